Context: an optimization exercise on an open-source flow, tuned for small area and a short achievable clock period. The choices shown serve that exercise and are no tape-out recipe. Only simulation tests tie the RTL to the original design; equivalence was not proved. The runs stand in the order in which they began. Some may have run side by side, so a run need not build on the results above it, and the first need not be the original design. Some runs may be left out. An edit can pass the tests and still lose a function that they never use.

--- flow/run.sh ---
#!/bin/bash
# synth_recipe.tcl (not shown) runs the flow's synth.tcl, then flattens the netlist and writes it again
# the make line also repeats each setting of config.mk as NAME=value (left out here)
make -C /OpenROAD-flow-scripts/flow DESIGN_CONFIG=/design/flow/config.mk WORK_HOME=/design/flow/orfs CLKGATE_MAP_FILE= SYNTH_SCRIPT=/design/flow/synth_recipe.tcl finish
--- flow/config.mk ---
export PLATFORM = sky130hd
export DESIGN_NAME = dse_core
export DESIGN_NICKNAME = dse_core
export VERILOG_FILES = /design/flow/design.v
export SDC_FILE = /design/flow/constraint.sdc
export NUM_CORES = 4
export LEC_CHECK = 0
export CAP_MARGIN = 20
export CORE_MARGIN = 2
export CORE_UTILIZATION = 40
export SLEW_MARGIN = 20
--- flow/constraint.sdc ---
create_clock -name core_clock -period 45.0 [get_ports {clk}]
set_input_delay 9.0000 -clock core_clock [delete_from_list [all_inputs] [get_ports {clk}]]
set_output_delay 9.0000 -clock core_clock [all_outputs]
set_load 0.01 [all_outputs]
--- flow/design.v ---
module dse_debounce #(
    parameter W = 16
) (
    input  wire         clk,
    input  wire         rst,
    input  wire         fine,
    input  wire         pin_n,      
    output wire         done,
    output wire [W-1:0] dur
);
    reg         pressed;
    reg         released;
    reg [W-1:0] held;
    wire         active     = ~pin_n;
    wire [W-1:0] held_inc   = (&held) ? held : held + 1'b1;
    wire         n_pressed  = active ? 1'b1 : pressed;
    wire         n_released = (!active && held != 0) ? 1'b1 : released;
    wire [W-1:0] n_held     = active ? held_inc : held;
    wire         complete   = n_pressed & n_released;
    assign done = fine & complete;
    assign dur  = n_held;
    always @(posedge clk) begin
        if (rst) begin
            pressed  <= 1'b0;
            released <= 1'b0;
            held     <= {W{1'b0}};
        end else if (fine) begin
            if (complete) begin
                pressed  <= 1'b0;
                released <= 1'b0;
                held     <= {W{1'b0}};
            end else begin
                pressed  <= n_pressed;
                released <= n_released;
                held     <= n_held;
            end
        end
    end
endmodule
module dse_compensate #(
    parameter signed [15:0] TRIM_CENTI = 16'sd0
) (
    input  wire        [19:0] raw,    
    input  wire        [15:0] t1,     
    input  wire signed [15:0] t2,
    input  wire signed [15:0] t3,
    output wire signed [15:0] temp
);
    wire signed [39:0] raw_s = {20'd0, raw};
    wire signed [39:0] t1_s  = {24'd0, t1};
    wire signed [39:0] t2_s  = {{24{t2[15]}}, t2};
    wire signed [39:0] t3_s  = {{24{t3[15]}}, t3};
    wire signed [39:0] a     = (raw_s >>> 3) - (t1_s <<< 1);
    wire signed [39:0] p1    = a * t2_s;
    wire signed [39:0] var1  = p1 >>> 11;
    wire signed [39:0] d     = (raw_s >>> 4) - t1_s;
    wire signed [39:0] dd    = (d * d) >>> 12;
    wire signed [39:0] p2    = dd * t3_s;
    wire signed [39:0] var2  = p2 >>> 14;
    wire signed [39:0] tfine = var1 + var2;
    wire signed [39:0] tc    = (tfine * 40'sd5 + 40'sd128) >>> 8;
    wire signed [39:0] tt    = tc + {{24{TRIM_CENTI[15]}}, TRIM_CENTI};
    assign temp = (tt < -40'sd4000) ? -16'sd4000 :
                  (tt >  40'sd8500) ?  16'sd8500 : tt[15:0];
endmodule
module dse_core (
    input  wire        clk,
    input  wire        rst,             
    input  wire        fine,            
    input  wire        coarse,          
    input  wire        sec,             
    input  wire        btnA_n,          
    input  wire        btnB_n,          
    input  wire        srst,            
    input  wire        bus_evt,         
    input  wire        bus_nack,
    input  wire        bus_data_ready,  
    input  wire        bus_stop,        
    input  wire [7:0]  bus_rdata,
    output wire [1:0]  mode_o,
    output wire        disp_req,
    output wire [4:0]  hours_o,
    output wire [5:0]  minutes_o,
    output wire [5:0]  seconds_o,
    output wire [15:0] avg_temp,
    output wire        avg_valid,
    output wire        sensor_fault,
    output wire [3:0]  sensor_state,
    output wire        cmd_valid,
    output wire [2:0]  cmd_kind,
    output wire [6:0]  cmd_addr,
    output wire [7:0]  cmd_data
);
    localparam integer HELD_W          = 16;
    localparam [6:0]   SLAVE_ADDR      = 7'h76;
    localparam [7:0]   REG_CALIB       = 8'h88;
    localparam [7:0]   REG_CTRL_MEAS   = 8'hF4;
    localparam [7:0]   CTRL_MEAS_VALUE = 8'h21;
    localparam [7:0]   REG_STATUS      = 8'hF3;
    localparam [7:0]   REG_TEMP        = 8'hFA;
    localparam [7:0]   READY_MASK      = 8'h01;
    localparam         READY_WHEN_SET  = 1'b1;
    localparam integer IDLE_TIMEOUT    = 300;
    localparam [1:0] M_TEMP = 2'd0, M_CLOCK = 2'd1, M_EHOUR = 2'd2, M_EMIN = 2'd3;
    localparam [3:0] PS_READ_CAL   = 4'd0,
                     PS_WRITE_CAL  = 4'd1,
                     PS_CFG_DONE   = 4'd2,
                     PS_STAT_CFG   = 4'd3,
                     PS_STATUS     = 4'd4,
                     PS_WAIT_MEAS  = 4'd5,
                     PS_START_READ = 4'd6,
                     PS_READING    = 4'd7,
                     PS_ERROR      = 4'd8;
    localparam [2:0] K_SEND_SINGLE = 3'b000,
                     K_SEND_START  = 3'b001,
                     K_SEND_FINISH = 3'b011,
                     K_RECV_SINGLE = 3'b100,
                     K_RECV_START  = 3'b101,
                     K_RECV_CONT   = 3'b110,
                     K_RECV_FINISH = 3'b111;
    wire              doneA, doneB;
    wire [HELD_W-1:0] durA, durB;
    dse_debounce #(.W(HELD_W)) u_dbA (
        .clk(clk), .rst(rst), .fine(fine), .pin_n(btnA_n), .done(doneA), .dur(durA));
    dse_debounce #(.W(HELD_W)) u_dbB (
        .clk(clk), .rst(rst), .fine(fine), .pin_n(btnB_n), .done(doneB), .dur(durB));
    reg [1:0] mode;
    reg [8:0] idle_cnt;
    wire durA_1_50   = (durA >= 1) && (durA <= 50);
    wire durA_1_90   = (durA >= 1) && (durA <= 90);
    wire durA_100_300 = (durA >= 100) && (durA <= 300);
    always @(posedge clk) begin
        if (rst) begin
            mode     <= M_TEMP;
            idle_cnt <= 9'd0;
        end else if (fine) begin
            if (mode == M_CLOCK) begin
                if (idle_cnt + 9'd1 == IDLE_TIMEOUT) begin
                    mode     <= M_TEMP;
                    idle_cnt <= 9'd0;
                end else begin
                    idle_cnt <= idle_cnt + 9'd1;
                end
            end else if (doneA) begin
                case (mode)
                    M_TEMP: begin
                        if (durA_1_90)         mode <= M_CLOCK;
                        else if (durA_100_300) mode <= M_EHOUR;
                    end
                    M_EHOUR: if (durA_1_50) mode <= M_EMIN;
                    M_EMIN:  if (durA_1_50) mode <= M_TEMP;
                    default: ;
                endcase
            end
        end
    end
    reg [4:0] hh;
    reg [5:0] mm, ss;
    reg [4:0] hh1;
    reg [5:0] mm1, ss1;
    always @(*) begin
        hh1 = hh; mm1 = mm; ss1 = ss;
        if (sec) begin
            if (ss == 6'd59) begin
                ss1 = 6'd0;
                if (mm == 6'd59) begin
                    mm1 = 6'd0;
                    hh1 = (hh == 5'd23) ? 5'd0 : hh + 5'd1;
                end else begin
                    mm1 = mm + 6'd1;
                end
            end else begin
                ss1 = ss + 6'd1;
            end
        end
    end
    wire inc_b = fine && doneB && (durB >= 1) && (durB <= 50);
    always @(posedge clk) begin
        if (rst) begin
            hh <= 5'd0;
            mm <= 6'd0;
            ss <= 6'd0;
        end else begin
            hh <= hh1;
            mm <= mm1;
            ss <= ss1;
            if (inc_b && mode == M_EHOUR)
                hh <= (hh1 == 5'd23) ? 5'd0 : hh1 + 5'd1;
            if (inc_b && mode == M_EMIN)
                mm <= (mm1 == 6'd59) ? 6'd0 : mm1 + 6'd1;
        end
    end
    reg  [3:0]  ps;
    reg  [2:0]  byte_idx;
    reg  [2:0]  burst_cnt;
    reg  [7:0]  scratch [0:5];
    reg  [15:0] cal_t1;
    reg  [15:0] cal_t2;
    reg  [15:0] cal_t3;
    reg         cal_valid;
    reg         cmd_v;
    reg  [2:0]  cmd_k;
    reg  [7:0]  cmd_d;
    wire ps_waiting = (ps == PS_WRITE_CAL) || (ps == PS_STAT_CFG) || (ps == PS_STATUS) ||
                      (ps == PS_WAIT_MEAS) || (ps == PS_START_READ) || (ps == PS_READING);
    wire ps_idle    = (ps == PS_READ_CAL) || (ps == PS_CFG_DONE);
    wire ev_srst   = srst;
    wire ev_nack   = !srst && bus_evt && bus_nack && (ps != PS_ERROR);
    wire ev_bus    = !srst && bus_evt && !bus_nack && ps_waiting;
    wire ev_coarse = coarse && ps_idle;    
    wire status_ready = READY_WHEN_SET ? ((bus_rdata & READY_MASK) != 8'd0)
                                       : ((bus_rdata & READY_MASK) == 8'd0);
    wire        sample_valid = ev_bus && (ps == PS_READING) && (byte_idx != 3'd0);
    wire [19:0] raw_code     = {scratch[0], bus_rdata, 4'b0000};
    wire signed [15:0] sample;
    dse_compensate u_comp (
        .raw(raw_code), .t1(cal_t1), .t2(cal_t2), .t3(cal_t3), .temp(sample));
    integer i;
    always @(posedge clk) begin
        if (rst) begin
            ps        <= PS_READ_CAL;
            byte_idx  <= 3'd0;
            burst_cnt <= 3'd0;
            for (i = 0; i < 6; i = i + 1)
                scratch[i] <= 8'd0;
            cal_t1    <= 16'd0;
            cal_t2    <= 16'd0;
            cal_t3    <= 16'd0;
            cal_valid <= 1'b0;
            cmd_v     <= 1'b0;
            cmd_k     <= 3'd0;
            cmd_d     <= 8'd0;
        end else begin
            cmd_v <= 1'b0;
            cmd_k <= 3'd0;
            cmd_d <= 8'd0;
            if (ev_srst) begin
                ps        <= cal_valid ? PS_CFG_DONE : PS_READ_CAL;
                byte_idx  <= 3'd0;
                burst_cnt <= 3'd0;
            end else if (ev_nack) begin
                ps <= PS_ERROR;
            end else if (ev_bus) begin
                case (ps)
                    PS_WRITE_CAL: begin
                        if (burst_cnt == 3'd0) begin
                            cmd_v <= 1'b1; cmd_k <= K_RECV_START; cmd_d <= 8'd0;
                            burst_cnt <= 3'd1;
                        end else begin
                            scratch[byte_idx] <= bus_rdata;
                            if (byte_idx == 3'd5) begin
                                cal_t1    <= {scratch[1], scratch[0]};
                                cal_t2    <= {scratch[3], scratch[2]};
                                cal_t3    <= {bus_rdata, scratch[4]};
                                cal_valid <= 1'b1;
                                ps        <= PS_CFG_DONE;
                                byte_idx  <= 3'd0;
                                burst_cnt <= 3'd0;
                            end else begin
                                byte_idx  <= byte_idx + 3'd1;
                                burst_cnt <= burst_cnt + 3'd1;
                                cmd_v <= 1'b1;
                                cmd_k <= (byte_idx == 3'd4) ? K_RECV_FINISH : K_RECV_CONT;
                                cmd_d <= 8'd0;
                            end
                        end
                    end
                    PS_STAT_CFG: begin
                        cmd_v <= 1'b1; cmd_k <= K_SEND_FINISH; cmd_d <= CTRL_MEAS_VALUE;
                        ps <= PS_STATUS;
                    end
                    PS_STATUS: begin
                        cmd_v <= 1'b1; cmd_k <= K_SEND_SINGLE; cmd_d <= REG_STATUS;
                        ps <= PS_WAIT_MEAS;
                        burst_cnt <= 3'd0;
                    end
                    PS_WAIT_MEAS: begin
                        if (burst_cnt == 3'd0) begin
                            cmd_v <= 1'b1; cmd_k <= K_RECV_SINGLE; cmd_d <= 8'd0;
                            burst_cnt <= 3'd1;
                        end else if (status_ready) begin
                            cmd_v <= 1'b1; cmd_k <= K_SEND_SINGLE; cmd_d <= REG_TEMP;
                            ps <= PS_START_READ;
                            burst_cnt <= 3'd0;
                        end else begin
                            cmd_v <= 1'b1; cmd_k <= K_SEND_SINGLE; cmd_d <= REG_STATUS;
                            burst_cnt <= 3'd0;
                        end
                    end
                    PS_START_READ: begin
                        cmd_v <= 1'b1; cmd_k <= K_RECV_START; cmd_d <= 8'd0;
                        ps <= PS_READING;
                        byte_idx  <= 3'd0;
                        burst_cnt <= 3'd1;
                    end
                    PS_READING: begin
                        scratch[byte_idx] <= bus_rdata;
                        if (byte_idx == 3'd0) begin
                            cmd_v <= 1'b1; cmd_k <= K_RECV_FINISH; cmd_d <= 8'd0;
                            byte_idx  <= 3'd1;
                            burst_cnt <= 3'd2;
                        end else begin
                            ps        <= PS_CFG_DONE;
                            byte_idx  <= 3'd0;
                            burst_cnt <= 3'd0;
                        end
                    end
                    default: ;
                endcase
            end else if (ev_coarse) begin
                if (ps == PS_READ_CAL) begin
                    cmd_v <= 1'b1; cmd_k <= K_SEND_SINGLE; cmd_d <= REG_CALIB;
                    ps <= PS_WRITE_CAL;
                end else begin
                    cmd_v <= 1'b1; cmd_k <= K_SEND_START; cmd_d <= REG_CTRL_MEAS;
                    ps <= PS_STAT_CFG;
                end
                byte_idx  <= 3'd0;
                burst_cnt <= 3'd0;
            end
        end
    end
    reg signed [15:0] win [0:9];
    reg        [3:0]  count;
    reg signed [15:0] avg;
    reg               avg_v;
    reg signed [19:0] win_sum;
    integer j;
    always @(*) begin
        win_sum = 20'sd0;
        for (j = 0; j < 10; j = j + 1)
            win_sum = win_sum + ((count == j) ? {{4{sample[15]}}, sample}
                                              : {{4{win[j][15]}}, win[j]});
    end
    wire signed [19:0] win_mean = win_sum / 20'sd10;    
    always @(posedge clk) begin
        if (rst) begin
            for (i = 0; i < 10; i = i + 1)
                win[i] <= 16'sd0;
            count <= 4'd0;
            avg   <= 16'sd0;
            avg_v <= 1'b0;
        end else if (sample_valid) begin
            win[count] <= sample;
            if (count == 4'd9) begin
                avg   <= win_mean[15:0];
                avg_v <= 1'b1;
                count <= 4'd0;
            end else begin
                count <= count + 4'd1;
            end
        end
    end
    assign mode_o       = mode;
    assign disp_req     = (mode != M_TEMP);
    assign hours_o      = hh;
    assign minutes_o    = mm;
    assign seconds_o    = ss;
    assign avg_temp     = avg;
    assign avg_valid    = avg_v;
    assign sensor_fault = (ps == PS_ERROR);
    assign sensor_state = ps;
    assign cmd_valid    = cmd_v;
    assign cmd_kind     = cmd_k;
    assign cmd_addr     = cmd_v ? SLAVE_ADDR : 7'd0;
    assign cmd_data     = cmd_d;
endmodule
==> tab_implementation.tex, run 1 <==
\begin{tabular}{lr}
\hline
Metric & Value \\
\hline
\multicolumn{2}{l}{\textbf{Timing}} \\
\quad Minimum clock period & 43.37 ns \\
\quad Number of setup violations in the final report & 0 \\
\quad Worst-case clock skew & between 0.02 and 0.025 ns \\
\quad Worst-Margin Slew & 1.244 ns \\
\quad Ratio of final minimum period to clock period & a little over nine tenths \\
\quad Hold Slack & 0.4495 ns \\
\quad Final number of max-transition violations & 0 \\
\quad Rel. slew slack & 16.49\% \\
\quad Number of hold violations in the final report & 0 \\
\quad Fmax & 0.02306 GHz \\
\multicolumn{2}{l}{\textbf{Placement}} \\
\quad Cell count after placement & roughly 8600 \\
\quad Total placed instance area & 0.06286 sq mm \\
\quad Detailed-placement wirelength estimate & approximately 120 mm \\
\quad IO Port Bufs & 76 \\
\quad Routability congestion estimate & 0.8790 \\
\multicolumn{2}{l}{\textbf{Global route}} \\
\quad Largest net degree at the start of global routing & 72 \\
\quad Antenna violations before repair & 10 \\
\quad Leftover overflow at the end of global routing & 0 \\
\quad Via count of the first global-routing pass & 46560 \\
\quad Global-route wire length before repair & 246.1 mm \\
\quad Aggregate global-route resource usage & 20.10\% \\
\multicolumn{2}{l}{\textbf{Floorplanning}} \\
\quad Initial Utilization & 40.20\% \\
\quad Core Footprint & 0.1473 sq mm \\
\quad Top-Level Pins & 81 \\
\quad Horiz. Die Dim & 388.8 microns \\
\quad Vertical extent of the die & 388.8 microns \\
\quad Row count & 141 \\
\quad Die area & between 0.15 and 0.2 sq mm \\
\multicolumn{2}{l}{\textbf{Worst setup path}} \\
\quad Endpoint of the most critical register-to-register path & avg[4] \\
\quad Worst reg-to-reg path cell count & 150 \\
\quad Reg2reg setup slack & 10.09 ns \\
\quad WP data required & approximately 45 ns \\
\quad Worst-path fanout max & 16 \\
\quad Crit path capture type & register \\
\quad Launching point of the worst reg2reg path & cal\_t1[1] \\
\quad CP Data Arrival Time & 43.83 ns \\
\quad Most common cell on crit path & sky130\_fd\_sc\_hd\_\_a21o\_1 \\
\quad Worst path max stage delay & 0.62 ns \\
\quad Class of the most critical setup path & in2reg \\
\quad Crit-path slowest cell & sky130\_fd\_sc\_hd\_\_fa\_2 \\
\quad Setup crit start kind & input pin \\
\multicolumn{2}{l}{\textbf{Route}} \\
\quad Number of nets still failing antenna checks after routing & 0 \\
\quad Avg WL per Cell & approximately 17 microns \\
\quad DR vias & approximately 45000 \\
\quad Detailed-routing iteration count for the pre-antenna-repair pass & 6 \\
\quad Final WL & between 100 and 150 mm \\
\quad Post-DR vias/cell & 5.206 \\
\quad Initial detailed-routing violation count & between 2000 and 3000 \\
\quad DRC violations left & 0 \\
\multicolumn{2}{l}{\textbf{Clock network}} \\
\quad TritonCTS clock tree & done \\
\quad Number of H-tree levels & 2 \\
\quad Clock sink total & $\sim$360 \\
\quad Number of buffers inserted during clock tree synthesis & 43 \\
\quad Root buf cell & sky130\_fd\_sc\_hd\_\_clkbuf\_16 \\
\quad Clock transition at path regs & 0.06 ns \\
\quad Latest clock arrival within the worst-skew pair & approximately 0.6 ns \\
\quad Worst-case clock buffer depth & 3 \\
\quad Total of hold buffers inserted after clock tree synthesis & 0 \\
\multicolumn{2}{l}{\textbf{Yosys}} \\
\quad Yosys warning count & 2 \\
\quad Post-Synthesis Cell Area & 0.05922 sq mm \\
\quad Library cells used by synthesis & 118 \\
\quad Register bit total from synthesis & 355 \\
\quad Proportion of register bits with asynchronous set or reset after synthesis & 0\% \\
\quad Most instantiated flip-flop cell in the synthesis netlist & sky130\_fd\_sc\_hd\_\_edfxtp\_1 \\
\quad EDFF count, synth & 200 \\
\quad Sequential element share of the synthesized area & 15.38\% \\
\quad Mapped Cells & approximately 6700 \\
\quad Mean cell area of the mapped netlist & 8.832 sq um \\
\multicolumn{2}{l}{\textbf{Finish}} \\
\quad Synthesis-to-layout area growth & 9.892\% \\
\quad \# nets final & 8216 \\
\quad Final non-filler cell total & 8710 \\
\quad Commonest cells after routing, fill and taps aside & 1266 x sky130\_fd\_sc\_hd\_\_inv\_1, 1025 x sky130\_fd\_sc\_hd\_\_fa\_1, 758 x sky130\_fd\_sc\_hd\_\_nand2\_1, 578 x sky130\_fd\_sc\_hd\_\_nor2\_1, 419 x sky130\_fd\_sc\_hd\_\_ha\_1 \\
\quad Final standard cell area without fillers & roughly 0.065 sq mm \\
\quad Final core area utilization & 44.18\% \\
\quad Share of cells above drive strength 1 & 7.095\% \\
\quad Most common cell after layout, fill and taps aside & sky130\_fd\_sc\_hd\_\_inv\_1 \\
\multicolumn{2}{l}{\textbf{Worst hold path}} \\
\quad Classification of the worst-slack hold path & reg2reg \\
\quad Min-Delay Endpoint & avg[10] \\
\quad Worst hold path startpoint & avg[10] \\
\quad Count of cells along the worst hold path & 2 \\
\multicolumn{2}{l}{\textbf{Job}} \\
\quad Max-capacitance violation count & 0 \\
\multicolumn{2}{l}{\textbf{Run status}} \\
\quad Result of the run & timing/DRC/antenna clean \\
\hline
\end{tabular}
## cell families after synthesis
group,share of synthesized area [%]
flip-flops,15.38
multiplexers,0.5683
buffers and inverters,10.04
other,0.006332
AO/OA/AOI/OAI,10.13
adder cells (fa/ha/maj),43.67
AND/OR/NAND/NOR,16.86
XOR/XNOR,3.353
## per-layer routing
layer	routed length (microns)	vias up	share of wire (%)	global-route usage, %
li1	-	21200	-	-
met1	65130	22850	44	27.35
met2	73160	1094	49	34.61
met3	7574	182	5.1	2.216
met4	3096	12	2.1	4.082
met5	76	-	0.051	0
## state kept, by name, indices dropped and copies added (netlist names), 4 cells and up
name / flops
avg: 16
cal_t1: 16
cal_t2: 16
cal_t3: 16
cmd_d: 7
count: 4
hh: 5
idle_cnt: 9
mm: 6
ps: 4
scratch: 40
ss: 6
u_dbA.held: 16
u_dbB.held: 16
win: 160
## cells in the mapped netlist (9+ instances only)
library cell,count,area (sq um)
sky130_fd_sc_hd__inv_1,1267,4756
sky130_fd_sc_hd__fa_1,1027,20560
sky130_fd_sc_hd__nand2_1,763,2864
sky130_fd_sc_hd__nor2_1,582,2185
sky130_fd_sc_hd__ha_1,422,5280
sky130_fd_sc_hd__a21oi_1,311,1556
sky130_fd_sc_hd__and2_1,282,1764
sky130_fd_sc_hd__clkbuf_1,268,1006
sky130_fd_sc_hd__edfxtp_1,200,6006
sky130_fd_sc_hd__xnor2_1,156,1366
sky130_fd_sc_hd__dfxtp_1,155,3103
sky130_fd_sc_hd__o21ai_0,152,760.7
sky130_fd_sc_hd__nor3_1,112,560.5
sky130_fd_sc_hd__a21o_1,92,690.7
sky130_fd_sc_hd__nand3_1,86,430.4
sky130_fd_sc_hd__xor2_1,67,586.8
sky130_fd_sc_hd__nor2b_1,56,350.3
sky130_fd_sc_hd__o21a_1,51,382.9
sky130_fd_sc_hd__and3_1,49,306.5
sky130_fd_sc_hd__nand2b_1,49,306.5
sky130_fd_sc_hd__nand4_1,40,250.2
sky130_fd_sc_hd__a211oi_1,39,292.8
sky130_fd_sc_hd__a31oi_1,33,206.5
sky130_fd_sc_hd__o21ai_1,31,155.2
sky130_fd_sc_hd__nor4_1,30,187.7
sky130_fd_sc_hd__o21bai_1,23,172.7
sky130_fd_sc_hd__a22oi_1,17,127.6
sky130_fd_sc_hd__mux2i_1,17,170.2
sky130_fd_sc_hd__o211ai_1,16,120.1
sky130_fd_sc_hd__o31ai_1,15,112.6
sky130_fd_sc_hd__or3_1,15,93.84
sky130_fd_sc_hd__or2_2,12,75.07
sky130_fd_sc_hd__a311oi_1,11,96.34
sky130_fd_sc_hd__nor3b_1,11,82.58
sky130_fd_sc_hd__or4_1,10,75.07
sky130_fd_sc_hd__a211o_1,9,78.83
sky130_fd_sc_hd__buf_1,9,33.78
sky130_fd_sc_hd__buf_4,9,67.56
sky130_fd_sc_hd__mux2_2,9,101.4
sky130_fd_sc_hd__nand3b_1,9,67.56
## final cells by class
type / instances / area (sq um)
Sequential cell: 355 / 9109
Inverter: 1276 / 4790
Clock buffer: 58 / 1207
Fill cell: 14380 / 82230
Clock inverter: 19 / 150.1
Antenna cell: 1 / 2.502
Timing Repair Buffer: 290 / 2426
Multi-Input combinational cell: 4781 / 44980
Tap cell: 1930 / 2415
## through the flow
step                      worst slack (ns)  setup TNS [ns]
after floorplan                      2.218               0
after global placement             -0.5058          -2.066
after detailed placement           -0.7817          -4.278
after CTS                          0.02296               0
after global routing               -0.2731          -1.066
final                                1.626               0
## what timing repair did
action | CTS | global route
setup buffers | 0 | 21
endpoints found under the setup margin | 6 | 16
gates resized for setup | 13 | 135
pin swaps | 0 | 32
hold endpoints to repair | 0 | 0
## worst max-delay path by stage
stage | start | end | slack, ns | cells past startpoint
3_5_place_dp | bus_rdata[0] | avg[12] | -0.78 | 148
3_3_place_gp | bus_rdata[0] | avg[12] | -0.51 | 155
5_1_grt | bus_rdata[1] | avg[4] | -0.27 | 149
6_report | bus_rdata[1] | avg[4] | 1.63 | 150
4_1_cts | bus_rdata[0] | avg[12] | 0.02 | 155
2_1_floorplan | bus_rdata[1] | avg[12] | 2.22 | 156
## critical path, delay by kind of cell
family / cells / cell delay, ns
fa+ha+maj: 27 / 11.74
buf+inv: 18 / 1.99
compound gates: 73 / 14.08
simple gates: 25 / 5.81
xor+xnor: 7 / 1.12
Power of run 1 is left out: the tool's default activity adds up to more than one toggle a clock period on the data nets, which glitch-free logic cannot reach.
==> inputs of run 2 (changes only) <==
==> flow/design.v (replaced) <==
module dse_debounce #(
    parameter W = 9
) (
    input  wire         clk,
    input  wire         rst,
    input  wire         fine,
    input  wire         pin_n,      
    output wire         done,
    output wire [W-1:0] dur
);
    reg [W-1:0] held;
    assign done = fine & pin_n & (|held);
    assign dur  = held;
    always @(posedge clk) begin
        if (rst)
            held <= {W{1'b0}};
        else if (fine)
            held <= pin_n ? {W{1'b0}} : ((&held) ? held : held + 1'b1);
    end
endmodule
module dse_mac (
    input  wire signed [20:0] x,
    input  wire signed [16:0] y,
    input  wire signed [38:0] z,
    output wire signed [38:0] p
);
    assign p = x * y + z;
endmodule
module dse_square (
    input  wire signed [16:0] d,
    output wire        [31:0] s
);
    wire        sg = d[16];
    wire [15:0] e  = d[15:0] ^ {16{sg}};
    reg  [31:0] acc;
    integer i;
    always @(*) begin
        acc = sg ? {15'd0, e, 1'b1} : 32'd0;
        for (i = 0; i < 16; i = i + 1)
            acc = acc + (e[i] ? ({16'd0, e} >> (i + 1) << (2 * i + 2)) | (32'd1 << (2 * i))
                              : 32'd0);
    end
    assign s = acc;
endmodule
module dse_var1 (
    input  wire signed [33:0] a,
    input  wire        [7:0]  b,
    input  wire signed [15:0] t2,
    output wire signed [23:0] u
);
    wire signed [8:0]  bs = {1'b0, b};
    wire signed [33:0] v  = a + bs * t2;
    assign u = v[33:10];
endmodule
module dse_core (
    input  wire        clk,
    input  wire        rst,             
    input  wire        fine,            
    input  wire        coarse,          
    input  wire        sec,             
    input  wire        btnA_n,          
    input  wire        btnB_n,          
    input  wire        srst,            
    input  wire        bus_evt,         
    input  wire        bus_nack,
    input  wire        bus_data_ready,  
    input  wire        bus_stop,        
    input  wire [7:0]  bus_rdata,
    output wire [1:0]  mode_o,
    output wire        disp_req,
    output wire [4:0]  hours_o,
    output wire [5:0]  minutes_o,
    output wire [5:0]  seconds_o,
    output wire [15:0] avg_temp,
    output wire        avg_valid,
    output wire        sensor_fault,
    output wire [3:0]  sensor_state,
    output wire        cmd_valid,
    output wire [2:0]  cmd_kind,
    output wire [6:0]  cmd_addr,
    output wire [7:0]  cmd_data
);
    localparam [6:0]   SLAVE_ADDR      = 7'h76;
    localparam [7:0]   REG_CALIB       = 8'h88;
    localparam [7:0]   REG_CTRL_MEAS   = 8'hF4;
    localparam [7:0]   CTRL_MEAS_VALUE = 8'h21;
    localparam [7:0]   REG_STATUS      = 8'hF3;
    localparam [7:0]   REG_TEMP        = 8'hFA;
    localparam integer IDLE_TIMEOUT    = 300;
    localparam [1:0] M_TEMP = 2'd0, M_CLOCK = 2'd1, M_EHOUR = 2'd2, M_EMIN = 2'd3;
    localparam [3:0] PS_READ_CAL   = 4'd0,
                     PS_WRITE_CAL  = 4'd1,
                     PS_CFG_DONE   = 4'd2,
                     PS_STAT_CFG   = 4'd3,
                     PS_STATUS     = 4'd4,
                     PS_WAIT_MEAS  = 4'd5,
                     PS_START_READ = 4'd6,
                     PS_READING    = 4'd7,
                     PS_ERROR      = 4'd8;
    localparam [2:0] K_SEND_SINGLE = 3'b000,
                     K_SEND_START  = 3'b001,
                     K_SEND_FINISH = 3'b011,
                     K_RECV_SINGLE = 3'b100,
                     K_RECV_START  = 3'b101,
                     K_RECV_CONT   = 3'b110,
                     K_RECV_FINISH = 3'b111;
    wire       doneA, doneB;
    wire [8:0] durA;
    wire [5:0] durB;
    dse_debounce #(.W(9)) u_dbA (
        .clk(clk), .rst(rst), .fine(fine), .pin_n(btnA_n), .done(doneA), .dur(durA));
    dse_debounce #(.W(6)) u_dbB (
        .clk(clk), .rst(rst), .fine(fine), .pin_n(btnB_n), .done(doneB), .dur(durB));
    reg [1:0] mode;
    reg [8:0] idle_cnt;
    wire durA_1_50    = (durA <= 9'd50);      
    wire durA_1_90    = (durA <= 9'd90);
    wire durA_100_300 = (durA >= 9'd100) && (durA <= 9'd300);
    always @(posedge clk) begin
        if (rst) begin
            mode     <= M_TEMP;
            idle_cnt <= 9'd0;
        end else if (fine) begin
            if (mode == M_CLOCK) begin
                if (idle_cnt == IDLE_TIMEOUT - 1) begin
                    mode     <= M_TEMP;
                    idle_cnt <= 9'd0;
                end else begin
                    idle_cnt <= idle_cnt + 9'd1;
                end
            end else if (doneA) begin
                case (mode)
                    M_TEMP: begin
                        if (durA_1_90)         mode <= M_CLOCK;
                        else if (durA_100_300) mode <= M_EHOUR;
                    end
                    M_EHOUR: if (durA_1_50) mode <= M_EMIN;
                    M_EMIN:  if (durA_1_50) mode <= M_TEMP;
                    default: ;
                endcase
            end
        end
    end
    reg [4:0] hh;
    reg [5:0] mm, ss;
    reg [4:0] hh1;
    reg [5:0] mm1, ss1;
    always @(*) begin
        hh1 = hh; mm1 = mm; ss1 = ss;
        if (sec) begin
            if (ss == 6'd59) begin
                ss1 = 6'd0;
                if (mm == 6'd59) begin
                    mm1 = 6'd0;
                    hh1 = (hh == 5'd23) ? 5'd0 : hh + 5'd1;
                end else begin
                    mm1 = mm + 6'd1;
                end
            end else begin
                ss1 = ss + 6'd1;
            end
        end
    end
    wire inc_b = doneB && (durB <= 6'd50);    
    always @(posedge clk) begin
        if (rst) begin
            hh <= 5'd0;
            mm <= 6'd0;
            ss <= 6'd0;
        end else begin
            hh <= hh1;
            mm <= mm1;
            ss <= ss1;
            if (inc_b && mode == M_EHOUR)
                hh <= (hh1 == 5'd23) ? 5'd0 : hh1 + 5'd1;
            if (inc_b && mode == M_EMIN)
                mm <= (mm1 == 6'd59) ? 6'd0 : mm1 + 6'd1;
        end
    end
    reg  [3:0]  ps;
    reg  [2:0]  byte_idx;
    reg         burst;         
    reg  [7:0]  raw_msb;
    reg  [15:0] cal_t1;
    reg  [15:0] cal_t2;
    reg  [15:0] cal_t3;
    reg         cal_valid;
    reg         cmd_v;
    reg  [2:0]  cmd_k;
    reg  [7:0]  cmd_d;
    wire ps_waiting = (ps == PS_WRITE_CAL) || (ps == PS_STAT_CFG) || (ps == PS_STATUS) ||
                      (ps == PS_WAIT_MEAS) || (ps == PS_START_READ) || (ps == PS_READING);
    wire ps_idle    = (ps == PS_READ_CAL) || (ps == PS_CFG_DONE);
    wire ev_srst   = srst;
    wire ev_nack   = !srst && bus_evt && bus_nack && (ps != PS_ERROR);
    wire ev_bus    = !srst && bus_evt && !bus_nack && ps_waiting;
    wire ev_coarse = coarse && ps_idle;    
    wire status_ready = bus_rdata[0];
    wire sample_valid = ev_bus && (ps == PS_READING) && byte_idx[0];
    always @(posedge clk) begin
        if (rst) begin
            ps        <= PS_READ_CAL;
            byte_idx  <= 3'd0;
            burst     <= 1'b0;
            cal_valid <= 1'b0;
            cmd_v     <= 1'b0;
            cmd_k     <= 3'd0;
            cmd_d     <= 8'd0;
        end else begin
            cmd_v <= 1'b0;
            cmd_k <= 3'd0;
            cmd_d <= 8'd0;
            if (ev_srst) begin
                ps       <= cal_valid ? PS_CFG_DONE : PS_READ_CAL;
                byte_idx <= 3'd0;
                burst    <= 1'b0;
            end else if (ev_nack) begin
                ps <= PS_ERROR;
            end else if (ev_bus) begin
                case (ps)
                    PS_WRITE_CAL: begin
                        if (!burst) begin
                            cmd_v <= 1'b1; cmd_k <= K_RECV_START;
                            burst <= 1'b1;
                        end else begin
                            case (byte_idx)
                                3'd0: cal_t1[7:0]  <= bus_rdata;
                                3'd1: cal_t1[15:8] <= bus_rdata;
                                3'd2: cal_t2[7:0]  <= bus_rdata;
                                3'd3: cal_t2[15:8] <= bus_rdata;
                                3'd4: cal_t3[7:0]  <= bus_rdata;
                                default: cal_t3[15:8] <= bus_rdata;
                            endcase
                            if (byte_idx == 3'd5) begin
                                cal_valid <= 1'b1;
                                ps        <= PS_CFG_DONE;
                                byte_idx  <= 3'd0;
                                burst     <= 1'b0;
                            end else begin
                                byte_idx <= byte_idx + 3'd1;
                                cmd_v <= 1'b1;
                                cmd_k <= (byte_idx == 3'd4) ? K_RECV_FINISH : K_RECV_CONT;
                            end
                        end
                    end
                    PS_STAT_CFG: begin
                        cmd_v <= 1'b1; cmd_k <= K_SEND_FINISH; cmd_d <= CTRL_MEAS_VALUE;
                        ps <= PS_STATUS;
                    end
                    PS_STATUS: begin
                        cmd_v <= 1'b1; cmd_k <= K_SEND_SINGLE; cmd_d <= REG_STATUS;
                        ps <= PS_WAIT_MEAS;
                        burst <= 1'b0;
                    end
                    PS_WAIT_MEAS: begin
                        if (!burst) begin
                            cmd_v <= 1'b1; cmd_k <= K_RECV_SINGLE;
                            burst <= 1'b1;
                        end else if (status_ready) begin
                            cmd_v <= 1'b1; cmd_k <= K_SEND_SINGLE; cmd_d <= REG_TEMP;
                            ps <= PS_START_READ;
                            burst <= 1'b0;
                        end else begin
                            cmd_v <= 1'b1; cmd_k <= K_SEND_SINGLE; cmd_d <= REG_STATUS;
                            burst <= 1'b0;
                        end
                    end
                    PS_START_READ: begin
                        cmd_v <= 1'b1; cmd_k <= K_RECV_START;
                        ps <= PS_READING;
                        byte_idx <= 3'd0;
                        burst    <= 1'b1;
                    end
                    PS_READING: begin
                        if (!byte_idx[0]) begin
                            raw_msb <= bus_rdata;
                            cmd_v <= 1'b1; cmd_k <= K_RECV_FINISH;
                            byte_idx <= 3'd1;
                        end else begin
                            ps       <= PS_CFG_DONE;
                            byte_idx <= 3'd0;
                            burst    <= 1'b0;
                        end
                    end
                    default: ;
                endcase
            end else if (ev_coarse) begin
                if (ps == PS_READ_CAL) begin
                    cmd_v <= 1'b1; cmd_k <= K_SEND_SINGLE; cmd_d <= REG_CALIB;
                    ps <= PS_WRITE_CAL;
                end else begin
                    cmd_v <= 1'b1; cmd_k <= K_SEND_START; cmd_d <= REG_CTRL_MEAS;
                    ps <= PS_STAT_CFG;
                end
                byte_idx <= 3'd0;
                burst    <= 1'b0;
            end
        end
    end
    reg signed [33:0] a_q;         
    reg signed [24:0] w_q;         
    reg               pend;        
    reg               pub;         
    reg        [3:0]  count;
    reg signed [15:0] q;
    reg        [3:0]  r;
    reg        [15:0] avg_hold;
    reg               avg_v;
    wire ph1 = byte_idx[0];        
    wire [7:0]         d_hi = ph1 ? raw_msb   : bus_rdata;
    wire [7:0]         d_lo = ph1 ? bus_rdata : 8'd0;
    wire signed [16:0] d_u  = {1'b0, d_hi, d_lo};
    wire signed [16:0] d_t1 = {1'b0, cal_t1};
    wire signed [16:0] dgen = d_u - d_t1;
    wire [31:0] sq;
    dse_square u_sq (.d(dgen), .s(sq));
    wire signed [23:0] u_c;
    dse_var1 u_v1 (.a(a_q), .b(bus_rdata), .t2(cal_t2), .u(u_c));
    wire signed [20:0] m_dd = {1'b0, sq[31:12]};
    wire signed [15:0] m_t2 = cal_t2;
    wire signed [15:0] m_t3 = cal_t3;
    wire signed [37:0] m_u  = {u_c, 14'd0};
    wire signed [34:0] m_q  = {q, 19'd0};
    wire signed [20:0] mx = ph1 ? m_dd : dgen;
    wire signed [16:0] my = ph1 ? m_t3 : m_t2;
    wire signed [38:0] mz = ph1 ? m_u : m_q;
    wire signed [38:0] mp;
    dse_mac u_mac (.x(mx), .y(my), .z(mz), .p(mp));
    wire signed [24:0] tfq  = w_q;
    wire signed [15:0] aq   = w_q[24:9];           
    wire        [8:0]  tb   = w_q[8:0];            
    wire        [11:0] t5   = {tb, 2'b00} + tb + 12'd128;
    wire        [3:0]  h    = t5[11:8];            
    wire        [4:0]  g    = r + h;
    wire               e0   = (g >= 5'd10);
    wire        [3:0]  rn   = e0 ? g - 5'd10 : g[3:0];
    wire signed [15:0] fq   = aq + e0;             
    wire signed [15:0] avg_u = fq + ((fq < 0) && (rn != 4'd0));
    wire signed [24:0] q512 = {q, 9'd0};
    wire               c_lo = (tfq < q512 - 25'sd204825);
    wire               c_hi = (tfq > q512 + 25'sd435225);
    wire signed [15:0] q_lo = q - 16'sd400;
    wire signed [15:0] q_hi = q + 16'sd850;
    wire signed [15:0] avg_lo = q_lo + ((q_lo < 0) && (r != 4'd0));
    wire signed [15:0] avg_hi = q_hi + ((q_hi < 0) && (r != 4'd0));
    wire        [15:0] avg_c = c_lo ? avg_lo : c_hi ? avg_hi : avg_u;
    always @(posedge clk) begin
        if (ev_bus && ps == PS_READING && !byte_idx[0])
            a_q <= mp[33:0];
        if (sample_valid)
            w_q <= mp[38:14];
    end
    always @(posedge clk) begin
        if (rst) begin
            pend     <= 1'b0;
            pub      <= 1'b0;
            count    <= 4'd0;
            q        <= 16'sd0;
            r        <= 4'd0;
            avg_hold <= 16'd0;
            avg_v    <= 1'b0;
        end else begin
            pend <= sample_valid;
            if (sample_valid) begin
                pub  <= (count == 4'd9);
                if (count == 4'd9) begin
                    avg_v <= 1'b1;
                    count <= 4'd0;
                end else begin
                    count <= count + 4'd1;
                end
            end
            if (pend) begin
                if (pub) begin
                    q        <= 16'sd0;
                    r        <= 4'd0;
                    avg_hold <= avg_c;
                end else begin
                    q <= c_lo ? q_lo : c_hi ? q_hi : fq;
                    r <= (c_lo || c_hi) ? r : rn;
                end
            end
        end
    end
    assign mode_o       = mode;
    assign disp_req     = (mode != M_TEMP);
    assign hours_o      = hh;
    assign minutes_o    = mm;
    assign seconds_o    = ss;
    assign avg_temp     = (pend && pub) ? avg_c : avg_hold;
    assign avg_valid    = avg_v;
    assign sensor_fault = (ps == PS_ERROR);
    assign sensor_state = ps;
    assign cmd_valid    = cmd_v;
    assign cmd_kind     = cmd_k;
    assign cmd_addr     = cmd_v ? SLAVE_ADDR : 7'd0;
    assign cmd_data     = cmd_d;
endmodule
==> tab_implementation.tex, run 2 <==
\begin{tabular}{lr}
\hline
Metric & Value \\
\hline
\multicolumn{2}{l}{\textbf{Timing}} \\
\quad Final number of max-transition violations & 0 \\
\quad Worst-case clock skew & 0.02375 ns \\
\quad Number of setup violations in the final report & 0 \\
\quad Fmax & between 0.03 and 0.04 GHz \\
\quad Number of hold violations in the final report & 0 \\
\quad Post-route worst setup slack & about 19 ns \\
\quad Worst-Margin Slew & 1.174 ns \\
\quad Ratio of final minimum period to clock period & 56.72\% \\
\quad RSZ-0062 raised after global routing & false \\
\quad Setup\_tns & 0 ns \\
\quad Rel. slew slack & 21.47\% \\
\quad Minimum clock period & 25.53 ns \\
\multicolumn{2}{l}{\textbf{Worst setup path}} \\
\quad Most common cell on crit path & sky130\_fd\_sc\_hd\_\_fa\_1 \\
\quad Launching point of the worst reg2reg path & byte\_idx[0] \\
\quad Crit-path slowest cell & sky130\_fd\_sc\_hd\_\_o31ai\_1 \\
\quad Reg2reg setup slack & roughly 28 ns \\
\quad Crit path capture type & register \\
\quad Setup crit start kind & input pin \\
\quad Worst reg-to-reg path cell count & 48 \\
\quad Worst-path fanout max & 27 \\
\quad WP data required & between 40 and 50 ns \\
\quad Endpoint of the most critical register-to-register path & a\_q[31] \\
\quad Class of the most critical setup path & in2reg \\
\quad CP Data Arrival Time & 25.94 ns \\
\quad Worst path max stage delay & 0.77 ns \\
\multicolumn{2}{l}{\textbf{Route}} \\
\quad Initial detailed-routing violation count & 2636 \\
\quad DRC violations left & 0 \\
\quad Post-DR vias/cell & 5.458 \\
\quad Number of nets still failing antenna checks after routing & 0 \\
\quad Detailed-routing iteration count for the pre-antenna-repair pass & 5 \\
\quad DR vias & $\sim$31000 \\
\quad Avg WL per Cell & 19.30 microns \\
\quad Final WL & between 100 and 150 mm \\
\multicolumn{2}{l}{\textbf{Worst hold path}} \\
\quad Count of cells along the worst hold path & 2 \\
\quad Worst hold path startpoint & cal\_valid \\
\quad Classification of the worst-slack hold path & reg2reg \\
\quad Min-Delay Endpoint & cal\_valid \\
\multicolumn{2}{l}{\textbf{Yosys}} \\
\quad Top post-synthesis cells by count & 743 x sky130\_fd\_sc\_hd\_\_inv\_1, 563 x sky130\_fd\_sc\_hd\_\_fa\_1, 393 x sky130\_fd\_sc\_hd\_\_nor2\_1 \\
\quad Post-synth top area share & 28.64\% \\
\quad Register bit total from synthesis & 221 \\
\quad Proportion of register bits with asynchronous set or reset after synthesis & 0\% \\
\quad Yosys warning count & 4 \\
\quad Mean cell area of the mapped netlist & 8.833 sq um \\
\quad Most frequent cell after synthesis & sky130\_fd\_sc\_hd\_\_inv\_1 \\
\quad Biggest area contributors in the synthesized netlist & sky130\_fd\_sc\_hd\_\_fa\_1 29\%, sky130\_fd\_sc\_hd\_\_ha\_1 12\%, sky130\_fd\_sc\_hd\_\_edfxtp\_1 8.8\% \\
\quad Mapped Cells & 4455 \\
\quad Sequential element share of the synthesized area & 14.17\% \\
\quad Post-Synthesis Cell Area & 0.03935 sq mm \\
\quad Library cells used by synthesis & 104 \\
\quad Top cell type by total area after synthesis & sky130\_fd\_sc\_hd\_\_fa\_1 \\
\quad Most instantiated flip-flop cell in the synthesis netlist & sky130\_fd\_sc\_hd\_\_edfxtp\_1 \\
\quad EDFF count, synth & between 100 and 150 \\
\multicolumn{2}{l}{\textbf{Finish}} \\
\quad Share of cells above drive strength 1 & under 10\% \\
\quad Registers with the most flip-flops & a\_q x34, w\_q x25 \\
\quad Flip-flop count of the largest register after layout & 34 \\
\quad Commonest cells after routing, fill and taps aside & 743 x sky130\_fd\_sc\_hd\_\_inv\_1, 563 x sky130\_fd\_sc\_hd\_\_fa\_1, 392 x sky130\_fd\_sc\_hd\_\_nor2\_1, 390 x sky130\_fd\_sc\_hd\_\_ha\_1, 363 x sky130\_fd\_sc\_hd\_\_nand2\_1 \\
\quad Antenna Diode Count & 0 \\
\quad Final standard cell area without fillers & 0.04241 sq mm \\
\quad Synthesis-to-layout area growth & 7.774\% \\
\quad Fill cells & 9753 \\
\quad Register name with the most flops & a\_q \\
\quad \# nets final & around 5400 \\
\quad Final core area utilization & 43.28\% \\
\quad Most common cell after layout, fill and taps aside & sky130\_fd\_sc\_hd\_\_inv\_1 \\
\multicolumn{2}{l}{\textbf{Clock network}} \\
\quad Root buf cell & sky130\_fd\_sc\_hd\_\_clkbuf\_16 \\
\quad Post-CTS setup buffer count & 0 \\
\quad Latest clock arrival within the worst-skew pair & 0.60 ns \\
\quad Worst-case clock buffer depth & 3 \\
\quad \# resized after CTS & 0 \\
\quad TritonCTS clock tree & done \\
\quad Clock sink total & 221 \\
\quad Clock transition at path regs & 0.06 ns \\
\quad Total of hold buffers inserted after clock tree synthesis & 0 \\
\quad Number of buffers inserted during clock tree synthesis & 28 \\
\quad Number of H-tree levels & 1 \\
\multicolumn{2}{l}{\textbf{Placement}} \\
\quad Detailed-placement wirelength estimate & 89.55 mm \\
\quad IO Port Bufs & 76 \\
\quad Routability congestion estimate & between 0.9 and 1 \\
\quad Placement-stage worst setup slack & 19.04 ns \\
\quad Total placed instance area & 0.04150 sq mm \\
\multicolumn{2}{l}{\textbf{Global route}} \\
\quad Via count of the first global-routing pass & around 32000 \\
\quad Antenna violations before repair & 2 \\
\quad Aggregate global-route resource usage & between 20\% and 30\% \\
\quad Largest net degree at the start of global routing & between 70 and 80 \\
\quad Leftover overflow at the end of global routing & 0 \\
\quad Global-route wire length before repair & roughly 180 mm \\
\multicolumn{2}{l}{\textbf{Floorplanning}} \\
\quad Row count & 115 \\
\quad Core Footprint & 0.09799 sq mm \\
\quad Top-Level Pins & 81 \\
\quad Die area & 0.1009 sq mm \\
\quad Initial Utilization & 40.16\% \\
\quad Horiz. Die Dim & 317.7 microns \\
\quad Vertical extent of the die & 317.7 microns \\
\multicolumn{2}{l}{\textbf{Run status}} \\
\quad Result of the run & timing/DRC/antenna clean \\
\multicolumn{2}{l}{\textbf{Job}} \\
\quad Max-capacitance violation count & 0 \\
\hline
\end{tabular}
==> run 2: cell types whose count changed after synthesis, moves of 118 or more <==
cell,previous run,this run
sky130_fd_sc_hd__nor2_1,582,393
sky130_fd_sc_hd__inv_1,1267,743
sky130_fd_sc_hd__clkbuf_1,268,121
sky130_fd_sc_hd__and2_1,282,112
sky130_fd_sc_hd__fa_1,1027,563
sky130_fd_sc_hd__a21oi_1,311,193
sky130_fd_sc_hd__nand2_1,763,363
==> run 2: area by class of cell <==
class	instances	area (sq um)	share of cell area (%)
clock inverters	20	193.9	0.4573
repair buffers	137	1214	2.862
flip-flops and latches	221	5579	13.15
well taps	1287	1610	3.797
clock buffers	31	711.9	1.679
multi-input cells	3314	30290	71.43
inverters	748	2808	6.620
==> run 2: layer usage <==
metal | GRT usage [%] | routed length, microns | vias to the layer above
li1 | - | - | 14690
met1 | 32.40 | 50400 | 15510
met2 | 35.44 | 49450 | 1023
met3 | 2.777 | 7481 | 205
met4 | 7.069 | 3808 | 0
met5 | 0 | 0 | -
==> run 2: critical path: cells and delay by family <==
family          cells  cell delay [ns]
fa+ha+maj          16             7.59
compound gates     19             5.50
simple gates        9             2.40
buf+inv             8             1.39
==> run 2: through the flow <==
step,hold WS [ns],instances
final,0.4797,5758
after global routing,0.5022,5758
after CTS,0.4826,5758
after detailed placement,0.4724,5707
after global placement,0.4562,5707
after floorplan,0.4526,4456
==> run 2: cell families (layout without fill, tap and decap cells) <==
kind of cell	Yosys count	after routing	share of synthesized area, %
buffers and inverters	921	936	9.004
AO/OA/AOI/OAI	730	730	12.65
adder cells (fa/ha/maj)	953	953	41.04
flip-flops	221	221	14.17
other	1	2	0.009529
AND/OR/NAND/NOR	1349	1349	16.62
XOR/XNOR	228	228	5.113
multiplexers	52	52	1.389
==> run 2: how the worst max path moves through the flow <==
stage | startpoint | endpoint | slack, ns | cells past startpoint
2_1_floorplan | bus_rdata[0] | a_q[31] | 22.04 | 53
3_3_place_gp | bus_rdata[0] | a_q[31] | 19.06 | 52
3_5_place_dp | bus_rdata[0] | a_q[31] | 19.04 | 52
4_1_cts | bus_rdata[0] | a_q[31] | 19.58 | 52
5_1_grt | bus_rdata[0] | w_q[17] | 18.70 | 52
6_report | bus_rdata[0] | a_q[31] | 19.47 | 52
Power of run 2 is not shown: the default activity estimate is doubtful for this run.
--- run 3: outline of the changes from run 2 ---
flow/design.v: 398 -> 1642 lines; modules unchanged: 1
  dse_square: edited, 16 -> 250 lines
  dse_mac: edited, 8 -> 696 lines, shown in part
  dse_var1: edited, 10 -> 327 lines, not shown
  dse_core: edited, 344 -> 349 lines
==> module dse_square as of run 3 <==
module dse_square (
    input  wire [16:0] d,
    output wire [31:0] sa,
    output wire [31:0] sb
);
    wire        sg = d[16];
    wire [15:0] e  = d[15:0] ^ {16{sg}};
    wire sq_s0 = (e[0] & e[15]) ^ (e[1] & e[14]);
    wire sq_c0 = (e[0] & e[15]) & (e[1] & e[14]);
    wire sq_s1 = (e[0] & e[9]) ^ (e[1] & e[8]);
    wire sq_c1 = (e[0] & e[9]) & (e[1] & e[8]);
    wire sq_s2 = (e[0] & e[10]) ^ (e[1] & e[9]);
    wire sq_c2 = (e[0] & e[10]) & (e[1] & e[9]);
    wire sq_s3 = (e[0] & e[11]) ^ (e[1] & e[10]) ^ (e[2] & e[9]);
    wire sq_c3 = ((e[0] & e[11]) & (e[1] & e[10])) | ((e[0] & e[11]) & (e[2] & e[9])) | ((e[1] & e[10]) & (e[2] & e[9]));
    wire sq_s4 = (e[3] & e[8]) ^ (e[4] & e[7]);
    wire sq_c4 = (e[3] & e[8]) & (e[4] & e[7]);
    wire sq_s5 = (e[0] & e[12]) ^ (e[1] & e[11]) ^ (e[2] & e[10]);
    wire sq_c5 = ((e[0] & e[12]) & (e[1] & e[11])) | ((e[0] & e[12]) & (e[2] & e[10])) | ((e[1] & e[11]) & (e[2] & e[10]));
    wire sq_s6 = (e[3] & e[9]) ^ (e[4] & e[8]);
    wire sq_c6 = (e[3] & e[9]) & (e[4] & e[8]);
    wire sq_s7 = (e[0] & e[13]) ^ (e[1] & e[12]) ^ (e[2] & e[11]);
    wire sq_c7 = ((e[0] & e[13]) & (e[1] & e[12])) | ((e[0] & e[13]) & (e[2] & e[11])) | ((e[1] & e[12]) & (e[2] & e[11]));
    wire sq_s8 = (e[3] & e[10]) ^ (e[4] & e[9]) ^ (e[5] & e[8]);
    wire sq_c8 = ((e[3] & e[10]) & (e[4] & e[9])) | ((e[3] & e[10]) & (e[5] & e[8])) | ((e[4] & e[9]) & (e[5] & e[8]));
    wire sq_s9 = (e[6] & e[7]) ^ e[7];
    wire sq_c9 = (e[6] & e[7]) & e[7];
    wire sq_s10 = (e[0] & e[14]) ^ (e[1] & e[13]) ^ (e[2] & e[12]);
    wire sq_c10 = ((e[0] & e[14]) & (e[1] & e[13])) | ((e[0] & e[14]) & (e[2] & e[12])) | ((e[1] & e[13]) & (e[2] & e[12]));
    wire sq_s11 = (e[3] & e[11]) ^ (e[4] & e[10]) ^ (e[5] & e[9]);
    wire sq_c11 = ((e[3] & e[11]) & (e[4] & e[10])) | ((e[3] & e[11]) & (e[5] & e[9])) | ((e[4] & e[10]) & (e[5] & e[9]));
    wire sq_s12 = (e[6] & e[8]) ^ (sg & e[14]);
    wire sq_c12 = (e[6] & e[8]) & (sg & e[14]);
    wire sq_s13 = (e[2] & e[13]) ^ (e[3] & e[12]) ^ (e[4] & e[11]);
    wire sq_c13 = ((e[2] & e[13]) & (e[3] & e[12])) | ((e[2] & e[13]) & (e[4] & e[11])) | ((e[3] & e[12]) & (e[4] & e[11]));
    wire sq_s14 = (e[5] & e[10]) ^ (e[6] & e[9]) ^ (e[7] & e[8]);
    wire sq_c14 = ((e[5] & e[10]) & (e[6] & e[9])) | ((e[5] & e[10]) & (e[7] & e[8])) | ((e[6] & e[9]) & (e[7] & e[8]));
    wire sq_s15 = e[8] ^ (sg & e[15]) ^ sq_s0;
    wire sq_c15 = (e[8] & (sg & e[15])) | (e[8] & sq_s0) | ((sg & e[15]) & sq_s0);
    wire sq_s16 = (e[1] & e[15]) ^ (e[2] & e[14]) ^ (e[3] & e[13]);
    wire sq_c16 = ((e[1] & e[15]) & (e[2] & e[14])) | ((e[1] & e[15]) & (e[3] & e[13])) | ((e[2] & e[14]) & (e[3] & e[13]));
    wire sq_s17 = (e[4] & e[12]) ^ (e[5] & e[11]) ^ (e[6] & e[10]);
    wire sq_c17 = ((e[4] & e[12]) & (e[5] & e[11])) | ((e[4] & e[12]) & (e[6] & e[10])) | ((e[5] & e[11]) & (e[6] & e[10]));
    wire sq_s18 = (e[7] & e[9]) ^ sq_c0;
    wire sq_c18 = (e[7] & e[9]) & sq_c0;
    wire sq_s19 = (e[2] & e[15]) ^ (e[3] & e[14]) ^ (e[4] & e[13]);
    wire sq_c19 = ((e[2] & e[15]) & (e[3] & e[14])) | ((e[2] & e[15]) & (e[4] & e[13])) | ((e[3] & e[14]) & (e[4] & e[13]));
    wire sq_s20 = (e[5] & e[12]) ^ (e[6] & e[11]) ^ (e[7] & e[10]);
    wire sq_c20 = ((e[5] & e[12]) & (e[6] & e[11])) | ((e[5] & e[12]) & (e[7] & e[10])) | ((e[6] & e[11]) & (e[7] & e[10]));
    wire sq_s21 = (e[8] & e[9]) ^ e[9];
    wire sq_c21 = (e[8] & e[9]) & e[9];
    wire sq_s22 = (e[3] & e[15]) ^ (e[4] & e[14]) ^ (e[5] & e[13]);
    wire sq_c22 = ((e[3] & e[15]) & (e[4] & e[14])) | ((e[3] & e[15]) & (e[5] & e[13])) | ((e[4] & e[14]) & (e[5] & e[13]));
    wire sq_s23 = (e[6] & e[12]) ^ (e[7] & e[11]);
    wire sq_c23 = (e[6] & e[12]) & (e[7] & e[11]);
    wire sq_s24 = (e[4] & e[15]) ^ (e[5] & e[14]) ^ (e[6] & e[13]);
    wire sq_c24 = ((e[4] & e[15]) & (e[5] & e[14])) | ((e[4] & e[15]) & (e[6] & e[13])) | ((e[5] & e[14]) & (e[6] & e[13]));
    wire sq_s25 = (e[7] & e[12]) ^ (e[8] & e[11]);
    wire sq_c25 = (e[7] & e[12]) & (e[8] & e[11]);
    wire sq_s26 = (e[5] & e[15]) ^ (e[6] & e[14]);
    wire sq_c26 = (e[5] & e[15]) & (e[6] & e[14]);
    wire sq_s27 = (e[6] & e[15]) ^ (e[7] & e[14]);
    wire sq_c27 = (e[6] & e[15]) & (e[7] & e[14]);
    wire sq_s28 = (e[0] & e[5]) ^ (e[1] & e[4]);
    wire sq_c28 = (e[0] & e[5]) & (e[1] & e[4]);
    wire sq_s29 = (e[0] & e[6]) ^ (e[1] & e[5]);
    wire sq_c29 = (e[0] & e[6]) & (e[1] & e[5]);
    wire sq_s30 = (e[0] & e[7]) ^ (e[1] & e[6]) ^ (e[2] & e[5]);
    wire sq_c30 = ((e[0] & e[7]) & (e[1] & e[6])) | ((e[0] & e[7]) & (e[2] & e[5])) | ((e[1] & e[6]) & (e[2] & e[5]));
    wire sq_s31 = (e[3] & e[4]) ^ e[4];
    wire sq_c31 = (e[3] & e[4]) & e[4];
    wire sq_s32 = (e[0] & e[8]) ^ (e[1] & e[7]) ^ (e[2] & e[6]);
    wire sq_c32 = ((e[0] & e[8]) & (e[1] & e[7])) | ((e[0] & e[8]) & (e[2] & e[6])) | ((e[1] & e[7]) & (e[2] & e[6]));
    wire sq_s33 = (e[3] & e[5]) ^ (sg & e[8]);
    wire sq_c33 = (e[3] & e[5]) & (sg & e[8]);
    wire sq_s34 = (e[2] & e[7]) ^ (e[3] & e[6]) ^ (e[4] & e[5]);
    wire sq_c34 = ((e[2] & e[7]) & (e[3] & e[6])) | ((e[2] & e[7]) & (e[4] & e[5])) | ((e[3] & e[6]) & (e[4] & e[5]));
    wire sq_s35 = e[5] ^ (sg & e[9]) ^ sq_s1;
    wire sq_c35 = (e[5] & (sg & e[9])) | (e[5] & sq_s1) | ((sg & e[9]) & sq_s1);
    wire sq_s36 = (e[2] & e[8]) ^ (e[3] & e[7]) ^ (e[4] & e[6]);
    wire sq_c36 = ((e[2] & e[8]) & (e[3] & e[7])) | ((e[2] & e[8]) & (e[4] & e[6])) | ((e[3] & e[7]) & (e[4] & e[6]));
    wire sq_s37 = (sg & e[10]) ^ sq_c1 ^ sq_s2;
    wire sq_c37 = ((sg & e[10]) & sq_c1) | ((sg & e[10]) & sq_s2) | (sq_c1 & sq_s2);
    wire sq_s38 = (e[5] & e[6]) ^ e[6] ^ (sg & e[11]);
    wire sq_c38 = ((e[5] & e[6]) & e[6]) | ((e[5] & e[6]) & (sg & e[11])) | (e[6] & (sg & e[11]));
    wire sq_s39 = sq_c2 ^ sq_s3 ^ sq_s4;
    wire sq_c39 = (sq_c2 & sq_s3) | (sq_c2 & sq_s4) | (sq_s3 & sq_s4);
    wire sq_s40 = (e[5] & e[7]) ^ (sg & e[12]) ^ sq_c3;
    wire sq_c40 = ((e[5] & e[7]) & (sg & e[12])) | ((e[5] & e[7]) & sq_c3) | ((sg & e[12]) & sq_c3);
    wire sq_s41 = sq_c4 ^ sq_s5 ^ sq_s6;
    wire sq_c41 = (sq_c4 & sq_s5) | (sq_c4 & sq_s6) | (sq_s5 & sq_s6);
    wire sq_s42 = (sg & e[13]) ^ sq_c5 ^ sq_c6;
    wire sq_c42 = ((sg & e[13]) & sq_c5) | ((sg & e[13]) & sq_c6) | (sq_c5 & sq_c6);
    wire sq_s43 = sq_s7 ^ sq_s8 ^ sq_s9;
    wire sq_c43 = (sq_s7 & sq_s8) | (sq_s7 & sq_s9) | (sq_s8 & sq_s9);
    wire sq_s44 = sq_c7 ^ sq_c8 ^ sq_c9;
    wire sq_c44 = (sq_c7 & sq_c8) | (sq_c7 & sq_c9) | (sq_c8 & sq_c9);
    wire sq_s45 = sq_s10 ^ sq_s11 ^ sq_s12;
    wire sq_c45 = (sq_s10 & sq_s11) | (sq_s10 & sq_s12) | (sq_s11 & sq_s12);
    wire sq_s46 = sq_c10 ^ sq_c11 ^ sq_c12;
    wire sq_c46 = (sq_c10 & sq_c11) | (sq_c10 & sq_c12) | (sq_c11 & sq_c12);
    wire sq_s47 = sq_s13 ^ sq_s14 ^ sq_s15;
    wire sq_c47 = (sq_s13 & sq_s14) | (sq_s13 & sq_s15) | (sq_s14 & sq_s15);
    wire sq_s48 = sq_c13 ^ sq_c14 ^ sq_s16;
    wire sq_c48 = (sq_c13 & sq_c14) | (sq_c13 & sq_s16) | (sq_c14 & sq_s16);
    wire sq_s49 = sq_s17 ^ sq_c15 ^ sq_s18;
    wire sq_c49 = (sq_s17 & sq_c15) | (sq_s17 & sq_s18) | (sq_c15 & sq_s18);
    wire sq_s50 = sq_c16 ^ sq_c17 ^ sq_s19;
    wire sq_c50 = (sq_c16 & sq_c17) | (sq_c16 & sq_s19) | (sq_c17 & sq_s19);
    wire sq_s51 = sq_s20 ^ sq_s21 ^ sq_c18;
    wire sq_c51 = (sq_s20 & sq_s21) | (sq_s20 & sq_c18) | (sq_s21 & sq_c18);
    wire sq_s52 = (e[8] & e[10]) ^ sq_c19 ^ sq_c20;
    wire sq_c52 = ((e[8] & e[10]) & sq_c19) | ((e[8] & e[10]) & sq_c20) | (sq_c19 & sq_c20);
    wire sq_s53 = sq_c21 ^ sq_s22 ^ sq_s23;
    wire sq_c53 = (sq_c21 & sq_s22) | (sq_c21 & sq_s23) | (sq_s22 & sq_s23);
    wire sq_s54 = (e[9] & e[10]) ^ e[10] ^ sq_c22;
    wire sq_c54 = ((e[9] & e[10]) & e[10]) | ((e[9] & e[10]) & sq_c22) | (e[10] & sq_c22);
    wire sq_s55 = sq_c23 ^ sq_s24 ^ sq_s25;
    wire sq_c55 = (sq_c23 & sq_s24) | (sq_c23 & sq_s25) | (sq_s24 & sq_s25);
    wire sq_s56 = (e[7] & e[13]) ^ (e[8] & e[12]) ^ (e[9] & e[11]);
    wire sq_c56 = ((e[7] & e[13]) & (e[8] & e[12])) | ((e[7] & e[13]) & (e[9] & e[11])) | ((e[8] & e[12]) & (e[9] & e[11]));
    wire sq_s57 = sq_c24 ^ sq_c25 ^ sq_s26;
    wire sq_c57 = (sq_c24 & sq_c25) | (sq_c24 & sq_s26) | (sq_c25 & sq_s26);
    wire sq_s58 = (e[8] & e[13]) ^ (e[9] & e[12]) ^ (e[10] & e[11]);
    wire sq_c58 = ((e[8] & e[13]) & (e[9] & e[12])) | ((e[8] & e[13]) & (e[10] & e[11])) | ((e[9] & e[12]) & (e[10] & e[11]));
    wire sq_s59 = e[11] ^ sq_c26 ^ sq_s27;
    wire sq_c59 = (e[11] & sq_c26) | (e[11] & sq_s27) | (sq_c26 & sq_s27);
    wire sq_s60 = (e[7] & e[15]) ^ (e[8] & e[14]) ^ (e[9] & e[13]);
    wire sq_c60 = ((e[7] & e[15]) & (e[8] & e[14])) | ((e[7] & e[15]) & (e[9] & e[13])) | ((e[8] & e[14]) & (e[9] & e[13]));
    wire sq_s61 = (e[10] & e[12]) ^ sq_c27;
    wire sq_c61 = (e[10] & e[12]) & sq_c27;
    wire sq_s62 = (e[8] & e[15]) ^ (e[9] & e[14]) ^ (e[10] & e[13]);
    wire sq_c62 = ((e[8] & e[15]) & (e[9] & e[14])) | ((e[8] & e[15]) & (e[10] & e[13])) | ((e[9] & e[14]) & (e[10] & e[13]));
    wire sq_s63 = (e[11] & e[12]) ^ e[12];
    wire sq_c63 = (e[11] & e[12]) & e[12];
    wire sq_s64 = (e[9] & e[15]) ^ (e[10] & e[14]);
    wire sq_c64 = (e[9] & e[15]) & (e[10] & e[14]);
    wire sq_s65 = (e[10] & e[15]) ^ (e[11] & e[14]);
    wire sq_c65 = (e[10] & e[15]) & (e[11] & e[14]);
    wire sq_s66 = (e[0] & e[3]) ^ (e[1] & e[2]);
    wire sq_c66 = (e[0] & e[3]) & (e[1] & e[2]);
    wire sq_s67 = (e[0] & e[4]) ^ (e[1] & e[3]);
    wire sq_c67 = (e[0] & e[4]) & (e[1] & e[3]);
    wire sq_s68 = (e[2] & e[3]) ^ e[3] ^ (sg & e[5]);
    wire sq_c68 = ((e[2] & e[3]) & e[3]) | ((e[2] & e[3]) & (sg & e[5])) | (e[3] & (sg & e[5]));
    wire sq_s69 = (e[2] & e[4]) ^ (sg & e[6]) ^ sq_c28;
    wire sq_c69 = ((e[2] & e[4]) & (sg & e[6])) | ((e[2] & e[4]) & sq_c28) | ((sg & e[6]) & sq_c28);
    wire sq_s70 = (sg & e[7]) ^ sq_c29 ^ sq_s30;
    wire sq_c70 = ((sg & e[7]) & sq_c29) | ((sg & e[7]) & sq_s30) | (sq_c29 & sq_s30);
    wire sq_s71 = sq_c30 ^ sq_c31 ^ sq_s32;
    wire sq_c71 = (sq_c30 & sq_c31) | (sq_c30 & sq_s32) | (sq_c31 & sq_s32);
    wire sq_s72 = sq_c32 ^ sq_c33 ^ sq_s34;
    wire sq_c72 = (sq_c32 & sq_c33) | (sq_c32 & sq_s34) | (sq_c33 & sq_s34);
    wire sq_s73 = sq_c34 ^ sq_s36 ^ sq_c35;
    wire sq_c73 = (sq_c34 & sq_s36) | (sq_c34 & sq_c35) | (sq_s36 & sq_c35);
    wire sq_s74 = sq_c36 ^ sq_s38 ^ sq_c37;
    wire sq_c74 = (sq_c36 & sq_s38) | (sq_c36 & sq_c37) | (sq_s38 & sq_c37);
    wire sq_s75 = sq_c38 ^ sq_c39 ^ sq_s40;
    wire sq_c75 = (sq_c38 & sq_c39) | (sq_c38 & sq_s40) | (sq_c39 & sq_s40);
    wire sq_s76 = sq_c40 ^ sq_c41 ^ sq_s42;
    wire sq_c76 = (sq_c40 & sq_c41) | (sq_c40 & sq_s42) | (sq_c41 & sq_s42);
    wire sq_s77 = sq_c42 ^ sq_c43 ^ sq_s44;
    wire sq_c77 = (sq_c42 & sq_c43) | (sq_c42 & sq_s44) | (sq_c43 & sq_s44);
    wire sq_s78 = sq_c44 ^ sq_c45 ^ sq_s46;
    wire sq_c78 = (sq_c44 & sq_c45) | (sq_c44 & sq_s46) | (sq_c45 & sq_s46);
    wire sq_s79 = sq_c46 ^ sq_s48 ^ sq_c47;
    wire sq_c79 = (sq_c46 & sq_s48) | (sq_c46 & sq_c47) | (sq_s48 & sq_c47);
    wire sq_s80 = sq_c48 ^ sq_s50 ^ sq_c49;
    wire sq_c80 = (sq_c48 & sq_s50) | (sq_c48 & sq_c49) | (sq_s50 & sq_c49);
    wire sq_s81 = sq_c50 ^ sq_s52 ^ sq_s53;
    wire sq_c81 = (sq_c50 & sq_s52) | (sq_c50 & sq_s53) | (sq_s52 & sq_s53);
    wire sq_s82 = sq_c52 ^ sq_c53 ^ sq_s54;
    wire sq_c82 = (sq_c52 & sq_c53) | (sq_c52 & sq_s54) | (sq_c53 & sq_s54);
    wire sq_s83 = sq_s56 ^ sq_c54 ^ sq_c55;
    wire sq_c83 = (sq_s56 & sq_c54) | (sq_s56 & sq_c55) | (sq_c54 & sq_c55);
    wire sq_s84 = sq_c56 ^ sq_s58 ^ sq_c57;
    wire sq_c84 = (sq_c56 & sq_s58) | (sq_c56 & sq_c57) | (sq_s58 & sq_c57);
    wire sq_s85 = sq_c58 ^ sq_s60 ^ sq_c59;
    wire sq_c85 = (sq_c58 & sq_s60) | (sq_c58 & sq_c59) | (sq_s60 & sq_c59);
    wire sq_s86 = sq_c60 ^ sq_s62 ^ sq_s63;
    wire sq_c86 = (sq_c60 & sq_s62) | (sq_c60 & sq_s63) | (sq_s62 & sq_s63);
    wire sq_s87 = (e[11] & e[13]) ^ sq_c62 ^ sq_c63;
    wire sq_c87 = ((e[11] & e[13]) & sq_c62) | ((e[11] & e[13]) & sq_c63) | (sq_c62 & sq_c63);
    wire sq_s88 = (e[12] & e[13]) ^ e[13] ^ sq_c64;
    wire sq_c88 = ((e[12] & e[13]) & e[13]) | ((e[12] & e[13]) & sq_c64) | (e[13] & sq_c64);
    wire sq_s89 = (e[11] & e[15]) ^ (e[12] & e[14]);
    wire sq_c89 = (e[11] & e[15]) & (e[12] & e[14]);
    wire sq_s90 = (e[12] & e[15]) ^ (e[13] & e[14]);
    wire sq_c90 = (e[12] & e[15]) & (e[13] & e[14]);
    wire sq_s91 = (e[0] & e[1]) ^ e[1];
    wire sq_c91 = (e[0] & e[1]) & e[1];
    wire sq_s92 = (e[0] & e[2]) ^ (sg & e[2]);
    wire sq_c92 = (e[0] & e[2]) & (sg & e[2]);
    wire sq_s93 = e[2] ^ (sg & e[3]) ^ sq_s66;
    wire sq_c93 = (e[2] & (sg & e[3])) | (e[2] & sq_s66) | ((sg & e[3]) & sq_s66);
    wire sq_s94 = (sg & e[4]) ^ sq_c66 ^ sq_s67;
    wire sq_c94 = ((sg & e[4]) & sq_c66) | ((sg & e[4]) & sq_s67) | (sq_c66 & sq_s67);
    wire sq_s95 = sq_c67 ^ sq_s68 ^ sq_s28;
    wire sq_c95 = (sq_c67 & sq_s68) | (sq_c67 & sq_s28) | (sq_s68 & sq_s28);
    wire sq_s96 = sq_c68 ^ sq_s29 ^ sq_s69;
    wire sq_c96 = (sq_c68 & sq_s29) | (sq_c68 & sq_s69) | (sq_s29 & sq_s69);
    wire sq_s97 = sq_s31 ^ sq_c69 ^ sq_s70;
    wire sq_c97 = (sq_s31 & sq_c69) | (sq_s31 & sq_s70) | (sq_c69 & sq_s70);
    wire sq_s98 = sq_s33 ^ sq_c70 ^ sq_s71;
    wire sq_c98 = (sq_s33 & sq_c70) | (sq_s33 & sq_s71) | (sq_c70 & sq_s71);
    wire sq_s99 = sq_c71 ^ sq_s72 ^ sq_s35;
    wire sq_c99 = (sq_c71 & sq_s72) | (sq_c71 & sq_s35) | (sq_s72 & sq_s35);
    wire sq_s100 = sq_c72 ^ sq_s37 ^ sq_s73;
    wire sq_c100 = (sq_c72 & sq_s37) | (sq_c72 & sq_s73) | (sq_s37 & sq_s73);
    wire sq_s101 = sq_s39 ^ sq_c73 ^ sq_s74;
    wire sq_c101 = (sq_s39 & sq_c73) | (sq_s39 & sq_s74) | (sq_c73 & sq_s74);
    wire sq_s102 = sq_s41 ^ sq_c74 ^ sq_s75;
    wire sq_c102 = (sq_s41 & sq_c74) | (sq_s41 & sq_s75) | (sq_c74 & sq_s75);
    wire sq_s103 = sq_s43 ^ sq_c75 ^ sq_s76;
    wire sq_c103 = (sq_s43 & sq_c75) | (sq_s43 & sq_s76) | (sq_c75 & sq_s76);
    wire sq_s104 = sq_s45 ^ sq_c76 ^ sq_s77;
    wire sq_c104 = (sq_s45 & sq_c76) | (sq_s45 & sq_s77) | (sq_c76 & sq_s77);
    wire sq_s105 = sq_c77 ^ sq_s78 ^ sq_s47;
    wire sq_c105 = (sq_c77 & sq_s78) | (sq_c77 & sq_s47) | (sq_s78 & sq_s47);
    wire sq_s106 = sq_c78 ^ sq_s49 ^ sq_s79;
    wire sq_c106 = (sq_c78 & sq_s49) | (sq_c78 & sq_s79) | (sq_s49 & sq_s79);
    wire sq_s107 = sq_s51 ^ sq_c79 ^ sq_s80;
    wire sq_c107 = (sq_s51 & sq_c79) | (sq_s51 & sq_s80) | (sq_c79 & sq_s80);
    wire sq_s108 = sq_s81 ^ sq_c51 ^ sq_c80;
    wire sq_c108 = (sq_s81 & sq_c51) | (sq_s81 & sq_c80) | (sq_c51 & sq_c80);
    wire sq_s109 = sq_s55 ^ sq_c81 ^ sq_s82;
    wire sq_c109 = (sq_s55 & sq_c81) | (sq_s55 & sq_s82) | (sq_c81 & sq_s82);
    wire sq_s110 = sq_s57 ^ sq_c82 ^ sq_s83;
    wire sq_c110 = (sq_s57 & sq_c82) | (sq_s57 & sq_s83) | (sq_c82 & sq_s83);
    wire sq_s111 = sq_s59 ^ sq_c83 ^ sq_s84;
    wire sq_c111 = (sq_s59 & sq_c83) | (sq_s59 & sq_s84) | (sq_c83 & sq_s84);
    wire sq_s112 = sq_s61 ^ sq_c84 ^ sq_s85;
    wire sq_c112 = (sq_s61 & sq_c84) | (sq_s61 & sq_s85) | (sq_c84 & sq_s85);
    wire sq_s113 = sq_s86 ^ sq_c61 ^ sq_c85;
    wire sq_c113 = (sq_s86 & sq_c61) | (sq_s86 & sq_c85) | (sq_c61 & sq_c85);
    wire sq_s114 = sq_s64 ^ sq_c86 ^ sq_s87;
    wire sq_c114 = (sq_s64 & sq_c86) | (sq_s64 & sq_s87) | (sq_c86 & sq_s87);
    wire sq_s115 = sq_s65 ^ sq_c87 ^ sq_s88;
    wire sq_c115 = (sq_s65 & sq_c87) | (sq_s65 & sq_s88) | (sq_c87 & sq_s88);
    wire sq_s116 = sq_s89 ^ sq_c65 ^ sq_c88;
    wire sq_c116 = (sq_s89 & sq_c65) | (sq_s89 & sq_c88) | (sq_c65 & sq_c88);
    wire sq_s117 = e[14] ^ sq_c89 ^ sq_s90;
    wire sq_c117 = (e[14] & sq_c89) | (e[14] & sq_s90) | (sq_c89 & sq_s90);
    wire sq_s118 = (e[13] & e[15]) ^ sq_c90;
    wire sq_c118 = (e[13] & e[15]) & sq_c90;
    wire sq_s119 = (e[14] & e[15]) ^ e[15];
    wire sq_c119 = (e[14] & e[15]) & e[15];
    assign sa = {sq_c119, sq_c118, sq_c117, sq_c116, sq_c115, sq_c114, sq_c113, sq_c112, sq_c111, sq_c110, sq_c109, sq_c108, sq_c107, sq_c106, sq_c105, sq_c104, sq_c103, sq_c102, sq_c101, sq_c100, sq_c99, sq_c98, sq_c97, sq_c96, sq_c95, sq_c94, sq_c93, sq_c92, sq_c91, sq_s91, (sg & e[0]), e[0]};
    assign sb = {1'b0, sq_s119, sq_s118, sq_s117, sq_s116, sq_s115, sq_s114, sq_s113, sq_s112, sq_s111, sq_s110, sq_s109, sq_s108, sq_s107, sq_s106, sq_s105, sq_s104, sq_s103, sq_s102, sq_s101, sq_s100, sq_s99, sq_s98, sq_s97, sq_s96, sq_s95, sq_s94, sq_s93, sq_s92, (sg & e[1]), 1'b0, sg};
endmodule
==> module dse_mac, changes in run 3, first 32 of 702 lines <==
@@ -1,8 +1,696 @@
 module dse_mac (
-    input  wire signed [20:0] x,
-    input  wire signed [16:0] y,
-    input  wire signed [38:0] z,
-    output wire signed [38:0] p
+    input  wire [20:0] x,
+    input  wire [15:0] y,
+    input  wire [37:0] za,
+    input  wire [37:0] zb,
+    input  wire        zc,
+    output wire [37:0] pa,
+    output wire [37:0] pb
 );
-    assign p = x * y + z;
+    wire mc_s0 = (x[0] & y[12]) ^ (x[1] & y[11]);
+    wire mc_c0 = (x[0] & y[12]) & (x[1] & y[11]);
+    wire mc_s1 = (x[0] & y[13]) ^ (x[1] & y[12]) ^ (x[2] & y[11]);
+    wire mc_c1 = ((x[0] & y[13]) & (x[1] & y[12])) | ((x[0] & y[13]) & (x[2] & y[11])) | ((x[1] & y[12]) & (x[2] & y[11]));
+    wire mc_s2 = (x[3] & y[10]) ^ (x[4] & y[9]);
+    wire mc_c2 = (x[3] & y[10]) & (x[4] & y[9]);
+    wire mc_s3 = (x[0] & y[14]) ^ (x[1] & y[13]) ^ (x[2] & y[12]);
+    wire mc_c3 = ((x[0] & y[14]) & (x[1] & y[13])) | ((x[0] & y[14]) & (x[2] & y[12])) | ((x[1] & y[13]) & (x[2] & y[12]));
+    wire mc_s4 = (x[3] & y[11]) ^ (x[4] & y[10]) ^ (x[5] & y[9]);
+    wire mc_c4 = ((x[3] & y[11]) & (x[4] & y[10])) | ((x[3] & y[11]) & (x[5] & y[9])) | ((x[4] & y[10]) & (x[5] & y[9]));
+    wire mc_s5 = (x[6] & y[8]) ^ (x[7] & y[7]) ^ (x[8] & y[6]);
+    wire mc_c5 = ((x[6] & y[8]) & (x[7] & y[7])) | ((x[6] & y[8]) & (x[8] & y[6])) | ((x[7] & y[7]) & (x[8] & y[6]));
+    wire mc_s6 = (x[9] & y[5]) ^ (x[10] & y[4]);
+    wire mc_c6 = (x[9] & y[5]) & (x[10] & y[4]);
+    wire mc_s7 = ~(x[0] & y[15]) ^ (x[1] & y[14]) ^ (x[2] & y[13]);
+    wire mc_c7 = (~(x[0] & y[15]) & (x[1] & y[14])) | (~(x[0] & y[15]) & (x[2] & y[13])) | ((x[1] & y[14]) & (x[2] & y[13]));
+    wire mc_s8 = (x[3] & y[12]) ^ (x[4] & y[11]) ^ (x[5] & y[10]);
==> module dse_core, changes in run 3 <==
@@ -244,6 +244,7 @@
         end
     end
-    reg signed [33:0] a_q;         
-    reg signed [24:0] w_q;         
+    reg        [33:0] aa_q, ab_q;  
+    reg        [23:0] wa_q, wb_q;   
+    reg               wc_q;
     reg               pend;        
     reg               pub;         
@@ -254,26 +255,36 @@
     reg               avg_v;
     wire ph1 = byte_idx[0];        
-    wire [7:0]         d_hi = ph1 ? raw_msb   : bus_rdata;
-    wire [7:0]         d_lo = ph1 ? bus_rdata : 8'd0;
-    wire signed [16:0] d_u  = {1'b0, d_hi, d_lo};
-    wire signed [16:0] d_t1 = {1'b0, cal_t1};
-    wire signed [16:0] dgen = d_u - d_t1;
-    wire [31:0] sq;
-    dse_square u_sq (.d(dgen), .s(sq));
-    wire signed [23:0] u_c;
-    dse_var1 u_v1 (.a(a_q), .b(bus_rdata), .t2(cal_t2), .u(u_c));
-    wire signed [20:0] m_dd = {1'b0, sq[31:12]};
-    wire signed [15:0] m_t2 = cal_t2;
-    wire signed [15:0] m_t3 = cal_t3;
-    wire signed [37:0] m_u  = {u_c, 14'd0};
-    wire signed [34:0] m_q  = {q, 19'd0};
-    wire signed [20:0] mx = ph1 ? m_dd : dgen;
-    wire signed [16:0] my = ph1 ? m_t3 : m_t2;
-    wire signed [38:0] mz = ph1 ? m_u : m_q;
-    wire signed [38:0] mp;
-    dse_mac u_mac (.x(mx), .y(my), .z(mz), .p(mp));
-    wire signed [24:0] tfq  = w_q;
-    wire signed [15:0] aq   = w_q[24:9];           
-    wire        [8:0]  tb   = w_q[8:0];            
+    wire [7:0]  d_hi = ph1 ? raw_msb   : bus_rdata;
+    wire [7:0]  d_lo = ph1 ? bus_rdata : 8'd0;
+    wire [16:0] dgen = {1'b0, d_hi, d_lo} - {1'b0, cal_t1};
+    wire [31:0] sqa, sqb;
+    dse_square u_sq (.d(dgen), .sa(sqa), .sb(sqb));
+    wire [31:0] sq = sqa + sqb;
+    wire [33:0] va, vb;
+    dse_var1 u_v1 (.a(aa_q), .a2(ab_q), .b(bus_rdata), .t(cal_t2), .va(va), .vb(vb));
+    wire [10:0] vlo = {1'b0, va[9:0]} + {1'b0, vb[9:0]};
+    wire [20:0] mx = ph1 ? {1'b0, sq[31:12]} : {{4{dgen[16]}}, dgen};
+    wire [15:0] my = ph1 ? cal_t3 : cal_t2;
+    wire [37:0] za = ph1 ? {va[33:10], 14'd0} : {{3{q[15]}}, q, 19'd0};
+    wire [37:0] zb = ph1 ? {vb[33:10], 14'd0} : 38'd0;
+    wire        zc = ph1 & vlo[10];
+    wire [37:0] pa, pb;
+    dse_mac u_mac (.x(mx), .y(my), .za(za), .zb(zb), .zc(zc), .pa(pa), .pb(pb));
+    wire [14:0] wlo = {1'b0, pa[13:0]} + {1'b0, pb[13:0]};
+    always @(posedge clk) begin
+        if (ev_bus && ps == PS_READING && !byte_idx[0])
+        begin
+            aa_q <= pa[33:0];
+            ab_q <= pb[33:0];
+        end
+        if (sample_valid) begin
+            wa_q <= pa[37:14];
+            wb_q <= pb[37:14];
+            wc_q <= wlo[14];
+        end
+    end
+    wire signed [23:0] tfq  = wa_q + wb_q + wc_q;
+    wire signed [15:0] aq   = {tfq[23], tfq[23:9]};  
+    wire        [8:0]  tb   = tfq[8:0];             
     wire        [11:0] t5   = {tb, 2'b00} + tb + 12'd128;
     wire        [3:0]  h    = t5[11:8];            
@@ -292,10 +303,4 @@
     wire        [15:0] avg_c = c_lo ? avg_lo : c_hi ? avg_hi : avg_u;
     always @(posedge clk) begin
-        if (ev_bus && ps == PS_READING && !byte_idx[0])
-            a_q <= mp[33:0];
-        if (sample_valid)
-            w_q <= mp[38:14];
-    end
-    always @(posedge clk) begin
         if (rst) begin
             pend     <= 1'b0;
==> tab_implementation.tex, run 3 <==
\begin{tabular}{lr}
\hline
Metric & Value \\
\hline
\multicolumn{2}{l}{\textbf{Clock network}} \\
\quad Post-CTS setup buffer count & 0 \\
\quad Clock transition at path regs & 0.06 ns \\
\quad Worst-case clock buffer depth & 3 \\
\quad \# resized after CTS & 0 \\
\quad Number of buffers inserted during clock tree synthesis & 34 \\
\quad Root buf cell & sky130\_fd\_sc\_hd\_\_clkbuf\_16 \\
\quad Clock sink total & roughly 280 \\
\quad Latest clock arrival within the worst-skew pair & 0.58 ns \\
\quad Total of hold buffers inserted after clock tree synthesis & 0 \\
\quad Number of H-tree levels & 2 \\
\quad TritonCTS clock tree & done \\
\multicolumn{2}{l}{\textbf{Floorplanning}} \\
\quad Horiz. Die Dim & 306.5 microns \\
\quad Top-Level Pins & 81 \\
\quad Die area & approximately 0.094 sq mm \\
\quad Row count & 110 \\
\quad Core Footprint & between 0.09 and 0.1 sq mm \\
\quad Vertical extent of the die & 306.5 microns \\
\quad Initial Utilization & 40.54\% \\
\multicolumn{2}{l}{\textbf{Finish}} \\
\quad \# nets final & 4794 \\
\quad Flip-flop count of the largest register after layout & 34 \\
\quad Share of cells above drive strength 1 & 6.923\% \\
\quad Final non-filler cell total & 5177 \\
\quad Register name with the most flops & aa\_q \\
\quad Combined area of the multi-input logic cells & 0.02614 sq mm \\
\quad Reg area & around 0.0073 sq mm \\
\quad Fill cells & 8770 \\
\quad Antenna Diode Count & 0 \\
\quad Most common cell after layout, fill and taps aside & sky130\_fd\_sc\_hd\_\_inv\_1 \\
\quad Synthesis-to-layout area growth & 8.494\% \\
\quad Registers with the most flip-flops & aa\_q x34, ab\_q x32 \\
\quad Commonest cells after routing, fill and taps aside & 680 x sky130\_fd\_sc\_hd\_\_inv\_1, 525 x sky130\_fd\_sc\_hd\_\_fa\_1, 406 x sky130\_fd\_sc\_hd\_\_nor2\_1, 304 x sky130\_fd\_sc\_hd\_\_nand2\_1, 274 x sky130\_fd\_sc\_hd\_\_ha\_1 \\
\multicolumn{2}{l}{\textbf{Worst setup path}} \\
\quad Worst path max stage delay & 0.89 ns \\
\quad Endpoint of the most critical register-to-register path & ab\_q[19] \\
\quad Setup crit start kind & input pin \\
\quad Worst-path fanout max & 27 \\
\quad Number of cells on the critical path & 46 \\
\quad CP Data Arrival Time & 21.52 ns \\
\quad Crit-path slowest cell & sky130\_fd\_sc\_hd\_\_a31oi\_1 \\
\quad Crit path capture type & register \\
\quad WP data required & $\sim$45 ns \\
\quad Reg2reg setup slack & 32.12 ns \\
\quad Destination of the critical timing path & ab\_q[19] \\
\quad Most common cell on crit path & sky130\_fd\_sc\_hd\_\_fa\_1 \\
\quad Worst reg-to-reg path cell count & 41 \\
\quad Launching instance or port of the critical path & bus\_rdata[0] \\
\quad Class of the most critical setup path & in2reg \\
\quad Gate family responsible for the most delay along the worst path & adder cells \\
\quad Launching point of the worst reg2reg path & byte\_idx[0] \\
\quad Buffers and inverters on the worst path & 11 \\
\multicolumn{2}{l}{\textbf{Route}} \\
\quad Detailed-routing iteration count for the pre-antenna-repair pass & 5 \\
\quad Post-DR vias/cell & 5.296 \\
\quad Number of nets still failing antenna checks after routing & 0 \\
\quad Initial detailed-routing violation count & about 2100 \\
\quad DR vias & roughly 27000 \\
\quad Avg WL per Cell & 18.90 microns \\
\quad Final WL & $\sim$98 mm \\
\quad DRC violations left & 0 \\
\multicolumn{2}{l}{\textbf{Placement}} \\
\quad Cell count after placement & 5115 \\
\quad IO Port Bufs & 76 \\
\quad Detailed-placement wirelength estimate & around 76 mm \\
\quad Routability congestion estimate & 0.9287 \\
\multicolumn{2}{l}{\textbf{Timing}} \\
\quad Fmax & between 0.04 and 0.05 GHz \\
\quad Worst-Margin Slew & $\sim$1.2 ns \\
\quad Ratio of final minimum period to clock period & 47.19\% \\
\quad Setup\_tns & 0 ns \\
\quad Worst-case clock skew & 0.02481 ns \\
\quad RSZ-0062 raised after global routing & false \\
\quad Rel. slew slack & approximately 21\% \\
\quad Number of hold violations in the final report & 0 \\
\quad Minimum clock period & 21.24 ns \\
\quad Final number of max-transition violations & 0 \\
\quad Number of setup violations in the final report & 0 \\
\multicolumn{2}{l}{\textbf{Job}} \\
\quad Max-capacitance violation count & 0 \\
\multicolumn{2}{l}{\textbf{Run status}} \\
\quad Result of the run & timing/DRC/antenna clean \\
\multicolumn{2}{l}{\textbf{Global route}} \\
\quad Antenna violations before repair & 1 \\
\quad Largest net degree at the start of global routing & 79 \\
\quad Global-route wire length before repair & 155.7 mm \\
\quad Via count of the first global-routing pass & 27740 \\
\quad Leftover overflow at the end of global routing & 0 \\
\quad Aggregate global-route resource usage & between 20\% and 30\% \\
\multicolumn{2}{l}{\textbf{Yosys}} \\
\quad Yosys warning count & 3 \\
\quad EDFF count, synth & $\sim$170 \\
\quad Library cells used by synthesis & 115 \\
\quad Register bit total from synthesis & 277 \\
\quad Proportion of register bits with asynchronous set or reset after synthesis & 0\% \\
\quad Mean cell area of the mapped netlist & 9.204 sq um \\
\quad Biggest area contributors in the synthesized netlist & sky130\_fd\_sc\_hd\_\_fa\_1 29\%, sky130\_fd\_sc\_hd\_\_edfxtp\_1 14\%, sky130\_fd\_sc\_hd\_\_ha\_1 9.4\% \\
\quad Top cell type by total area after synthesis & sky130\_fd\_sc\_hd\_\_fa\_1 \\
\quad Mapped Cells & around 4000 \\
\quad Top post-synthesis cells by count & 681 x sky130\_fd\_sc\_hd\_\_inv\_1, 525 x sky130\_fd\_sc\_hd\_\_fa\_1, 406 x sky130\_fd\_sc\_hd\_\_nor2\_1 \\
\quad Post-Synthesis Cell Area & 0.03660 sq mm \\
\quad Sequential element share of the synthesized area & around a fifth \\
\quad Most frequent cell after synthesis & sky130\_fd\_sc\_hd\_\_inv\_1 \\
\quad Post-synth top area share & 28.71\% \\
\quad Most instantiated flip-flop cell in the synthesis netlist & sky130\_fd\_sc\_hd\_\_edfxtp\_1 \\
\multicolumn{2}{l}{\textbf{Worst hold path}} \\
\quad Count of cells along the worst hold path & 2 \\
\quad Classification of the worst-slack hold path & reg2reg \\
\quad Worst hold path startpoint & idle\_cnt[1] \\
\hline
\end{tabular}
[run 3: changes by cell type after synthesis, moves of 51 or more]
cell / change
sky130_fd_sc_hd__xnor2_1: -58
sky130_fd_sc_hd__edfxtp_1: +56
sky130_fd_sc_hd__nand2_1: -59
sky130_fd_sc_hd__inv_1: -62
sky130_fd_sc_hd__a21oi_1: -51
sky130_fd_sc_hd__ha_1: -116
[run 3: cells by family (layout without fill, tap and decap cells)]
logic type | count (synthesis) | in the layout | share of synthesized area (%)
flip-flops | 277 | 277 | 19.83
AO/OA/AOI/OAI | 589 | 589 | 11.21
other | 1 | 2 | 0.01025
multiplexers | 38 | 38 | 1.087
buffers and inverters | 856 | 879 | 8.949
adder cells (fa/ha/maj) | 799 | 799 | 38.08
XOR/XNOR | 169 | 169 | 4.208
AND/OR/NAND/NOR | 1248 | 1248 | 16.63
[run 3: worst reg2reg max path, delay by kind of cell, from the launching register on]
| kind | cells | cell delay (ns) |
|---|---|---|
| adder cells (fa/ha/maj) | 13 | 6.19 |
| AO/OA/AOI/OAI | 9 | 2.66 |
| AND/OR/NAND/NOR | 8 | 1.61 |
| buffers and inverters | 9 | 1.10 |
| flip-flops | 1 | 0.50 |
| multiplexers | 1 | 0.44 |
| XOR/XNOR | 1 | 0.09 |
[run 3: per-layer routing]
layer	track usage [%]	share of wire, %
met5	0	0
met4	6.566	3.3
met3	3.205	6.1
met2	34.54	47
met1	28.50	44
[run 3: how the worst min path moves through the flow]
stage,to,slack (ns)
6_report,idle_cnt[1],0.47
3_3_place_gp,cal_valid,0.45
4_1_cts,cal_valid,0.47
5_1_grt,cal_valid,0.49
2_1_floorplan,cal_valid,0.43
3_5_place_dp,cal_valid,0.45
[run 3: layout make-up]
type / instances / area share [%]
Multi-Input combinational cell: 2845 / 65.82
Sequential cell: 277 / 18.28
Inverter: 686 / 6.490
Tap cell: 1176 / 3.705
Timing Repair Buffer: 131 / 2.943
Clock buffer: 40 / 2.259
Clock inverter: 22 / 0.4947
[run 3: metrics by stage]
stage	worst slack (ns)	utilization, %	hold slack, ns	instance area, sq um
floorplan	24.66	-	0.4322	36610
global placement	23.30	42.76	0.4539	38610
detailed placement	23.25	42.77	0.4542	38610
CTS	23.85	43.98	0.4724	39710
global route	23.15	43.98	0.4889	39710
finish	23.76	43.98	0.4730	39710
Power of run 3 is not shown: the default activity estimate is doubtful for this run.
==> inputs of run 4 (changes only) <==
--- a/flow/design.v
+++ b/flow/design.v
@@ -1543,12 +1543,16 @@
     reg               pub;         
     reg        [3:0]  count;
-    reg signed [15:0] q;
+    reg signed [13:0] q;
     reg        [3:0]  r;
     reg        [15:0] avg_hold;
     reg               avg_v;
     wire ph1 = byte_idx[0];        
-    wire [7:0]  d_hi = ph1 ? raw_msb   : bus_rdata;
     wire [7:0]  d_lo = ph1 ? bus_rdata : 8'd0;
-    wire [16:0] dgen = {1'b0, d_hi, d_lo} - {1'b0, cal_t1};
+    wire [8:0]  lo9  = {1'b0, d_lo} - {1'b0, cal_t1[7:0]};
+    wire [8:0]  hr0  = {1'b0, raw_msb} - {1'b0, cal_t1[15:8]};
+    wire [8:0]  hr1  = hr0 - 9'd1;
+    wire [8:0]  hk   = {1'b0, bus_rdata} - {1'b0, cal_t1[15:8]} - {8'd0, |cal_t1[7:0]};
+    wire [8:0]  hi9  = ph1 ? (lo9[8] ? hr1 : hr0) : hk;
+    wire [16:0] dgen = {hi9, lo9[7:0]};
     wire [31:0] sqa, sqb;
     dse_square u_sq (.d(dgen), .sa(sqa), .sb(sqb));
@@ -1559,5 +1563,5 @@
     wire [20:0] mx = ph1 ? {1'b0, sq[31:12]} : {{4{dgen[16]}}, dgen};
     wire [15:0] my = ph1 ? cal_t3 : cal_t2;
-    wire [37:0] za = ph1 ? {va[33:10], 14'd0} : {{3{q[15]}}, q, 19'd0};
+    wire [37:0] za = ph1 ? {va[33:10], 14'd0} : 38'd0;
     wire [37:0] zb = ph1 ? {vb[33:10], 14'd0} : 38'd0;
     wire        zc = ph1 & vlo[10];
@@ -1571,28 +1575,21 @@
             ab_q <= pb[33:0];
         end
-        if (sample_valid) begin
-            wa_q <= pa[37:14];
-            wb_q <= pb[37:14];
-            wc_q <= wlo[14];
-        end
+        wa_q <= pa[37:14];
+        wb_q <= pb[37:14];
+        wc_q <= wlo[14];
     end
-    wire signed [23:0] tfq  = wa_q + wb_q + wc_q;
-    wire signed [15:0] aq   = {tfq[23], tfq[23:9]};  
-    wire        [8:0]  tb   = tfq[8:0];             
-    wire        [11:0] t5   = {tb, 2'b00} + tb + 12'd128;
-    wire        [3:0]  h    = t5[11:8];            
-    wire        [4:0]  g    = r + h;
-    wire               e0   = (g >= 5'd10);
-    wire        [3:0]  rn   = e0 ? g - 5'd10 : g[3:0];
-    wire signed [15:0] fq   = aq + e0;             
-    wire signed [15:0] avg_u = fq + ((fq < 0) && (rn != 4'd0));
-    wire signed [24:0] q512 = {q, 9'd0};
-    wire               c_lo = (tfq < q512 - 25'sd204825);
-    wire               c_hi = (tfq > q512 + 25'sd435225);
-    wire signed [15:0] q_lo = q - 16'sd400;
-    wire signed [15:0] q_hi = q + 16'sd850;
-    wire signed [15:0] avg_lo = q_lo + ((q_lo < 0) && (r != 4'd0));
-    wire signed [15:0] avg_hi = q_hi + ((q_hi < 0) && (r != 4'd0));
-    wire        [15:0] avg_c = c_lo ? avg_lo : c_hi ? avg_hi : avg_u;
+    wire signed [23:0] tf    = wa_q + wb_q + wc_q;
+    wire               c_lo  = (tf < -24'sd204825);
+    wire               c_hi  = (tf >  24'sd435225);
+    wire        [8:0]  b9    = tf[8:0];
+    wire        [11:0] t5    = {b9, 2'b00} + b9 + 12'd128;
+    wire        [3:0]  h     = (c_lo || c_hi) ? 4'd0 : t5[11:8];
+    wire signed [10:0] a_sel = c_lo ? -11'sd400 : c_hi ? 11'sd850 : tf[19:9];
+    wire        [4:0]  g     = r + h;
+    wire               e0    = (g >= 5'd10);
+    wire        [3:0]  rn    = e0 ? g - 5'd10 : g[3:0];
+    wire signed [1:0]  e0s   = {1'b0, e0};
+    wire signed [15:0] fq    = q + a_sel + e0s;       
+    wire signed [15:0] avg_c = fq + ((fq < 0) && (rn != 4'd0));
     always @(posedge clk) begin
         if (rst) begin
@@ -1600,5 +1597,5 @@
             pub      <= 1'b0;
             count    <= 4'd0;
-            q        <= 16'sd0;
+            q        <= 14'sd0;
             r        <= 4'd0;
             avg_hold <= 16'd0;
@@ -1617,10 +1614,10 @@
             if (pend) begin
                 if (pub) begin
-                    q        <= 16'sd0;
+                    q        <= 14'sd0;
                     r        <= 4'd0;
                     avg_hold <= avg_c;
                 end else begin
-                    q <= c_lo ? q_lo : c_hi ? q_hi : fq;
-                    r <= (c_lo || c_hi) ? r : rn;
+                    q <= fq[13:0];
+                    r <= rn;
                 end
             end
==> tab_implementation.tex, run 4 <==
\begin{tabular}{lr}
\hline
Metric & Value \\
\hline
\multicolumn{2}{l}{\textbf{Route}} \\
\quad Post-DR vias/cell & 5.314 \\
\quad Final WL & about 94 mm \\
\quad Number of nets still failing antenna checks after routing & 0 \\
\quad Detailed-routing iteration count for the pre-antenna-repair pass & 6 \\
\quad Avg WL per Cell & just under 20 microns \\
\quad Initial detailed-routing violation count & 1940 \\
\quad DR vias & 25730 \\
\quad DRC violations left & 0 \\
\multicolumn{2}{l}{\textbf{Floorplanning}} \\
\quad Row count & 106 \\
\quad Initial Utilization & between 40\% and 50\% \\
\quad Horiz. Die Dim & 294.4 microns \\
\quad Die area & 0.08669 sq mm \\
\quad Core Footprint & $\sim$0.084 sq mm \\
\quad Vertical extent of the die & 294.4 microns \\
\quad Top-Level Pins & 81 \\
\multicolumn{2}{l}{\textbf{Timing}} \\
\quad RSZ-0062 raised after global routing & false \\
\quad Rel. slew slack & a little under a quarter \\
\quad Number of setup violations in the final report & 0 \\
\quad Ratio of final minimum period to clock period & 51.15\% \\
\quad Minimum clock period & 23.02 ns \\
\quad Final number of max-transition violations & 0 \\
\quad Worst-case clock skew & roughly 0.043 ns \\
\quad Number of hold violations in the final report & 0 \\
\quad Fmax & 0.04345 GHz \\
\quad Setup\_tns & 0 ns \\
\quad Worst-Margin Slew & 1.162 ns \\
\multicolumn{2}{l}{\textbf{Yosys}} \\
\quad Mean cell area of the mapped netlist & 9.144 sq um \\
\quad Post-synth top area share & 31.44\% \\
\quad Most frequent cell after synthesis & sky130\_fd\_sc\_hd\_\_inv\_1 \\
\quad Mapped Cells & 3690 \\
\quad Biggest area contributors in the synthesized netlist & sky130\_fd\_sc\_hd\_\_fa\_1 31\%, sky130\_fd\_sc\_hd\_\_edfxtp\_1 11\%, sky130\_fd\_sc\_hd\_\_dfxtp\_1 9.1\% \\
\quad Synthesized-area fraction occupied by xor and xnor cells & 3.556\% \\
\quad Proportion of register bits with asynchronous set or reset after synthesis & 0\% \\
\quad Main combinational cell family by area after synthesis & adder cells \\
\quad Top post-synthesis cells by count & 694 x sky130\_fd\_sc\_hd\_\_inv\_1, 530 x sky130\_fd\_sc\_hd\_\_fa\_1, 423 x sky130\_fd\_sc\_hd\_\_nor2\_1 \\
\quad Top cell type by total area after synthesis & sky130\_fd\_sc\_hd\_\_fa\_1 \\
\quad Register bit total from synthesis & 275 \\
\quad Area share of fa/ha/maj cells after synthesis & 40.38\% \\
\quad Post-Synthesis Cell Area & 0.03374 sq mm \\
\quad Fraction of the mapped netlist area in simple logic gates & about 16\% \\
\quad Sequential element share of the synthesized area & about a fifth \\
\quad Compound-gate portion of the synthesized area & just over 10\% \\
\quad Most instantiated flip-flop cell in the synthesis netlist & sky130\_fd\_sc\_hd\_\_dfxtp\_1 \\
\quad EDFF count, synth & between 100 and 150 \\
\quad Yosys warning count & 3 \\
\quad Share of synthesized area spent on multiplexers & less than 1\% \\
\quad Library cells used by synthesis & 84 \\
\multicolumn{2}{l}{\textbf{Placement}} \\
\quad Routability congestion estimate & between 0.9 and 1 \\
\quad Total placed instance area & approximately 0.036 sq mm \\
\quad Detailed-placement wirelength estimate & 73.08 mm \\
\quad IO Port Bufs & 76 \\
\multicolumn{2}{l}{\textbf{Finish}} \\
\quad Commonest cells after routing, fill and taps aside & 694 x sky130\_fd\_sc\_hd\_\_inv\_1, 530 x sky130\_fd\_sc\_hd\_\_fa\_1, 423 x sky130\_fd\_sc\_hd\_\_nor2\_1, 279 x sky130\_fd\_sc\_hd\_\_nand2\_1, 241 x sky130\_fd\_sc\_hd\_\_ha\_1 \\
\quad Share of cells above drive strength 1 & under 10\% \\
\quad Flip-flop count of the largest register after layout & 34 \\
\quad Synthesis-to-layout area growth & 9.708\% \\
\quad Final core area utilization & 44.30\% \\
\quad Antenna Diode Count & 0 \\
\quad \# nets final & 4526 \\
\quad Register name with the most flops & aa\_q \\
\quad Registers with the most flip-flops & aa\_q x34, ab\_q x32 \\
\quad Most common cell after layout, fill and taps aside & sky130\_fd\_sc\_hd\_\_inv\_1 \\
\quad Final standard cell area without fillers & about 0.037 sq mm \\
\quad Fill cells & between 8000 and 9000 \\
\multicolumn{2}{l}{\textbf{Worst setup path}} \\
\quad CP Data Arrival Time & 23.29 ns \\
\quad Worst path max stage delay & $\sim$0.87 ns \\
\quad Most common cell on crit path & sky130\_fd\_sc\_hd\_\_fa\_1 \\
\quad Number of cells on the critical path & 40 \\
\quad WP data required & 45.27 ns \\
\quad Gate family responsible for the most delay along the worst path & adder cells \\
\quad Crit path capture type & register \\
\quad Worst reg-to-reg path cell count & 40 \\
\quad Class of the most critical setup path & in2reg \\
\quad Setup crit start kind & input pin \\
\quad Buffers and inverters on the worst path & 9 \\
\quad Crit-path slowest cell & sky130\_fd\_sc\_hd\_\_xor2\_1 \\
\quad Worst-path fanout max & 20 \\
\multicolumn{2}{l}{\textbf{Clock network}} \\
\quad Clock sink total & 275 \\
\quad Post-CTS setup buffer count & 0 \\
\quad \# resized after CTS & 0 \\
\quad Number of buffers inserted during clock tree synthesis & 35 \\
\quad TritonCTS clock tree & done \\
\quad Clock transition at path regs & about 0.060 ns \\
\quad Latest clock arrival within the worst-skew pair & 0.58 ns \\
\quad Root buf cell & sky130\_fd\_sc\_hd\_\_clkbuf\_16 \\
\quad Total of hold buffers inserted after clock tree synthesis & 0 \\
\quad Number of H-tree levels & 2 \\
\quad Worst-case clock buffer depth & 3 \\
\multicolumn{2}{l}{\textbf{Global route}} \\
\quad Via count of the first global-routing pass & 26510 \\
\quad Largest net degree at the start of global routing & 74 \\
\quad Antenna violations before repair & 2 \\
\quad Aggregate global-route resource usage & 22.46\% \\
\quad Global-route wire length before repair & 150.7 mm \\
\quad Leftover overflow at the end of global routing & 0 \\
\multicolumn{2}{l}{\textbf{Worst hold path}} \\
\quad Count of cells along the worst hold path & 2 \\
\quad Classification of the worst-slack hold path & reg2reg \\
\multicolumn{2}{l}{\textbf{Run status}} \\
\quad Result of the run & timing/DRC/antenna clean \\
\multicolumn{2}{l}{\textbf{Job}} \\
\quad Max-capacitance violation count & 0 \\
\hline
\end{tabular}
==> run 4: changes by cell type in the layout (fill, tap and decap cells not counted), moves of 30 or more <==
cell / previous run / this run
sky130_fd_sc_hd__nor3_1: 69 / 33
sky130_fd_sc_hd__edfxtp_1: 171 / 122
sky130_fd_sc_hd__dfxtp_1: 105 / 152
sky130_fd_sc_hd__and2_1: 105 / 75
sky130_fd_sc_hd__xnor2_1: 103 / 70
sky130_fd_sc_hd__or2_2: 66 / 24
sky130_fd_sc_hd__a21oi_1: 140 / 170
sky130_fd_sc_hd__ha_1: 274 / 241
==> run 4: worst min-delay path, stage by stage, from the launching register on <==
cell                      delay, ns
sky130_fd_sc_hd__dfxtp_1       0.29
sky130_fd_sc_hd__nand2_1       0.07
sky130_fd_sc_hd__a21oi_1       0.06
==> run 4: path summary, 6_finish.rpt <==
kind                                    from     endpoint  slack (ns)
worst max-delay path            bus_rdata[1]     ab_q[21]       21.98
worst min-delay path             avg_hold[1]  avg_hold[1]        0.47
worst max register to register   byte_idx[0]     ab_q[21]       30.52
worst min register to register   avg_hold[1]  avg_hold[1]        0.47
==> run 4: metal layers <==
metal | wire length [microns] | part of all wire, % | track usage (%) | up-vias
met4 | 2799 | 3.0 | 6.720 | 0
met5 | 0 | 0 | 0 | -
met1 | 41510 | 44 | 31.35 | 12780
met3 | 7691 | 8.2 | 3.831 | 153
met2 | 42270 | 45 | 35.72 | 969
li1 | - | - | - | 11830
==> run 4: layout make-up <==
class,count,area [sq um],area share (%)
Clock buffer,49,1011,2.731
Clock inverter,15,173.9,0.4698
Inverter,697,2616,7.068
Multi-Input combinational cell,2585,23890,64.54
Sequential cell,275,6730,18.18
Tap cell,1080,1351,3.650
Timing Repair Buffer,141,1244,3.360
==> run 4: kinds of logic after synthesis <==
| kind of cell | Yosys count |
|---|---|
| adder cells (fa/ha/maj) | 771 |
| buffers and inverters | 831 |
| other | 1 |
| XOR/XNOR | 137 |
| AND/OR/NAND/NOR | 1126 |
| AO/OA/AOI/OAI | 522 |
| flip-flops | 275 |
| multiplexers | 27 |
==> run 4: metrics by stage <==
| stage | instances | hold WS, ns | worst slack, ns |
|---|---|---|---|
| 3_5_place_dp | 4778 | 0.4609 | 21.64 |
| 5_1_grt | 4842 | 0.4937 | 21.32 |
| 3_3_place_gp | 4778 | 0.4486 | 21.70 |
| 6_report | 4842 | 0.4674 | 21.98 |
| 4_1_cts | 4842 | 0.4693 | 22.18 |
| 2_1_floorplan | 3691 | 0.4371 | 24.46 |
Power of run 4 is not shown: the default activity estimate is doubtful for this run.
==> inputs of run 5 (changes only) <==
--- a/flow/config.mk
+++ b/flow/config.mk
@@ -8,4 +8,4 @@
 export CAP_MARGIN = 20
 export CORE_MARGIN = 2
-export CORE_UTILIZATION = 40
+export CORE_UTILIZATION = 60
 export SLEW_MARGIN = 20
==> tab_implementation.tex, run 5 <==
\begin{tabular}{lr}
\hline
Metric & Value \\
\hline
\multicolumn{2}{l}{\textbf{Global route}} \\
\quad Largest net degree at the start of global routing & 75 \\
\quad Aggregate global-route resource usage & 34.57\% \\
\quad Via count of the first global-routing pass & roughly 27000 \\
\quad Leftover overflow at the end of global routing & 0 \\
\quad Global-route wire length before repair & 152.1 mm \\
\quad Antenna violations before repair & 2 \\
\multicolumn{2}{l}{\textbf{Worst setup path}} \\
\quad CP Data Arrival Time & 23.12 ns \\
\quad Class of the most critical setup path & in2reg \\
\quad Destination of the critical timing path & ab\_q[21] \\
\quad Crit path capture type & register \\
\quad Worst path max stage delay & 0.70 ns \\
\quad Endpoint of the most critical register-to-register path & ab\_q[21] \\
\quad Worst reg-to-reg path cell count & 41 \\
\quad Launching point of the worst reg2reg path & byte\_idx[0] \\
\quad Gate family responsible for the most delay along the worst path & adder cells \\
\quad Setup crit start kind & input pin \\
\quad WP data required & 45.26 ns \\
\quad Worst-path fanout max & 27 \\
\quad Launching instance or port of the critical path & bus\_rdata[0] \\
\quad Crit-path slowest cell & sky130\_fd\_sc\_hd\_\_xor2\_1 \\
\quad Most common cell on crit path & sky130\_fd\_sc\_hd\_\_fa\_1 \\
\quad Number of cells on the critical path & 42 \\
\quad Reg2reg setup slack & 30.82 ns \\
\quad Buffers and inverters on the worst path & 12 \\
\multicolumn{2}{l}{\textbf{Route}} \\
\quad Avg WL per Cell & $\sim$21 microns \\
\quad Post-DR vias/cell & 5.807 \\
\quad Final WL & $\sim$96 mm \\
\quad DR vias & 26160 \\
\quad Number of nets still failing antenna checks after routing & 0 \\
\quad DRC violations left & 0 \\
\quad Initial detailed-routing violation count & about 2100 \\
\quad Detailed-routing iteration count for the pre-antenna-repair pass & 6 \\
\multicolumn{2}{l}{\textbf{Clock network}} \\
\quad Post-CTS setup buffer count & 0 \\
\quad Root buf cell & sky130\_fd\_sc\_hd\_\_clkbuf\_16 \\
\quad Number of H-tree levels & 2 \\
\quad Clock transition at path regs & $\sim$0.060 ns \\
\quad Worst-case clock buffer depth & 3 \\
\quad Latest clock arrival within the worst-skew pair & 0.59 ns \\
\quad Clock sink total & roughly 280 \\
\quad Total of hold buffers inserted after clock tree synthesis & 0 \\
\quad TritonCTS clock tree & done \\
\quad Number of buffers inserted during clock tree synthesis & 35 \\
\quad \# resized after CTS & 0 \\
\multicolumn{2}{l}{\textbf{Timing}} \\
\quad Number of hold violations in the final report & 0 \\
\quad Fmax & 0.04374 GHz \\
\quad Worst-case clock skew & 0.04034 ns \\
\quad Setup\_tns & 0 ns \\
\quad Minimum clock period & between 20 and 25 ns \\
\quad Rel. slew slack & 18.11\% \\
\quad Final number of max-transition violations & 0 \\
\quad Ratio of final minimum period to clock period & 50.81\% \\
\quad RSZ-0062 raised after global routing & false \\
\quad Number of setup violations in the final report & 0 \\
\quad Worst-Margin Slew & 1.204 ns \\
\multicolumn{2}{l}{\textbf{Yosys}} \\
\quad Register bit total from synthesis & $\sim$280 \\
\quad Mean cell area of the mapped netlist & between 9 and 10 sq um \\
\quad Post-synth top area share & roughly a third \\
\quad Proportion of register bits with asynchronous set or reset after synthesis & 0\% \\
\quad Post-Synthesis Cell Area & 0.03374 sq mm \\
\quad Most frequent cell after synthesis & sky130\_fd\_sc\_hd\_\_inv\_1 \\
\quad Library cells used by synthesis & 84 \\
\quad EDFF count, synth & 122 \\
\quad Sequential element share of the synthesized area & 19.93\% \\
\quad Yosys warning count & 3 \\
\quad Top cell type by total area after synthesis & sky130\_fd\_sc\_hd\_\_fa\_1 \\
\quad Biggest area contributors in the synthesized netlist & sky130\_fd\_sc\_hd\_\_fa\_1 31\%, sky130\_fd\_sc\_hd\_\_edfxtp\_1 11\%, sky130\_fd\_sc\_hd\_\_dfxtp\_1 9.1\% \\
\quad Mapped Cells & 3690 \\
\quad Most instantiated flip-flop cell in the synthesis netlist & sky130\_fd\_sc\_hd\_\_dfxtp\_1 \\
\quad Top post-synthesis cells by count & 694 x sky130\_fd\_sc\_hd\_\_inv\_1, 530 x sky130\_fd\_sc\_hd\_\_fa\_1, 423 x sky130\_fd\_sc\_hd\_\_nor2\_1 \\
\multicolumn{2}{l}{\textbf{Job}} \\
\quad Max-capacitance violation count & 0 \\
\multicolumn{2}{l}{\textbf{Floorplanning}} \\
\quad Horiz. Die Dim & about 240 microns \\
\quad Vertical extent of the die & between 200 and 250 microns \\
\quad Top-Level Pins & 81 \\
\quad Die area & 0.05815 sq mm \\
\quad Initial Utilization & 61.01\% \\
\quad Core Footprint & roughly 0.055 sq mm \\
\quad Row count & 86 \\
\multicolumn{2}{l}{\textbf{Finish}} \\
\quad Combined area of the multi-input logic cells & around 0.024 sq mm \\
\quad Fill cells & approximately 4600 \\
\quad Antenna Diode Count & 0 \\
\quad Synthesis-to-layout area growth & 8.651\% \\
\quad Final core area utilization & 66.29\% \\
\quad Reg area & between 0.006 and 0.007 sq mm \\
\quad Most common cell after layout, fill and taps aside & sky130\_fd\_sc\_hd\_\_inv\_1 \\
\quad \# nets final & 4521 \\
\quad Flip-flop count of the largest register after layout & 34 \\
\quad Share of cells above drive strength 1 & 4.711\% \\
\quad Registers with the most flip-flops & aa\_q x34, ab\_q x32 \\
\quad Commonest cells after routing, fill and taps aside & 694 x sky130\_fd\_sc\_hd\_\_inv\_1, 530 x sky130\_fd\_sc\_hd\_\_fa\_1, 423 x sky130\_fd\_sc\_hd\_\_nor2\_1, 279 x sky130\_fd\_sc\_hd\_\_nand2\_1, 241 x sky130\_fd\_sc\_hd\_\_ha\_1 \\
\quad Register name with the most flops & aa\_q \\
\multicolumn{2}{l}{\textbf{Run status}} \\
\quad Result of the run & timing/DRC/antenna clean \\
\multicolumn{2}{l}{\textbf{Placement}} \\
\quad Detailed-placement wirelength estimate & 75.41 mm \\
\quad IO Port Bufs & 76 \\
\quad Routability congestion estimate & 0.9808 \\
\multicolumn{2}{l}{\textbf{Worst hold path}} \\
\quad Classification of the worst-slack hold path & reg2reg \\
\hline
\end{tabular}
==> run 5: cell families after synthesis <==
group	synth area share, %
other	0.01111
AO/OA/AOI/OAI	10.18
adder cells (fa/ha/maj)	40.38
flip-flops	19.93
buffers and inverters	9.352
XOR/XNOR	3.556
AND/OR/NAND/NOR	15.77
multiplexers	0.8195
==> run 5: stage by stage <==
step | instance area (sq um) | std cells | setup slack, ns | hold slack [ns]
final | 36660 | 4505 | 22.14 | 0.4594
after global routing | 36660 | 4505 | 21.48 | 0.4952
after CTS | 36660 | 4505 | 22.22 | 0.4648
after detailed placement | 35380 | 4441 | 21.72 | 0.4561
after global placement | 35370 | 4441 | 22.05 | 0.4496
after floorplan | 33750 | 3691 | 24.46 | 0.4371
==> run 5: final cells by class <==
class	instances	area share (%)
Tap cell	748	2.553
Clock inverter	25	0.9624
Clock buffer	39	2.543
Inverter	697	7.136
Multi-Input combinational cell	2585	65.16
Timing Repair Buffer	136	3.290
Sequential cell	275	18.36
==> run 5: worst min-delay path by stage <==
stage                    to  slack (ns)  cells after the start          from
3_3_place_gp   avg_hold[15]        0.45                      2  avg_hold[15]
4_1_cts        avg_hold[15]        0.46                      2  avg_hold[15]
3_5_place_dp   avg_hold[15]        0.46                      2  avg_hold[15]
6_report       avg_hold[15]        0.46                      2  avg_hold[15]
5_1_grt        avg_hold[15]        0.50                      2  avg_hold[15]
2_1_floorplan     cal_valid        0.44                      2     cal_valid
==> run 5: routing by layer <==
metal / global-route usage, % / vias to the layer above / routed length, microns
met4: 13.32 / 4 / 4155
met3: 8.006 / 271 / 9481
met5: 0.5892 / - / 53
li1: - / 11800 / -
met1: 46.75 / 12930 / 38920
met2: 54.27 / 1150 / 43060
==> run 5: tightest hold or removal path, stage by stage, from the launching register on <==
cell and delay (ns):
sky130_fd_sc_hd__dfxtp_1 0.30, sky130_fd_sc_hd__nand2_1 0.06, sky130_fd_sc_hd__a21oi_1 0.05
Power of run 5 is not shown: the default activity estimate is doubtful for this run.
==> run 6: too many edits to list; what changed since run 5 <==
flow/design.v: 1639 -> 1674 lines; modules unchanged: 2
  dse_mac: edited, 696 -> 646 lines, shown in part
  dse_var1: edited, 327 -> 396 lines, not shown
  dse_core: edited, 346 -> 362 lines
==> module dse_mac as of run 6, first 27 of 646 lines <==
module dse_mac (
    input  wire [20:0] x,
    input  wire [15:0] y,
    input  wire [37:0] za,
    output wire [37:0] pa,
    output wire [37:0] pb
);
    wire mc_s0 = (x[0] & y[12]) ^ (x[1] & y[11]);
    wire mc_c0 = (x[0] & y[12]) & (x[1] & y[11]);
    wire mc_s1 = (x[0] & y[13]) ^ (x[1] & y[12]) ^ (x[2] & y[11]);
    wire mc_c1 = ((x[0] & y[13]) & (x[1] & y[12])) | ((x[0] & y[13]) & (x[2] & y[11])) | ((x[1] & y[12]) & (x[2] & y[11]));
    wire mc_s2 = (x[3] & y[10]) ^ (x[4] & y[9]);
    wire mc_c2 = (x[3] & y[10]) & (x[4] & y[9]);
    wire mc_s3 = (x[0] & y[14]) ^ (x[1] & y[13]) ^ (x[2] & y[12]);
    wire mc_c3 = ((x[0] & y[14]) & (x[1] & y[13])) | ((x[0] & y[14]) & (x[2] & y[12])) | ((x[1] & y[13]) & (x[2] & y[12]));
    wire mc_s4 = (x[3] & y[11]) ^ (x[4] & y[10]) ^ (x[5] & y[9]);
    wire mc_c4 = ((x[3] & y[11]) & (x[4] & y[10])) | ((x[3] & y[11]) & (x[5] & y[9])) | ((x[4] & y[10]) & (x[5] & y[9]));
    wire mc_s5 = (x[6] & y[8]) ^ (x[7] & y[7]);
    wire mc_c5 = (x[6] & y[8]) & (x[7] & y[7]);
    wire mc_s6 = ~(x[0] & y[15]) ^ (x[1] & y[14]) ^ (x[2] & y[13]);
    wire mc_c6 = (~(x[0] & y[15]) & (x[1] & y[14])) | (~(x[0] & y[15]) & (x[2] & y[13])) | ((x[1] & y[14]) & (x[2] & y[13]));
    wire mc_s7 = (x[3] & y[12]) ^ (x[4] & y[11]) ^ (x[5] & y[10]);
    wire mc_c7 = ((x[3] & y[12]) & (x[4] & y[11])) | ((x[3] & y[12]) & (x[5] & y[10])) | ((x[4] & y[11]) & (x[5] & y[10]));
    wire mc_s8 = (x[6] & y[9]) ^ (x[7] & y[8]) ^ (x[8] & y[7]);
    wire mc_c8 = ((x[6] & y[9]) & (x[7] & y[8])) | ((x[6] & y[9]) & (x[8] & y[7])) | ((x[7] & y[8]) & (x[8] & y[7]));
    wire mc_s9 = (x[9] & y[6]) ^ (x[10] & y[5]) ^ (x[11] & y[4]);
    wire mc_c9 = ((x[9] & y[6]) & (x[10] & y[5])) | ((x[9] & y[6]) & (x[11] & y[4])) | ((x[10] & y[5]) & (x[11] & y[4]));
==> module dse_core, changes in run 6 <==
@@ -127,5 +127,5 @@
     reg  [2:0]  byte_idx;
     reg         burst;         
-    reg  [7:0]  raw_msb;
+    reg  [16:0] d0_q;          
     reg  [15:0] cal_t1;
     reg  [15:0] cal_t2;
@@ -220,8 +220,10 @@
                     PS_READING: begin
                         if (!byte_idx[0]) begin
-                            raw_msb <= bus_rdata;
+                            d0_q <= {{1'b0, bus_rdata} - {1'b0, cal_t1[15:8]} - {8'd0, |cal_t1[7:0]},
+                                     8'd0 - cal_t1[7:0]};
                             cmd_v <= 1'b1; cmd_k <= K_RECV_FINISH;
                             byte_idx <= 3'd1;
                         end else begin
+                            d0_q     <= 17'd0;
                             ps       <= PS_CFG_DONE;
                             byte_idx <= 3'd0;
@@ -244,7 +246,7 @@
         end
     end
-    reg        [33:0] aa_q, ab_q;  
-    reg        [23:0] wa_q, wb_q;   
-    reg               wc_q;
+    reg        [19:0] dd_q;        
+    reg        [23:0] u_q;         
+    reg        [15:0] y_q;         
     reg               pend;        
     reg               pub;         
@@ -254,49 +256,63 @@
     reg        [15:0] avg_hold;
     reg               avg_v;
-    wire ph1 = byte_idx[0];        
-    wire [7:0]  d_lo = ph1 ? bus_rdata : 8'd0;
-    wire [8:0]  lo9  = {1'b0, d_lo} - {1'b0, cal_t1[7:0]};
-    wire [8:0]  hr0  = {1'b0, raw_msb} - {1'b0, cal_t1[15:8]};
-    wire [8:0]  hr1  = hr0 - 9'd1;
-    wire [8:0]  hk   = {1'b0, bus_rdata} - {1'b0, cal_t1[15:8]} - {8'd0, |cal_t1[7:0]};
-    wire [8:0]  hi9  = ph1 ? (lo9[8] ? hr1 : hr0) : hk;
+    wire [8:0]  lo9  = {1'b0, d0_q[7:0]} + {1'b0, bus_rdata};
+    wire [8:0]  hr1  = d0_q[16:8] + 9'd1;
+    wire [8:0]  hi9  = lo9[8] ? hr1 : d0_q[16:8];
     wire [16:0] dgen = {hi9, lo9[7:0]};
     wire [31:0] sqa, sqb;
     dse_square u_sq (.d(dgen), .sa(sqa), .sb(sqb));
     wire [31:0] sq = sqa + sqb;
-    wire [33:0] va, vb;
-    dse_var1 u_v1 (.a(aa_q), .a2(ab_q), .b(bus_rdata), .t(cal_t2), .va(va), .vb(vb));
-    wire [10:0] vlo = {1'b0, va[9:0]} + {1'b0, vb[9:0]};
-    wire [20:0] mx = ph1 ? {1'b0, sq[31:12]} : {{4{dgen[16]}}, dgen};
-    wire [15:0] my = ph1 ? cal_t3 : cal_t2;
-    wire [37:0] za = ph1 ? {va[33:10], 14'd0} : 38'd0;
-    wire [37:0] zb = ph1 ? {vb[33:10], 14'd0} : 38'd0;
-    wire        zc = ph1 & vlo[10];
+    wire [20:0] mx = {1'b0, dd_q} | {{4{d0_q[16]}}, d0_q};
+    wire [15:0] my = y_q;
+    wire [37:0] za = {u_q, 14'd0};
     wire [37:0] pa, pb;
-    dse_mac u_mac (.x(mx), .y(my), .za(za), .zb(zb), .zc(zc), .pa(pa), .pb(pb));
-    wire [14:0] wlo = {1'b0, pa[13:0]} + {1'b0, pb[13:0]};
+    dse_mac u_mac (.x(mx), .y(my), .za(za), .pa(pa), .pb(pb));
+    wire [33:0] va, vb;
+    wire [33:0] q19 = {q[13], q, 19'd0};
+    dse_var1 u_v1 (.a(pa[33:0]), .a2(pb[33:0]), .a3(q19), .b(bus_rdata), .t(cal_t2),
+                   .va(va), .vb(vb));
+    wire [33:0] v = va + vb;
     always @(posedge clk) begin
-        if (ev_bus && ps == PS_READING && !byte_idx[0])
-        begin
-            aa_q <= pa[33:0];
-            ab_q <= pb[33:0];
-        end
-        wa_q <= pa[37:14];
-        wb_q <= pb[37:14];
-        wc_q <= wlo[14];
+        dd_q <= sample_valid ? sq[31:12] : 20'd0;
+        y_q  <= sample_valid ? cal_t3 : cal_t2;
+        u_q  <= sample_valid ? v[33:10]  : 24'd0;
     end
-    wire signed [23:0] tf    = wa_q + wb_q + wc_q;
-    wire               c_lo  = (tf < -24'sd204825);
-    wire               c_hi  = (tf >  24'sd435225);
-    wire        [8:0]  b9    = tf[8:0];
-    wire        [11:0] t5    = {b9, 2'b00} + b9 + 12'd128;
-    wire        [3:0]  h     = (c_lo || c_hi) ? 4'd0 : t5[11:8];
-    wire signed [10:0] a_sel = c_lo ? -11'sd400 : c_hi ? 11'sd850 : tf[19:9];
+    wire [37:0]        w     = pa + pb;
+    wire signed [14:0] s0    = w[37:23];              
+    wire        [8:0]  b9    = w[22:14];
+    wire        [11:0] th;                            
+    assign th[0]  = 1'b1;
+    assign th[11] = 1'b0;
+    assign th[1] = (b9 >= 9'd26);
+    assign th[2] = (b9 >= 9'd77);
+    assign th[3] = (b9 >= 9'd128);
+    assign th[4] = (b9 >= 9'd180);
+    assign th[5] = (b9 >= 9'd231);
+    assign th[6] = (b9 >= 9'd282);
+    assign th[7] = (b9 >= 9'd333);
+    assign th[8] = (b9 >= 9'd384);
+    assign th[9] = (b9 >= 9'd436);
+    assign th[10] = (b9 >= 9'd487);
+    wire        [3:0]  h     = th[1] + th[2] + th[3] + th[4] + th[5] +
+                               th[6] + th[7] + th[8] + th[9] + th[10];
+    wire        [3:0]  r10   = 4'd10 - r;
+    wire               e0    = th[r10];               
+    wire               g0    = (r == 4'd0) && !th[1];             
+    wire               g10   = th[r10] && !th[r10 + 4'd1];        
     wire        [4:0]  g     = r + h;
-    wire               e0    = (g >= 5'd10);
     wire        [3:0]  rn    = e0 ? g - 5'd10 : g[3:0];
-    wire signed [1:0]  e0s   = {1'b0, e0};
-    wire signed [15:0] fq    = q + a_sel + e0s;       
-    wire signed [15:0] avg_c = fq + ((fq < 0) && (rn != 4'd0));
+    wire               neg   = s0[14] && !((&s0) && e0);
+    wire        [1:0]  inc   = {1'b0, e0} + {1'b0, neg && !g0 && !g10};
+    wire signed [15:0] s0x   = {s0[14], s0};
+    wire signed [15:0] fq    = s0x + e0;
+    wire signed [15:0] avg_u = s0x + inc;
+    wire signed [15:0] q_lo  = q - 16'sd400;
+    wire signed [15:0] q_hi  = q + 16'sd850;
+    wire signed [15:0] q_lm  = q - 16'sd401;
+    wire               c_lo  = (s0x < q_lm) || ((s0x == q_lm) && !th[10]);
+    wire               c_hi  = (s0x > q_hi) || ((s0x == q_hi) && th[1]);
+    wire signed [15:0] avg_lo = q_lo + ((q_lo < 0) && (r != 4'd0));
+    wire signed [15:0] avg_hi = q_hi + ((q_hi < 0) && (r != 4'd0));
+    wire        [15:0] avg_c = c_lo ? avg_lo : c_hi ? avg_hi : avg_u;
     always @(posedge clk) begin
         if (rst) begin
@@ -325,6 +341,6 @@
                     avg_hold <= avg_c;
                 end else begin
-                    q <= fq[13:0];
-                    r <= rn;
+                    q <= c_lo ? q_lo[13:0] : c_hi ? q_hi[13:0] : fq[13:0];
+                    r <= (c_lo || c_hi) ? r : rn;
                 end
             end
--- a/flow/config.mk
+++ b/flow/config.mk
@@ -8,4 +8,4 @@
 export CAP_MARGIN = 20
 export CORE_MARGIN = 2
-export CORE_UTILIZATION = 60
+export CORE_UTILIZATION = 40
 export SLEW_MARGIN = 20
==> tab_implementation.tex, run 6 <==
\begin{tabular}{lr}
\hline
Metric & Value \\
\hline
\multicolumn{2}{l}{\textbf{Finish}} \\
\quad Synthesis-to-layout area growth & 7.837\% \\
\quad Flip-flop count of the largest register after layout & 24 \\
\quad Register name with the most flops & u\_q \\
\quad Final standard cell area without fillers & roughly 0.038 sq mm \\
\quad Registers with the most flip-flops & u\_q x24, dd\_q x20, d0\_q x17 \\
\quad Share of cells above drive strength 1 & under 10\% \\
\quad \# nets final & 4849 \\
\quad Final non-filler cell total & 5192 \\
\quad Commonest cells after routing, fill and taps aside & 720 x sky130\_fd\_sc\_hd\_\_inv\_1, 523 x sky130\_fd\_sc\_hd\_\_fa\_1, 398 x sky130\_fd\_sc\_hd\_\_nand2\_1, 321 x sky130\_fd\_sc\_hd\_\_nor2\_1, 291 x sky130\_fd\_sc\_hd\_\_ha\_1 \\
\quad Antenna Diode Count & 0 \\
\quad Most common cell after layout, fill and taps aside & sky130\_fd\_sc\_hd\_\_inv\_1 \\
\multicolumn{2}{l}{\textbf{Clock network}} \\
\quad Clock sink total & 229 \\
\quad Number of H-tree levels & 1 \\
\quad Number of buffers inserted during clock tree synthesis & 28 \\
\quad Total of hold buffers inserted after clock tree synthesis & 0 \\
\quad Worst-case clock buffer depth & 3 \\
\quad TritonCTS clock tree & done \\
\quad Root buf cell & sky130\_fd\_sc\_hd\_\_clkbuf\_16 \\
\quad Latest clock arrival within the worst-skew pair & 0.63 ns \\
\quad Clock transition at path regs & 0.07 ns \\
\quad Post-CTS setup buffer count & 0 \\
\quad \# resized after CTS & 0 \\
\multicolumn{2}{l}{\textbf{Worst setup path}} \\
\quad Gate family responsible for the most delay along the worst path & adder cells \\
\quad Setup crit start kind & register \\
\quad WP data required & approximately 36 ns \\
\quad Most common cell on crit path & sky130\_fd\_sc\_hd\_\_fa\_1 \\
\quad Endpoint of the most critical register-to-register path & r[3] \\
\quad Launching point of the worst reg2reg path & d0\_q[8] \\
\quad Worst path max stage delay & 0.77 ns \\
\quad Class of the most critical setup path & reg2out \\
\quad Buffers and inverters on the worst path & 5 \\
\quad Crit path capture type & output port \\
\quad CP Data Arrival Time & between 10 and 15 ns \\
\quad Destination of the critical timing path & avg\_temp[6] \\
\quad Worst-path fanout max & 9 \\
\quad Crit-path slowest cell & sky130\_fd\_sc\_hd\_\_nor3\_1 \\
\quad Number of cells on the critical path & 33 \\
\quad Worst reg-to-reg path cell count & 31 \\
\quad Launching instance or port of the critical path & d0\_q[8] \\
\quad Reg2reg setup slack & 33.89 ns \\
\multicolumn{2}{l}{\textbf{Global route}} \\
\quad Via count of the first global-routing pass & 27950 \\
\quad Global-route wire length before repair & 152.0 mm \\
\quad Antenna violations before repair & 1 \\
\quad Aggregate global-route resource usage & between 20\% and 30\% \\
\quad Leftover overflow at the end of global routing & 0 \\
\quad Largest net degree at the start of global routing & 60 \\
\multicolumn{2}{l}{\textbf{Yosys}} \\
\quad Biggest area contributors in the synthesized netlist & sky130\_fd\_sc\_hd\_\_fa\_1 30\%, sky130\_fd\_sc\_hd\_\_ha\_1 10\%, sky130\_fd\_sc\_hd\_\_dfxtp\_1 9.4\% \\
\quad Post-Synthesis Cell Area & 0.03479 sq mm \\
\quad Yosys warning count & 3 \\
\quad Most instantiated flip-flop cell in the synthesis netlist & sky130\_fd\_sc\_hd\_\_dfxtp\_1 \\
\quad Top post-synthesis cells by count & 720 x sky130\_fd\_sc\_hd\_\_inv\_1, 523 x sky130\_fd\_sc\_hd\_\_fa\_1, 398 x sky130\_fd\_sc\_hd\_\_nand2\_1 \\
\quad Register bit total from synthesis & 229 \\
\quad Most frequent cell after synthesis & sky130\_fd\_sc\_hd\_\_inv\_1 \\
\quad EDFF count, synth & 65 \\
\quad Top cell type by total area after synthesis & sky130\_fd\_sc\_hd\_\_fa\_1 \\
\quad Proportion of register bits with asynchronous set or reset after synthesis & 0\% \\
\quad Sequential element share of the synthesized area & 15.05\% \\
\quad Library cells used by synthesis & 93 \\
\quad Mapped Cells & just over 4000 \\
\quad Post-synth top area share & 30.10\% \\
\quad Mean cell area of the mapped netlist & 8.583 sq um \\
\multicolumn{2}{l}{\textbf{Placement}} \\
\quad Routability congestion estimate & 0.8981 \\
\quad Total placed instance area & 0.03654 sq mm \\
\quad IO Port Bufs & 76 \\
\quad Cell count after placement & 5140 \\
\quad Detailed-placement wirelength estimate & a little over 70 mm \\
\multicolumn{2}{l}{\textbf{Route}} \\
\quad Met1 WL & 41.83 mm \\
\quad Detailed-routing iteration count for the pre-antenna-repair pass & 6 \\
\quad Post-DR vias/cell & a little over 5 \\
\quad Total met3 wirelength after detailed routing & roughly 5 mm \\
\quad DRC violations left & 0 \\
\quad Detail Route met2 WL & between 40 and 50 mm \\
\quad Number of nets still failing antenna checks after routing & 0 \\
\quad Final WL & 92.42 mm \\
\quad Max layer used & met4 \\
\quad DR vias & 26710 \\
\quad Avg WL per Cell & between 15 and 20 microns \\
\quad Initial detailed-routing violation count & 1409 \\
\multicolumn{2}{l}{\textbf{Floorplanning}} \\
\quad Horiz. Die Dim & 298.9 microns \\
\quad Top-Level Pins & 81 \\
\quad Vertical extent of the die & $\sim$300 microns \\
\quad Row count & 108 \\
\quad Initial Utilization & roughly two fifths \\
\quad Core Footprint & 0.08648 sq mm \\
\quad Die area & between 0.08 and 0.09 sq mm \\
\multicolumn{2}{l}{\textbf{Timing}} \\
\quad Setup\_tns & 0 ns \\
\quad Worst-Margin Slew & 1.117 ns \\
\quad Fmax & about 0.048 GHz \\
\quad Number of setup violations in the final report & 0 \\
\quad Hold Slack & 0.4208 ns \\
\quad RSZ-0062 raised after global routing & false \\
\quad Number of hold violations in the final report & 0 \\
\quad Rel. slew slack & between 20\% and 30\% \\
\quad Worst-case clock skew & 0.07386 ns \\
\quad Final number of max-transition violations & 0 \\
\quad Minimum clock period & 20.72 ns \\
\quad Ratio of final minimum period to clock period & 46.04\% \\
\multicolumn{2}{l}{\textbf{Job}} \\
\quad Max-capacitance violation count & 0 \\
\multicolumn{2}{l}{\textbf{Worst hold path}} \\
\quad Classification of the worst-slack hold path & reg2reg \\
\multicolumn{2}{l}{\textbf{Run status}} \\
\quad Result of the run & timing/DRC/antenna clean \\
\hline
\end{tabular}
-- run 6: kinds of logic after synthesis --
family,Yosys count,synth area share [%]
AOI/OAI and AO/OA,499,9.201
buffers and inverters,904,9.899
xor gates and xnor gates,200,5.036
and+or+nand+nor,1382,19.52
DFF,229,15.05
adders and majority gates,814,40.57
muxes,24,0.7158
other,1,0.01078
-- run 6: worst min path at each step --
| stage | cells after the start | from | end | slack (ns) |
|---|---|---|---|---|
| after global placement | 2 | cal_t3[14] | y_q[14] | 0.41 |
| after detailed placement | 2 | cal_t3[9] | y_q[9] | 0.42 |
| after CTS | 2 | cal_t3[15] | y_q[15] | 0.43 |
| after floorplan | 2 | cal_t3[0] | y_q[0] | 0.41 |
| final | 2 | cal_t3[15] | y_q[15] | 0.42 |
| after global routing | 2 | cal_t3[15] | y_q[15] | 0.45 |
-- run 6: layout make-up --
| class | count | area [sq um] |
|---|---|---|
| clock buffers | 31 | 721.9 |
| flip-flops and latches | 229 | 5235 |
| fillers | 8794 | 48970 |
| clock inverters | 21 | 242.7 |
| inverters | 726 | 2725 |
| repair buffers | 109 | 1003 |
| multi-input cells | 2921 | 26140 |
| well taps | 1155 | 1445 |
-- run 6: per-stage QoR --
stage / util (%) / setup WS [ns]
3_3_place_gp: 42.25 / 25.08
4_1_cts: 43.36 / 24.28
3_5_place_dp: 42.25 / 25.08
2_1_floorplan: - / 27.05
5_1_grt: 43.38 / 23.75
6_report: 43.38 / 24.28
-- run 6: routing by layer --
metal  track usage (%)  vias to the layer above
met5                 0                        -
met4             5.488                        0
met3             2.646                      133
met2             35.59                      690
met1             29.11                    13190
li1                  -                    12700
-- run 6: worst min-delay path, cell delays in order (launching register included) --
cell	delay, ns
sky130_fd_sc_hd__edfxtp_1	0.32
sky130_fd_sc_hd__nand2_1	0.04
sky130_fd_sc_hd__nand2_1	0.04
Power of run 6 is not shown: the default activity estimate is doubtful for this run.
==> inputs of run 7 (changes only) <==
--- a/flow/config.mk
+++ b/flow/config.mk
@@ -6,6 +6,6 @@
 export NUM_CORES = 4
 export LEC_CHECK = 0
-export CAP_MARGIN = 20
+export CAP_MARGIN = 60
 export CORE_MARGIN = 2
 export CORE_UTILIZATION = 40
-export SLEW_MARGIN = 20
+export SLEW_MARGIN = 60
==> tab_implementation.tex, run 7 <==
\begin{tabular}{lr}
\hline
Metric & Value \\
\hline
\multicolumn{2}{l}{\textbf{Route}} \\
\quad Avg WL per Cell & 17.89 microns \\
\quad Final WL & 92.91 mm \\
\quad DR vias & 26740 \\
\quad Post-DR vias/cell & 5.148 \\
\quad DRC violations left & 0 \\
\quad Detailed-routing iteration count for the pre-antenna-repair pass & 5 \\
\quad Number of nets still failing antenna checks after routing & 0 \\
\quad Initial detailed-routing violation count & about 1500 \\
\multicolumn{2}{l}{\textbf{Clock network}} \\
\quad \# resized after CTS & 0 \\
\quad Post-CTS setup buffer count & 0 \\
\quad TritonCTS clock tree & done \\
\quad Root buf cell & sky130\_fd\_sc\_hd\_\_clkbuf\_16 \\
\quad Worst-case clock buffer depth & 3 \\
\quad Clock sink total & 229 \\
\quad Clock transition at path regs & approximately 0.070 ns \\
\quad Number of H-tree levels & 1 \\
\quad Latest clock arrival within the worst-skew pair & 0.65 ns \\
\quad Number of buffers inserted during clock tree synthesis & 28 \\
\quad Total of hold buffers inserted after clock tree synthesis & 0 \\
\multicolumn{2}{l}{\textbf{Yosys}} \\
\quad Post-synth top area share & 30.10\% \\
\quad Main combinational cell family by area after synthesis & adder cells \\
\quad Most instantiated flip-flop cell in the synthesis netlist & sky130\_fd\_sc\_hd\_\_dfxtp\_1 \\
\quad Synthesized-area fraction occupied by xor and xnor cells & 5.036\% \\
\quad Mean cell area of the mapped netlist & $\sim$8.6 sq um \\
\quad Yosys warning count & 3 \\
\quad Biggest area contributors in the synthesized netlist & sky130\_fd\_sc\_hd\_\_fa\_1 30\%, sky130\_fd\_sc\_hd\_\_ha\_1 10\%, sky130\_fd\_sc\_hd\_\_dfxtp\_1 9.4\% \\
\quad Library cells used by synthesis & 93 \\
\quad Fraction of the mapped netlist area in simple logic gates & 19.52\% \\
\quad Register bit total from synthesis & 229 \\
\quad Sequential element share of the synthesized area & 15.05\% \\
\quad Compound-gate portion of the synthesized area & 9.201\% \\
\quad EDFF count, synth & 65 \\
\quad Post-Synthesis Cell Area & roughly 0.035 sq mm \\
\quad Mapped Cells & 4053 \\
\quad Area share of fa/ha/maj cells after synthesis & 40.57\% \\
\quad Share of synthesized area spent on multiplexers & less than 1\% \\
\quad Top cell type by total area after synthesis & sky130\_fd\_sc\_hd\_\_fa\_1 \\
\quad Top post-synthesis cells by count & 720 x sky130\_fd\_sc\_hd\_\_inv\_1, 523 x sky130\_fd\_sc\_hd\_\_fa\_1, 398 x sky130\_fd\_sc\_hd\_\_nand2\_1 \\
\quad Proportion of register bits with asynchronous set or reset after synthesis & 0\% \\
\quad Most frequent cell after synthesis & sky130\_fd\_sc\_hd\_\_inv\_1 \\
\multicolumn{2}{l}{\textbf{Floorplanning}} \\
\quad Horiz. Die Dim & 298.9 microns \\
\quad Die area & 0.08934 sq mm \\
\quad Core Footprint & 0.08648 sq mm \\
\quad Row count & between 100 and 150 \\
\quad Vertical extent of the die & 298.9 microns \\
\quad Initial Utilization & 40.22\% \\
\quad Top-Level Pins & 81 \\
\multicolumn{2}{l}{\textbf{Finish}} \\
\quad Commonest cells after routing, fill and taps aside & 719 x sky130\_fd\_sc\_hd\_\_inv\_1, 523 x sky130\_fd\_sc\_hd\_\_fa\_1, 397 x sky130\_fd\_sc\_hd\_\_nand2\_1, 318 x sky130\_fd\_sc\_hd\_\_nor2\_1, 276 x sky130\_fd\_sc\_hd\_\_ha\_1 \\
\quad Final non-filler cell total & 5194 \\
\quad Register name with the most flops & u\_q \\
\quad Antenna Diode Count & 0 \\
\quad Share of cells above drive strength 1 & 5.472\% \\
\quad Registers with the most flip-flops & u\_q x24, dd\_q x20, d0\_q x17 \\
\quad Flip-flop count of the largest register after layout & 24 \\
\quad Most common cell after layout, fill and taps aside & sky130\_fd\_sc\_hd\_\_inv\_1 \\
\quad Synthesis-to-layout area growth & 8.445\% \\
\quad Fill cells & 8717 \\
\quad \# nets final & 4852 \\
\multicolumn{2}{l}{\textbf{Timing}} \\
\quad Number of hold violations in the final report & 0 \\
\quad Hold Slack & 0.4195 ns \\
\quad Number of setup violations in the final report & 0 \\
\quad Rel. slew slack & around 60\% \\
\quad Final number of max-transition violations & 0 \\
\quad Worst-Margin Slew & just over 0.6 ns \\
\quad Minimum clock period & 20.30 ns \\
\quad Fmax & around 0.049 GHz \\
\quad Ratio of final minimum period to clock period & 45.11\% \\
\quad Worst-case clock skew & 0.09294 ns \\
\quad RSZ-0062 raised after global routing & false \\
\quad Post-route worst setup slack & between 20 and 25 ns \\
\quad Setup\_tns & 0 ns \\
\multicolumn{2}{l}{\textbf{Worst hold path}} \\
\quad Classification of the worst-slack hold path & reg2reg \\
\multicolumn{2}{l}{\textbf{Placement}} \\
\quad IO Port Bufs & 76 \\
\quad Placement-stage worst setup slack & 25.45 ns \\
\quad Detailed-placement wirelength estimate & a little over 70 mm \\
\quad Cell count after placement & 5142 \\
\quad Routability congestion estimate & between 0.8 and 0.9 \\
\multicolumn{2}{l}{\textbf{Run status}} \\
\quad Result of the run & timing/DRC/antenna clean \\
\multicolumn{2}{l}{\textbf{Worst setup path}} \\
\quad Class of the most critical setup path & reg2out \\
\quad Gate family responsible for the most delay along the worst path & adder cells \\
\quad Setup crit start kind & register \\
\quad Worst-path fanout max & 17 \\
\quad Worst path max stage delay & 0.56 ns \\
\quad WP data required & 36.00 ns \\
\quad CP Data Arrival Time & 11.30 ns \\
\quad Buffers and inverters on the worst path & 5 \\
\quad Crit path capture type & output port \\
\quad Most common cell on crit path & sky130\_fd\_sc\_hd\_\_fa\_1 \\
\quad Crit-path slowest cell & sky130\_fd\_sc\_hd\_\_ha\_1 \\
\multicolumn{2}{l}{\textbf{Global route}} \\
\quad Antenna violations before repair & 0 \\
\quad Via count of the first global-routing pass & 28230 \\
\quad Aggregate global-route resource usage & a little over a fifth \\
\quad Leftover overflow at the end of global routing & 0 \\
\quad Global-route wire length before repair & 153.0 mm \\
\quad Largest net degree at the start of global routing & 60 \\
\multicolumn{2}{l}{\textbf{Job}} \\
\quad Max-capacitance violation count & 0 \\
\hline
\end{tabular}
## run 7: cell type report
class                   instances  area (sq um)  share of cell area (%)
well taps                    1155          1445                   3.831
flip-flops and latches        229          5250                   13.92
inverters                     726          2725                   7.224
clock buffers                  36         760.7                   2.017
multi-input cells            2921         26330                   69.80
repair buffers                112          1026                   2.720
clock inverters                15         185.2                  0.4909
## run 7: tightest hold or removal path: stages (launching register included)
cell and delay [ns]:
sky130_fd_sc_hd__edfxtp_1 0.32, sky130_fd_sc_hd__nand2_1 0.04, sky130_fd_sc_hd__nand2_1 0.04
## run 7: cell families after synthesis
group | Yosys count
compound gates | 499
xor+xnor | 200
fa+ha+maj | 814
buf+inv | 904
flops | 229
mux | 24
other cells | 1
simple gates | 1382
## run 7: worst paths after layout
path / from / endpoint / slack, ns / cells after the start
setup reg to reg: d0_q[1] / r[3] / 34.35 / 32
hold / removal: cal_t3[15] / y_q[15] / 0.42 / 2
hold reg to reg: cal_t3[15] / y_q[15] / 0.42 / 2
setup / recovery: d0_q[1] / avg_temp[7] / 24.70 / 33
## run 7: metal layers
layer	vias up	global-route usage [%]	part of all wire (%)
li1	12710	-	-
met1	13230	29.24	45
met2	651	35.28	46
met3	151	2.886	5.3
met4	0	6.476	3.1
met5	-	0	0
## run 7: through the flow
stage,util (%),instance area [sq um]
after floorplan,-,34790
after global placement,42.25,36540
after detailed placement,42.45,36710
after CTS,43.54,37660
after global routing,43.62,37720
final,43.62,37720
Power of run 7 is not shown: the default activity estimate is doubtful for this run.
==> inputs of run 8 (changes only) <==
--- a/flow/config.mk
+++ b/flow/config.mk
@@ -6,6 +6,6 @@
 export NUM_CORES = 4
 export LEC_CHECK = 0
-export CAP_MARGIN = 60
+export CAP_MARGIN = 90
 export CORE_MARGIN = 2
 export CORE_UTILIZATION = 40
-export SLEW_MARGIN = 60
+export SLEW_MARGIN = 90
==> tab_implementation.tex, run 8 <==
\begin{tabular}{lr}
\hline
Metric & Value \\
\hline
\multicolumn{2}{l}{\textbf{Clock network}} \\
\quad Post-CTS setup buffer count & 0 \\
\quad Root buf cell & sky130\_fd\_sc\_hd\_\_clkbuf\_16 \\
\quad \# resized after CTS & 0 \\
\quad Worst-case clock buffer depth & 3 \\
\quad Number of buffers inserted during clock tree synthesis & 28 \\
\quad Clock sink total & 229 \\
\quad Number of H-tree levels & 1 \\
\quad Total of hold buffers inserted after clock tree synthesis & 0 \\
\multicolumn{2}{l}{\textbf{Floorplanning}} \\
\quad Horiz. Die Dim & about 300 microns \\
\quad Top-Level Pins & 81 \\
\quad Row count & 108 \\
\quad Initial Utilization & 40.22\% \\
\quad Vertical extent of the die & 298.9 microns \\
\multicolumn{2}{l}{\textbf{Yosys}} \\
\quad Yosys warning count & 3 \\
\quad Post-Synthesis Cell Area & $\sim$0.035 sq mm \\
\quad Most frequent cell after synthesis & sky130\_fd\_sc\_hd\_\_inv\_1 \\
\quad Mean cell area of the mapped netlist & around 8.6 sq um \\
\quad Biggest area contributors in the synthesized netlist & sky130\_fd\_sc\_hd\_\_fa\_1 30\%, sky130\_fd\_sc\_hd\_\_ha\_1 10\%, sky130\_fd\_sc\_hd\_\_dfxtp\_1 9.4\% \\
\quad Sequential element share of the synthesized area & between 10\% and 20\% \\
\quad Register bit total from synthesis & about 230 \\
\quad Top cell type by total area after synthesis & sky130\_fd\_sc\_hd\_\_fa\_1 \\
\quad Post-synth top area share & 30.10\% \\
\quad Proportion of register bits with asynchronous set or reset after synthesis & 0\% \\
\quad EDFF count, synth & 65 \\
\quad Library cells used by synthesis & 93 \\
\quad Top post-synthesis cells by count & 720 x sky130\_fd\_sc\_hd\_\_inv\_1, 523 x sky130\_fd\_sc\_hd\_\_fa\_1, 398 x sky130\_fd\_sc\_hd\_\_nand2\_1 \\
\quad Mapped Cells & $\sim$4100 \\
\quad Most instantiated flip-flop cell in the synthesis netlist & sky130\_fd\_sc\_hd\_\_dfxtp\_1 \\
\multicolumn{2}{l}{\textbf{Placement}} \\
\quad Routability congestion estimate & 0.8981 \\
\quad Detailed-placement wirelength estimate & 114.8 mm \\
\quad IO Port Bufs & 76 \\
\quad Placement-stage worst setup slack & 11.96 ns \\
\multicolumn{2}{l}{\textbf{Run status}} \\
\quad Result of the run & did not finish \\
\quad Last stage reached & global routing (5\_1\_grt) \\
\quad First error line in the log & [ERROR GRT-0232] Routing congestion too high. Check the congestion heatmap in the GUI. \\
\multicolumn{2}{l}{\textbf{Global route}} \\
\quad Leftover overflow at the end of global routing & 2388 \\
\quad Largest net degree at the start of global routing & 18 \\
\quad Aggregate global-route resource usage & 77.29\% \\
\hline
\end{tabular}
-- run 8: logic make-up after synthesis --
logic type | Yosys count | share of synthesized area [%]
xor gates and xnor gates | 200 | 5.036
adders and majority gates | 814 | 40.57
muxes | 24 | 0.7158
buffers and inverters | 904 | 9.899
other | 1 | 0.01078
and+or+nand+nor | 1382 | 19.52
AOI/OAI and AO/OA | 499 | 9.201
DFF | 229 | 15.05
-- run 8: worst max path at each step --
stage | to | slack [ns] | depth (start not counted) | startpoint
after floorplan | avg_temp[13] | 27.05 | 37 | d0_q[3]
after global placement | avg_temp[5] | 25.08 | 33 | d0_q[1]
after detailed placement | avg_temp[3] | 11.96 | 72 | d0_q[8]
after CTS | avg_temp[3] | 11.02 | 72 | d0_q[8]
-- run 8: metal layers --
metal  GRT overflow  GRT usage (%)
met4            505          77.63
met3            214          70.81
met1            345          74.07
met2           1308          87.90
met5             16          57.57
-- run 8: metrics by stage --
| stage | area [sq um] | hold WS, ns | util, % | cells |
|---|---|---|---|---|
| 4_1_cts | 54650 | 0.4245 | 63.19 | 6348 |
| 3_5_place_dp | 53690 | 0.4263 | 62.08 | 6296 |
| 3_3_place_gp | 36540 | 0.4150 | 42.25 | 5140 |
| 2_1_floorplan | 34790 | 0.4081 | - | 4054 |
==> inputs of run 9 (changes only) <==
--- a/flow/config.mk
+++ b/flow/config.mk
@@ -6,6 +6,7 @@
 export NUM_CORES = 4
 export LEC_CHECK = 0
-export CAP_MARGIN = 90
+export CAP_MARGIN = 60
 export CORE_MARGIN = 2
-export CORE_UTILIZATION = 40
-export SLEW_MARGIN = 90
+export CORE_UTILIZATION = 60
+export GPL_TIMING_DRIVEN = 1
+export SLEW_MARGIN = 60
==> tab_implementation.tex, run 9 <==
\begin{tabular}{lr}
\hline
Metric & Value \\
\hline
\multicolumn{2}{l}{\textbf{Route}} \\
\quad Initial detailed-routing violation count & 1862 \\
\quad DR vias & 27580 \\
\quad DRC violations left & 0 \\
\quad Detailed-routing iteration count for the pre-antenna-repair pass & 6 \\
\quad Post-DR vias/cell & 5.746 \\
\quad Number of nets still failing antenna checks after routing & 0 \\
\quad Final WL & 94.60 mm \\
\quad Avg WL per Cell & about 20 microns \\
\multicolumn{2}{l}{\textbf{Finish}} \\
\quad Registers with the most flip-flops & u\_q x24, dd\_q x20, d0\_q x17 \\
\quad Antenna Diode Count & 0 \\
\quad Reg area & 0.005254 sq mm \\
\quad Flip-flop count of the largest register after layout & 24 \\
\quad Synthesis-to-layout area growth & 7.050\% \\
\quad Final non-filler cell total & 4799 \\
\quad Combined area of the multi-input logic cells & approximately 0.026 sq mm \\
\quad Commonest cells after routing, fill and taps aside & 719 x sky130\_fd\_sc\_hd\_\_inv\_1, 523 x sky130\_fd\_sc\_hd\_\_fa\_1, 397 x sky130\_fd\_sc\_hd\_\_nand2\_1, 318 x sky130\_fd\_sc\_hd\_\_nor2\_1, 281 x sky130\_fd\_sc\_hd\_\_ha\_1 \\
\quad Register name with the most flops & u\_q \\
\quad Final core area utilization & between 60\% and 70\% \\
\quad Share of cells above drive strength 1 & under 10\% \\
\quad \# nets final & 4848 \\
\quad Fill cells & roughly 4900 \\
\quad Most common cell after layout, fill and taps aside & sky130\_fd\_sc\_hd\_\_inv\_1 \\
\multicolumn{2}{l}{\textbf{Clock network}} \\
\quad Clock transition at path regs & 0.07 ns \\
\quad Root buf cell & sky130\_fd\_sc\_hd\_\_clkbuf\_16 \\
\quad TritonCTS clock tree & done \\
\quad Worst-case clock buffer depth & 3 \\
\quad Post-CTS setup buffer count & 0 \\
\quad Total of hold buffers inserted after clock tree synthesis & 0 \\
\quad Latest clock arrival within the worst-skew pair & 0.59 ns \\
\quad Number of H-tree levels & 1 \\
\quad Number of buffers inserted during clock tree synthesis & 27 \\
\quad \# resized after CTS & 0 \\
\quad Clock sink total & 229 \\
\multicolumn{2}{l}{\textbf{Yosys}} \\
\quad Mean cell area of the mapped netlist & 8.583 sq um \\
\quad Proportion of register bits with asynchronous set or reset after synthesis & 0\% \\
\quad Sequential element share of the synthesized area & 15.05\% \\
\quad Library cells used by synthesis & 93 \\
\quad Yosys warning count & 3 \\
\quad Post-synth top area share & a little under a third \\
\quad Most frequent cell after synthesis & sky130\_fd\_sc\_hd\_\_inv\_1 \\
\quad Post-Synthesis Cell Area & 0.03479 sq mm \\
\quad Biggest area contributors in the synthesized netlist & sky130\_fd\_sc\_hd\_\_fa\_1 30\%, sky130\_fd\_sc\_hd\_\_ha\_1 10\%, sky130\_fd\_sc\_hd\_\_dfxtp\_1 9.4\% \\
\quad Mapped Cells & 4053 \\
\quad Most instantiated flip-flop cell in the synthesis netlist & sky130\_fd\_sc\_hd\_\_dfxtp\_1 \\
\quad Top post-synthesis cells by count & 720 x sky130\_fd\_sc\_hd\_\_inv\_1, 523 x sky130\_fd\_sc\_hd\_\_fa\_1, 398 x sky130\_fd\_sc\_hd\_\_nand2\_1 \\
\quad Top cell type by total area after synthesis & sky130\_fd\_sc\_hd\_\_fa\_1 \\
\quad EDFF count, synth & 65 \\
\quad Register bit total from synthesis & 229 \\
\multicolumn{2}{l}{\textbf{Timing}} \\
\quad Worst-case clock skew & about 0.043 ns \\
\quad Rel. slew slack & 58.20\% \\
\quad Number of hold violations in the final report & 0 \\
\quad Number of setup violations in the final report & 0 \\
\quad Final number of max-transition violations & 0 \\
\quad Ratio of final minimum period to clock period & 44.91\% \\
\quad RSZ-0062 raised after global routing & false \\
\quad Worst-Margin Slew & roughly 0.63 ns \\
\quad Setup\_tns & 0 ns \\
\quad Minimum clock period & 20.21 ns \\
\quad Fmax & 0.04949 GHz \\
\multicolumn{2}{l}{\textbf{Floorplanning}} \\
\quad Initial Utilization & 60.52\% \\
\quad Die area & roughly 0.06 sq mm \\
\quad Top-Level Pins & 81 \\
\quad Core Footprint & $\sim$0.057 sq mm \\
\quad Vertical extent of the die & 244.8 microns \\
\quad Horiz. Die Dim & 244.8 microns \\
\quad Row count & 88 \\
\multicolumn{2}{l}{\textbf{Global route}} \\
\quad Via count of the first global-routing pass & 29030 \\
\quad Antenna violations before repair & 1 \\
\quad Global-route wire length before repair & approximately 160 mm \\
\quad Largest net degree at the start of global routing & 60 \\
\quad Leftover overflow at the end of global routing & 0 \\
\quad Aggregate global-route resource usage & between 30\% and 40\% \\
\multicolumn{2}{l}{\textbf{Worst setup path}} \\
\quad WP data required & about 36 ns \\
\quad Worst-path fanout max & 23 \\
\quad Launching instance or port of the critical path & d0\_q[1] \\
\quad Endpoint of the most critical register-to-register path & r[3] \\
\quad CP Data Arrival Time & about 11 ns \\
\quad Destination of the critical timing path & avg\_temp[5] \\
\quad Gate family responsible for the most delay along the worst path & adder cells \\
\quad Crit-path slowest cell & sky130\_fd\_sc\_hd\_\_edfxtp\_1 \\
\quad Crit path capture type & output port \\
\quad Buffers and inverters on the worst path & 4 \\
\quad Worst reg-to-reg path cell count & 33 \\
\quad Setup crit start kind & register \\
\quad Reg2reg setup slack & between 30 and 40 ns \\
\quad Number of cells on the critical path & 33 \\
\quad Worst path max stage delay & 0.58 ns \\
\quad Most common cell on crit path & sky130\_fd\_sc\_hd\_\_fa\_1 \\
\quad Launching point of the worst reg2reg path & d0\_q[1] \\
\quad Class of the most critical setup path & reg2out \\
\multicolumn{2}{l}{\textbf{Worst hold path}} \\
\quad Worst hold path startpoint & cal\_t3[1] \\
\quad Count of cells along the worst hold path & 2 \\
\quad Classification of the worst-slack hold path & reg2reg \\
\multicolumn{2}{l}{\textbf{Run status}} \\
\quad Result of the run & timing/DRC/antenna clean \\
\multicolumn{2}{l}{\textbf{Job}} \\
\quad Max-capacitance violation count & 0 \\
\multicolumn{2}{l}{\textbf{Placement}} \\
\quad IO Port Bufs & 76 \\
\quad Cell count after placement & around 4700 \\
\quad Detailed-placement wirelength estimate & 73.78 mm \\
\quad Routability congestion estimate & around 0.95 \\
\hline
\end{tabular}
## run 9: how the worst min path moves through the flow
stage,endpoint
final,y_q[1]
after detailed placement,y_q[14]
after global placement,y_q[0]
after global routing,y_q[1]
after floorplan,y_q[0]
after CTS,y_q[1]
## run 9: metal layers
layer / up-vias / share of wire [%] / global-route usage, %
li1: 12710 / - / -
met1: 13660 / 44 / 46.93
met2: 1054 / 46 / 53.22
met3: 155 / 7.2 / 3.761
met4: 0 / 2.5 / 7.837
met5: - / 0 / 0
## run 9: cell families (layout without fill, tap and decap cells)
logic type	Yosys count	in the layout	share of synthesized area, %
AOI/OAI and AO/OA	499	499	9.201
buffers and inverters	904	884	9.899
DFF	229	229	15.05
muxes	24	24	0.7158
xor gates and xnor gates	200	200	5.036
and+or+nand+nor	1382	1382	19.52
other	1	2	0.01078
adders and majority gates	814	814	40.57
## run 9: stage by stage
stage / instance area (sq um) / hold slack [ns] / setup WS, ns
3_3_place_gp: 36020 / 0.4153 / 24.97
4_1_cts: 37170 / 0.4291 / 24.61
2_1_floorplan: 34790 / 0.4081 / 27.05
3_5_place_dp: 36190 / 0.4171 / 25.26
6_report: 37240 / 0.4287 / 24.79
5_1_grt: 37240 / 0.4523 / 24.37
## run 9: worst min-delay path, stage by stage, from the launching register on
cell                       delay (ns)
sky130_fd_sc_hd__edfxtp_1        0.32
sky130_fd_sc_hd__nand2_1         0.05
sky130_fd_sc_hd__nand2_1         0.05
## run 9: cell type report
| class | count | share of cell area, % |
|---|---|---|
| Clock buffer | 32 | 1.976 |
| Clock inverter | 17 | 0.6653 |
| Inverter | 726 | 7.318 |
| Multi-Input combinational cell | 2921 | 70.71 |
| Sequential cell | 229 | 14.11 |
| Tap cell | 765 | 2.570 |
| Timing Repair Buffer | 109 | 2.648 |
Power of run 9 is not shown: the default activity estimate is doubtful for this run.
==> inputs of run 10 (changes only) <==
--- a/flow/config.mk
+++ b/flow/config.mk
@@ -6,7 +6,7 @@
 export NUM_CORES = 4
 export LEC_CHECK = 0
-export CAP_MARGIN = 60
+export CAP_MARGIN = 40
 export CORE_MARGIN = 2
 export CORE_UTILIZATION = 60
 export GPL_TIMING_DRIVEN = 1
-export SLEW_MARGIN = 60
+export SLEW_MARGIN = 40
==> tab_implementation.tex, run 10 <==
\begin{tabular}{lr}
\hline
Metric & Value \\
\hline
\multicolumn{2}{l}{\textbf{Timing}} \\
\quad Ratio of final minimum period to clock period & 45.78\% \\
\quad Fmax & roughly 0.049 GHz \\
\quad Worst-case clock skew & 0.02399 ns \\
\quad Worst-Margin Slew & slightly below 0.9 ns \\
\quad RSZ-0062 raised after global routing & false \\
\quad Minimum clock period & $\sim$20 ns \\
\quad Setup\_tns & 0 ns \\
\quad Number of hold violations in the final report & 0 \\
\quad Rel. slew slack & 40.11\% \\
\quad Final number of max-transition violations & 0 \\
\quad Number of setup violations in the final report & 0 \\
\multicolumn{2}{l}{\textbf{Clock network}} \\
\quad Number of buffers inserted during clock tree synthesis & 27 \\
\quad TritonCTS clock tree & done \\
\quad Worst-case clock buffer depth & 3 \\
\quad \# resized after CTS & 0 \\
\quad Clock transition at path regs & 0.06 ns \\
\quad Root buf cell & sky130\_fd\_sc\_hd\_\_clkbuf\_16 \\
\quad Clock sink total & 229 \\
\quad Post-CTS setup buffer count & 0 \\
\quad Latest clock arrival within the worst-skew pair & about 0.6 ns \\
\quad Total of hold buffers inserted after clock tree synthesis & 0 \\
\quad Number of H-tree levels & 1 \\
\multicolumn{2}{l}{\textbf{Placement}} \\
\quad IO Port Bufs & 76 \\
\quad Routability congestion estimate & between 0.9 and 1 \\
\quad Detailed-placement wirelength estimate & between 70 and 80 mm \\
\multicolumn{2}{l}{\textbf{Worst setup path}} \\
\quad Class of the most critical setup path & reg2out \\
\quad CP Data Arrival Time & 11.60 ns \\
\quad Crit-path slowest cell & sky130\_fd\_sc\_hd\_\_xnor2\_1 \\
\quad Worst path max stage delay & 0.72 ns \\
\quad Crit path capture type & output port \\
\quad Worst-path fanout max & 23 \\
\quad WP data required & 36.00 ns \\
\quad Most common cell on crit path & sky130\_fd\_sc\_hd\_\_fa\_1 \\
\quad Setup crit start kind & register \\
\quad Gate family responsible for the most delay along the worst path & adder cells \\
\quad Buffers and inverters on the worst path & 4 \\
\multicolumn{2}{l}{\textbf{Finish}} \\
\quad Share of cells above drive strength 1 & 4.614\% \\
\quad \# nets final & 4844 \\
\quad Register name with the most flops & u\_q \\
\quad Commonest cells after routing, fill and taps aside & 720 x sky130\_fd\_sc\_hd\_\_inv\_1, 523 x sky130\_fd\_sc\_hd\_\_fa\_1, 398 x sky130\_fd\_sc\_hd\_\_nand2\_1, 320 x sky130\_fd\_sc\_hd\_\_nor2\_1, 291 x sky130\_fd\_sc\_hd\_\_ha\_1 \\
\quad Synthesis-to-layout area growth & 6.428\% \\
\quad Antenna Diode Count & 0 \\
\quad Registers with the most flip-flops & u\_q x24, dd\_q x20, d0\_q x17 \\
\quad Reg area & 0.005244 sq mm \\
\quad Combined area of the multi-input logic cells & 0.02617 sq mm \\
\quad Fill cells & 4991 \\
\quad Flip-flop count of the largest register after layout & 24 \\
\quad Most common cell after layout, fill and taps aside & sky130\_fd\_sc\_hd\_\_inv\_1 \\
\multicolumn{2}{l}{\textbf{Yosys}} \\
\quad Top cell type by total area after synthesis & sky130\_fd\_sc\_hd\_\_fa\_1 \\
\quad Biggest area contributors in the synthesized netlist & sky130\_fd\_sc\_hd\_\_fa\_1 30\%, sky130\_fd\_sc\_hd\_\_ha\_1 10\%, sky130\_fd\_sc\_hd\_\_dfxtp\_1 9.4\% \\
\quad Library cells used by synthesis & 93 \\
\quad Mapped Cells & 4053 \\
\quad Yosys warning count & 3 \\
\quad Most frequent cell after synthesis & sky130\_fd\_sc\_hd\_\_inv\_1 \\
\quad Post-Synthesis Cell Area & 0.03479 sq mm \\
\quad Mean cell area of the mapped netlist & about 8.6 sq um \\
\quad Proportion of register bits with asynchronous set or reset after synthesis & 0\% \\
\quad Most instantiated flip-flop cell in the synthesis netlist & sky130\_fd\_sc\_hd\_\_dfxtp\_1 \\
\quad Sequential element share of the synthesized area & 15.05\% \\
\quad EDFF count, synth & 65 \\
\quad Register bit total from synthesis & 229 \\
\quad Post-synth top area share & 30.10\% \\
\quad Top post-synthesis cells by count & 720 x sky130\_fd\_sc\_hd\_\_inv\_1, 523 x sky130\_fd\_sc\_hd\_\_fa\_1, 398 x sky130\_fd\_sc\_hd\_\_nand2\_1 \\
\multicolumn{2}{l}{\textbf{Route}} \\
\quad Avg WL per Cell & $\sim$20 microns \\
\quad Final WL & 94.29 mm \\
\quad Detailed-routing iteration count for the pre-antenna-repair pass & 6 \\
\quad DRC violations left & 0 \\
\quad Number of nets still failing antenna checks after routing & 0 \\
\quad DR vias & $\sim$28000 \\
\quad Initial detailed-routing violation count & 1874 \\
\quad Post-DR vias/cell & 5.771 \\
\multicolumn{2}{l}{\textbf{Floorplanning}} \\
\quad Die area & 0.05992 sq mm \\
\quad Row count & 88 \\
\quad Horiz. Die Dim & 244.8 microns \\
\quad Initial Utilization & 60.52\% \\
\quad Top-Level Pins & just over 80 \\
\quad Core Footprint & about 0.057 sq mm \\
\quad Vertical extent of the die & 244.8 microns \\
\multicolumn{2}{l}{\textbf{Worst hold path}} \\
\quad Classification of the worst-slack hold path & reg2reg \\
\multicolumn{2}{l}{\textbf{Global route}} \\
\quad Leftover overflow at the end of global routing & 0 \\
\quad Global-route wire length before repair & 154.7 mm \\
\quad Antenna violations before repair & 1 \\
\quad Largest net degree at the start of global routing & 60 \\
\quad Aggregate global-route resource usage & roughly 32\% \\
\quad Via count of the first global-routing pass & 29030 \\
\multicolumn{2}{l}{\textbf{Run status}} \\
\quad Result of the run & timing/DRC/antenna clean \\
\multicolumn{2}{l}{\textbf{Job}} \\
\quad Max-capacitance violation count & 0 \\
\hline
\end{tabular}
## run 10: cell counts after synthesis
No cell type changed its count.
## run 10: cell families after synthesis
group                      Yosys count  share of synthesized area (%)
and+or+nand+nor                   1382                          19.52
buffers and inverters              904                          9.899
adders and majority gates          814                          40.57
AOI/OAI and AO/OA                  499                          9.201
DFF                                229                          15.05
xor gates and xnor gates           200                          5.036
muxes                               24                         0.7158
other                                1                        0.01078
## run 10: worst register-to-register path: cells and delay by family, from the launching register on
family / cells / cell delay [ns]
buffers and inverters: 9 / 0.96
flip-flops: 1 / 0.55
adder cells (fa/ha/maj): 13 / 5.71
AND/OR/NAND/NOR: 6 / 2.03
multiplexers: 1 / 0.25
XOR/XNOR: 1 / 0.19
AO/OA/AOI/OAI: 3 / 1.14
## run 10: per-stage QoR
stage | cell area (sq um) | instances | hold slack (ns) | setup slack [ns] | util (%)
after floorplan | 34790 | 4054 | 0.4081 | 27.05 | -
after global placement | 36020 | 4746 | 0.4153 | 24.97 | 62.68
after detailed placement | 36050 | 4746 | 0.4171 | 25.11 | 62.72
after CTS | 37020 | 4796 | 0.4336 | 24.43 | 64.41
after global routing | 37020 | 4796 | 0.4582 | 23.96 | 64.41
final | 37020 | 4796 | 0.4349 | 24.40 | 64.41
## run 10: path summary, 6_finish.rpt
path | cells after the start | slack (ns) | from | end
worst max-delay path | 33 | 24.40 | d0_q[1] | avg_temp[5]
worst max register to register | 33 | 34.06 | d0_q[1] | r[3]
worst min register to register | 2 | 0.43 | cal_t3[0] | y_q[0]
worst min-delay path | 2 | 0.43 | cal_t3[0] | y_q[0]
## run 10: per-layer routing
layer	track usage, %	routed length (microns)	up-vias
met4	8.106	2281	0
met5	0	0	-
li1	-	-	12690
met2	52.52	43480	1071
met1	46.77	41420	13760
met3	3.761	7106	164
## run 10: area by class of cell
cell class,instances,share of cell area [%]
inverter,726,7.361
clock inverter,21,0.7300
clock buffer,29,1.899
sequential,229,14.16
tap,765,2.585
multi-input combinational,2921,70.68
timing repair buffer,105,2.575
Power of run 10 is not shown: the default activity estimate is doubtful for this run.
==> inputs of run 11 (changes only) <==
--- a/flow/design.v
+++ b/flow/design.v
@@ -1311,4 +1311,228 @@
     assign vb = {sm_s191, sm_s190, sm_s189, sm_s188, sm_s187, sm_s186, sm_s185, sm_s184, sm_s183, sm_s182, sm_s181, sm_s180, sm_s179, sm_s178, sm_s177, sm_s176, sm_s175, sm_s174, sm_s173, sm_s172, sm_s171, sm_s170, sm_s169, sm_s168, sm_s167, sm_s166, sm_s165, sm_s164, sm_s163, sm_s162, sm_s161, sm_s160, sm_s159, sm_s124};
 endmodule
+module dse_add34 (input wire [33:0] a, input wire [33:0] b, input wire cin, output wire [33:10] s);
+    wire [33:0] p = a ^ b;
+    wire [33:0] g0 = a & b;
+    wire gc0 = g0[0] | (p[0] & cin);
+    wire gg0 = g0[1] | (p[1] & gc0);
+    wire gg1 = g0[3] | (p[3] & g0[2]);
+    wire pp1 = p[3] & p[2];
+    wire gg2 = g0[5] | (p[5] & g0[4]);
+    wire pp2 = p[5] & p[4];
+    wire gg3 = g0[7] | (p[7] & g0[6]);
+    wire pp3 = p[7] & p[6];
+    wire gg4 = g0[9] | (p[9] & g0[8]);
+    wire pp4 = p[9] & p[8];
+    wire gg5 = g0[11] | (p[11] & g0[10]);
+    wire pp5 = p[11] & p[10];
+    wire gg6 = g0[13] | (p[13] & g0[12]);
+    wire pp6 = p[13] & p[12];
+    wire gg7 = g0[15] | (p[15] & g0[14]);
+    wire pp7 = p[15] & p[14];
+    wire gg8 = g0[17] | (p[17] & g0[16]);
+    wire pp8 = p[17] & p[16];
+    wire gg9 = g0[19] | (p[19] & g0[18]);
+    wire pp9 = p[19] & p[18];
+    wire gg10 = g0[21] | (p[21] & g0[20]);
+    wire pp10 = p[21] & p[20];
+    wire gg11 = g0[23] | (p[23] & g0[22]);
+    wire pp11 = p[23] & p[22];
+    wire gg12 = g0[25] | (p[25] & g0[24]);
+    wire pp12 = p[25] & p[24];
+    wire gg13 = g0[27] | (p[27] & g0[26]);
+    wire pp13 = p[27] & p[26];
+    wire gg14 = g0[29] | (p[29] & g0[28]);
+    wire pp14 = p[29] & p[28];
+    wire gg15 = g0[31] | (p[31] & g0[30]);
+    wire pp15 = p[31] & p[30];
+    wire gg16 = g0[33] | (p[33] & g0[32]);
+    wire pp16 = p[33] & p[32];
+    wire gg17 = gg1 | (pp1 & gg0);
+    wire gg18 = gg3 | (pp3 & gg2);
+    wire pp18 = pp3 & pp2;
+    wire gg19 = gg5 | (pp5 & gg4);
+    wire pp19 = pp5 & pp4;
+    wire gg20 = gg7 | (pp7 & gg6);
+    wire pp20 = pp7 & pp6;
+    wire gg21 = gg9 | (pp9 & gg8);
+    wire pp21 = pp9 & pp8;
+    wire gg22 = gg11 | (pp11 & gg10);
+    wire pp22 = pp11 & pp10;
+    wire gg23 = gg13 | (pp13 & gg12);
+    wire pp23 = pp13 & pp12;
+    wire gg24 = gg15 | (pp15 & gg14);
+    wire pp24 = pp15 & pp14;
+    wire gg25 = gg18 | (pp18 & gg17);
+    wire gg26 = gg20 | (pp20 & gg19);
+    wire pp26 = pp20 & pp19;
+    wire gg27 = gg22 | (pp22 & gg21);
+    wire pp27 = pp22 & pp21;
+    wire gg28 = gg24 | (pp24 & gg23);
+    wire pp28 = pp24 & pp23;
+    wire gg29 = gg26 | (pp26 & gg25);
+    wire gg30 = gg28 | (pp28 & gg27);
+    wire pp30 = pp28 & pp27;
+    wire gg31 = gg30 | (pp30 & gg29);
+    wire gg32 = gg27 | (pp27 & gg29);
+    wire gg33 = gg19 | (pp19 & gg25);
+    wire gg34 = gg21 | (pp21 & gg29);
+    wire gg35 = gg23 | (pp23 & gg32);
+    wire gg36 = gg2 | (pp2 & gg17);
+    wire gg37 = gg4 | (pp4 & gg25);
+    wire gg38 = gg6 | (pp6 & gg33);
+    wire gg39 = gg8 | (pp8 & gg29);
+    wire gg40 = gg10 | (pp10 & gg34);
+    wire gg41 = gg12 | (pp12 & gg32);
+    wire gg42 = gg14 | (pp14 & gg35);
+    wire gg43 = gg16 | (pp16 & gg31);
+    wire gg44 = g0[2] | (p[2] & gg0);
+    wire gg45 = g0[4] | (p[4] & gg17);
+    wire gg46 = g0[6] | (p[6] & gg36);
+    wire gg47 = g0[8] | (p[8] & gg25);
+    wire gg48 = g0[10] | (p[10] & gg37);
+    wire gg49 = g0[12] | (p[12] & gg33);
+    wire gg50 = g0[14] | (p[14] & gg38);
+    wire gg51 = g0[16] | (p[16] & gg29);
+    wire gg52 = g0[18] | (p[18] & gg39);
+    wire gg53 = g0[20] | (p[20] & gg34);
+    wire gg54 = g0[22] | (p[22] & gg40);
+    wire gg55 = g0[24] | (p[24] & gg32);
+    wire gg56 = g0[26] | (p[26] & gg41);
+    wire gg57 = g0[28] | (p[28] & gg35);
+    wire gg58 = g0[30] | (p[30] & gg42);
+    wire gg59 = g0[32] | (p[32] & gg31);
+    assign s[10] = p[10] ^ gg37;
+    assign s[11] = p[11] ^ gg48;
+    assign s[12] = p[12] ^ gg33;
+    assign s[13] = p[13] ^ gg49;
+    assign s[14] = p[14] ^ gg38;
+    assign s[15] = p[15] ^ gg50;
+    assign s[16] = p[16] ^ gg29;
+    assign s[17] = p[17] ^ gg51;
+    assign s[18] = p[18] ^ gg39;
+    assign s[19] = p[19] ^ gg52;
+    assign s[20] = p[20] ^ gg34;
+    assign s[21] = p[21] ^ gg53;
+    assign s[22] = p[22] ^ gg40;
+    assign s[23] = p[23] ^ gg54;
+    assign s[24] = p[24] ^ gg32;
+    assign s[25] = p[25] ^ gg55;
+    assign s[26] = p[26] ^ gg41;
+    assign s[27] = p[27] ^ gg56;
+    assign s[28] = p[28] ^ gg35;
+    assign s[29] = p[29] ^ gg57;
+    assign s[30] = p[30] ^ gg42;
+    assign s[31] = p[31] ^ gg58;
+    assign s[32] = p[32] ^ gg31;
+    assign s[33] = p[33] ^ gg59;
+endmodule
+module dse_add32 (input wire [31:0] a, input wire [31:0] b, input wire cin, output wire [31:12] s);
+    wire [31:0] p = a ^ b;
+    wire [31:0] g0 = a & b;
+    wire gc0 = g0[0] | (p[0] & cin);
+    wire gg0 = g0[1] | (p[1] & gc0);
+    wire gg1 = g0[3] | (p[3] & g0[2]);
+    wire pp1 = p[3] & p[2];
+    wire gg2 = g0[5] | (p[5] & g0[4]);
+    wire pp2 = p[5] & p[4];
+    wire gg3 = g0[7] | (p[7] & g0[6]);
+    wire pp3 = p[7] & p[6];
+    wire gg4 = g0[9] | (p[9] & g0[8]);
+    wire pp4 = p[9] & p[8];
+    wire gg5 = g0[11] | (p[11] & g0[10]);
+    wire pp5 = p[11] & p[10];
+    wire gg6 = g0[13] | (p[13] & g0[12]);
+    wire pp6 = p[13] & p[12];
+    wire gg7 = g0[15] | (p[15] & g0[14]);
+    wire pp7 = p[15] & p[14];
+    wire gg8 = g0[17] | (p[17] & g0[16]);
+    wire pp8 = p[17] & p[16];
+    wire gg9 = g0[19] | (p[19] & g0[18]);
+    wire pp9 = p[19] & p[18];
+    wire gg10 = g0[21] | (p[21] & g0[20]);
+    wire pp10 = p[21] & p[20];
+    wire gg11 = g0[23] | (p[23] & g0[22]);
+    wire pp11 = p[23] & p[22];
+    wire gg12 = g0[25] | (p[25] & g0[24]);
+    wire pp12 = p[25] & p[24];
+    wire gg13 = g0[27] | (p[27] & g0[26]);
+    wire pp13 = p[27] & p[26];
+    wire gg14 = g0[29] | (p[29] & g0[28]);
+    wire pp14 = p[29] & p[28];
+    wire gg15 = g0[31] | (p[31] & g0[30]);
+    wire pp15 = p[31] & p[30];
+    wire gg16 = gg1 | (pp1 & gg0);
+    wire gg17 = gg3 | (pp3 & gg2);
+    wire pp17 = pp3 & pp2;
+    wire gg18 = gg5 | (pp5 & gg4);
+    wire pp18 = pp5 & pp4;
+    wire gg19 = gg7 | (pp7 & gg6);
+    wire pp19 = pp7 & pp6;
+    wire gg20 = gg9 | (pp9 & gg8);
+    wire pp20 = pp9 & pp8;
+    wire gg21 = gg11 | (pp11 & gg10);
+    wire pp21 = pp11 & pp10;
+    wire gg22 = gg13 | (pp13 & gg12);
+    wire pp22 = pp13 & pp12;
+    wire gg23 = gg15 | (pp15 & gg14);
+    wire pp23 = pp15 & pp14;
+    wire gg24 = gg17 | (pp17 & gg16);
+    wire gg25 = gg19 | (pp19 & gg18);
+    wire pp25 = pp19 & pp18;
+    wire gg26 = gg21 | (pp21 & gg20);
+    wire pp26 = pp21 & pp20;
+    wire gg27 = gg23 | (pp23 & gg22);
+    wire pp27 = pp23 & pp22;
+    wire gg28 = gg25 | (pp25 & gg24);
+    wire gg29 = gg27 | (pp27 & gg26);
+    wire pp29 = pp27 & pp26;
+    wire gg30 = gg29 | (pp29 & gg28);
+    wire gg31 = gg26 | (pp26 & gg28);
+    wire gg32 = gg18 | (pp18 & gg24);
+    wire gg33 = gg20 | (pp20 & gg28);
+    wire gg34 = gg22 | (pp22 & gg31);
+    wire gg35 = gg2 | (pp2 & gg16);
+    wire gg36 = gg4 | (pp4 & gg24);
+    wire gg37 = gg6 | (pp6 & gg32);
+    wire gg38 = gg8 | (pp8 & gg28);
+    wire gg39 = gg10 | (pp10 & gg33);
+    wire gg40 = gg12 | (pp12 & gg31);
+    wire gg41 = gg14 | (pp14 & gg34);
+    wire gg42 = g0[2] | (p[2] & gg0);
+    wire gg43 = g0[4] | (p[4] & gg16);
+    wire gg44 = g0[6] | (p[6] & gg35);
+    wire gg45 = g0[8] | (p[8] & gg24);
+    wire gg46 = g0[10] | (p[10] & gg36);
+    wire gg47 = g0[12] | (p[12] & gg32);
+    wire gg48 = g0[14] | (p[14] & gg37);
+    wire gg49 = g0[16] | (p[16] & gg28);
+    wire gg50 = g0[18] | (p[18] & gg38);
+    wire gg51 = g0[20] | (p[20] & gg33);
+    wire gg52 = g0[22] | (p[22] & gg39);
+    wire gg53 = g0[24] | (p[24] & gg31);
+    wire gg54 = g0[26] | (p[26] & gg40);
+    wire gg55 = g0[28] | (p[28] & gg34);
+    wire gg56 = g0[30] | (p[30] & gg41);
+    assign s[12] = p[12] ^ gg32;
+    assign s[13] = p[13] ^ gg47;
+    assign s[14] = p[14] ^ gg37;
+    assign s[15] = p[15] ^ gg48;
+    assign s[16] = p[16] ^ gg28;
+    assign s[17] = p[17] ^ gg49;
+    assign s[18] = p[18] ^ gg38;
+    assign s[19] = p[19] ^ gg50;
+    assign s[20] = p[20] ^ gg33;
+    assign s[21] = p[21] ^ gg51;
+    assign s[22] = p[22] ^ gg39;
+    assign s[23] = p[23] ^ gg52;
+    assign s[24] = p[24] ^ gg31;
+    assign s[25] = p[25] ^ gg53;
+    assign s[26] = p[26] ^ gg40;
+    assign s[27] = p[27] ^ gg54;
+    assign s[28] = p[28] ^ gg34;
+    assign s[29] = p[29] ^ gg55;
+    assign s[30] = p[30] ^ gg41;
+    assign s[31] = p[31] ^ gg56;
+endmodule
 module dse_core (
     input  wire        clk,
@@ -1574,5 +1798,6 @@
     wire [31:0] sqa, sqb;
     dse_square u_sq (.d(dgen), .sa(sqa), .sb(sqb));
-    wire [31:0] sq = sqa + sqb;
+    wire [31:12] sq;
+    dse_add32 u_add_sq (.a(sqa), .b(sqb), .cin(1'b0), .s(sq));
     wire [20:0] mx = {1'b0, dd_q} | {{4{d0_q[16]}}, d0_q};
     wire [15:0] my = y_q;
@@ -1584,5 +1809,6 @@
     dse_var1 u_v1 (.a(pa[33:0]), .a2(pb[33:0]), .a3(q19), .b(bus_rdata), .t(cal_t2),
                    .va(va), .vb(vb));
-    wire [33:0] v = va + vb;
+    wire [33:10] v;
+    dse_add34 u_add_v (.a(va), .b(vb), .cin(1'b0), .s(v));
     always @(posedge clk) begin
         dd_q <= sample_valid ? sq[31:12] : 20'd0;
--- a/flow/config.mk
+++ b/flow/config.mk
@@ -6,7 +6,8 @@
 export NUM_CORES = 4
 export LEC_CHECK = 0
-export CAP_MARGIN = 40
+export ABC_AREA = 1
+export CAP_MARGIN = 60
 export CORE_MARGIN = 2
 export CORE_UTILIZATION = 60
 export GPL_TIMING_DRIVEN = 1
-export SLEW_MARGIN = 40
+export SLEW_MARGIN = 60
==> tab_implementation.tex, run 11 <==
\begin{tabular}{lr}
\hline
Metric & Value \\
\hline
\multicolumn{2}{l}{\textbf{Clock network}} \\
\quad Number of H-tree levels & 1 \\
\quad Worst-case clock buffer depth & 3 \\
\quad Latest clock arrival within the worst-skew pair & 0.63 ns \\
\quad TritonCTS clock tree & done \\
\quad Root buf cell & sky130\_fd\_sc\_hd\_\_clkbuf\_16 \\
\quad Clock transition at path regs & 0.06 ns \\
\quad Post-CTS setup buffer count & 0 \\
\quad Number of buffers inserted during clock tree synthesis & 30 \\
\quad \# resized after CTS & 0 \\
\quad Clock sink total & roughly 230 \\
\quad Total of hold buffers inserted after clock tree synthesis & 0 \\
\multicolumn{2}{l}{\textbf{Finish}} \\
\quad Register name with the most flops & u\_q \\
\quad Registers with the most flip-flops & u\_q x24, dd\_q x20, d0\_q x17 \\
\quad Antenna Diode Count & 0 \\
\quad Commonest cells after routing, fill and taps aside & 1107 x sky130\_fd\_sc\_hd\_\_inv\_1, 925 x sky130\_fd\_sc\_hd\_\_nand2\_1, 546 x sky130\_fd\_sc\_hd\_\_nor2\_1, 545 x sky130\_fd\_sc\_hd\_\_fa\_1, 280 x sky130\_fd\_sc\_hd\_\_ha\_1 \\
\quad Most common cell after layout, fill and taps aside & sky130\_fd\_sc\_hd\_\_inv\_1 \\
\quad Share of cells above drive strength 1 & 4.146\% \\
\quad Synthesis-to-layout area growth & 7.526\% \\
\quad \# nets final & 5485 \\
\quad Flip-flop count of the largest register after layout & 24 \\
\multicolumn{2}{l}{\textbf{Worst setup path}} \\
\quad Class of the most critical setup path & reg2out \\
\quad Worst path max stage delay & 0.64 ns \\
\quad WP data required & 36.00 ns \\
\quad Launching instance or port of the critical path & d0\_q[13] \\
\quad Setup crit start kind & register \\
\quad Launching point of the worst reg2reg path & d0\_q[6] \\
\quad Crit-path slowest cell & sky130\_fd\_sc\_hd\_\_clkdlybuf4s50\_1 \\
\quad Worst reg-to-reg path cell count & 40 \\
\quad Crit path capture type & output port \\
\quad Most common cell on crit path & sky130\_fd\_sc\_hd\_\_nand2\_1 \\
\quad Worst-path fanout max & 44 \\
\quad CP Data Arrival Time & 10.60 ns \\
\multicolumn{2}{l}{\textbf{Timing}} \\
\quad Worst-Margin Slew & 0.6123 ns \\
\quad Number of setup violations in the final report & 0 \\
\quad Final number of max-transition violations & 0 \\
\quad Worst-case clock skew & 0.03939 ns \\
\quad Rel. slew slack & 59.12\% \\
\quad Minimum clock period & around 20 ns \\
\quad Fmax & 0.05103 GHz \\
\quad Ratio of final minimum period to clock period & 43.55\% \\
\quad Post-route worst setup slack & 25.40 ns \\
\quad Setup\_tns & 0 ns \\
\quad Number of hold violations in the final report & 0 \\
\quad RSZ-0062 raised after global routing & false \\
\multicolumn{2}{l}{\textbf{Yosys}} \\
\quad Proportion of register bits with asynchronous set or reset after synthesis & 0\% \\
\quad Sequential element share of the synthesized area & 14.91\% \\
\quad Yosys warning count & 3 \\
\quad Mapped Cells & 4605 \\
\quad Post-synth top area share & 31.07\% \\
\quad Library cells used by synthesis & 64 \\
\quad Most instantiated flip-flop cell in the synthesis netlist & sky130\_fd\_sc\_hd\_\_dfxtp\_1 \\
\quad Most frequent cell after synthesis & sky130\_fd\_sc\_hd\_\_inv\_1 \\
\quad Post-Synthesis Cell Area & $\sim$0.035 sq mm \\
\quad Biggest area contributors in the synthesized netlist & sky130\_fd\_sc\_hd\_\_fa\_1 31\%, sky130\_fd\_sc\_hd\_\_inv\_1 12\%, sky130\_fd\_sc\_hd\_\_ha\_1 10\% \\
\quad Top cell type by total area after synthesis & sky130\_fd\_sc\_hd\_\_fa\_1 \\
\quad Top post-synthesis cells by count & 1112 x sky130\_fd\_sc\_hd\_\_inv\_1, 926 x sky130\_fd\_sc\_hd\_\_nand2\_1, 553 x sky130\_fd\_sc\_hd\_\_nor2\_1 \\
\quad EDFF count, synth & 65 \\
\quad Register bit total from synthesis & 229 \\
\quad Mean cell area of the mapped netlist & 7.625 sq um \\
\multicolumn{2}{l}{\textbf{Global route}} \\
\quad Leftover overflow at the end of global routing & 0 \\
\quad Via count of the first global-routing pass & 29470 \\
\quad Global-route wire length before repair & 161.9 mm \\
\quad Aggregate global-route resource usage & 34.55\% \\
\quad Antenna violations before repair & 2 \\
\quad Largest net degree at the start of global routing & 61 \\
\multicolumn{2}{l}{\textbf{Route}} \\
\quad Post-DR vias/cell & 5.382 \\
\quad Avg WL per Cell & between 15 and 20 microns \\
\quad DR vias & 29170 \\
\quad DRC violations left & 0 \\
\quad Number of nets still failing antenna checks after routing & 0 \\
\quad Initial detailed-routing violation count & between 2000 and 2500 \\
\quad Final WL & a little over 100 mm \\
\quad Detailed-routing iteration count for the pre-antenna-repair pass & 6 \\
\multicolumn{2}{l}{\textbf{Floorplanning}} \\
\quad Vertical extent of the die & 245.9 microns \\
\quad Initial Utilization & 60.74\% \\
\quad Core Footprint & 0.05781 sq mm \\
\quad Die area & around 0.060 sq mm \\
\quad Row count & 88 \\
\quad Top-Level Pins & 81 \\
\quad Horiz. Die Dim & between 200 and 250 microns \\
\multicolumn{2}{l}{\textbf{Worst hold path}} \\
\quad Count of cells along the worst hold path & 2 \\
\quad Classification of the worst-slack hold path & reg2reg \\
\quad Worst hold path startpoint & cal\_t3[2] \\
\multicolumn{2}{l}{\textbf{Job}} \\
\quad Max-capacitance violation count & 0 \\
\multicolumn{2}{l}{\textbf{Run status}} \\
\quad Result of the run & timing/DRC/antenna clean \\
\multicolumn{2}{l}{\textbf{Placement}} \\
\quad Placement-stage worst setup slack & 26.16 ns \\
\quad Detailed-placement wirelength estimate & 81.29 mm \\
\quad Routability congestion estimate & 0.9700 \\
\quad IO Port Bufs & 76 \\
\hline
\end{tabular}
==> run 11: cell count changes after synthesis, moves of 22 or more <==
cell,before,now
sky130_fd_sc_hd__a21oi_1,163,190
sky130_fd_sc_hd__nand2_1,398,926
sky130_fd_sc_hd__fa_1,523,545
sky130_fd_sc_hd__or2_2,58,5
sky130_fd_sc_hd__nor3_1,74,47
sky130_fd_sc_hd__inv_1,720,1112
sky130_fd_sc_hd__xnor2_1,119,43
sky130_fd_sc_hd__clkbuf_1,160,102
sky130_fd_sc_hd__and2_1,235,1
sky130_fd_sc_hd__nor2b_1,69,0
sky130_fd_sc_hd__nor2_1,321,553
sky130_fd_sc_hd__nand3_1,69,125
sky130_fd_sc_hd__a21o_1,39,5
==> run 11: kinds of logic after synthesis <==
kind of cell	share of synthesized area (%)
AND/OR/NAND/NOR	20.19
buffers and inverters	13.81
adder cells (fa/ha/maj)	41.37
AO/OA/AOI/OAI	6.336
flip-flops	14.91
XOR/XNOR	3.346
other	0.01068
multiplexers	0.02851
==> run 11: worst max-delay path: cells and delay by family, from the launching register on <==
kind	cells	cell delay [ns]
buffers and inverters	12	2.40
adder cells (fa/ha/maj)	8	3.46
flip-flops	1	0.51
AND/OR/NAND/NOR	16	2.02
AO/OA/AOI/OAI	7	1.50
==> run 11: per-stage QoR <==
stage / util, % / cells / hold slack, ns / cell area (sq um)
finish: 65.31 / 5420 / 0.4372 / 37750
global route: 65.31 / 5420 / 0.4657 / 37750
CTS: 65.23 / 5418 / 0.4378 / 37710
detailed placement: 63.42 / 5362 / 0.4250 / 36660
global placement: 63.30 / 5362 / 0.4246 / 36590
floorplan: - / 4606 / 0.4195 / 35110
==> run 11: layout make-up <==
class	instances	area, sq um
fillers	5250	20050
well taps	765	957.2
inverters	1138	4272
repair buffers	123	1116
multi-input cells	3109	25120
flip-flops and latches	229	5245
clock inverters	19	217.7
clock buffers	37	828.3
==> run 11: layer usage <==
layer | global-route usage, % | wire, microns | share of wire, %
met5 | 0 | 27 | 0.027
met4 | 7.522 | 2331 | 2.3
met3 | 7.923 | 10250 | 10
met2 | 52.09 | 42560 | 42
met1 | 50.74 | 45460 | 45
==> run 11: worst paths after layout <==
kind	to	slack [ns]
max	avg_temp[1]	25.40
min	y_q[2]	0.44
max reg2reg	r[3]	35.22
min reg2reg	y_q[2]	0.44
Power of run 11 is not shown: the default activity estimate is doubtful for this run.
==> inputs of run 12 (changes only) <==
--- a/flow/config.mk
+++ b/flow/config.mk
@@ -7,7 +7,7 @@
 export LEC_CHECK = 0
 export ABC_AREA = 1
-export CAP_MARGIN = 60
+export CAP_MARGIN = 75
 export CORE_MARGIN = 2
 export CORE_UTILIZATION = 60
 export GPL_TIMING_DRIVEN = 1
-export SLEW_MARGIN = 60
+export SLEW_MARGIN = 75
==> tab_implementation.tex, run 12 <==
\begin{tabular}{lr}
\hline
Metric & Value \\
\hline
\multicolumn{2}{l}{\textbf{Run status}} \\
\quad Result of the run & timing/DRC/antenna clean \\
\multicolumn{2}{l}{\textbf{Floorplanning}} \\
\quad Row count & 88 \\
\quad Vertical extent of the die & 245.9 microns \\
\quad Top-Level Pins & 81 \\
\quad Horiz. Die Dim & around 250 microns \\
\quad Initial Utilization & 60.74\% \\
\quad Die area & around 0.06 sq mm \\
\quad Core Footprint & 0.05781 sq mm \\
\multicolumn{2}{l}{\textbf{Finish}} \\
\quad Synthesis-to-layout area growth & 9.283\% \\
\quad Fill cells & 5196 \\
\quad \# nets final & roughly 5500 \\
\quad Register name with the most flops & u\_q \\
\quad Share of cells above drive strength 1 & 6.203\% \\
\quad Reg area & 0.005274 sq mm \\
\quad Registers with the most flip-flops & u\_q x24, dd\_q x20, d0\_q x17 \\
\quad Antenna Diode Count & 0 \\
\quad Combined area of the multi-input logic cells & between 0.02 and 0.03 sq mm \\
\quad Final standard cell area without fillers & approximately 0.038 sq mm \\
\quad Flip-flop count of the largest register after layout & 24 \\
\quad Commonest cells after routing, fill and taps aside & 1095 x sky130\_fd\_sc\_hd\_\_inv\_1, 924 x sky130\_fd\_sc\_hd\_\_nand2\_1, 545 x sky130\_fd\_sc\_hd\_\_fa\_1, 542 x sky130\_fd\_sc\_hd\_\_nor2\_1, 270 x sky130\_fd\_sc\_hd\_\_ha\_1 \\
\quad Final non-filler cell total & 5440 \\
\quad Most common cell after layout, fill and taps aside & sky130\_fd\_sc\_hd\_\_inv\_1 \\
\multicolumn{2}{l}{\textbf{Worst setup path}} \\
\quad Setup crit start kind & register \\
\quad Crit-path slowest cell & sky130\_fd\_sc\_hd\_\_clkdlybuf4s50\_1 \\
\quad Worst reg-to-reg path cell count & 40 \\
\quad WP data required & between 30 and 40 ns \\
\quad Class of the most critical setup path & reg2out \\
\quad Gate family responsible for the most delay along the worst path & adder cells \\
\quad Worst-path fanout max & 9 \\
\quad Most common cell on crit path & sky130\_fd\_sc\_hd\_\_nand2\_1 \\
\quad Endpoint of the most critical register-to-register path & r[3] \\
\quad Reg2reg setup slack & 35.46 ns \\
\quad Worst path max stage delay & just under 0.6 ns \\
\quad Crit path capture type & output port \\
\quad Launching instance or port of the critical path & d0\_q[11] \\
\quad CP Data Arrival Time & 10.26 ns \\
\quad Launching point of the worst reg2reg path & d0\_q[11] \\
\quad Buffers and inverters on the worst path & 10 \\
\multicolumn{2}{l}{\textbf{Timing}} \\
\quad Final number of max-transition violations & 0 \\
\quad Setup\_tns & 0 ns \\
\quad Worst-case clock skew & 0.05502 ns \\
\quad RSZ-0062 raised after global routing & false \\
\quad Minimum clock period & between 15 and 20 ns \\
\quad Number of hold violations in the final report & 0 \\
\quad Number of setup violations in the final report & 0 \\
\quad Ratio of final minimum period to clock period & 42.79\% \\
\quad Fmax & 0.05193 GHz \\
\multicolumn{2}{l}{\textbf{Global route}} \\
\quad Aggregate global-route resource usage & 34.66\% \\
\quad Global-route wire length before repair & 162.0 mm \\
\quad Antenna violations before repair & 1 \\
\quad Largest net degree at the start of global routing & 45 \\
\quad Leftover overflow at the end of global routing & 0 \\
\quad Via count of the first global-routing pass & 29150 \\
\multicolumn{2}{l}{\textbf{Route}} \\
\quad DR vias & between 20000 and 30000 \\
\quad Avg WL per Cell & 18.59 microns \\
\quad DRC violations left & 0 \\
\quad Number of nets still failing antenna checks after routing & 0 \\
\quad Initial detailed-routing violation count & around 2600 \\
\quad Detailed-routing iteration count for the pre-antenna-repair pass & 5 \\
\quad Post-DR vias/cell & around 5.4 \\
\quad Final WL & just over 100 mm \\
\multicolumn{2}{l}{\textbf{Yosys}} \\
\quad Fraction of the mapped netlist area in simple logic gates & 20.19\% \\
\quad Top post-synthesis cells by count & 1112 x sky130\_fd\_sc\_hd\_\_inv\_1, 926 x sky130\_fd\_sc\_hd\_\_nand2\_1, 553 x sky130\_fd\_sc\_hd\_\_nor2\_1 \\
\quad Mean cell area of the mapped netlist & about 7.6 sq um \\
\quad Mapped Cells & 4605 \\
\quad Post-synth top area share & 31.07\% \\
\quad Sequential element share of the synthesized area & 14.91\% \\
\quad Yosys warning count & 3 \\
\quad Library cells used by synthesis & 64 \\
\quad Synthesized-area fraction occupied by xor and xnor cells & 3.346\% \\
\quad Top cell type by total area after synthesis & sky130\_fd\_sc\_hd\_\_fa\_1 \\
\quad Post-Synthesis Cell Area & 0.03511 sq mm \\
\quad Register bit total from synthesis & 229 \\
\quad Compound-gate portion of the synthesized area & 6.336\% \\
\quad Area share of fa/ha/maj cells after synthesis & 41.37\% \\
\quad Share of synthesized area spent on multiplexers & 0.02851\% \\
\quad Biggest area contributors in the synthesized netlist & sky130\_fd\_sc\_hd\_\_fa\_1 31\%, sky130\_fd\_sc\_hd\_\_inv\_1 12\%, sky130\_fd\_sc\_hd\_\_ha\_1 10\% \\
\quad Proportion of register bits with asynchronous set or reset after synthesis & 0\% \\
\quad EDFF count, synth & 65 \\
\quad Most instantiated flip-flop cell in the synthesis netlist & sky130\_fd\_sc\_hd\_\_dfxtp\_1 \\
\quad Most frequent cell after synthesis & sky130\_fd\_sc\_hd\_\_inv\_1 \\
\quad Main combinational cell family by area after synthesis & adder cells \\
\multicolumn{2}{l}{\textbf{Clock network}} \\
\quad TritonCTS clock tree & done \\
\quad Clock sink total & 229 \\
\quad Number of H-tree levels & 1 \\
\quad Total of hold buffers inserted after clock tree synthesis & 0 \\
\quad Post-CTS setup buffer count & 0 \\
\quad Clock transition at path regs & 0.06 ns \\
\quad Number of buffers inserted during clock tree synthesis & 30 \\
\quad Worst-case clock buffer depth & 3 \\
\quad \# resized after CTS & 0 \\
\quad Latest clock arrival within the worst-skew pair & 0.63 ns \\
\quad Root buf cell & sky130\_fd\_sc\_hd\_\_clkbuf\_16 \\
\multicolumn{2}{l}{\textbf{Worst hold path}} \\
\quad Min-Delay Endpoint & y\_q[2] \\
\quad Classification of the worst-slack hold path & reg2reg \\
\quad Count of cells along the worst hold path & 2 \\
\quad Worst hold path startpoint & cal\_t3[2] \\
\multicolumn{2}{l}{\textbf{Placement}} \\
\quad Cell count after placement & 5375 \\
\quad Routability congestion estimate & 0.9700 \\
\quad Detailed-placement wirelength estimate & around 80 mm \\
\quad IO Port Bufs & 76 \\
\quad Total placed instance area & 0.03724 sq mm \\
\multicolumn{2}{l}{\textbf{Job}} \\
\quad Max-capacitance violation count & 0 \\
\hline
\end{tabular}
run 12: cell types whose count changed in the layout (fill, tap and decap cells not counted), sizes merged:
cell / before / now
clkinv: 33 / 27
clkbuf: 38 / 50
inv: 1119 / 1120
clkinvlp: 2 / 0
buf: 47 / 63
bufinv: 3 / 2
run 12: logic make-up after synthesis:
kind of cell | after synthesis
muxes | 1
adders and majority gates | 834
and+or+nand+nor | 1750
AOI/OAI and AO/OA | 399
other | 1
xor gates and xnor gates | 123
buffers and inverters | 1268
DFF | 229
run 12: worst max path at each step:
stage                   endpoint  depth (start not counted)
finish              avg_temp[10]                         47
global route        avg_temp[13]                         47
CTS                  avg_temp[1]                         42
detailed placement   avg_temp[1]                         39
global placement     avg_temp[1]                         41
floorplan           avg_temp[10]                         46
run 12: per-layer routing:
| metal | wire length [microns] | vias up | track usage [%] |
|---|---|---|---|
| met2 | 43180 | 1270 | 52.53 |
| met1 | 45490 | 14110 | 51.69 |
| met5 | 14 | - | 0 |
| met3 | 10600 | 155 | 7.159 |
| met4 | 1855 | 2 | 6.310 |
| li1 | - | 13830 | - |
run 12: worst register-to-register path: cells and delay by family (launching register included):
kind            cells  cell delay [ns]
compound gates      2             0.30
xor+xnor            1             0.12
fa+ha+maj          13             5.12
buf+inv            11             1.48
flops               1             0.49
simple gates       13             1.91
run 12: layout make-up:
| cell class | count | area share, % |
|---|---|---|
| Tap cell | 765 | 2.495 |
| Inverter | 1138 | 11.18 |
| Clock buffer | 44 | 2.172 |
| Timing Repair Buffer | 144 | 3.447 |
| Sequential cell | 229 | 13.74 |
| Multi-Input combinational cell | 3109 | 66.60 |
| Clock inverter | 11 | 0.3554 |
run 12: through the flow:
step	hold WS, ns	util [%]	setup slack [ns]
2_1_floorplan	0.4195	-	28.53
3_3_place_gp	0.4246	63.30	25.62
3_5_place_dp	0.4237	64.42	26.58
4_1_cts	0.4376	66.10	25.85
5_1_grt	0.4619	66.38	25.25
6_report	0.4368	66.38	25.74
Power of run 12 is not shown: the default activity estimate is doubtful for this run.
## Run 13: large edit since run 12, in outline
flow/design.v: 1900 -> 1650 lines; modules unchanged: 4
  dse_mac: edited, 646 -> 406 lines, shown in part
  dse_booth_enc: new, 14 lines
  dse_var1: edited, 396 -> 367 lines, not shown
  dse_core: edited, 364 -> 369 lines
==> module dse_mac as of run 13, first 48 of 406 lines <==
module dse_mac (
    input  wire [20:0] x,
    input  wire [7:0]  bo,     
    input  wire [7:0]  bt,     
    input  wire [7:0]  bn,
    input  wire [37:0] za,
    output wire [37:0] pa,
    output wire [37:0] pb
);
    wire bo0 = bo[0];
    wire bt0 = bt[0];
    wire bn0 = bn[0];
    wire bo1 = bo[1];
    wire bt1 = bt[1];
    wire bn1 = bn[1];
    wire bo2 = bo[2];
    wire bt2 = bt[2];
    wire bn2 = bn[2];
    wire bo3 = bo[3];
    wire bt3 = bt[3];
    wire bn3 = bn[3];
    wire bo4 = bo[4];
    wire bt4 = bt[4];
    wire bn4 = bn[4];
    wire bo5 = bo[5];
    wire bt5 = bt[5];
    wire bn5 = bn[5];
    wire bo6 = bo[6];
    wire bt6 = bt[6];
    wire bn6 = bn[6];
    wire bo7 = bo[7];
    wire bt7 = bt[7];
    wire bn7 = bn[7];
    wire mc_s0 = bn7 ^ za[14];
    wire mc_c0 = bn7 & za[14];
    wire mc_s1 = za[15] ^ (((bo0 & x[15]) | (bt0 & x[14])) ^ bn0);
    wire mc_c1 = za[15] & (((bo0 & x[15]) | (bt0 & x[14])) ^ bn0);
    wire mc_s2 = za[16] ^ (((bo0 & x[16]) | (bt0 & x[15])) ^ bn0);
    wire mc_c2 = za[16] & (((bo0 & x[16]) | (bt0 & x[15])) ^ bn0);
    wire mc_s3 = za[17] ^ (((bo0 & x[17]) | (bt0 & x[16])) ^ bn0);
    wire mc_c3 = za[17] & (((bo0 & x[17]) | (bt0 & x[16])) ^ bn0);
    wire mc_s4 = za[18] ^ (((bo0 & x[18]) | (bt0 & x[17])) ^ bn0);
    wire mc_c4 = za[18] & (((bo0 & x[18]) | (bt0 & x[17])) ^ bn0);
    wire mc_s5 = za[19] ^ (((bo0 & x[19]) | (bt0 & x[18])) ^ bn0);
    wire mc_c5 = za[19] & (((bo0 & x[19]) | (bt0 & x[18])) ^ bn0);
    wire mc_s6 = za[20] ^ (((bo0 & x[20]) | (bt0 & x[19])) ^ bn0);
    wire mc_c6 = za[20] & (((bo0 & x[20]) | (bt0 & x[19])) ^ bn0);
    wire mc_s7 = za[21] ^ 1'b1 ^ ~(((bo0 & x[20]) | (bt0 & x[20])) ^ bn0);
==> module dse_booth_enc as of run 13 <==
module dse_booth_enc (
    input  wire [15:0] y,
    output wire [7:0]  bo,
    output wire [7:0]  bt,
    output wire [7:0]  bn
);
    wire [16:0] ye = {y, 1'b0};
    genvar j;
    generate for (j = 0; j < 8; j = j + 1) begin : g_d
        assign bo[j] = ye[2*j+1] ^ ye[2*j];
        assign bt[j] = (ye[2*j+2] & ~ye[2*j+1] & ~ye[2*j]) | (~ye[2*j+2] & ye[2*j+1] & ye[2*j]);
        assign bn[j] = ye[2*j+2];
    end endgenerate
endmodule
==> module dse_core, changes in run 13 <==
@@ -127,5 +127,4 @@
     reg  [2:0]  byte_idx;
     reg         burst;         
-    reg  [16:0] d0_q;          
     reg  [15:0] cal_t1;
     reg  [15:0] cal_t2;
@@ -220,10 +219,7 @@
                     PS_READING: begin
                         if (!byte_idx[0]) begin
-                            d0_q <= {{1'b0, bus_rdata} - {1'b0, cal_t1[15:8]} - {8'd0, |cal_t1[7:0]},
-                                     8'd0 - cal_t1[7:0]};
                             cmd_v <= 1'b1; cmd_k <= K_RECV_FINISH;
                             byte_idx <= 3'd1;
                         end else begin
-                            d0_q     <= 17'd0;
                             ps       <= PS_CFG_DONE;
                             byte_idx <= 3'd0;
@@ -246,7 +242,7 @@
         end
     end
-    reg        [19:0] dd_q;        
+    reg        [20:0] x_q;         
     reg        [23:0] u_q;         
-    reg        [15:0] y_q;         
+    reg        [7:0]  yo_q, yt_q, yn_q;  
     reg               pend;        
     reg               pub;         
@@ -256,7 +252,7 @@
     reg        [15:0] avg_hold;
     reg               avg_v;
-    wire [8:0]  lo9  = {1'b0, d0_q[7:0]} + {1'b0, bus_rdata};
-    wire [8:0]  hr1  = d0_q[16:8] + 9'd1;
-    wire [8:0]  hi9  = lo9[8] ? hr1 : d0_q[16:8];
+    wire [8:0]  lo9  = {1'b0, x_q[7:0]} + {1'b0, bus_rdata};
+    wire [8:0]  hr1  = x_q[16:8] + 9'd1;
+    wire [8:0]  hi9  = lo9[8] ? hr1 : x_q[16:8];
     wire [16:0] dgen = {hi9, lo9[7:0]};
     wire [31:0] sqa, sqb;
@@ -264,9 +260,9 @@
     wire [31:12] sq;
     dse_add32 u_add_sq (.a(sqa), .b(sqb), .cin(1'b0), .s(sq));
-    wire [20:0] mx = {1'b0, dd_q} | {{4{d0_q[16]}}, d0_q};
-    wire [15:0] my = y_q;
     wire [37:0] za = {u_q, 14'd0};
     wire [37:0] pa, pb;
-    dse_mac u_mac (.x(mx), .y(my), .za(za), .pa(pa), .pb(pb));
+    wire [7:0]  ye_o, ye_t, ye_n;
+    dse_booth_enc u_enc (.y(sample_valid ? cal_t3 : cal_t2), .bo(ye_o), .bt(ye_t), .bn(ye_n));
+    dse_mac u_mac (.x(x_q), .bo(yo_q), .bt(yt_q), .bn(yn_q), .za(za), .pa(pa), .pb(pb));
     wire [33:0] va, vb;
     wire [33:0] q19 = {q[13], q, 19'd0};
@@ -275,7 +271,16 @@
     wire [33:10] v;
     dse_add34 u_add_v (.a(va), .b(vb), .cin(1'b0), .s(v));
+    wire [8:0]  d0_hi = {1'b0, bus_rdata} - {1'b0, cal_t1[15:8]} - {8'd0, |cal_t1[7:0]};
+    wire [7:0]  d0_lo = 8'd0 - cal_t1[7:0];
     always @(posedge clk) begin
-        dd_q <= sample_valid ? sq[31:12] : 20'd0;
-        y_q  <= sample_valid ? cal_t3 : cal_t2;
+        if (ev_bus && ps == PS_READING && !byte_idx[0])
+            x_q <= {{4{d0_hi[8]}}, d0_hi, d0_lo};
+        else if (sample_valid)
+            x_q <= {1'b0, sq[31:12]};
+    end
+    always @(posedge clk) begin
+        yo_q <= ye_o;
+        yt_q <= ye_t;
+        yn_q <= ye_n;
         u_q  <= sample_valid ? v[33:10]  : 24'd0;
     end
--- a/flow/config.mk
+++ b/flow/config.mk
@@ -7,7 +7,7 @@
 export LEC_CHECK = 0
 export ABC_AREA = 1
-export CAP_MARGIN = 75
+export CAP_MARGIN = 60
 export CORE_MARGIN = 2
 export CORE_UTILIZATION = 60
 export GPL_TIMING_DRIVEN = 1
-export SLEW_MARGIN = 75
+export SLEW_MARGIN = 60
==> tab_implementation.tex, run 13 <==
\begin{tabular}{lr}
\hline
Metric & Value \\
\hline
\multicolumn{2}{l}{\textbf{Floorplanning}} \\
\quad Die area & 0.05660 sq mm \\
\quad Horiz. Die Dim & 237.9 microns \\
\quad Row count & 85 \\
\quad Core Footprint & 0.05392 sq mm \\
\quad Initial Utilization & between 60\% and 70\% \\
\quad Vertical extent of the die & 237.9 microns \\
\quad Top-Level Pins & slightly above 80 \\
\multicolumn{2}{l}{\textbf{Clock network}} \\
\quad Latest clock arrival within the worst-skew pair & 0.63 ns \\
\quad Clock transition at path regs & 0.06 ns \\
\quad Post-CTS setup buffer count & 0 \\
\quad Number of buffers inserted during clock tree synthesis & 29 \\
\quad \# resized after CTS & 0 \\
\quad Total of hold buffers inserted after clock tree synthesis & 0 \\
\quad Root buf cell & sky130\_fd\_sc\_hd\_\_clkbuf\_16 \\
\quad Number of H-tree levels & 1 \\
\quad TritonCTS clock tree & done \\
\quad Worst-case clock buffer depth & 3 \\
\quad Clock sink total & 221 \\
\multicolumn{2}{l}{\textbf{Finish}} \\
\quad Synthesis-to-layout area growth & 7.402\% \\
\quad Flip-flop count of the largest register after layout & 24 \\
\quad Share of cells above drive strength 1 & 5.955\% \\
\quad Fill cells & 4878 \\
\quad Final non-filler cell total & 4928 \\
\quad Register name with the most flops & u\_q \\
\quad \# nets final & 4886 \\
\quad Most common cell after layout, fill and taps aside & sky130\_fd\_sc\_hd\_\_inv\_1 \\
\quad Antenna Diode Count & 0 \\
\quad Registers with the most flip-flops & u\_q x24, x\_q x21 \\
\quad Commonest cells after routing, fill and taps aside & 796 x sky130\_fd\_sc\_hd\_\_inv\_1, 587 x sky130\_fd\_sc\_hd\_\_nand2\_1, 367 x sky130\_fd\_sc\_hd\_\_nor2\_1, 363 x sky130\_fd\_sc\_hd\_\_fa\_1, 318 x sky130\_fd\_sc\_hd\_\_xor2\_1 \\
\multicolumn{2}{l}{\textbf{Yosys}} \\
\quad Biggest area contributors in the synthesized netlist & sky130\_fd\_sc\_hd\_\_fa\_1 22\%, sky130\_fd\_sc\_hd\_\_ha\_1 11\%, sky130\_fd\_sc\_hd\_\_inv\_1 9.4\% \\
\quad Proportion of register bits with asynchronous set or reset after synthesis & 0\% \\
\quad Top cell type by total area after synthesis & sky130\_fd\_sc\_hd\_\_fa\_1 \\
\quad Post-Synthesis Cell Area & between 0.03 and 0.04 sq mm \\
\quad Yosys warning count & 3 \\
\quad Most frequent cell after synthesis & sky130\_fd\_sc\_hd\_\_inv\_1 \\
\quad Mapped Cells & 4218 \\
\quad Mean cell area of the mapped netlist & roughly 7.8 sq um \\
\quad EDFF count, synth & 69 \\
\quad Top post-synthesis cells by count & 823 x sky130\_fd\_sc\_hd\_\_inv\_1, 589 x sky130\_fd\_sc\_hd\_\_nand2\_1, 374 x sky130\_fd\_sc\_hd\_\_nor2\_1 \\
\quad Most instantiated flip-flop cell in the synthesis netlist & sky130\_fd\_sc\_hd\_\_dfxtp\_1 \\
\quad Library cells used by synthesis & 71 \\
\quad Post-synth top area share & 22.14\% \\
\quad Sequential element share of the synthesized area & 15.58\% \\
\quad Register bit total from synthesis & 221 \\
\multicolumn{2}{l}{\textbf{Route}} \\
\quad DRC violations left & 0 \\
\quad Final WL & 90.75 mm \\
\quad DR vias & 27560 \\
\quad Post-DR vias/cell & 5.593 \\
\quad Avg WL per Cell & 18.41 microns \\
\quad Initial detailed-routing violation count & 1992 \\
\quad Detailed-routing iteration count for the pre-antenna-repair pass & 5 \\
\quad Number of nets still failing antenna checks after routing & 0 \\
\multicolumn{2}{l}{\textbf{Timing}} \\
\quad Ratio of final minimum period to clock period & 42.20\% \\
\quad Setup\_tns & 0 ns \\
\quad RSZ-0062 raised after global routing & false \\
\quad Fmax & 0.05266 GHz \\
\quad Worst-Margin Slew & 0.6016 ns \\
\quad Rel. slew slack & 59.85\% \\
\quad Number of setup violations in the final report & 0 \\
\quad Minimum clock period & approximately 19 ns \\
\quad Number of hold violations in the final report & 0 \\
\quad Final number of max-transition violations & 0 \\
\quad Worst-case clock skew & 0.05061 ns \\
\quad Hold Slack & 0.4674 ns \\
\quad Post-route worst setup slack & 26.01 ns \\
\multicolumn{2}{l}{\textbf{Global route}} \\
\quad Global-route wire length before repair & 145.4 mm \\
\quad Antenna violations before repair & 1 \\
\quad Via count of the first global-routing pass & 26810 \\
\quad Aggregate global-route resource usage & 32.51\% \\
\quad Leftover overflow at the end of global routing & 0 \\
\quad Largest net degree at the start of global routing & 44 \\
\multicolumn{2}{l}{\textbf{Job}} \\
\quad Max-capacitance violation count & 0 \\
\multicolumn{2}{l}{\textbf{Placement}} \\
\quad Cell count after placement & just under 5000 \\
\quad Placement-stage worst setup slack & 26.46 ns \\
\quad Routability congestion estimate & 0.9449 \\
\quad Detailed-placement wirelength estimate & 72.19 mm \\
\quad IO Port Bufs & 76 \\
\multicolumn{2}{l}{\textbf{Worst setup path}} \\
\quad Worst-path fanout max & 31 \\
\quad Class of the most critical setup path & reg2out \\
\quad Crit-path slowest cell & sky130\_fd\_sc\_hd\_\_clkdlybuf4s50\_1 \\
\quad Most common cell on crit path & sky130\_fd\_sc\_hd\_\_nand2\_1 \\
\quad CP Data Arrival Time & 9.99 ns \\
\quad Setup crit start kind & register \\
\quad Worst path max stage delay & 0.53 ns \\
\quad WP data required & about 36 ns \\
\quad Crit path capture type & output port \\
\multicolumn{2}{l}{\textbf{Worst hold path}} \\
\quad Classification of the worst-slack hold path & reg2reg \\
\multicolumn{2}{l}{\textbf{Run status}} \\
\quad Result of the run & timing/DRC/antenna clean \\
\hline
\end{tabular}
## run 13: changes by cell type in the layout (fill, tap and decap cells not counted), moves of 12 or more
cell | previous run | this run
sky130_fd_sc_hd__fa_1 | 545 | 363
sky130_fd_sc_hd__buf_2 | 14 | 2
sky130_fd_sc_hd__nand3_1 | 125 | 141
sky130_fd_sc_hd__nor2_1 | 542 | 367
sky130_fd_sc_hd__xor2_1 | 59 | 318
sky130_fd_sc_hd__o21ai_0 | 90 | 131
sky130_fd_sc_hd__o21ai_1 | 31 | 14
sky130_fd_sc_hd__ha_1 | 270 | 294
sky130_fd_sc_hd__o22ai_1 | 0 | 216
sky130_fd_sc_hd__inv_2 | 20 | 41
sky130_fd_sc_hd__a21oi_1 | 188 | 217
sky130_fd_sc_hd__inv_1 | 1095 | 796
sky130_fd_sc_hd__nand2_1 | 924 | 587
sky130_fd_sc_hd__ha_2 | 16 | 0
## run 13: area by class of cell
cell class	count	area, sq um	area share [%]
Clock buffer	43	934.6	2.651
Clock inverter	11	153.9	0.4365
Inverter	864	3264	9.259
Multi-Input combinational cell	2986	23910	67.82
Sequential cell	221	5124	14.53
Tap cell	696	870.8	2.470
Timing Repair Buffer	107	998.5	2.832
## run 13: worst paths after layout
| kind | to | slack [ns] | cells after the start | startpoint |
|---|---|---|---|---|
| hold reg to reg | yo_q[0] | 0.47 | 2 | cal_t3[0] |
| setup / recovery | avg_temp[14] | 26.01 | 38 | x_q[16] |
| setup reg to reg | x_q[19] | 35.73 | 39 | x_q[0] |
| hold / removal | yo_q[0] | 0.47 | 2 | cal_t3[0] |
## run 13: cells by family after synthesis
family | count (synthesis) | synth area share [%]
AO/OA/AOI/OAI | 680 | 12.23
buffers and inverters | 1012 | 11.85
multiplexers | 2 | 0.06099
adder cells (fa/ha/maj) | 657 | 33.34
XOR/XNOR | 370 | 10.31
other | 1 | 0.01142
flip-flops | 221 | 15.58
AND/OR/NAND/NOR | 1275 | 16.61
## run 13: worst max-delay path, delay by kind of cell, from the launching register on
kind            cells  cell delay [ns]
simple gates       17             2.62
flops               1             0.42
compound gates      5             0.91
buf+inv             7             1.88
fa+ha+maj           7             3.06
xor+xnor            2             0.43
## run 13: per-layer routing
metal	global-route usage [%]	vias up	wire (microns)
li1	-	13400	-
met1	47.03	13030	41320
met2	50.21	993	39290
met3	6.536	136	8073
met4	7.604	0	2067
met5	0	-	0
## run 13: stage by stage
stage	utilization, %	area, sq um
6_report	65.39	35260
2_1_floorplan	-	32830
5_1_grt	65.39	35260
3_3_place_gp	62.93	33930
3_5_place_dp	63.26	34110
4_1_cts	65.28	35200
Power of run 13 is not shown: the default activity estimate is doubtful for this run.
==> inputs of run 14 (changes only) <==
--- a/flow/design.v
+++ b/flow/design.v
@@ -1539,6 +1539,5 @@
     wire [31:0] sqa, sqb;
     dse_square u_sq (.d(dgen), .sa(sqa), .sb(sqb));
-    wire [31:12] sq;
-    dse_add32 u_add_sq (.a(sqa), .b(sqb), .cin(1'b0), .s(sq));
+    wire [31:0] sq = sqa + sqb;
     wire [37:0] za = {u_q, 14'd0};
     wire [37:0] pa, pb;
@@ -1603,6 +1602,17 @@
     wire signed [15:0] avg_hi = q_hi + ((q_hi < 0) && (r != 4'd0));
     wire        [15:0] avg_c = c_lo ? avg_lo : c_hi ? avg_hi : avg_u;
+    reg               upd;
+    reg               upd_lo, upd_hi;
+    reg        [13:0] upd_q;
+    reg        [3:0]  upd_r;
+    always @(posedge clk) begin
+        upd_lo <= c_lo;
+        upd_hi <= c_hi;
+        upd_q  <= fq[13:0];
+        upd_r  <= rn;
+    end
     always @(posedge clk) begin
         if (rst) begin
+            upd      <= 1'b0;
             pend     <= 1'b0;
             pub      <= 1'b0;
@@ -1614,4 +1624,5 @@
         end else begin
             pend <= sample_valid;
+            upd  <= pend && !pub;
             if (sample_valid) begin
                 pub  <= (count == 4'd9);
@@ -1628,9 +1639,10 @@
                     r        <= 4'd0;
                     avg_hold <= avg_c;
-                end else begin
-                    q <= c_lo ? q_lo[13:0] : c_hi ? q_hi[13:0] : fq[13:0];
-                    r <= (c_lo || c_hi) ? r : rn;
                 end
             end
+            if (upd) begin
+                q <= upd_lo ? q_lo[13:0] : upd_hi ? q_hi[13:0] : upd_q;
+                r <= (upd_lo || upd_hi) ? r : upd_r;
+            end
         end
     end
==> tab_implementation.tex, run 14 <==
\begin{tabular}{lr}
\hline
Metric & Value \\
\hline
\multicolumn{2}{l}{\textbf{Timing}} \\
\quad Final number of max-transition violations & 0 \\
\quad Number of setup violations in the final report & 0 \\
\quad Setup\_tns & 0 ns \\
\quad Worst-case clock skew & 0.01958 ns \\
\quad Fmax & 0.05343 GHz \\
\quad Rel. slew slack & 60.56\% \\
\quad Ratio of final minimum period to clock period & about two fifths \\
\quad Number of hold violations in the final report & 0 \\
\quad Minimum clock period & 18.72 ns \\
\quad Worst-Margin Slew & 0.5910 ns \\
\quad RSZ-0062 raised after global routing & false \\
\multicolumn{2}{l}{\textbf{Finish}} \\
\quad Antenna Diode Count & 0 \\
\quad Most common cell after layout, fill and taps aside & sky130\_fd\_sc\_hd\_\_inv\_1 \\
\quad Synthesis-to-layout area growth & 7.141\% \\
\quad Commonest cells after routing, fill and taps aside & 826 x sky130\_fd\_sc\_hd\_\_inv\_1, 664 x sky130\_fd\_sc\_hd\_\_nand2\_1, 428 x sky130\_fd\_sc\_hd\_\_nor2\_1, 353 x sky130\_fd\_sc\_hd\_\_fa\_1, 333 x sky130\_fd\_sc\_hd\_\_xor2\_1 \\
\quad Register name with the most flops & u\_q \\
\quad \# nets final & between 5000 and 6000 \\
\quad Reg area & roughly 0.0055 sq mm \\
\quad Fill cells & 5173 \\
\quad Registers with the most flip-flops & u\_q x24, x\_q x21 \\
\quad Flip-flop count of the largest register after layout & 24 \\
\quad Share of cells above drive strength 1 & just over 6\% \\
\quad Combined area of the multi-input logic cells & 0.02465 sq mm \\
\multicolumn{2}{l}{\textbf{Yosys}} \\
\quad Top cell type by total area after synthesis & sky130\_fd\_sc\_hd\_\_fa\_1 \\
\quad Top post-synthesis cells by count & 848 x sky130\_fd\_sc\_hd\_\_inv\_1, 667 x sky130\_fd\_sc\_hd\_\_nand2\_1, 435 x sky130\_fd\_sc\_hd\_\_nor2\_1 \\
\quad Most instantiated flip-flop cell in the synthesis netlist & sky130\_fd\_sc\_hd\_\_dfxtp\_1 \\
\quad Biggest area contributors in the synthesized netlist & sky130\_fd\_sc\_hd\_\_fa\_1 21\%, sky130\_fd\_sc\_hd\_\_ha\_1 11\%, sky130\_fd\_sc\_hd\_\_dfxtp\_1 10\% \\
\quad EDFF count, synth & about 70 \\
\quad Library cells used by synthesis & roughly 70 \\
\quad Proportion of register bits with asynchronous set or reset after synthesis & 0\% \\
\quad Mean cell area of the mapped netlist & 7.593 sq um \\
\quad Register bit total from synthesis & around 240 \\
\quad Mapped Cells & approximately 4500 \\
\quad Post-Synthesis Cell Area & 0.03401 sq mm \\
\quad Sequential element share of the synthesized area & roughly 16\% \\
\quad Post-synth top area share & 20.78\% \\
\quad Most frequent cell after synthesis & sky130\_fd\_sc\_hd\_\_inv\_1 \\
\quad Yosys warning count & 3 \\
\multicolumn{2}{l}{\textbf{Route}} \\
\quad Detail Route met2 WL & 46.93 mm \\
\quad Detailed-routing iteration count for the pre-antenna-repair pass & 8 \\
\quad DRC violations left & 0 \\
\quad Max layer used & met4 \\
\quad Initial detailed-routing violation count & between 2000 and 2500 \\
\quad Final WL & 100.2 mm \\
\quad Total met3 wirelength after detailed routing & 6.678 mm \\
\quad Post-DR vias/cell & 5.664 \\
\quad Avg WL per Cell & between 15 and 20 microns \\
\quad Met1 WL & between 40 and 50 mm \\
\quad Number of nets still failing antenna checks after routing & 0 \\
\quad DR vias & 29760 \\
\multicolumn{2}{l}{\textbf{Placement}} \\
\quad Routability congestion estimate & around 0.96 \\
\quad IO Port Bufs & 76 \\
\quad Detailed-placement wirelength estimate & 79.54 mm \\
\multicolumn{2}{l}{\textbf{Worst setup path}} \\
\quad Crit-path slowest cell & sky130\_fd\_sc\_hd\_\_fa\_1 \\
\quad WP data required & 36.00 ns \\
\quad CP Data Arrival Time & just under 10 ns \\
\quad Setup crit start kind & register \\
\quad Worst-path fanout max & 17 \\
\quad Class of the most critical setup path & reg2out \\
\quad Worst path max stage delay & roughly 0.57 ns \\
\quad Crit path capture type & output port \\
\quad Most common cell on crit path & sky130\_fd\_sc\_hd\_\_nand2\_1 \\
\multicolumn{2}{l}{\textbf{Clock network}} \\
\quad Root buf cell & sky130\_fd\_sc\_hd\_\_clkbuf\_16 \\
\quad Worst-case clock buffer depth & 3 \\
\quad \# resized after CTS & 0 \\
\quad Clock transition at path regs & 0.07 ns \\
\quad Post-CTS setup buffer count & 0 \\
\quad TritonCTS clock tree & done \\
\quad Number of buffers inserted during clock tree synthesis & 27 \\
\quad Total of hold buffers inserted after clock tree synthesis & 0 \\
\quad Latest clock arrival within the worst-skew pair & about 0.60 ns \\
\quad Number of H-tree levels & 1 \\
\quad Clock sink total & between 200 and 250 \\
\multicolumn{2}{l}{\textbf{Floorplanning}} \\
\quad Horiz. Die Dim & 242.1 microns \\
\quad Die area & around 0.06 sq mm \\
\quad Core Footprint & approximately 0.056 sq mm \\
\quad Row count & 87 \\
\quad Vertical extent of the die & 242.1 microns \\
\quad Initial Utilization & between 60\% and 70\% \\
\quad Top-Level Pins & roughly 80 \\
\multicolumn{2}{l}{\textbf{Job}} \\
\quad Max-capacitance violation count & 0 \\
\multicolumn{2}{l}{\textbf{Global route}} \\
\quad Leftover overflow at the end of global routing & 0 \\
\quad Largest net degree at the start of global routing & 56 \\
\quad Via count of the first global-routing pass & a little under 30000 \\
\quad Global-route wire length before repair & around 160 mm \\
\quad Aggregate global-route resource usage & 34.25\% \\
\quad Antenna violations before repair & 0 \\
\multicolumn{2}{l}{\textbf{Worst hold path}} \\
\quad Classification of the worst-slack hold path & reg2reg \\
\multicolumn{2}{l}{\textbf{Run status}} \\
\quad Result of the run & timing/DRC/antenna clean \\
\hline
\end{tabular}
## run 14: cell count changes in the layout (fill, tap and decap cells not counted), moves of 8 or more
cell and delta:
sky130_fd_sc_hd__clkbuf_8 -10, sky130_fd_sc_hd__dfxtp_1 +27, sky130_fd_sc_hd__fa_1 -10, sky130_fd_sc_hd__ha_2 +8, sky130_fd_sc_hd__inv_1 +30, sky130_fd_sc_hd__nand2_1 +77
sky130_fd_sc_hd__nand2_2 +8, sky130_fd_sc_hd__nor2_1 +61, sky130_fd_sc_hd__nor4_1 +9, sky130_fd_sc_hd__o21ai_0 +36, sky130_fd_sc_hd__xor2_1 +15
## run 14: worst max-delay path: cells and delay by family (launching register included)
family	cells	cell delay, ns
fa+ha+maj	8	3.38
simple gates	21	2.65
buf+inv	9	1.41
compound gates	5	0.97
flops	1	0.48
xor+xnor	1	0.23
## run 14: cell families after synthesis
| kind of cell | Yosys count | synth area share, % |
|---|---|---|
| and+or+nand+nor | 1444 | 18.30 |
| buffers and inverters | 1034 | 11.70 |
| AOI/OAI and AO/OA | 735 | 12.40 |
| adders and majority gates | 648 | 31.63 |
| xor gates and xnor gates | 369 | 9.503 |
| DFF | 242 | 16.28 |
| muxes | 6 | 0.1766 |
| other | 1 | 0.01103 |
## run 14: layout make-up
cell class                 instances  share of cell area, %
inverter                         892                  9.258
tap                              756                  2.596
multi-input combinational       3204                  67.66
clock inverter                    21                 0.5941
sequential                       242                  15.20
timing repair buffer             112                  2.809
clock buffer                      28                  1.892
## run 14: routing by layer
layer  track usage, %  up-vias
met1            46.35    14180
met5                0        -
met3            3.423      215
met4            12.45        0
li1                 -    14260
met2            57.20     1110
## run 14: worst paths after layout
path              startpoint     endpoint  slack (ns)  cells past startpoint
setup / recovery     x_q[14]  avg_temp[8]       26.28                     44
hold / removal      upd_r[0]         r[0]        0.44                      2
setup reg to reg      x_q[0]      x_q[13]       35.99                     31
hold reg to reg     upd_r[0]         r[0]        0.44                      2
## run 14: per-stage QoR
step	cell area (sq um)	hold slack [ns]	setup slack, ns	util [%]	cells
after floorplan	34010	0.4110	28.63	-	4480
after global placement	35270	0.4269	26.40	62.79	5193
after detailed placement	35430	0.4402	26.92	63.08	5200
after CTS	36340	0.4494	26.34	64.69	5249
after global routing	36440	0.4577	25.67	64.87	5255
final	36440	0.4399	26.28	64.87	5255
Power of run 14 is not shown: the default activity estimate is doubtful for this run.
==> inputs of run 15 (changes only) <==
--- a/flow/design.v
+++ b/flow/design.v
@@ -1539,5 +1539,6 @@
     wire [31:0] sqa, sqb;
     dse_square u_sq (.d(dgen), .sa(sqa), .sb(sqb));
-    wire [31:0] sq = sqa + sqb;
+    wire [31:12] sq;
+    dse_add32 u_add_sq (.a(sqa), .b(sqb), .cin(1'b0), .s(sq));
     wire [37:0] za = {u_q, 14'd0};
     wire [37:0] pa, pb;
@@ -1602,17 +1603,6 @@
     wire signed [15:0] avg_hi = q_hi + ((q_hi < 0) && (r != 4'd0));
     wire        [15:0] avg_c = c_lo ? avg_lo : c_hi ? avg_hi : avg_u;
-    reg               upd;
-    reg               upd_lo, upd_hi;
-    reg        [13:0] upd_q;
-    reg        [3:0]  upd_r;
-    always @(posedge clk) begin
-        upd_lo <= c_lo;
-        upd_hi <= c_hi;
-        upd_q  <= fq[13:0];
-        upd_r  <= rn;
-    end
     always @(posedge clk) begin
         if (rst) begin
-            upd      <= 1'b0;
             pend     <= 1'b0;
             pub      <= 1'b0;
@@ -1624,5 +1614,4 @@
         end else begin
             pend <= sample_valid;
-            upd  <= pend && !pub;
             if (sample_valid) begin
                 pub  <= (count == 4'd9);
@@ -1639,10 +1628,9 @@
                     r        <= 4'd0;
                     avg_hold <= avg_c;
+                end else begin
+                    q <= c_lo ? q_lo[13:0] : c_hi ? q_hi[13:0] : fq[13:0];
+                    r <= (c_lo || c_hi) ? r : rn;
                 end
             end
-            if (upd) begin
-                q <= upd_lo ? q_lo[13:0] : upd_hi ? q_hi[13:0] : upd_q;
-                r <= (upd_lo || upd_hi) ? r : upd_r;
-            end
         end
     end
--- a/flow/config.mk
+++ b/flow/config.mk
@@ -9,5 +9,5 @@
 export CAP_MARGIN = 60
 export CORE_MARGIN = 2
-export CORE_UTILIZATION = 60
+export CORE_UTILIZATION = 70
 export GPL_TIMING_DRIVEN = 1
 export SLEW_MARGIN = 60
==> tab_implementation.tex, run 15 <==
\begin{tabular}{lr}
\hline
Metric & Value \\
\hline
\multicolumn{2}{l}{\textbf{Timing}} \\
\quad Worst-case clock skew & 0.02942 ns \\
\quad Worst-Margin Slew & 0.5868 ns \\
\quad RSZ-0062 raised after global routing & false \\
\quad Fmax & 0.05277 GHz \\
\quad Minimum clock period & about 19 ns \\
\quad Number of hold violations in the final report & 0 \\
\quad Number of setup violations in the final report & 0 \\
\quad Final number of max-transition violations & 0 \\
\quad Ratio of final minimum period to clock period & 42.11\% \\
\quad Post-route worst setup slack & 26.05 ns \\
\quad Rel. slew slack & 60.84\% \\
\quad Setup\_tns & 0 ns \\
\multicolumn{2}{l}{\textbf{Global route}} \\
\quad Leftover overflow at the end of global routing & 0 \\
\quad Largest net degree at the start of global routing & 44 \\
\quad Via count of the first global-routing pass & 26920 \\
\quad Global-route wire length before repair & 141.6 mm \\
\quad Antenna violations before repair & 0 \\
\quad Aggregate global-route resource usage & 36.90\% \\
\multicolumn{2}{l}{\textbf{Route}} \\
\quad Avg WL per Cell & $\sim$18 microns \\
\quad Final WL & 88.33 mm \\
\quad Post-DR vias/cell & 5.832 \\
\quad Number of nets still failing antenna checks after routing & 0 \\
\quad Initial detailed-routing violation count & around 2400 \\
\quad Detailed-routing iteration count for the pre-antenna-repair pass & 6 \\
\quad DRC violations left & 0 \\
\quad DR vias & around 28000 \\
\multicolumn{2}{l}{\textbf{Worst hold path}} \\
\quad Worst hold path startpoint & count[0] \\
\quad Min-Delay Endpoint & count[0] \\
\quad Classification of the worst-slack hold path & reg2reg \\
\quad Count of cells along the worst hold path & 2 \\
\multicolumn{2}{l}{\textbf{Floorplanning}} \\
\quad Initial Utilization & a little over two thirds \\
\quad Horiz. Die Dim & approximately 220 microns \\
\quad Die area & 0.04864 sq mm \\
\quad Vertical extent of the die & 220.6 microns \\
\quad Row count & 79 \\
\quad Top-Level Pins & 81 \\
\quad Core Footprint & 0.04646 sq mm \\
\multicolumn{2}{l}{\textbf{Yosys}} \\
\quad Register bit total from synthesis & 221 \\
\quad Sequential element share of the synthesized area & 15.58\% \\
\quad Post-synth top area share & 22.14\% \\
\quad Mean cell area of the mapped netlist & 7.783 sq um \\
\quad EDFF count, synth & 69 \\
\quad Top post-synthesis cells by count & 823 x sky130\_fd\_sc\_hd\_\_inv\_1, 589 x sky130\_fd\_sc\_hd\_\_nand2\_1, 374 x sky130\_fd\_sc\_hd\_\_nor2\_1 \\
\quad Most frequent cell after synthesis & sky130\_fd\_sc\_hd\_\_inv\_1 \\
\quad Library cells used by synthesis & 71 \\
\quad Most instantiated flip-flop cell in the synthesis netlist & sky130\_fd\_sc\_hd\_\_dfxtp\_1 \\
\quad Mapped Cells & 4218 \\
\quad Proportion of register bits with asynchronous set or reset after synthesis & 0\% \\
\quad Top cell type by total area after synthesis & sky130\_fd\_sc\_hd\_\_fa\_1 \\
\quad Yosys warning count & 3 \\
\quad Biggest area contributors in the synthesized netlist & sky130\_fd\_sc\_hd\_\_fa\_1 22\%, sky130\_fd\_sc\_hd\_\_ha\_1 11\%, sky130\_fd\_sc\_hd\_\_inv\_1 9.4\% \\
\quad Post-Synthesis Cell Area & between 0.03 and 0.04 sq mm \\
\multicolumn{2}{l}{\textbf{Clock network}} \\
\quad TritonCTS clock tree & done \\
\quad Number of buffers inserted during clock tree synthesis & 27 \\
\quad Clock transition at path regs & about 0.06 ns \\
\quad Number of H-tree levels & 1 \\
\quad Worst-case clock buffer depth & 3 \\
\quad Clock sink total & 221 \\
\quad Post-CTS setup buffer count & 0 \\
\quad Total of hold buffers inserted after clock tree synthesis & 0 \\
\quad Root buf cell & sky130\_fd\_sc\_hd\_\_clkbuf\_16 \\
\quad \# resized after CTS & 0 \\
\quad Latest clock arrival within the worst-skew pair & about 0.60 ns \\
\multicolumn{2}{l}{\textbf{Placement}} \\
\quad IO Port Bufs & 76 \\
\quad Placement-stage worst setup slack & roughly 27 ns \\
\quad Routability congestion estimate & 0.9681 \\
\quad Detailed-placement wirelength estimate & 69.98 mm \\
\multicolumn{2}{l}{\textbf{Worst setup path}} \\
\quad Worst reg-to-reg path cell count & 34 \\
\quad Worst path max stage delay & 0.54 ns \\
\quad Endpoint of the most critical register-to-register path & x\_q[19] \\
\quad Crit path capture type & output port \\
\quad WP data required & roughly 36 ns \\
\quad Class of the most critical setup path & reg2out \\
\quad Most common cell on crit path & sky130\_fd\_sc\_hd\_\_inv\_1 \\
\quad Setup crit start kind & register \\
\quad CP Data Arrival Time & 9.95 ns \\
\quad Launching point of the worst reg2reg path & x\_q[0] \\
\quad Reg2reg setup slack & $\sim$36 ns \\
\quad Worst-path fanout max & 31 \\
\quad Crit-path slowest cell & sky130\_fd\_sc\_hd\_\_clkdlybuf4s50\_1 \\
\multicolumn{2}{l}{\textbf{Run status}} \\
\quad Result of the run & timing/DRC/antenna clean \\
\multicolumn{2}{l}{\textbf{Finish}} \\
\quad Flip-flop count of the largest register after layout & 24 \\
\quad Registers with the most flip-flops & u\_q x24, x\_q x21 \\
\quad Register name with the most flops & u\_q \\
\quad Antenna Diode Count & 0 \\
\quad Most common cell after layout, fill and taps aside & sky130\_fd\_sc\_hd\_\_inv\_1 \\
\quad Share of cells above drive strength 1 & 5.796\% \\
\quad Synthesis-to-layout area growth & 6.514\% \\
\quad \# nets final & about 5000 \\
\quad Commonest cells after routing, fill and taps aside & 796 x sky130\_fd\_sc\_hd\_\_inv\_1, 587 x sky130\_fd\_sc\_hd\_\_nand2\_1, 367 x sky130\_fd\_sc\_hd\_\_nor2\_1, 363 x sky130\_fd\_sc\_hd\_\_fa\_1, 318 x sky130\_fd\_sc\_hd\_\_xor2\_1 \\
\multicolumn{2}{l}{\textbf{Job}} \\
\quad Max-capacitance violation count & 0 \\
\hline
\end{tabular}
## run 15: cell count changes after synthesis, sizes merged, moves of 8 or more
cell	delta
o21ai	-41
xnor2	+8
dfxtp	-21
a21oi	-10
inv	-21
nand2	-91
nor2	-63
fa	+10
## run 15: cell families (layout without fill, tap and decap cells)
| group | Yosys count | after routing | share of synthesized area [%] |
|---|---|---|---|
| xor+xnor | 370 | 370 | 10.31 |
| flops | 221 | 221 | 15.58 |
| fa+ha+maj | 657 | 657 | 33.34 |
| simple gates | 1275 | 1275 | 16.61 |
| buf+inv | 1012 | 1020 | 11.85 |
| mux | 2 | 2 | 0.06099 |
| compound gates | 680 | 680 | 12.23 |
| other cells | 1 | 2 | 0.01142 |
## run 15: worst max path at each step
stage | cells past startpoint | start | to | slack [ns]
floorplan | 36 | bus_rdata[1] | x_q[15] | 28.35
detailed placement | 41 | bus_rdata[0] | x_q[19] | 26.63
global route | 39 | yt_q[0] | avg_temp[5] | 25.48
CTS | 39 | yt_q[0] | avg_temp[5] | 26.04
finish | 39 | yt_q[0] | avg_temp[5] | 26.05
global placement | 40 | bus_rdata[1] | x_q[19] | 25.77
## run 15: per-stage QoR
step | instances | hold WS (ns) | instance area [sq um] | util, %
2_1_floorplan | 4219 | 0.4281 | 32830 | -
3_3_place_gp | 4765 | 0.4495 | 33800 | 72.76
3_5_place_dp | 4782 | 0.4596 | 34010 | 73.20
4_1_cts | 4832 | 0.4685 | 34920 | 75.16
5_1_grt | 4834 | 0.4881 | 34970 | 75.27
6_report | 4834 | 0.4662 | 34970 | 75.27
## run 15: worst max-delay path, delay by kind of cell (launching register included)
kind	cells	cell delay (ns)
flip-flops	1	0.42
XOR/XNOR	2	0.44
adder cells (fa/ha/maj)	7	2.91
AO/OA/AOI/OAI	8	1.57
AND/OR/NAND/NOR	13	1.91
buffers and inverters	9	2.12
## run 15: area by class of cell
class / instances / area (sq um)
repair buffers: 106 / 994.7
clock inverters: 21 / 229.0
fillers: 3668 / 11490
clock buffers: 29 / 683.2
well taps: 607 / 759.5
inverters: 864 / 3262
multi-input cells: 2986 / 23910
flip-flops and latches: 221 / 5124
## run 15: per-layer routing
layer  part of all wire [%]  track usage, %
met3                     11           8.811
met1                     42           51.21
met2                     44           57.99
met4                    2.8           10.24
met5                      0               0
Power of run 15 is not shown: the default activity estimate is doubtful for this run.
==> inputs of run 16 (changes only) <==
--- a/flow/design.v
+++ b/flow/design.v
@@ -1325,4 +1325,14 @@
                      PS_READING    = 4'd7,
                      PS_ERROR      = 4'd8;
+    localparam [3:0] C_NONE        = 4'd0,
+                     C_SEND_CALIB  = 4'd1,    
+                     C_SEND_MEAS   = 4'd2,    
+                     C_SEND_CTRL   = 4'd3,    
+                     C_SEND_STATUS = 4'd4,    
+                     C_SEND_TEMP   = 4'd5,    
+                     C_RECV_SINGLE = 4'd12,
+                     C_RECV_START  = 4'd13,
+                     C_RECV_CONT   = 4'd14,
+                     C_RECV_FINISH = 4'd15;
     localparam [2:0] K_SEND_SINGLE = 3'b000,
                      K_SEND_START  = 3'b001,
@@ -1412,7 +1422,5 @@
     reg  [15:0] cal_t3;
     reg         cal_valid;
-    reg         cmd_v;
-    reg  [2:0]  cmd_k;
-    reg  [7:0]  cmd_d;
+    reg  [3:0]  cmd_c;         
     wire ps_waiting = (ps == PS_WRITE_CAL) || (ps == PS_STAT_CFG) || (ps == PS_STATUS) ||
                       (ps == PS_WAIT_MEAS) || (ps == PS_START_READ) || (ps == PS_READING);
@@ -1430,11 +1438,7 @@
             burst     <= 1'b0;
             cal_valid <= 1'b0;
-            cmd_v     <= 1'b0;
-            cmd_k     <= 3'd0;
-            cmd_d     <= 8'd0;
+            cmd_c     <= C_NONE;
         end else begin
-            cmd_v <= 1'b0;
-            cmd_k <= 3'd0;
-            cmd_d <= 8'd0;
+            cmd_c <= C_NONE;
             if (ev_srst) begin
                 ps       <= cal_valid ? PS_CFG_DONE : PS_READ_CAL;
@@ -1447,5 +1451,5 @@
                     PS_WRITE_CAL: begin
                         if (!burst) begin
-                            cmd_v <= 1'b1; cmd_k <= K_RECV_START;
+                            cmd_c <= C_RECV_START;
                             burst <= 1'b1;
                         end else begin
@@ -1465,15 +1469,14 @@
                             end else begin
                                 byte_idx <= byte_idx + 3'd1;
-                                cmd_v <= 1'b1;
-                                cmd_k <= (byte_idx == 3'd4) ? K_RECV_FINISH : K_RECV_CONT;
+                                cmd_c <= (byte_idx == 3'd4) ? C_RECV_FINISH : C_RECV_CONT;
                             end
                         end
                     end
                     PS_STAT_CFG: begin
-                        cmd_v <= 1'b1; cmd_k <= K_SEND_FINISH; cmd_d <= CTRL_MEAS_VALUE;
+                        cmd_c <= C_SEND_CTRL;
                         ps <= PS_STATUS;
                     end
                     PS_STATUS: begin
-                        cmd_v <= 1'b1; cmd_k <= K_SEND_SINGLE; cmd_d <= REG_STATUS;
+                        cmd_c <= C_SEND_STATUS;
                         ps <= PS_WAIT_MEAS;
                         burst <= 1'b0;
@@ -1481,17 +1484,17 @@
                     PS_WAIT_MEAS: begin
                         if (!burst) begin
-                            cmd_v <= 1'b1; cmd_k <= K_RECV_SINGLE;
+                            cmd_c <= C_RECV_SINGLE;
                             burst <= 1'b1;
                         end else if (status_ready) begin
-                            cmd_v <= 1'b1; cmd_k <= K_SEND_SINGLE; cmd_d <= REG_TEMP;
+                            cmd_c <= C_SEND_TEMP;
                             ps <= PS_START_READ;
                             burst <= 1'b0;
                         end else begin
-                            cmd_v <= 1'b1; cmd_k <= K_SEND_SINGLE; cmd_d <= REG_STATUS;
+                            cmd_c <= C_SEND_STATUS;
                             burst <= 1'b0;
                         end
                     end
                     PS_START_READ: begin
-                        cmd_v <= 1'b1; cmd_k <= K_RECV_START;
+                        cmd_c <= C_RECV_START;
                         ps <= PS_READING;
                         byte_idx <= 3'd0;
@@ -1500,5 +1503,5 @@
                     PS_READING: begin
                         if (!byte_idx[0]) begin
-                            cmd_v <= 1'b1; cmd_k <= K_RECV_FINISH;
+                            cmd_c <= C_RECV_FINISH;
                             byte_idx <= 3'd1;
                         end else begin
@@ -1512,8 +1515,8 @@
             end else if (ev_coarse) begin
                 if (ps == PS_READ_CAL) begin
-                    cmd_v <= 1'b1; cmd_k <= K_SEND_SINGLE; cmd_d <= REG_CALIB;
+                    cmd_c <= C_SEND_CALIB;
                     ps <= PS_WRITE_CAL;
                 end else begin
-                    cmd_v <= 1'b1; cmd_k <= K_SEND_START; cmd_d <= REG_CTRL_MEAS;
+                    cmd_c <= C_SEND_MEAS;
                     ps <= PS_STAT_CFG;
                 end
@@ -1644,7 +1647,23 @@
     assign sensor_fault = (ps == PS_ERROR);
     assign sensor_state = ps;
-    assign cmd_valid    = cmd_v;
+    reg [2:0] cmd_k;
+    reg [7:0] cmd_d;
+    always @(*) begin
+        case (cmd_c)
+            C_SEND_CALIB:  begin cmd_k = K_SEND_SINGLE; cmd_d = REG_CALIB;       end
+            C_SEND_MEAS:   begin cmd_k = K_SEND_START;  cmd_d = REG_CTRL_MEAS;   end
+            C_SEND_CTRL:   begin cmd_k = K_SEND_FINISH; cmd_d = CTRL_MEAS_VALUE; end
+            C_SEND_STATUS: begin cmd_k = K_SEND_SINGLE; cmd_d = REG_STATUS;      end
+            C_SEND_TEMP:   begin cmd_k = K_SEND_SINGLE; cmd_d = REG_TEMP;        end
+            C_RECV_SINGLE: begin cmd_k = K_RECV_SINGLE; cmd_d = 8'd0;            end
+            C_RECV_START:  begin cmd_k = K_RECV_START;  cmd_d = 8'd0;            end
+            C_RECV_CONT:   begin cmd_k = K_RECV_CONT;   cmd_d = 8'd0;            end
+            C_RECV_FINISH: begin cmd_k = K_RECV_FINISH; cmd_d = 8'd0;            end
+            default:       begin cmd_k = 3'd0;          cmd_d = 8'd0;            end
+        endcase
+    end
+    assign cmd_valid    = (cmd_c != C_NONE);
     assign cmd_kind     = cmd_k;
-    assign cmd_addr     = cmd_v ? SLAVE_ADDR : 7'd0;
+    assign cmd_addr     = cmd_valid ? SLAVE_ADDR : 7'd0;
     assign cmd_data     = cmd_d;
 endmodule
==> tab_implementation.tex, run 16 <==
\begin{tabular}{lr}
\hline
Metric & Value \\
\hline
\multicolumn{2}{l}{\textbf{Run status}} \\
\quad Result of the run & timing/DRC/antenna clean \\
\multicolumn{2}{l}{\textbf{Timing}} \\
\quad Worst-Margin Slew & 0.6131 ns \\
\quad Setup\_tns & 0 ns \\
\quad Minimum clock period & roughly 19 ns \\
\quad Fmax & 0.05295 GHz \\
\quad Rel. slew slack & approximately 59\% \\
\quad Worst-case clock skew & $\sim$0.024 ns \\
\quad Hold Slack & 0.4681 ns \\
\quad Number of hold violations in the final report & 0 \\
\quad RSZ-0062 raised after global routing & false \\
\quad Number of setup violations in the final report & 0 \\
\quad Ratio of final minimum period to clock period & 41.97\% \\
\quad Final number of max-transition violations & 0 \\
\multicolumn{2}{l}{\textbf{Route}} \\
\quad Avg WL per Cell & 18.90 microns \\
\quad Detailed-routing iteration count for the pre-antenna-repair pass & 8 \\
\quad Initial detailed-routing violation count & roughly 2900 \\
\quad Post-DR vias/cell & 5.945 \\
\quad Number of nets still failing antenna checks after routing & 0 \\
\quad Final WL & a little over 90 mm \\
\quad DRC violations left & 0 \\
\quad DR vias & 28520 \\
\multicolumn{2}{l}{\textbf{Placement}} \\
\quad Routability congestion estimate & 0.9708 \\
\quad IO Port Bufs & between 70 and 80 \\
\quad Detailed-placement wirelength estimate & approximately 72 mm \\
\multicolumn{2}{l}{\textbf{Yosys}} \\
\quad Library cells used by synthesis & 72 \\
\quad Top cell type by total area after synthesis & sky130\_fd\_sc\_hd\_\_fa\_1 \\
\quad Most instantiated flip-flop cell in the synthesis netlist & sky130\_fd\_sc\_hd\_\_dfxtp\_1 \\
\quad Yosys warning count & 3 \\
\quad Sequential element share of the synthesized area & 15.30\% \\
\quad Mapped Cells & about 4200 \\
\quad Proportion of register bits with asynchronous set or reset after synthesis & 0\% \\
\quad Top post-synthesis cells by count & 798 x sky130\_fd\_sc\_hd\_\_inv\_1, 572 x sky130\_fd\_sc\_hd\_\_nand2\_1, 402 x sky130\_fd\_sc\_hd\_\_nor2\_1 \\
\quad Post-synth top area share & 22.35\% \\
\quad Mean cell area of the mapped netlist & 7.753 sq um \\
\quad Post-Synthesis Cell Area & around 0.033 sq mm \\
\quad Register bit total from synthesis & approximately 210 \\
\quad EDFF count, synth & 69 \\
\quad Most frequent cell after synthesis & sky130\_fd\_sc\_hd\_\_inv\_1 \\
\quad Biggest area contributors in the synthesized netlist & sky130\_fd\_sc\_hd\_\_fa\_1 22\%, sky130\_fd\_sc\_hd\_\_ha\_1 12\%, sky130\_fd\_sc\_hd\_\_inv\_1 9.2\% \\
\multicolumn{2}{l}{\textbf{Finish}} \\
\quad Share of cells above drive strength 1 & 4.814\% \\
\quad Commonest cells after routing, fill and taps aside & 775 x sky130\_fd\_sc\_hd\_\_inv\_1, 572 x sky130\_fd\_sc\_hd\_\_nand2\_1, 396 x sky130\_fd\_sc\_hd\_\_nor2\_1, 363 x sky130\_fd\_sc\_hd\_\_fa\_1, 315 x sky130\_fd\_sc\_hd\_\_xor2\_1 \\
\quad Register name with the most flops & u\_q \\
\quad Flip-flop count of the largest register after layout & 24 \\
\quad Fill cells & 3567 \\
\quad Synthesis-to-layout area growth & 6.449\% \\
\quad \# nets final & between 4000 and 5000 \\
\quad Most common cell after layout, fill and taps aside & sky130\_fd\_sc\_hd\_\_inv\_1 \\
\quad Registers with the most flip-flops & u\_q x24, x\_q x21 \\
\multicolumn{2}{l}{\textbf{Worst setup path}} \\
\quad Buffers and inverters on the worst path & 6 \\
\quad CP Data Arrival Time & 9.88 ns \\
\quad Crit path capture type & output port \\
\quad Number of cells on the critical path & 43 \\
\quad Class of the most critical setup path & reg2out \\
\quad Crit-path slowest cell & sky130\_fd\_sc\_hd\_\_clkdlybuf4s50\_1 \\
\quad WP data required & between 30 and 40 ns \\
\quad Worst-path fanout max & 16 \\
\quad Worst path max stage delay & 0.55 ns \\
\quad Gate family responsible for the most delay along the worst path & simple AND/OR/NAND/NOR gates \\
\quad Most common cell on crit path & sky130\_fd\_sc\_hd\_\_nand2\_1 \\
\quad Setup crit start kind & register \\
\quad Worst reg-to-reg path cell count & 34 \\
\multicolumn{2}{l}{\textbf{Clock network}} \\
\quad Latest clock arrival within the worst-skew pair & 0.59 ns \\
\quad Number of H-tree levels & 1 \\
\quad Post-CTS setup buffer count & 0 \\
\quad Number of buffers inserted during clock tree synthesis & 27 \\
\quad Worst-case clock buffer depth & 3 \\
\quad Clock sink total & 214 \\
\quad Clock transition at path regs & 0.06 ns \\
\quad \# resized after CTS & 0 \\
\quad Total of hold buffers inserted after clock tree synthesis & 0 \\
\quad TritonCTS clock tree & done \\
\quad Root buf cell & sky130\_fd\_sc\_hd\_\_clkbuf\_16 \\
\multicolumn{2}{l}{\textbf{Global route}} \\
\quad Via count of the first global-routing pass & around 28000 \\
\quad Leftover overflow at the end of global routing & 0 \\
\quad Antenna violations before repair & 0 \\
\quad Largest net degree at the start of global routing & 49 \\
\quad Aggregate global-route resource usage & 38.51\% \\
\quad Global-route wire length before repair & 146.2 mm \\
\multicolumn{2}{l}{\textbf{Job}} \\
\quad Max-capacitance violation count & 0 \\
\multicolumn{2}{l}{\textbf{Floorplanning}} \\
\quad Horiz. Die Dim & 219.5 microns \\
\quad Row count & just under 80 \\
\quad Core Footprint & 0.04558 sq mm \\
\quad Initial Utilization & 71.34\% \\
\quad Vertical extent of the die & 219.5 microns \\
\quad Top-Level Pins & 81 \\
\quad Die area & between 0.04 and 0.05 sq mm \\
\multicolumn{2}{l}{\textbf{Worst hold path}} \\
\quad Count of cells along the worst hold path & 2 \\
\quad Classification of the worst-slack hold path & reg2reg \\
\hline
\end{tabular}
==> run 16: path summary, 6_finish.rpt <==
kind	start	to	slack, ns
hold / removal	avg_v	avg_v	0.47
setup reg to reg	x_q[0]	x_q[19]	35.36
hold reg to reg	avg_v	avg_v	0.47
setup / recovery	x_q[16]	avg_temp[14]	26.12
==> run 16: per-stage QoR <==
stage               cells  cell area (sq um)  utilization, %  setup slack (ns)
finish               4797              34610           75.94             26.12
global route         4796              34610           75.94             25.59
CTS                  4796              34570           75.85             26.19
detailed placement   4747              33640           73.82             26.43
global placement     4741              33520           73.55             25.62
floorplan            4195              32520               -             28.19
==> run 16: layout make-up <==
type	count	area [sq um]	share of cell area, %
Antenna cell	1	2.502	0.007230
Clock buffer	43	830.8	2.400
Inverter	843	3184	9.200
Multi-Input combinational cell	2995	23860	68.95
Tap cell	600	750.7	2.169
Timing Repair Buffer	95	899.6	2.599
Clock inverter	6	95.09	0.2747
Sequential cell	214	4985	14.40
==> run 16: metal layers <==
metal | global-route usage, % | vias to the layer above | wire, microns
met2 | 60.52 | 1466 | 40040
li1 | - | 13320 | -
met3 | 7.536 | 231 | 9779
met5 | 0 | - | 0
met1 | 53.27 | 13500 | 37170
met4 | 13.67 | 0 | 3660
==> run 16: logic make-up (layout without fill, tap and decap cells) <==
kind of cell	count (synthesis)	in the layout	share of synthesized area, %
and+or+nand+nor	1237	1237	15.98
buffers and inverters	986	987	11.61
AOI/OAI and AO/OA	719	719	12.78
adders and majority gates	664	664	33.93
xor gates and xnor gates	367	367	10.21
DFF	214	214	15.30
muxes	6	6	0.1847
other	1	3	0.01153
==> run 16: worst min-delay path, delay by kind of cell, from the launching register on <==
family | cells | cell delay (ns)
buf+inv | 1 | 0.05
compound gates | 1 | 0.06
flops | 1 | 0.31
Power of run 16 is not shown: the default activity estimate is doubtful for this run.
==> inputs of run 17 (changes only) <==
--- a/flow/config.mk
+++ b/flow/config.mk
@@ -9,5 +9,5 @@
 export CAP_MARGIN = 60
 export CORE_MARGIN = 2
-export CORE_UTILIZATION = 70
+export CORE_UTILIZATION = 80
 export GPL_TIMING_DRIVEN = 1
 export SLEW_MARGIN = 60
==> tab_implementation.tex, run 17 <==
\begin{tabular}{lr}
\hline
Metric & Value \\
\hline
\multicolumn{2}{l}{\textbf{Yosys}} \\
\quad Most frequent cell after synthesis & sky130\_fd\_sc\_hd\_\_inv\_1 \\
\quad Yosys warning count & 3 \\
\quad Biggest area contributors in the synthesized netlist & sky130\_fd\_sc\_hd\_\_fa\_1 22\%, sky130\_fd\_sc\_hd\_\_ha\_1 12\%, sky130\_fd\_sc\_hd\_\_inv\_1 9.2\% \\
\quad Mean cell area of the mapped netlist & between 7 and 8 sq um \\
\quad Post-synth top area share & 22.35\% \\
\quad EDFF count, synth & 69 \\
\quad Top post-synthesis cells by count & 798 x sky130\_fd\_sc\_hd\_\_inv\_1, 572 x sky130\_fd\_sc\_hd\_\_nand2\_1, 402 x sky130\_fd\_sc\_hd\_\_nor2\_1 \\
\quad Mapped Cells & 4194 \\
\quad Proportion of register bits with asynchronous set or reset after synthesis & 0\% \\
\quad Sequential element share of the synthesized area & 15.30\% \\
\quad Library cells used by synthesis & 72 \\
\quad Post-Synthesis Cell Area & about 0.033 sq mm \\
\quad Most instantiated flip-flop cell in the synthesis netlist & sky130\_fd\_sc\_hd\_\_dfxtp\_1 \\
\quad Top cell type by total area after synthesis & sky130\_fd\_sc\_hd\_\_fa\_1 \\
\quad Register bit total from synthesis & $\sim$210 \\
\multicolumn{2}{l}{\textbf{Clock network}} \\
\quad \# resized after CTS & 0 \\
\quad Clock sink total & 214 \\
\quad Total of hold buffers inserted after clock tree synthesis & 0 \\
\quad Root buf cell & sky130\_fd\_sc\_hd\_\_clkbuf\_16 \\
\quad TritonCTS clock tree & done \\
\quad Number of buffers inserted during clock tree synthesis & 26 \\
\quad Worst-case clock buffer depth & 3 \\
\quad Post-CTS setup buffer count & 0 \\
\quad Latest clock arrival within the worst-skew pair & 0.58 ns \\
\quad Number of H-tree levels & 1 \\
\quad Clock transition at path regs & approximately 0.060 ns \\
\multicolumn{2}{l}{\textbf{Route}} \\
\quad Number of nets still failing antenna checks after routing & 0 \\
\quad Final WL & 98.55 mm \\
\quad DR vias & 30590 \\
\quad Initial detailed-routing violation count & 4187 \\
\quad Detailed-routing iteration count for the pre-antenna-repair pass & 15 \\
\quad DRC violations left & 0 \\
\quad Post-DR vias/cell & 6.478 \\
\quad Avg WL per Cell & 20.86 microns \\
\multicolumn{2}{l}{\textbf{Floorplanning}} \\
\quad Core Footprint & 0.03991 sq mm \\
\quad Top-Level Pins & between 80 and 90 \\
\quad Vertical extent of the die & 205.6 microns \\
\quad Initial Utilization & between 80\% and 90\% \\
\quad Row count & 73 \\
\quad Die area & approximately 0.042 sq mm \\
\quad Horiz. Die Dim & 205.6 microns \\
\multicolumn{2}{l}{\textbf{Global route}} \\
\quad M1 GR Usage & between 50 and 60\% \\
\quad Via count of the first global-routing pass & $\sim$30000 \\
\quad Leftover overflow at the end of global routing & 0 \\
\quad Global-route wire length before repair & approximately 150 mm \\
\quad Aggregate global-route resource usage & a little under half \\
\quad Largest net degree at the start of global routing & 47 \\
\quad Antenna violations before repair & 1 \\
\quad Met3 track demand over resource in global routing & 14.90\% \\
\quad Layer carrying the most global-route usage & met2 \\
\quad Fraction of met2 tracks used by global routing & approximately three quarters \\
\multicolumn{2}{l}{\textbf{Finish}} \\
\quad Final core area utilization & between 80 and 90\% \\
\quad Register name with the most flops & u\_q \\
\quad Commonest cells after routing, fill and taps aside & 774 x sky130\_fd\_sc\_hd\_\_inv\_1, 572 x sky130\_fd\_sc\_hd\_\_nand2\_1, 395 x sky130\_fd\_sc\_hd\_\_nor2\_1, 363 x sky130\_fd\_sc\_hd\_\_fa\_1, 315 x sky130\_fd\_sc\_hd\_\_xor2\_1 \\
\quad Fill cells & between 2000 and 2500 \\
\quad \# nets final & 4861 \\
\quad Final non-filler cell total & 4723 \\
\quad Share of cells above drive strength 1 & 4.908\% \\
\quad Registers with the most flip-flops & u\_q x24, x\_q x21 \\
\quad Most common cell after layout, fill and taps aside & sky130\_fd\_sc\_hd\_\_inv\_1 \\
\quad Synthesis-to-layout area growth & 6.499\% \\
\quad Flip-flop count of the largest register after layout & 24 \\
\multicolumn{2}{l}{\textbf{Worst setup path}} \\
\quad Most common cell on crit path & sky130\_fd\_sc\_hd\_\_nand2\_1 \\
\quad Buffers and inverters on the worst path & 6 \\
\quad Crit-path slowest cell & sky130\_fd\_sc\_hd\_\_clkdlybuf4s50\_1 \\
\quad Crit path capture type & output port \\
\quad Worst path max stage delay & between 0.5 and 0.6 ns \\
\quad Class of the most critical setup path & reg2out \\
\quad Gate family responsible for the most delay along the worst path & adder cells \\
\quad CP Data Arrival Time & around 10 ns \\
\quad Worst-path fanout max & between 40 and 50 \\
\quad Setup crit start kind & register \\
\quad WP data required & 36.00 ns \\
\multicolumn{2}{l}{\textbf{Timing}} \\
\quad Fmax & 0.05186 GHz \\
\quad Number of hold violations in the final report & 0 \\
\quad Rel. slew slack & 57.99\% \\
\quad Hold Slack & 0.4717 ns \\
\quad Number of setup violations in the final report & 0 \\
\quad Ratio of final minimum period to clock period & a little over two fifths \\
\quad Worst-Margin Slew & 0.6280 ns \\
\quad Final number of max-transition violations & 0 \\
\quad Worst-case clock skew & approximately 0.012 ns \\
\quad RSZ-0062 raised after global routing & false \\
\quad Minimum clock period & 19.28 ns \\
\quad Setup\_tns & 0 ns \\
\multicolumn{2}{l}{\textbf{Run status}} \\
\quad Result of the run & timing/DRC/antenna clean \\
\multicolumn{2}{l}{\textbf{Placement}} \\
\quad Cell count after placement & 4671 \\
\quad Detailed-placement wirelength estimate & 73.31 mm \\
\quad IO Port Bufs & 76 \\
\quad Routability congestion estimate & 1.025 \\
\multicolumn{2}{l}{\textbf{Worst hold path}} \\
\quad Classification of the worst-slack hold path & reg2reg \\
\multicolumn{2}{l}{\textbf{Job}} \\
\quad Max-capacitance violation count & 0 \\
\hline
\end{tabular}
[run 17: layout make-up]
type | count | area [sq um] | share of cell area, %
Multi-Input combinational cell | 2995 | 23870 | 68.93
Sequential cell | 214 | 4984 | 14.39
Inverter | 843 | 3184 | 9.196
Timing Repair Buffer | 97 | 958.4 | 2.768
Clock buffer | 35 | 809.5 | 2.338
Tap cell | 525 | 656.9 | 1.897
Clock inverter | 13 | 162.7 | 0.4697
Antenna cell | 1 | 2.502 | 0.007226
[run 17: kinds of logic (layout without fill, tap and decap cells)]
logic type / after synthesis / count (layout) / synth area share [%]
compound gates: 719 / 719 / 12.78
xor+xnor: 367 / 367 / 10.21
fa+ha+maj: 664 / 664 / 33.93
buf+inv: 986 / 988 / 11.61
flops: 214 / 214 / 15.30
mux: 6 / 6 / 0.1847
other cells: 1 / 3 / 0.01153
simple gates: 1237 / 1237 / 15.98
[run 17: path summary, 6_finish.rpt]
kind	start	to	slack, ns	depth (start not counted)
worst min register to register	avg_hold[2]	avg_hold[2]	0.47	2
worst min-delay path	avg_hold[2]	avg_hold[2]	0.47	2
worst max-delay path	yo_q[0]	avg_temp[1]	25.72	37
worst max register to register	x_q[0]	x_q[19]	34.99	34
[run 17: metrics by stage]
step	worst slack [ns]	cell area [sq um]
after floorplan	28.19	32520
after global placement	25.75	33390
after detailed placement	26.07	33590
after CTS	26.18	34570
after global routing	25.45	34630
final	25.72	34630
[run 17: metal layers]
layer / routed length [microns] / vias to the layer above / share of wire [%]
li1: - / 13340 / -
met1: 34920 / 14240 / 35
met2: 43450 / 2386 / 44
met3: 13590 / 621 / 14
met4: 6576 / 2 / 6.7
met5: 11 / - / 0.011
[run 17: worst reg2reg max path, delay by kind of cell, from the launching register on]
| family | cells | cell delay, ns |
|---|---|---|
| AOI/OAI and AO/OA | 9 | 2.03 |
| DFF | 1 | 0.71 |
| and+or+nand+nor | 8 | 1.66 |
| adders and majority gates | 9 | 3.95 |
| xor gates and xnor gates | 2 | 0.38 |
| buffers and inverters | 6 | 1.02 |
Power of run 17 is not shown: the default activity estimate is doubtful for this run.

==> static timing again, ports no longer ideal <==
Ports are ideal in the flow. The routed layouts listed here were re-timed in OpenROAD.
Step 1, drivers: a clkbuf_16 drives clk and a buf_2 each remaining input, both assumed.
Step 2, shift: input delay + t, output delay - t, t = (earliest + latest rising clock arrival at the registers) / 2. This alone moves slack from input paths to output paths.
a / b / c = no drivers / after step 1 / after step 2; a / b = the first two.
run | t (ns) | slack for setup (ns) | clock arrival spread, ns | worst register clock-pin slew, ns
run 1 | 0.646 | 1.626 / 1.539 / 0.893 | 0.023 / 0.022 | 0.07 / 0.07
run 2 | 0.655 | 19.474 / 19.509 / 18.854 | 0.024 / 0.024 | 0.08 / 0.08
run 3 | 0.629 | 23.765 / 23.804 / 23.176 | 0.025 / 0.025 | 0.07 / 0.07
run 4 | 0.621 | 21.983 / 22.026 / 21.405 | 0.043 / 0.043 | 0.07 / 0.07
run 5 | 0.635 | 22.137 / 22.179 / 21.544 | 0.040 / 0.041 | 0.07 / 0.07
run 6 | 0.658 | 24.282 / 24.215 / 24.873 | 0.075 / 0.074 | 0.07 / 0.07
run 7 | 0.666 | 24.702 / 24.637 / 25.303 | 0.093 / 0.092 | 0.07 / 0.07
run 9 | 0.628 | 24.792 / 24.734 / 25.362 | 0.043 / 0.044 | 0.07 / 0.07
run 10 | 0.637 | 24.399 / 24.337 / 24.974 | 0.024 / 0.024 | 0.07 / 0.07
run 11 | 0.678 | 25.403 / 25.340 / 26.018 | 0.040 / 0.040 | 0.08 / 0.08
run 12 | 0.668 | 25.743 / 25.680 / 26.348 | 0.055 / 0.055 | 0.06 / 0.06
run 13 | 0.672 | 26.009 / 25.943 / 26.464 | 0.051 / 0.051 | 0.07 / 0.07
run 14 | 0.650 | 26.284 / 26.223 / 26.873 | 0.020 / 0.020 | 0.07 / 0.07
run 15 | 0.651 | 26.051 / 25.988 / 26.503 | 0.030 / 0.029 | 0.08 / 0.08
run 16 | 0.644 | 26.115 / 26.052 / 26.306 | 0.024 / 0.024 | 0.06 / 0.06
run 17 | 0.638 | 25.717 / 25.658 / 25.957 | 0.012 / 0.012 | 0.07 / 0.07
After both steps setup and hold are still met in every run listed. The setup slack of run 1, which loses most, moves by -0.087 ns with the drivers and by -0.733 ns with both steps.
